Background: an optimization exercise with open tools, aiming at small area. Do not read the settings as production practice. The RTL was checked by simulation tests, not by an equivalence proof against the original design. Order is by start time. A run may have started before the one above it ended, and the first run may already hold edits. Not every run is shown, and edits may drop behaviour that the tests do not exercise. Power figures rest on the tool's default switching activity, not on a simulated workload.

File: flow/run.sh
#!/bin/bash
# synth_recipe.tcl (not shown) runs the flow's synth.tcl, then flattens the netlist and writes it again
# the make line also repeats each setting of config.mk as NAME=value (left out here)
make -C /OpenROAD-flow-scripts/flow DESIGN_CONFIG=/design/flow/config.mk WORK_HOME=/design/flow/orfs CLKGATE_MAP_FILE= SYNTH_SCRIPT=/design/flow/synth_recipe.tcl finish
File: flow/config.mk
export PLATFORM = sky130hd
export DESIGN_NAME = wwvb_core
export DESIGN_NICKNAME = wwvb_core
export VERILOG_FILES = /design/flow/design.v
export SDC_FILE = /design/flow/constraint.sdc
export NUM_CORES = 4
export LEC_CHECK = 0
export CAP_MARGIN = 20
export CORE_MARGIN = 2
export CORE_UTILIZATION = 40
export SLEW_MARGIN = 20
File: flow/constraint.sdc
create_clock -name core_clock -period 40.0 [get_ports {clk}]
set_input_delay 8.0000 -clock core_clock [delete_from_list [all_inputs] [get_ports {clk}]]
set_output_delay 8.0000 -clock core_clock [all_outputs]
set_load 0.01 [all_outputs]
File: flow/design.v
module wwvb_core (
    input  wire        clk,
    input  wire        rst,           
    input  wire [15:0] cmd,
    input  wire        cmd_valid,
    input  wire [39:0] cal_in,
    output reg  [7:0]  rdata,
    output wire [15:0] period_out,
    output wire [15:0] compare_out,
    output reg         cmd_done
);
    localparam [79:0] T_Z = 80'h003F_FC00_0000_0000_0000;
    localparam [79:0] T_O = 80'h003F_FFFF_FF00_0000_03FF;
    localparam [79:0] T_M = 80'h003F_FFFF_FFFF_FFC0_03FF;
    localparam [31:0] NOMINAL_SCALED = 32'd2133332;
    localparam [31:0] SCALED_MIN     = 32'd2026666;
    localparam [31:0] SCALED_MAX     = 32'd2239998;
    localparam [7:0]  SCORE_THRESHOLD = 8'd69;
    localparam [3:0]  CENTER         = 4'd5;
    localparam [31:0] MIN_DISCIPLINE_TICKS = 32'd1000;
    localparam [31:0] PERSIST_AFTER_TICKS  = 32'd500000;
    localparam [1:0] SYM_0 = 2'd0, SYM_1 = 2'd1, SYM_M = 2'd2, SYM_NONE = 2'd3;
    localparam [3:0] S_IDLE  = 4'd0,
                     S_EXEC  = 4'd1,    
                     S_SCORE = 4'd2,    
                     S_PEAK  = 4'd3,    
                     S_ACQ   = 4'd4,    
                     S_FRAME = 4'd5,    
                     S_DISC  = 4'd6,    
                     S_MUL   = 4'd7,    
                     S_DIV   = 4'd8,    
                     S_ADJ   = 4'd9,    
                     S_TOD   = 4'd10,   
                     S_LOAD  = 4'd11;   
    reg [3:0]  state;
    reg [15:0] cmd_r;
    reg [39:0] cal_r;
    reg [79:0] sr;
    reg [7:0]  score_z, score_o, score_m;
    reg [7:0]  sb_z [0:10];
    reg [7:0]  sb_o [0:10];
    reg [7:0]  sb_m [0:10];
    reg [7:0]  peakv_z, peakv_o, peakv_m;
    reg [3:0]  peaki_z, peaki_o, peaki_m;
    reg [1:0]  stream [0:59];
    reg [7:0]  frame_score;
    reg        mode;            
    reg [7:0]  seek_count;
    reg [7:0]  peek_in;
    reg [7:0]  missed;
    reg [7:0]  last_offset;     
    reg [15:0] acc;             
    reg [31:0] tss;
    reg [31:0] tsp;
    reg [31:0] scaled;
    reg [7:0]  frac_acc;
    reg [15:0] period;
    reg [15:0] compare;
    reg [7:0]  ticks, seconds, minutes, hours;
    reg [15:0] day, year;
    reg        is_leap_year, has_fix, dec_rej, err;
    reg [7:0]  err_cause;
    reg [15:0] err_cmd;
    reg [5:0]  flags;
    reg [7:0]  cal_status;
    reg        pushed;          
    reg [7:0]  dec_min, dec_hour;
    reg [15:0] dec_day, dec_year;
    reg        dec_ly, dec_ok;
    reg [63:0] md_prod;         
    reg [63:0] md_quot;
    reg [34:0] md_rem;
    reg [33:0] md_div;          
    reg [6:0]  md_cnt;
    assign period_out  = period;
    assign compare_out = compare;
    wire [15:0] whole = scaled[21:6];
    wire [5:0]  frac  = scaled[5:0];
    integer i;
    wire [3:0] op = cmd_r[15:12];
    wire op_tick  = (op == 4'h1);
    wire op_rd    = (op == 4'h2);
    wire op_clrf  = (op == 4'h3);
    wire op_reset = (op == 4'hF);
    wire bad_op   = !(op_tick || op_rd || op_clrf || op_reset);
    wire bad_opnd = ((op_tick || op_reset) && (cmd_r[11:1] != 11'd0)) ||
                    (op_rd   && (cmd_r[11:8] != 4'd0)) ||
                    (op_clrf && (cmd_r[11:6] != 6'd0));
    reg [7:0] corr_z, corr_o, corr_m;
    always @* begin
        corr_z = 8'd0; corr_o = 8'd0; corr_m = 8'd0;
        for (i = 0; i < 80; i = i + 1) begin
            corr_z = corr_z + {7'd0, ~(sr[i] ^ T_Z[i])};
            corr_o = corr_o + {7'd0, ~(sr[i] ^ T_O[i])};
            corr_m = corr_m + {7'd0, ~(sr[i] ^ T_M[i])};
        end
    end
    reg [7:0] pk_vz, pk_vo, pk_vm;
    reg [3:0] pk_iz, pk_io, pk_im;
    always @* begin
        pk_vz = sb_z[0]; pk_iz = 4'd0;
        pk_vo = sb_o[0]; pk_io = 4'd0;
        pk_vm = sb_m[0]; pk_im = 4'd0;
        for (i = 1; i < 11; i = i + 1) begin
            if (sb_z[i] > pk_vz) begin pk_vz = sb_z[i]; pk_iz = i[3:0]; end
            if (sb_o[i] > pk_vo) begin pk_vo = sb_o[i]; pk_io = i[3:0]; end
            if (sb_m[i] > pk_vm) begin pk_vm = sb_m[i]; pk_im = i[3:0]; end
        end
    end
    wire qz = peakv_z > SCORE_THRESHOLD;
    wire qo = peakv_o > SCORE_THRESHOLD;
    wire qm = peakv_m > SCORE_THRESHOLD;
    reg       seek_det;
    reg [1:0] seek_sym;
    always @* begin
        seek_det = 1'b0; seek_sym = SYM_NONE;
        if (qz && peaki_z == CENTER)      begin seek_det = 1'b1; seek_sym = SYM_0; end
        else if (qo && peaki_o == CENTER) begin seek_det = 1'b1; seek_sym = SYM_1; end
        else if (qm && peaki_m == CENTER) begin seek_det = 1'b1; seek_sym = SYM_M; end
    end
    reg       sync_det;
    reg [1:0] sync_sym;
    reg [3:0] sync_idx;
    always @* begin
        sync_det = 1'b0; sync_sym = SYM_NONE; sync_idx = 4'd0;
        if (qz && !qo && !qm)      begin sync_det = 1'b1; sync_sym = SYM_0; sync_idx = peaki_z; end
        else if (!qz && qo && !qm) begin sync_det = 1'b1; sync_sym = SYM_1; sync_idx = peaki_o; end
        else if (!qz && !qo && qm) begin sync_det = 1'b1; sync_sym = SYM_M; sync_idx = peaki_m; end
    end
    wire [7:0] sync_off = 8'd5 - {4'd0, sync_idx};    
    reg [7:0] fscore;
    always @* begin
        fscore = 8'd0;
        for (i = 0; i < 60; i = i + 1) begin
            if (i == 0 || i == 9 || i == 19 || i == 29 || i == 39 || i == 49 || i == 59) begin
                if (stream[i] == SYM_M) fscore = fscore + 8'd1;
            end else begin
                if (stream[i] == SYM_0 || stream[i] == SYM_1) fscore = fscore + 8'd1;
            end
        end
    end
    wire [3:0] f_mt = {1'b0, stream[1][0], stream[2][0], stream[3][0]};
    wire [3:0] f_mu = {stream[5][0], stream[6][0], stream[7][0], stream[8][0]};
    wire [3:0] f_ht = {2'b0, stream[12][0], stream[13][0]};
    wire [3:0] f_hu = {stream[15][0], stream[16][0], stream[17][0], stream[18][0]};
    wire [3:0] f_dh = {2'b0, stream[22][0], stream[23][0]};
    wire [3:0] f_dt = {stream[25][0], stream[26][0], stream[27][0], stream[28][0]};
    wire [3:0] f_du = {stream[30][0], stream[31][0], stream[32][0], stream[33][0]};
    wire [3:0] f_yt = {stream[45][0], stream[46][0], stream[47][0], stream[48][0]};
    wire [3:0] f_yu = {stream[50][0], stream[51][0], stream[52][0], stream[53][0]};
    wire       f_ly = stream[55][0];
    wire [7:0]  f_min  = f_mt * 8'd10 + {4'd0, f_mu};
    wire [7:0]  f_hour = f_ht * 8'd10 + {4'd0, f_hu};
    wire [15:0] f_day  = f_dh * 16'd100 + f_dt * 16'd10 + {12'd0, f_du};
    wire [15:0] f_year = 16'd2000 + f_yt * 16'd10 + {12'd0, f_yu};
    wire f_ok = (f_mu <= 4'd9) && (f_hu <= 4'd9) && (f_dt <= 4'd9) && (f_du <= 4'd9) &&
                (f_yt <= 4'd9) && (f_yu <= 4'd9) && (f_min <= 8'd59) && (f_hour <= 8'd23) &&
                (f_day >= 16'd1) && (f_day <= (f_ly ? 16'd366 : 16'd365));
    reg        mc_frame;         
    reg [7:0]  mc_min_i, mc_hour_i;
    reg [15:0] mc_day_i, mc_year_i;
    reg        mc_leap_i;
    reg [7:0]  mc_min, mc_hour;
    reg [15:0] mc_day, mc_year;
    reg        mc_leap;
    always @* begin
        mc_frame  = (state == S_LOAD);
        mc_min_i  = mc_frame ? dec_min  : minutes;
        mc_hour_i = mc_frame ? dec_hour : hours;
        mc_day_i  = mc_frame ? dec_day  : day;
        mc_year_i = mc_frame ? dec_year : year;
        mc_leap_i = mc_frame ? dec_ly   : is_leap_year;
        mc_min  = mc_min_i + 8'd1;
        mc_hour = mc_hour_i;
        mc_day  = mc_day_i;
        mc_year = mc_year_i;
        mc_leap = mc_leap_i;
        if (mc_min == 8'd60) begin
            mc_min  = 8'd0;
            mc_hour = mc_hour_i + 8'd1;
            if (mc_hour == 8'd24) begin
                mc_hour = 8'd0;
                mc_day  = mc_day_i + 16'd1;
                if (mc_day > (mc_leap_i ? 16'd366 : 16'd365)) begin
                    mc_day  = 16'd1;
                    mc_year = mc_year_i + 16'd1;
                    mc_leap = ((mc_year % 16'd4) == 16'd0 && (mc_year % 16'd100) != 16'd0) ||
                              ((mc_year % 16'd400) == 16'd0);
                end
            end
        end
    end
    wire [15:0] acc_abs = acc[15] ? (16'd0 - acc) : acc;
    wire disc_fire = (acc_abs > 16'd15) && (tss > MIN_DISCIPLINE_TICKS);
    wire [33:0] apparent = {2'b00, tss} - {{18{acc[15]}}, acc};
    wire [64:0] lp_sum = {1'b0, md_quot} + {33'd0, scaled};
    wire [63:0] lp_avg = lp_sum[64:1];
    wire [31:0] lp_new = (lp_avg < {32'd0, SCALED_MIN}) ? SCALED_MIN :
                         (lp_avg > {32'd0, SCALED_MAX}) ? SCALED_MAX : lp_avg[31:0];
    wire [7:0]  cal_ver = cal_r[7:0];
    wire [31:0] cal_sc  = cal_r[39:8];
    wire [33:0] cal_cand = (cal_ver == 8'd1) ? {cal_sc, 2'b00} : {2'b00, cal_sc};
    wire cal_ok = cmd_r[0] && (cal_ver == 8'd1 || cal_ver == 8'd2) &&
                  (cal_cand >= {2'b00, SCALED_MIN}) && (cal_cand <= {2'b00, SCALED_MAX});
    wire [31:0] cal_scaled = cal_ok ? cal_cand[31:0] : NOMINAL_SCALED;
    wire [15:0] cal_whole  = cal_scaled[21:6];
    wire [5:0] cad_acc  = frac_acc[5:0] + frac;
    wire       cad_long = (cad_acc < frac);
    wire blank = !has_fix && (ticks > 8'd45);
    wire [7:0] rd_slot_full = cmd_r[7:0] - 8'hA0;
    wire [5:0] rd_slot = rd_slot_full[5:0];
    reg [7:0] rd_val;
    always @* begin
        rd_val = 8'h00;
        case (cmd_r[7:0])
            8'h00: rd_val = {err, dec_rej, blank, 1'b0, 1'b0, is_leap_year, has_fix, mode};
            8'h01: rd_val = {2'b00, flags};
            8'h02: rd_val = ticks;
            8'h03: rd_val = seconds;
            8'h04: rd_val = minutes;
            8'h05: rd_val = hours;
            8'h06: rd_val = day[7:0];
            8'h07: rd_val = day[15:8];
            8'h08: rd_val = year[7:0];
            8'h09: rd_val = year[15:8];
            8'h0A: rd_val = frame_score;
            8'h0B: rd_val = cal_status;
            8'h0C: rd_val = err_cause;
            8'h0D: rd_val = err_cmd[7:0];
            8'h0E: rd_val = err_cmd[15:8];
            8'h10: rd_val = score_z;
            8'h11: rd_val = score_o;
            8'h12: rd_val = score_m;
            8'h13: rd_val = peakv_z;
            8'h14: rd_val = {4'd0, peaki_z};
            8'h15: rd_val = peakv_o;
            8'h16: rd_val = {4'd0, peaki_o};
            8'h17: rd_val = peakv_m;
            8'h18: rd_val = {4'd0, peaki_m};
            8'h20: rd_val = seek_count;
            8'h21: rd_val = peek_in;
            8'h22: rd_val = missed;
            8'h23: rd_val = last_offset;
            8'h24: rd_val = acc[7:0];
            8'h25: rd_val = acc[15:8];
            8'h26: rd_val = tss[7:0];
            8'h27: rd_val = tss[15:8];
            8'h28: rd_val = tss[23:16];
            8'h29: rd_val = tss[31:24];
            8'h2A: rd_val = tsp[7:0];
            8'h2B: rd_val = tsp[15:8];
            8'h2C: rd_val = tsp[23:16];
            8'h2D: rd_val = tsp[31:24];
            8'h30: rd_val = scaled[7:0];
            8'h31: rd_val = scaled[15:8];
            8'h32: rd_val = scaled[23:16];
            8'h33: rd_val = scaled[31:24];
            8'h34: rd_val = whole[7:0];
            8'h35: rd_val = whole[15:8];
            8'h36: rd_val = {2'b00, frac};
            8'h37: rd_val = frac_acc;
            8'h38: rd_val = period[7:0];
            8'h39: rd_val = period[15:8];
            8'h3A: rd_val = compare[7:0];
            8'h3B: rd_val = compare[15:8];
            8'h80: rd_val = 8'd2;
            8'h81: rd_val = scaled[7:0];
            8'h82: rd_val = scaled[15:8];
            8'h83: rd_val = scaled[23:16];
            8'h84: rd_val = scaled[31:24];
            default: begin
                if (cmd_r[7:0] >= 8'h40 && cmd_r[7:0] <= 8'h49)
                    rd_val = sr[(cmd_r[7:0] - 8'h40) * 8 +: 8];
                else if (cmd_r[7:0] >= 8'h50 && cmd_r[7:0] <= 8'h5A)
                    rd_val = sb_z[cmd_r[3:0]];
                else if (cmd_r[7:0] >= 8'h60 && cmd_r[7:0] <= 8'h6A)
                    rd_val = sb_o[cmd_r[3:0]];
                else if (cmd_r[7:0] >= 8'h70 && cmd_r[7:0] <= 8'h7A)
                    rd_val = sb_m[cmd_r[3:0]];
                else if (cmd_r[7:0] >= 8'hA0 && cmd_r[7:0] <= 8'hDB)
                    rd_val = {6'd0, stream[rd_slot]};
                else if (cmd_r[7:0] >= 8'hE0 && cmd_r[7:0] <= 8'hE9)
                    rd_val = T_Z[(cmd_r[7:0] - 8'hE0) * 8 +: 8];
                else if (cmd_r[7:0] >= 8'hEA && cmd_r[7:0] <= 8'hF3)
                    rd_val = T_O[(cmd_r[7:0] - 8'hEA) * 8 +: 8];
                else if (cmd_r[7:0] >= 8'hF4 && cmd_r[7:0] <= 8'hFD)
                    rd_val = T_M[(cmd_r[7:0] - 8'hF4) * 8 +: 8];
            end
        endcase
    end
    task reset_state;
        begin
            sr <= 80'd0;
            score_z <= 8'd0; score_o <= 8'd0; score_m <= 8'd0;
            for (i = 0; i < 11; i = i + 1) begin
                sb_z[i] <= 8'd0; sb_o[i] <= 8'd0; sb_m[i] <= 8'd0;
            end
            peakv_z <= 8'd0; peakv_o <= 8'd0; peakv_m <= 8'd0;
            peaki_z <= 4'd0; peaki_o <= 4'd0; peaki_m <= 4'd0;
            for (i = 0; i < 60; i = i + 1) stream[i] <= SYM_NONE;
            frame_score <= 8'd0;
            mode <= 1'b0;
            seek_count <= 8'd0; peek_in <= 8'd0; missed <= 8'd0; last_offset <= 8'd0;
            acc <= 16'd0; tss <= 32'd0; tsp <= 32'd0;
            frac_acc <= 8'd0;
            ticks <= 8'd0; seconds <= 8'd0; minutes <= 8'd0; hours <= 8'd0;
            day <= 16'd1; year <= 16'd2000;
            is_leap_year <= 1'b0; has_fix <= 1'b0; dec_rej <= 1'b0;
            err <= 1'b0; err_cause <= 8'd0; err_cmd <= 16'd0;
            flags <= 6'd0;
            rdata <= 8'd0;
        end
    endtask
    always @(posedge clk) begin
        if (rst) begin
            reset_state;
            scaled     <= NOMINAL_SCALED;
            cal_status <= 8'd0;
            period     <= NOMINAL_SCALED[21:6];
            compare    <= NOMINAL_SCALED[21:6] - 16'd1;
            state      <= S_IDLE;
            cmd_done   <= 1'b0;
            cmd_r      <= 16'd0;
            cal_r      <= 40'd0;
            pushed     <= 1'b0;
            dec_min <= 8'd0; dec_hour <= 8'd0; dec_day <= 16'd0; dec_year <= 16'd0;
            dec_ly <= 1'b0; dec_ok <= 1'b0;
            md_prod <= 64'd0; md_quot <= 64'd0; md_rem <= 35'd0; md_div <= 34'd0; md_cnt <= 7'd0;
        end else begin
            cmd_done <= 1'b0;
            case (state)
                S_IDLE: begin
                    if (cmd_valid) begin
                        cmd_r <= cmd;
                        cal_r <= cal_in;
                        state <= S_EXEC;
                    end
                end
                S_EXEC: begin
                    if (bad_op || bad_opnd) begin
                        if (!err) begin
                            err       <= 1'b1;
                            err_cause <= bad_op ? 8'd1 : 8'd2;
                            err_cmd   <= cmd_r;
                        end
                        cmd_done <= 1'b1;
                        state    <= S_IDLE;
                    end else if (op_rd) begin
                        rdata    <= rd_val;
                        cmd_done <= 1'b1;
                        state    <= S_IDLE;
                    end else if (op_clrf) begin
                        flags    <= flags & ~cmd_r[5:0];
                        cmd_done <= 1'b1;
                        state    <= S_IDLE;
                    end else if (op_reset) begin
                        reset_state;
                        scaled     <= cal_scaled;
                        cal_status <= cal_ok ? cal_ver : 8'd0;
                        period     <= cal_whole;
                        compare    <= cal_whole - 16'd1;
                        cmd_done   <= 1'b1;
                        state      <= S_IDLE;
                    end else begin
                        sr     <= {sr[78:0], cmd_r[0]};
                        pushed <= 1'b0;
                        state  <= S_SCORE;
                    end
                end
                S_SCORE: begin
                    score_z <= corr_z; score_o <= corr_o; score_m <= corr_m;
                    sb_z[0] <= corr_z; sb_o[0] <= corr_o; sb_m[0] <= corr_m;
                    for (i = 1; i < 11; i = i + 1) begin
                        sb_z[i] <= sb_z[i-1]; sb_o[i] <= sb_o[i-1]; sb_m[i] <= sb_m[i-1];
                    end
                    tss <= tss + 32'd1;
                    tsp <= tsp + 32'd1;
                    state <= S_PEAK;
                end
                S_PEAK: begin
                    peakv_z <= pk_vz; peaki_z <= pk_iz;
                    peakv_o <= pk_vo; peaki_o <= pk_io;
                    peakv_m <= pk_vm; peaki_m <= pk_im;
                    state <= S_ACQ;
                end
                S_ACQ: begin
                    if (!mode) begin
                        if (seek_det) begin
                            for (i = 0; i < 59; i = i + 1) stream[i] <= stream[i+1];
                            stream[59] <= seek_sym;
                            pushed <= 1'b1;
                            seek_count <= seek_count + 8'd1;
                            if (seek_count + 8'd1 >= 8'd10) begin
                                mode        <= 1'b1;
                                peek_in     <= 8'd60;
                                missed      <= 8'd0;
                                last_offset <= 8'd0;
                                acc         <= 16'd0;
                                tss         <= 32'd0;
                                tsp         <= 32'd0;
                            end
                        end
                        state <= S_FRAME;
                    end else begin
                        if (peek_in == 8'd1) begin
                            for (i = 0; i < 59; i = i + 1) stream[i] <= stream[i+1];
                            pushed <= 1'b1;
                            if (sync_det) begin
                                stream[59]  <= sync_sym;
                                missed      <= 8'd0;
                                last_offset <= sync_off;
                                acc         <= acc + {{8{sync_off[7]}}, sync_off};
                                peek_in     <= 8'd60 + sync_off;
                            end else begin
                                stream[59] <= SYM_NONE;
                                missed     <= missed + 8'd1;
                                peek_in    <= 8'd60;
                                if (missed + 8'd1 >= 8'd6) begin
                                    mode       <= 1'b0;
                                    seek_count <= 8'd0;
                                end
                            end
                        end else begin
                            peek_in <= peek_in - 8'd1;
                        end
                        state <= S_FRAME;
                    end
                end
                S_FRAME: begin
                    state <= mode ? S_DISC : S_TOD;
                    if (pushed) begin
                        frame_score <= fscore;
                        if (fscore == 8'd60) begin
                            flags[0] <= 1'b1;
                            dec_min  <= f_min;
                            dec_hour <= f_hour;
                            dec_day  <= f_day;
                            dec_year <= f_year;
                            dec_ly   <= f_ly;
                            dec_ok   <= f_ok;
                            state    <= S_LOAD;
                        end
                    end
                end
                S_LOAD: begin
                    if (dec_ok) begin
                        dec_rej      <= 1'b0;
                        minutes      <= mc_min;
                        hours        <= mc_hour;
                        day          <= mc_day;
                        year         <= mc_year;
                        is_leap_year <= mc_leap;
                        seconds      <= 8'd0;
                        ticks        <= 8'd14;
                        has_fix      <= 1'b1;
                    end else begin
                        dec_rej <= 1'b1;
                    end
                    state <= mode ? S_DISC : S_TOD;
                end
                S_DISC: begin
                    if (tsp >= PERSIST_AFTER_TICKS) begin
                        flags[3] <= 1'b1;
                        tsp      <= 32'd0;
                    end
                    if (disc_fire) begin
                        md_prod <= 64'd0;
                        md_quot <= {32'd0, tss};      
                        md_div  <= apparent;
                        md_cnt  <= 7'd0;
                        state   <= S_MUL;
                    end else begin
                        state <= S_TOD;
                    end
                end
                S_MUL: begin
                    if (md_quot[0])
                        md_prod <= md_prod + ({32'd0, scaled} << md_cnt[4:0]);
                    md_quot <= md_quot >> 1;
                    if (md_cnt == 7'd31) begin
                        md_cnt <= 7'd0;
                        md_rem <= 35'd0;
                        state  <= S_DIV;
                    end else begin
                        md_cnt <= md_cnt + 7'd1;
                    end
                end
                S_DIV: begin
                    begin : div_step
                        reg [34:0] trial;
                        trial = {md_rem[33:0], md_prod[63]};
                        if (trial >= {1'b0, md_div}) begin
                            md_rem  <= trial - {1'b0, md_div};
                            md_quot <= {md_quot[62:0], 1'b1};
                        end else begin
                            md_rem  <= trial;
                            md_quot <= {md_quot[62:0], 1'b0};
                        end
                    end
                    md_prod <= {md_prod[62:0], 1'b0};
                    if (md_cnt == 7'd63) state <= S_ADJ;
                    md_cnt <= md_cnt + 7'd1;
                end
                S_ADJ: begin
                    if (lp_new != scaled) flags[5] <= 1'b1;
                    scaled <= lp_new;
                    acc    <= 16'd0;
                    tss    <= 32'd0;
                    state  <= S_TOD;
                end
                S_TOD: begin
                    if (ticks == 8'd59) begin
                        ticks    <= 8'd0;
                        flags[1] <= 1'b1;
                        if (seconds == 8'd59) begin
                            seconds  <= 8'd0;
                            flags[2] <= 1'b1;
                            minutes      <= mc_min;
                            hours        <= mc_hour;
                            day          <= mc_day;
                            year         <= mc_year;
                            is_leap_year <= mc_leap;
                        end else begin
                            seconds <= seconds + 8'd1;
                        end
                    end else begin
                        ticks <= ticks + 8'd1;
                    end
                    flags[4] <= 1'b1;
                    frac_acc <= {2'b00, cad_acc};
                    period   <= whole + {15'd0, cad_long};
                    compare  <= whole + {15'd0, cad_long} - 16'd1;
                    cmd_done <= 1'b1;
                    state    <= S_IDLE;
                end
                default: state <= S_IDLE;
            endcase
        end
    end
endmodule
==> results of run 1 <==
-- layout make-up --
class,instances,area (µm²),share of cell area [%]
inverters,708,2665,2.771
flip-flops and latches,1087,21770,22.64
well taps,2871,3592,3.735
multi-input cells,8958,61170,63.61
repair buffers,257,2262,2.352
clock inverters,60,723.2,0.7520
diodes,4,10.01,0.01041
clock buffers,191,3976,4.135
-- synth_stat cells, types with 218 or more instances --
library cell	number
a21oi_1	1042
xnor2_1	330
clkbuf_1	607
inv_1	702
nand2_1	1348
ha_1	610
nor3_1	218
mux2i_1	236
dfxtp_1	1087
o21ai_0	555
nand3_1	624
nor2_1	991
-- worst min path at each step --
| stage | start | to | cells after the start |
|---|---|---|---|
| after global placement | cal_r[37]$_SDFFE_PP0P_ | cal_r[37]$_SDFFE_PP0P_ | 2 |
| final | cal_r[31]$_SDFFE_PP0P_ | cal_r[31]$_SDFFE_PP0P_ | 2 |
| after detailed placement | cal_r[36]$_SDFFE_PP0P_ | cal_r[36]$_SDFFE_PP0P_ | 2 |
| after global routing | cal_r[34]$_SDFFE_PP0P_ | cal_r[34]$_SDFFE_PP0P_ | 2 |
| after floorplan | cal_r[37]$_SDFFE_PP0P_ | cal_r[37]$_SDFFE_PP0P_ | 2 |
| after CTS | cal_r[36]$_SDFFE_PP0P_ | cal_r[36]$_SDFFE_PP0P_ | 2 |
-- metal layers --
layer	vias to the layer above	GRT usage, %	wire [µm]
met1	41670	38.96	145800
li1	40240	-	-
met2	3404	43.92	143500
met4	20	14.42	18670
met3	733	5.080	26020
met5	-	0	128
-- power groups by stage --
stage               Clock [mW]  Combinational, mW  Sequential [mW]
floorplan                    0               1.77             1.12
global placement             0               2.22             1.13
detailed placement           0               2.29             1.13
CTS                       1.34               2.30             1.10
global route              1.38               2.65             1.11
finish                    1.32               2.38             1.11
-- metrics by stage --
step | utilization (%) | hold slack, ns | setup TNS (ns)
2_1_floorplan | - | 0.4308 | 0
3_3_place_gp | 41.61 | 0.4405 | 0
3_5_place_dp | 41.61 | 0.4439 | 0
4_1_cts | 43.76 | 0.4521 | 0
5_1_grt | 43.89 | 0.4734 | -0.03778
6_report | 43.89 | 0.4521 | 0
-- worst reg2reg max path: cells and delay by family, from the launching register on --
kind / cells / cell delay, ns
buffers and inverters: 21 / 1.66
multiplexers: 14 / 3.47
flip-flops: 1 / 0.35
AND/OR/NAND/NOR: 64 / 7.97
AO/OA/AOI/OAI: 39 / 6.86
adder cells (fa/ha/maj): 58 / 16.70
-- state kept, by name, indices dropped and copies added, names as in the netlist, 32 cells and up --
| name | count |
|---|---|
| stream | 120 |
| sb_m | 88 |
| sb_o | 88 |
| sr | 80 |
| sb_z | 77 |
| md_prod | 64 |
| md_quot | 64 |
| cal_r | 40 |
| md_div | 34 |
| md_rem | 34 |
| scaled | 32 |
| tsp | 32 |
| tss | 32 |
-- kinds of logic after synthesis --
| kind of cell | Yosys count | share of synthesized area [%] |
|---|---|---|
| buf+inv | 1403 | 6.085 |
| fa+ha+maj | 810 | 13.16 |
| xor+xnor | 602 | 7.021 |
| flops | 1087 | 24.75 |
| mux | 372 | 4.993 |
| simple gates | 4121 | 21.88 |
| compound gates | 3053 | 22.11 |
-- what timing repair did --
| item | CTS | global route |
|---|---|---|
| setup buffers | 0 | 4 |
| hold buffers | 0 | 0 |
| gates resized for setup | 0 | 41 |
| endpoints found under the setup margin | 0 | 49 |
==> results.ini, run 1 <==
[yosys]
ys_seq_elements=1087
synth_cell_type_count=125
synth-edff-count=0
synth.avg_cell_area_um2=7.679
yosys_warnings=5
ys_seq_area_share_pct=24.75
syn_inst=11450
synth_top_area_share_pct=24.75
synthesis.area_um2=87910
yosys.area.top_type=dfxtp_1
async_reset_ff_share_pct=0
ys.flop_type=dfxtp_1
syn_nets=12310
synth_area_leaders=dfxtp_1 (25%), ha_1 (8.7%), a21oi_1 (5.9%), nand2_1 (5.8%), fa_1 (4.4%)

[setup_path]
worstSetupPathType=register to register
worst-r2r-cell-count=196
required_ns=40.69
max_stage_delay_ns=0.38
crit_family=adder cells
regToRegEndpoint=dec_hour[3]$_SDFFE_PP0P_
slowest_stage=ha_1
endpoint_kind=register
r2r_start=stream[0][0]$_SDFFE_PP1P_
critPathArrivalTime_ns=37.77
rrSetupSlack_ns=2.91
cpMostUsedCell=ha_1
cp_num_cells=196
path_max_fanout=25
worstSetupEndpoint=dec_hour[3]$_SDFFE_PP0P_
worst-path-buf-inv=21
cp-start-kind=register
critPathLaunch=stream[0][0]$_SDFFE_PP1P_

[clock_network]
htreeDepth=4
cts-root-buf=clkbuf_16
clock_latency_ns=0.84
cts_buffers=140
cts_buffer_depth=3
clk_pin_slew_ns=0.06
cts_tree=built
clock_sinks=1087

[place]
dp_slack_ns=1.305
dpl.hpwl_mm=246.4
place_area_um2=91160
routabilityCongestion=1.021
dp_cells=13870
io_buffer_count=99

[finish]
layout-drive-gt1-share_pct=6.678
instances_no_fill=14140
final_cell_mix=nand2_1 (1342), dfxtp_1 (1084), a21oi_1 (1037), nor2_1 (986), inv_1 (702)
stdcell_area_um2=96160
layout.nets=12010
syn2layout_area_growth_pct=9.391
layout_commonest_cell=nand2_1
fill_cells=21870

[timing]
final.setup.worst_slack_ns=2.911
fmax_mhz=26.96
hold_viol_final=0
maxSlewHeadroom_pct=18.27
finalSetupViolations=0
drv_slew=0
period_share_pct=92.72
finalClockSkew_ns=0.03413
min_period_ns=37.09
tightest_slew_ns=1.215

[global_routing]
grt_pass1_wl_mm=502.4
grt_pass1_vias=80840
grt-ovfl-total=0
grt_max_degree=199
antenna_found_initial=16
track_usage_pct=28.79

[floorplan]
ioPinCount=100
die_h_um=472.8
die_w_um=472.8
die_area_um2=223500
core_area_um2=219100
initial_utilization_pct=40.13
rows=172

[pwr]
pwr-share-clk_pct=27.4
powerDensity_nw_per_um2=50.01
pwr-share-seq_pct=23.0
sw_frac_of_total_pct=41.45
vdd_ir_drop_max_v=0.0001504
p_switching_mw=1.994
power_mw=4.809
internal_power_mw=2.816
p_leak_nw=36.24
combinationalPowerShare_pct=49.6

[status]
outcome=no timing/DRC/antenna violations

[routing]
first_iter_violations=9116
wl_per_cell_um=23.64
vias=86070
viasPerCell=6.089
drc=0
ant_nets=0
wl_mm=334.1
dr.pass1.iters=10

[hold_path]
holdCritPathClass=register to register

[run]
max_cap_violations=0

==> inputs of run 2 (changes only) <==
==> flow/design.v (replaced) <==
module wwvb_core (
    input  wire        clk,
    input  wire        rst,           
    input  wire [15:0] cmd,
    input  wire        cmd_valid,
    input  wire [39:0] cal_in,
    output reg  [7:0]  rdata,
    output wire [15:0] period_out,
    output wire [15:0] compare_out,
    output reg         cmd_done
);
    localparam [79:0] T_Z = 80'h003F_FC00_0000_0000_0000;
    localparam [79:0] T_O = 80'h003F_FFFF_FF00_0000_03FF;
    localparam [79:0] T_M = 80'h003F_FFFF_FFFF_FFC0_03FF;
    localparam [21:0] NOMINAL_SCALED = 22'd2133332;
    localparam [21:0] SCALED_MIN     = 22'd2026666;
    localparam [21:0] SCALED_MAX     = 22'd2239998;
    localparam [1:0] SYM_0 = 2'd0, SYM_1 = 2'd1, SYM_M = 2'd2, SYM_NONE = 2'd3;
    localparam [3:0] S_IDLE  = 4'd0,
                     S_POS   = 4'd1,    
                     S_SWEEP = 4'd2,    
                     S_ACQ   = 4'd3,    
                     S_PUSHW = 4'd4,    
                     S_FSC   = 4'd5,    
                     S_FRM   = 4'd6,    
                     S_LEAP  = 4'd7,    
                     S_DISC  = 4'd8,
                     S_MUL   = 4'd9,
                     S_DIV   = 4'd10,
                     S_ADJ   = 4'd11,
                     S_TOD   = 4'd12,
                     S_RD    = 4'd13,
                     S_RDSB  = 4'd14,
                     S_RDST  = 4'd15;
    reg [3:0] state;
    reg [90:0]  hist;            
    reg [3:0]   s1, s2, s5, s6;  
    reg [4:0]   s3, s4;
    reg [3:0]   pos;             
    reg [3:0]   nv;              
    reg         sdir;            
    reg         sfirst;
    reg [6:0]   pv_z, pv_o, pv_m;
    reg [3:0]   pi_z, pi_o, pi_m;
    reg [119:0] stp;             
    reg [5:0]   ph;
    reg         clr;
    reg [1:0]   sym_r;
    reg [5:0]   frame_score;
    reg         mode;
    reg [3:0]   seek_count;
    reg [6:0]   peek_in;
    reg [2:0]   missed;
    reg [3:0]   last_offset;
    reg [15:0]  acc;
    reg [31:0]  tss, tsp;
    reg [21:0]  scaled;
    reg [5:0]   frac_acc;
    reg [15:0]  period;
    reg [5:0]   ticks, seconds, minutes;
    reg [4:0]   hours;
    reg [8:0]   day;
    reg [15:0]  year;
    reg         is_leap_year, has_fix, dec_rej, err, err_op;
    reg [15:0]  err_cmd;
    reg [5:0]   flags;
    reg [1:0]   cal_status;
    reg         lret;            
    reg [53:0]  W;               
    reg [4:0]   cnt;
    assign period_out  = period;
    assign compare_out = period - 16'd1;
    wire [15:0] whole = scaled[21:6];
    wire [5:0]  frac  = scaled[5:0];
    wire [3:0] op = cmd[15:12];
    wire op_tick  = (op == 4'h1);
    wire op_rd    = (op == 4'h2);
    wire op_clrf  = (op == 4'h3);
    wire op_reset = (op == 4'hF);
    wire bad_op   = !(op_tick || op_rd || op_clrf || op_reset);
    wire bad_opnd = ((op_tick || op_reset) && (cmd[11:1] != 11'd0)) ||
                    (op_rd   && (cmd[11:8] != 4'd0)) ||
                    (op_clrf && (cmd[11:6] != 6'd0));
    wire strobe   = (state == S_IDLE) && cmd_valid;
    wire legal    = !(bad_op || bad_opnd);
    wire [7:0]  cal_ver  = cal_in[7:0];
    wire [31:0] cal_sc   = cal_in[39:8];
    wire [33:0] cal_cand = (cal_ver == 8'd1) ? {cal_sc, 2'b00} : {2'b00, cal_sc};
    wire cal_ok = cmd[0] && (cal_ver == 8'd1 || cal_ver == 8'd2) &&
                  (cal_cand >= {12'd0, SCALED_MIN}) && (cal_cand <= {12'd0, SCALED_MAX});
    wire [7:0] ra = rdata;
    wire blank = !has_fix && (ticks > 6'd45);
    wire ra_sb = (ra >= 8'h10 && ra <= 8'h12) ||
                 (ra >= 8'h50 && ra <= 8'h5A) || (ra >= 8'h60 && ra <= 8'h6A) ||
                 (ra >= 8'h70 && ra <= 8'h7A);
    wire ra_st = (ra >= 8'hA0 && ra <= 8'hDB);
    wire [3:0] rd_slot = ra[6] ? ra[3:0] : 4'd0;
    wire [1:0] rd_board = ra[6] ? {ra[5:4] == 2'b11, ra[5:4] == 2'b10} : ra[1:0];
    wire        up  = (state == S_SWEEP) ? sdir :
                      (state == S_RDSB)  ? (pos < rd_slot) :
                      (state == S_POS)   ? (pos >= 4'd6 && pos < 4'd10) : 1'b0;
    wire [3:0]  tix = up ? pos : pos - 4'd1;
    wire [6:0]  tb  = {3'd0, tix};
    wire b0 = hist[tb];
    wire b1 = hist[tb + 7'd10];
    wire b2 = hist[tb + 7'd22];
    wire b3 = hist[tb + 7'd40];
    wire b4 = hist[tb + 7'd58];
    wire b5 = hist[tb + 7'd70];
    wire b6 = hist[tb + 7'd80];
    function [4:0] slide;
        input [4:0] v;
        input       lo, hi, dir_up;
        begin
            if (dir_up) slide = v + {4'd0, hi} - {4'd0, lo};
            else        slide = v + {4'd0, lo} - {4'd0, hi};
        end
    endfunction
    wire [6:0] cz = 7'd68 + {3'd0, s5} - {3'd0, s6} - {3'd0, s1} - {3'd0, s2} - {2'd0, s3} - {2'd0, s4};
    wire [6:0] co = 7'd40 + {3'd0, s1} + {2'd0, s4} + {3'd0, s5} - {3'd0, s2} - {2'd0, s3} - {3'd0, s6};
    wire [6:0] cm = 7'd22 + {3'd0, s1} + {2'd0, s3} + {2'd0, s4} + {3'd0, s5} - {3'd0, s2} - {3'd0, s6};
    wire       wv = (pos < nv);
    wire [6:0] ez = wv ? cz : 7'd0;
    wire [6:0] eo = wv ? co : 7'd0;
    wire [6:0] em = wv ? cm : 7'd0;
    wire [6:0] rd_corr = (rd_board == 2'd0) ? ez : (rd_board == 2'd1) ? eo : em;
    wire qz = pv_z > 7'd69;
    wire qo = pv_o > 7'd69;
    wire qm = pv_m > 7'd69;
    reg       seek_det;
    reg [1:0] seek_sym;
    always @* begin
        seek_det = 1'b0; seek_sym = SYM_NONE;
        if (qz && pi_z == 4'd5)      begin seek_det = 1'b1; seek_sym = SYM_0; end
        else if (qo && pi_o == 4'd5) begin seek_det = 1'b1; seek_sym = SYM_1; end
        else if (qm && pi_m == 4'd5) begin seek_det = 1'b1; seek_sym = SYM_M; end
    end
    reg       sync_det;
    reg [1:0] sync_sym;
    reg [3:0] sync_idx;
    always @* begin
        sync_det = 1'b0; sync_sym = SYM_NONE; sync_idx = 4'd0;
        if (qz && !qo && !qm)      begin sync_det = 1'b1; sync_sym = SYM_0; sync_idx = pi_z; end
        else if (!qz && qo && !qm) begin sync_det = 1'b1; sync_sym = SYM_1; sync_idx = pi_o; end
        else if (!qz && !qo && qm) begin sync_det = 1'b1; sync_sym = SYM_M; sync_idx = pi_m; end
    end
    wire [3:0] sync_off = 4'd5 - sync_idx;    
    wire [1:0] p0 = stp[1:0];
    wire mark_pos = (ph == 6'd0) || (ph == 6'd9) || (ph == 6'd19) || (ph == 6'd29) ||
                    (ph == 6'd39) || (ph == 6'd49) || (ph == 6'd59);
    wire fmatch = mark_pos ? (p0 == SYM_M) : !p0[1];
    wire do_push = (state == S_PUSHW) && (ph == 6'd0) && !clr;
    wire [59:0] sbv;    
    genvar gi;
    generate for (gi = 0; gi < 60; gi = gi + 1) begin : g_sb
        assign sbv[gi] = stp[2 * gi];
    end endgenerate
    wire [2:0] f_mt = {sbv[1], sbv[2], sbv[3]};
    wire [3:0] f_mu = {sbv[5], sbv[6], sbv[7], sbv[8]};
    wire [1:0] f_ht = {sbv[12], sbv[13]};
    wire [3:0] f_hu = {sbv[15], sbv[16], sbv[17], sbv[18]};
    wire [1:0] f_dh = {sbv[22], sbv[23]};
    wire [3:0] f_dt = {sbv[25], sbv[26], sbv[27], sbv[28]};
    wire [3:0] f_du = {sbv[30], sbv[31], sbv[32], sbv[33]};
    wire [3:0] f_yt = {sbv[45], sbv[46], sbv[47], sbv[48]};
    wire [3:0] f_yu = {sbv[50], sbv[51], sbv[52], sbv[53]};
    wire       f_ly = sbv[55];
    wire [6:0]  f_min  = f_mt * 7'd10 + {3'd0, f_mu};
    wire [5:0]  f_hour = f_ht * 6'd10 + {2'd0, f_hu};
    wire [9:0]  f_day  = f_dh * 10'd100 + f_dt * 10'd10 + {6'd0, f_du};
    wire [15:0] f_year = 16'd2000 + f_yt * 16'd10 + {12'd0, f_yu};
    wire f_ok = (f_mu <= 4'd9) && (f_hu <= 4'd9) && (f_dt <= 4'd9) && (f_du <= 4'd9) &&
                (f_yt <= 4'd9) && (f_yu <= 4'd9) && (f_min <= 7'd59) && (f_hour <= 6'd23) &&
                (f_day >= 10'd1) && (f_day <= (f_ly ? 10'd366 : 10'd365));
    wire        mc_frame  = (state == S_FRM);
    wire [5:0]  mc_min_i  = mc_frame ? f_min[5:0]  : minutes;
    wire [4:0]  mc_hour_i = mc_frame ? f_hour[4:0] : hours;
    wire [8:0]  mc_day_i  = mc_frame ? f_day[8:0]  : day;
    wire [15:0] mc_year_i = mc_frame ? f_year      : year;
    wire        mc_leap_i = mc_frame ? f_ly        : is_leap_year;
    wire        min_wrap  = (mc_min_i == 6'd59);
    wire        hour_wrap = min_wrap && (mc_hour_i == 5'd23);
    wire        day_wrap  = hour_wrap && (mc_day_i >= (mc_leap_i ? 9'd366 : 9'd365));
    wire [5:0]  mc_min    = min_wrap ? 6'd0 : mc_min_i + 6'd1;
    wire [4:0]  mc_hour   = hour_wrap ? 5'd0 : min_wrap ? mc_hour_i + 5'd1 : mc_hour_i;
    wire [8:0]  mc_day    = day_wrap ? 9'd1 : hour_wrap ? mc_day_i + 9'd1 : mc_day_i;
    wire [15:0] mc_year   = day_wrap ? mc_year_i + 16'd1 : mc_year_i;
    wire [15:0] acc_abs   = acc[15] ? (16'd0 - acc) : acc;
    wire        disc_fire = (acc_abs > 16'd15) && (tss > 32'd1000);
    wire [33:0] dd        = {2'b00, tss} - {{18{acc[15]}}, acc};    
    wire [34:0] dd2       = {1'b0, dd[32:0], 1'b0};
    wire [22:0] msum      = {1'b0, W[37:16]} + (W[0] ? {1'b0, scaled} : 23'd0);
    wire [34:0] dtrial    = W[52:18];
    wire        dge       = (dtrial >= dd2);
    wire [34:0] ddiff     = dtrial - dd2;
    wire [17:0] dq   = W[17:0];
    wire        dsat = W[18];
    wire        drnz = |W[53:19];
    wire [22:0] lp_up = {1'b0, scaled} + {5'd0, dq};
    wire [18:0] lp_c  = {1'b0, dq} + {18'd0, drnz};
    wire [22:0] lp_dn = {1'b0, scaled} - {4'd0, lp_c};
    reg  [21:0] lp_new;
    always @* begin
        if (dd == 34'd0)                                lp_new = SCALED_MAX;
        else if (dd[33])                                lp_new = SCALED_MIN;
        else if (!acc[15])
            lp_new = (dsat || lp_up > {1'b0, SCALED_MAX}) ? SCALED_MAX : lp_up[21:0];
        else
            lp_new = (dsat || lp_dn < {1'b0, SCALED_MIN}) ? SCALED_MIN : lp_dn[21:0];
    end
    wire [5:0] r25_t = {W[4:0], year[cnt[3:0]]};
    wire [5:0] r25_n = (r25_t >= 6'd25) ? r25_t - 6'd25 : r25_t;
    wire [5:0] cad_acc  = frac_acc + frac;
    wire       cad_long = (cad_acc < frac);
    wire [7:0] ra_st_slot = ra - 8'hA0;
    wire [15:0] compare = period - 16'd1;
    reg [7:0] rd_val;
    always @* begin
        rd_val = 8'h00;
        case (ra)
            8'h00: rd_val = {err, dec_rej, blank, 1'b0, 1'b0, is_leap_year, has_fix, mode};
            8'h01: rd_val = {2'b00, flags};
            8'h02: rd_val = {2'b00, ticks};
            8'h03: rd_val = {2'b00, seconds};
            8'h04: rd_val = {2'b00, minutes};
            8'h05: rd_val = {3'b000, hours};
            8'h06: rd_val = day[7:0];
            8'h07: rd_val = {7'd0, day[8]};
            8'h08: rd_val = year[7:0];
            8'h09: rd_val = year[15:8];
            8'h0A: rd_val = {2'b00, frame_score};
            8'h0B: rd_val = {6'd0, cal_status};
            8'h0C: rd_val = {6'd0, err && !err_op, err && err_op};
            8'h0D: rd_val = err_cmd[7:0];
            8'h0E: rd_val = err_cmd[15:8];
            8'h13: rd_val = {1'b0, pv_z};
            8'h14: rd_val = {4'd0, pi_z};
            8'h15: rd_val = {1'b0, pv_o};
            8'h16: rd_val = {4'd0, pi_o};
            8'h17: rd_val = {1'b0, pv_m};
            8'h18: rd_val = {4'd0, pi_m};
            8'h20: rd_val = {4'd0, seek_count};
            8'h21: rd_val = {1'b0, peek_in};
            8'h22: rd_val = {5'd0, missed};
            8'h23: rd_val = {{4{last_offset[3]}}, last_offset};
            8'h24: rd_val = acc[7:0];
            8'h25: rd_val = acc[15:8];
            8'h26: rd_val = tss[7:0];
            8'h27: rd_val = tss[15:8];
            8'h28: rd_val = tss[23:16];
            8'h29: rd_val = tss[31:24];
            8'h2A: rd_val = tsp[7:0];
            8'h2B: rd_val = tsp[15:8];
            8'h2C: rd_val = tsp[23:16];
            8'h2D: rd_val = tsp[31:24];
            8'h30, 8'h81: rd_val = scaled[7:0];
            8'h31, 8'h82: rd_val = scaled[15:8];
            8'h32, 8'h83: rd_val = {2'b00, scaled[21:16]};
            8'h34: rd_val = whole[7:0];
            8'h35: rd_val = whole[15:8];
            8'h36: rd_val = {2'b00, frac};
            8'h37: rd_val = {2'b00, frac_acc};
            8'h38: rd_val = period[7:0];
            8'h39: rd_val = period[15:8];
            8'h3A: rd_val = compare[7:0];
            8'h3B: rd_val = compare[15:8];
            8'h40: rd_val = hist[7:0];
            8'h41: rd_val = hist[15:8];
            8'h42: rd_val = hist[23:16];
            8'h43: rd_val = hist[31:24];
            8'h44: rd_val = hist[39:32];
            8'h45: rd_val = hist[47:40];
            8'h46: rd_val = hist[55:48];
            8'h47: rd_val = hist[63:56];
            8'h48: rd_val = hist[71:64];
            8'h49: rd_val = hist[79:72];
            8'h80: rd_val = 8'd2;
            8'hE0: rd_val = T_Z[7:0];    8'hE1: rd_val = T_Z[15:8];   8'hE2: rd_val = T_Z[23:16];
            8'hE3: rd_val = T_Z[31:24];  8'hE4: rd_val = T_Z[39:32];  8'hE5: rd_val = T_Z[47:40];
            8'hE6: rd_val = T_Z[55:48];  8'hE7: rd_val = T_Z[63:56];  8'hE8: rd_val = T_Z[71:64];
            8'hE9: rd_val = T_Z[79:72];
            8'hEA: rd_val = T_O[7:0];    8'hEB: rd_val = T_O[15:8];   8'hEC: rd_val = T_O[23:16];
            8'hED: rd_val = T_O[31:24];  8'hEE: rd_val = T_O[39:32];  8'hEF: rd_val = T_O[47:40];
            8'hF0: rd_val = T_O[55:48];  8'hF1: rd_val = T_O[63:56];  8'hF2: rd_val = T_O[71:64];
            8'hF3: rd_val = T_O[79:72];
            8'hF4: rd_val = T_M[7:0];    8'hF5: rd_val = T_M[15:8];   8'hF6: rd_val = T_M[23:16];
            8'hF7: rd_val = T_M[31:24];  8'hF8: rd_val = T_M[39:32];  8'hF9: rd_val = T_M[47:40];
            8'hFA: rd_val = T_M[55:48];  8'hFB: rd_val = T_M[63:56];  8'hFC: rd_val = T_M[71:64];
            8'hFD: rd_val = T_M[79:72];
            default: rd_val = 8'h00;
        endcase
    end
    always @(posedge clk) begin
        stp <= {clr ? SYM_NONE : do_push ? sym_r : p0, stp[119:2]};
        if (rst || (strobe && legal && op_reset)) begin
            ph  <= 6'd0;
            clr <= 1'b1;
        end else begin
            if (do_push)            ph <= 6'd0;
            else if (ph == 6'd59) begin ph <= 6'd0; clr <= 1'b0; end
            else                    ph <= ph + 6'd1;
        end
    end
    task reset_state;
        begin
            hist <= 91'd0;
            s1 <= 4'd0; s2 <= 4'd0; s3 <= 5'd0; s4 <= 5'd0; s5 <= 4'd0; s6 <= 4'd0;
            pos <= 4'd0; nv <= 4'd0;
            pv_z <= 7'd0; pv_o <= 7'd0; pv_m <= 7'd0;
            pi_z <= 4'd0; pi_o <= 4'd0; pi_m <= 4'd0;
            frame_score <= 6'd0;
            mode <= 1'b0;
            seek_count <= 4'd0; peek_in <= 7'd0; missed <= 3'd0; last_offset <= 4'd0;
            acc <= 16'd0; tss <= 32'd0; tsp <= 32'd0;
            frac_acc <= 6'd0;
            ticks <= 6'd0; seconds <= 6'd0; minutes <= 6'd0; hours <= 5'd0;
            day <= 9'd1; year <= 16'd2000;
            is_leap_year <= 1'b0; has_fix <= 1'b0; dec_rej <= 1'b0;
            err <= 1'b0; err_op <= 1'b0; err_cmd <= 16'd0;
            flags <= 6'd0;
            rdata <= 8'd0;
        end
    endtask
    task step;    
        input dir_up;
        begin
            s1 <= slide({1'b0, s1}, b0, b1, dir_up);
            s2 <= slide({1'b0, s2}, b1, b2, dir_up);
            s3 <= slide(s3, b2, b3, dir_up);
            s4 <= slide(s4, b3, b4, dir_up);
            s5 <= slide({1'b0, s5}, b4, b5, dir_up);
            s6 <= slide({1'b0, s6}, b5, b6, dir_up);
            pos <= dir_up ? pos + 4'd1 : pos - 4'd1;
        end
    endtask
    always @(posedge clk) begin
        if (rst) begin
            reset_state;
            scaled     <= NOMINAL_SCALED;
            cal_status <= 2'd0;
            period     <= NOMINAL_SCALED[21:6];
            state      <= S_IDLE;
            cmd_done   <= 1'b0;
        end else begin
            cmd_done <= 1'b0;
            case (state)
                S_IDLE: begin
                    if (cmd_valid) begin
                        if (!legal) begin
                            if (!err) begin
                                err     <= 1'b1;
                                err_op  <= bad_op;
                                err_cmd <= cmd;
                            end
                            cmd_done <= 1'b1;
                        end else if (op_rd) begin
                            rdata <= cmd[7:0];
                            state <= S_RD;
                        end else if (op_clrf) begin
                            flags    <= flags & ~cmd[5:0];
                            cmd_done <= 1'b1;
                        end else if (op_reset) begin
                            reset_state;
                            scaled     <= cal_ok ? cal_cand[21:0] : NOMINAL_SCALED;
                            cal_status <= cal_ok ? cal_ver[1:0] : 2'd0;
                            period     <= cal_ok ? cal_cand[21:6] : NOMINAL_SCALED[21:6];
                            cmd_done   <= 1'b1;
                        end else begin
                            hist <= {hist[89:0], cmd[0]};
                            pos  <= pos + 4'd1;
                            if (nv != 4'd11) nv <= nv + 4'd1;
                            tss  <= tss + 32'd1;
                            tsp  <= tsp + 32'd1;
                            state <= S_POS;
                        end
                    end
                end
                S_POS: begin
                    sfirst <= 1'b1;
                    if (pos >= 4'd6) begin
                        if (pos != 4'd10) step(up);
                        else begin sdir <= 1'b0; state <= S_SWEEP; end
                    end else begin
                        if (pos != 4'd0) step(1'b0);
                        else begin sdir <= 1'b1; state <= S_SWEEP; end
                    end
                end
                S_SWEEP: begin
                    sfirst <= 1'b0;
                    if (sfirst || (sdir ? (ez > pv_z) : (ez >= pv_z))) begin pv_z <= ez; pi_z <= pos; end
                    if (sfirst || (sdir ? (eo > pv_o) : (eo >= pv_o))) begin pv_o <= eo; pi_o <= pos; end
                    if (sfirst || (sdir ? (em > pv_m) : (em >= pv_m))) begin pv_m <= em; pi_m <= pos; end
                    if (sdir ? (pos == 4'd10) : (pos == 4'd0)) state <= S_ACQ;
                    else step(sdir);
                end
                S_ACQ: begin
                    state <= mode ? S_DISC : S_TOD;
                    if (!mode) begin
                        if (seek_det) begin
                            sym_r <= seek_sym;
                            state <= S_PUSHW;
                            seek_count <= seek_count + 4'd1;
                            if (seek_count + 4'd1 >= 4'd10) begin
                                mode        <= 1'b1;
                                peek_in     <= 7'd60;
                                missed      <= 3'd0;
                                last_offset <= 4'd0;
                                acc         <= 16'd0;
                                tss         <= 32'd0;
                                tsp         <= 32'd0;
                            end
                        end
                    end else begin
                        if (peek_in == 7'd1) begin
                            state <= S_PUSHW;
                            if (sync_det) begin
                                sym_r       <= sync_sym;
                                missed      <= 3'd0;
                                last_offset <= sync_off;
                                acc         <= acc + {{12{sync_off[3]}}, sync_off};
                                peek_in     <= 7'd60 + {{3{sync_off[3]}}, sync_off};
                            end else begin
                                sym_r   <= SYM_NONE;
                                missed  <= missed + 3'd1;
                                peek_in <= 7'd60;
                                if (missed + 3'd1 >= 3'd6) begin
                                    mode       <= 1'b0;
                                    seek_count <= 4'd0;
                                end
                            end
                        end else begin
                            peek_in <= peek_in - 7'd1;
                        end
                    end
                end
                S_PUSHW: begin
                    if (do_push) begin
                        frame_score <= 6'd0;
                        state <= S_FSC;
                    end
                end
                S_FSC: begin
                    if (fmatch) frame_score <= frame_score + 6'd1;
                    if (ph == 6'd59) state <= S_FRM;
                end
                S_FRM: begin
                    state <= mode ? S_DISC : S_TOD;
                    if (frame_score == 6'd60) begin
                        flags[0] <= 1'b1;
                        if (f_ok) begin
                            dec_rej      <= 1'b0;
                            minutes      <= mc_min;
                            hours        <= mc_hour;
                            day          <= mc_day;
                            year         <= mc_year;
                            is_leap_year <= mc_leap_i;
                            seconds      <= 6'd0;
                            ticks        <= 6'd14;
                            has_fix      <= 1'b1;
                            if (day_wrap) begin
                                W[4:0] <= 5'd0; cnt <= 5'd15; lret <= 1'b0; state <= S_LEAP;
                            end
                        end else begin
                            dec_rej <= 1'b1;
                        end
                    end
                end
                S_LEAP: begin
                    W[4:0] <= r25_n[4:0];
                    cnt <= cnt - 5'd1;
                    if (cnt == 5'd0) begin
                        is_leap_year <= (year[1:0] == 2'd0) && (r25_n != 6'd0 || year[3:2] == 2'd0);
                        if (lret) begin
                            cmd_done <= 1'b1;
                            state    <= S_IDLE;
                        end else begin
                            state <= mode ? S_DISC : S_TOD;
                        end
                    end
                end
                S_DISC: begin
                    if (tsp >= 32'd500000) begin
                        flags[3] <= 1'b1;
                        tsp      <= 32'd0;
                    end
                    if (disc_fire) begin
                        W   <= {16'd0, acc[15] ? scaled : 22'd0, acc[15] ? ~acc : acc};
                        cnt <= 5'd0;
                        state <= S_MUL;
                    end else begin
                        state <= S_TOD;
                    end
                end
                S_MUL: begin
                    W <= {16'd0, msum, W[15:1]};
                    cnt <= cnt + 5'd1;
                    if (cnt == 5'd15) begin
                        cnt   <= 5'd0;
                        state <= S_DIV;
                    end
                end
                S_DIV: begin
                    W <= {dge ? ddiff : dtrial, W[17:0], dge};
                    cnt <= cnt + 5'd1;
                    if (cnt == 5'd18) state <= S_ADJ;
                end
                S_ADJ: begin
                    if (lp_new != scaled) flags[5] <= 1'b1;
                    scaled <= lp_new;
                    acc    <= 16'd0;
                    tss    <= 32'd0;
                    state  <= S_TOD;
                end
                S_TOD: begin
                    cmd_done <= 1'b1;
                    state    <= S_IDLE;
                    if (ticks == 6'd59) begin
                        ticks    <= 6'd0;
                        flags[1] <= 1'b1;
                        if (seconds == 6'd59) begin
                            seconds  <= 6'd0;
                            flags[2] <= 1'b1;
                            minutes  <= mc_min;
                            hours    <= mc_hour;
                            day      <= mc_day;
                            year     <= mc_year;
                            if (day_wrap) begin
                                W[4:0] <= 5'd0; cnt <= 5'd15; lret <= 1'b1;
                                cmd_done <= 1'b0;
                                state <= S_LEAP;
                            end
                        end else begin
                            seconds <= seconds + 6'd1;
                        end
                    end else begin
                        ticks <= ticks + 6'd1;
                    end
                    flags[4] <= 1'b1;
                    frac_acc <= cad_acc;
                    period   <= whole + {15'd0, cad_long};
                end
                S_RD: begin
                    if (ra_sb)      state <= S_RDSB;
                    else if (ra_st) state <= S_RDST;
                    else begin
                        rdata    <= rd_val;
                        cmd_done <= 1'b1;
                        state    <= S_IDLE;
                    end
                end
                S_RDSB: begin
                    if (pos == rd_slot) begin
                        rdata    <= {1'b0, rd_corr};
                        cmd_done <= 1'b1;
                        state    <= S_IDLE;
                    end else begin
                        step(pos < rd_slot);
                    end
                end
                S_RDST: begin
                    if (!clr && ph == ra_st_slot[5:0]) begin
                        rdata    <= {6'd0, p0};
                        cmd_done <= 1'b1;
                        state    <= S_IDLE;
                    end
                end
                default: state <= S_IDLE;
            endcase
        end
    end
endmodule
==> results.ini, run 2 <==
[status]
outcome=no timing/DRC/antenna violations

[yosys]
yosys_warnings=1
synthMuxAreaShare_pct=3.026
async_reset_ff_share_pct=0
yosys.area.top_type=dfxtp_1
syn_inst=5574
synth_xor_area_share_pct=5.896
synth_fa_ha_area_share_pct=13.17
ys.flop_type=dfxtp_1
synth-edff-count=64
synth_top_area_share_pct=23.54
synthesis.area_um2=44570
synth_comb_area_leader=compound AO/OA/AOI/OAI gates
synth_compound_gate_area_share_pct=24.19
synth_area_leaders=dfxtp_1 (24%), ha_1 (9.8%), a21oi_1 (5.3%), nor2_1 (4.9%), edfxtp_1 (4.3%)
synth.avg_cell_area_um2=7.996
synth_cell_type_count=104
ys_seq_elements=588
synth_top_cells_by_count=nor2_1 (586), dfxtp_1 (524), nand2_1 (476)
syn_nets=6057
yosys.area_share.simple_pct=20.56
ys_seq_area_share_pct=27.85
synth_most_common_cell=nor2_1

[routing]
dr.pass1.iters=8
wl_mm=189.2
ant_nets=0
wl_per_cell_um=26.49
viasPerCell=6.241
vias=44570
first_iter_violations=4697
drc=0

[floorplan]
die_w_um=337.8
die_h_um=337.8
core_area_um2=110500
die_area_um2=114100
rows=122
ioPinCount=100
initial_utilization_pct=40.33

[timing]
tightest_slew_ns=1.298
finalClockSkew_ns=0.03679
finalSetupViolations=0
drv_slew=0
whs_ns=0.3232
hold_viol_final=0
fmax_mhz=80.19
grt_setup_unrepaired=false
final.setup.worst_slack_ns=27.53
period_share_pct=31.18
min_period_ns=12.47
tns_ns=0
maxSlewHeadroom_pct=12.68

[global_routing]
grt_busiest_layer=met2
track_usage_pct=32.31
grt_pass1_vias=40990
grt_pass1_wl_mm=274.8
grt_max_degree=100
grt-ovfl-total=0
grtUsageMet2_pct=48.94
antenna_found_initial=15
use_met1_pct=42.19
grt_use_met3_pct=6.241

[clock_network]
hold_buffers=0
cts_buffer_depth=3
cts_buffers=73
cts_tree=built
htreeDepth=3
clock_latency_ns=0.67
clk_pin_slew_ns=0.06
postCtsSetupBuffers=0
clock_sinks=588
cts-root-buf=clkbuf_16
ctsResizeCount=0

[pwr]
power_mw=2.629
vdd_ir_drop_max_v=0.00005829
p_leak_nw=19.07
powerDensity_nw_per_um2=52.81

[finish]
stdcell_area_um2=49790
layout.nets=6070
syn2layout_area_growth_pct=11.72
final_cell_mix=nor2_1 (582), dfxtp_1 (524), nand2_1 (476), a21oi_1 (474), ha_1 (350)
largest-register=stp
layout-drive-gt1-share_pct=5.827
layout_commonest_cell=nor2_1
largest_reg_flops=120
fill_cells=11190
biggestRegsByFlops=stp: 120 flops, hist: 91 flops, W: 54 flops

[setup_path]
max_stage_delay_ns=0.74
endpoint_kind=output port
cp-start-kind=register
slowest_stage=xnor2_1
worstSetupPathType=register to output port
critPathArrivalTime_ns=4.47
path_max_fanout=7
required_ns=32.00
worstPathCellList=nor3_1 > nand4_1 > or3_1 > or2_2 > or3b_2 > xnor2_1 > clkdlybuf4s50_1

[place]
routabilityCongestion=1.028
io_buffer_count=99
dp_slack_ns=27.31
place_area_um2=47280
dpl.hpwl_mm=146.4

[run]
max_cap_violations=0

[hold_path]
holdCritPathClass=register to register

-- run 2: changes by cell type after synthesis, sizes merged, moves of 119 or more --
cell,change
ha,-260
o22ai,-158
nand3,-382
inv,-361
xnor2,-200
o21ai,-328
nor2,-404
fa,-119
mux2i,-144
dfxtp,-563
nand2,-871
and3,-134
a21oi,-569
clkbuf,-363
-- run 2: path summary, 6_finish.rpt --
check	from	to	slack (ns)	cells past startpoint
hold / removal	stp[25]$_DFF_P_	stp[23]$_DFF_P_	0.32	0
setup reg to reg	acc[10]$_SDFFE_PP0P_	W[36]$_DFFE_PP_	32.74	22
setup / recovery	period[5]$_SDFFE_PP1P_	compare_out[15]	27.53	7
hold reg to reg	stp[25]$_DFF_P_	stp[23]$_DFF_P_	0.32	0
-- run 2: worst max-delay path: cells and delay by family, from the launching register on --
family / cells / cell delay [ns]
buf+inv: 1 / 0.74
flops: 1 / 0.61
xor+xnor: 1 / 0.74
simple gates: 5 / 1.70
-- run 2: metrics by stage --
stage / utilization (%) / cells
floorplan: - / 5574
global placement: 42.78 / 6999
detailed placement: 42.78 / 6999
CTS: 45.01 / 7133
global route: 45.04 / 7137
finish: 45.05 / 7141
-- run 2: metal layers --
metal  routed length, µm  vias up
li1                    -    20470
met1               78710    21590
met2               81400     1988
met3               16000      507
met4               13000       12
met5                  77        -
-- run 2: cell type report --
cell class	count	area, µm²	share of cell area, %
well taps	1488	1862	3.739
inverters	350	1314	2.639
diodes	7	17.52	0.03518
repair buffers	209	1842	3.699
clock inverters	35	375.4	0.7539
clock buffers	99	2081	4.179
flip-flops and latches	588	12410	24.93
multi-input cells	4365	29890	60.03
-- run 2: cells by family (layout without fill, tap and decap cells) --
| family | after synthesis | after routing |
|---|---|---|
| AND/OR/NAND/NOR | 1924 | 1924 |
| AO/OA/AOI/OAI | 1601 | 1601 |
| buffers and inverters | 621 | 693 |
| flip-flops | 588 | 588 |
| adder cells (fa/ha/maj) | 425 | 425 |
| XOR/XNOR | 300 | 300 |
| multiplexers | 115 | 115 |
| other | 0 | 7 |
-- run 2: power breakdown --
part           switching, mW  internal, mW
combinational          0.788         0.467
clock                  0.292         0.396
sequential            0.0630         0.624
==> inputs of run 3 (changes only) <==
--- a/flow/design.v
+++ b/flow/design.v
@@ -34,7 +34,20 @@
                      S_RDST  = 4'd15;
     reg [3:0] state;
+    function [36:0] radd;       
+        input [35:0] a, b;
+        input        ci;
+        integer k;
+        reg c;
+        begin
+            c = ci;
+            for (k = 0; k < 36; k = k + 1) begin
+                radd[k] = a[k] ^ b[k] ^ c;
+                c = (a[k] & b[k]) | (c & (a[k] ^ b[k]));
+            end
+            radd[36] = c;
+        end
+    endfunction
     reg [90:0]  hist;            
-    reg [3:0]   s1, s2, s5, s6;  
-    reg [4:0]   s3, s4;
+    reg [6:0]   cz, co, cm;      
     reg [3:0]   pos;             
     reg [3:0]   nv;              
@@ -70,5 +83,7 @@
     reg [4:0]   cnt;
     assign period_out  = period;
-    assign compare_out = period - 16'd1;
+    wire [36:0] cmp_r  = radd({20'd0, period}, {20'd0, 16'hFFFF}, 1'b0);
+    wire [15:0] compare = cmp_r[15:0];
+    assign compare_out = compare;
     wire [15:0] whole = scaled[21:6];
     wire [5:0]  frac  = scaled[5:0];
@@ -87,12 +102,16 @@
     wire [31:0] cal_sc   = cal_in[39:8];
     wire [33:0] cal_cand = (cal_ver == 8'd1) ? {cal_sc, 2'b00} : {2'b00, cal_sc};
+    wire [36:0] cal_lo = radd({14'd0, cal_cand[21:0]}, ~{14'd0, SCALED_MIN}, 1'b1);    
+    wire [36:0] cal_hi = radd({14'd0, SCALED_MAX}, ~{14'd0, cal_cand[21:0]}, 1'b1);    
     wire cal_ok = cmd[0] && (cal_ver == 8'd1 || cal_ver == 8'd2) &&
-                  (cal_cand >= {12'd0, SCALED_MIN}) && (cal_cand <= {12'd0, SCALED_MAX});
+                  (cal_cand[33:22] == 12'd0) && cal_lo[36] && cal_hi[36];
     wire [7:0] ra = rdata;
     wire blank = !has_fix && (ticks > 6'd45);
-    wire ra_sb = (ra >= 8'h10 && ra <= 8'h12) ||
-                 (ra >= 8'h50 && ra <= 8'h5A) || (ra >= 8'h60 && ra <= 8'h6A) ||
-                 (ra >= 8'h70 && ra <= 8'h7A);
-    wire ra_st = (ra >= 8'hA0 && ra <= 8'hDB);
+    wire [3:0] ra_h = ra[7:4];
+    wire [3:0] ra_l = ra[3:0];
+    wire ra_sb = ((ra_h == 4'h1) && (ra_l <= 4'h2)) ||
+                 ((ra_h == 4'h5 || ra_h == 4'h6 || ra_h == 4'h7) && (ra_l <= 4'hA));
+    wire ra_st = (ra_h == 4'hA) || (ra_h == 4'hB) || (ra_h == 4'hC) ||
+                 ((ra_h == 4'hD) && (ra_l <= 4'hB));
     wire [3:0] rd_slot = ra[6] ? ra[3:0] : 4'd0;
     wire [1:0] rd_board = ra[6] ? {ra[5:4] == 2'b11, ra[5:4] == 2'b10} : ra[1:0];
@@ -101,23 +120,21 @@
                       (state == S_POS)   ? (pos >= 4'd6 && pos < 4'd10) : 1'b0;
     wire [3:0]  tix = up ? pos : pos - 4'd1;
-    wire [6:0]  tb  = {3'd0, tix};
-    wire b0 = hist[tb];
-    wire b1 = hist[tb + 7'd10];
-    wire b2 = hist[tb + 7'd22];
-    wire b3 = hist[tb + 7'd40];
-    wire b4 = hist[tb + 7'd58];
-    wire b5 = hist[tb + 7'd70];
-    wire b6 = hist[tb + 7'd80];
-    function [4:0] slide;
-        input [4:0] v;
-        input       lo, hi, dir_up;
-        begin
-            if (dir_up) slide = v + {4'd0, hi} - {4'd0, lo};
-            else        slide = v + {4'd0, lo} - {4'd0, hi};
-        end
-    endfunction
-    wire [6:0] cz = 7'd68 + {3'd0, s5} - {3'd0, s6} - {3'd0, s1} - {3'd0, s2} - {2'd0, s3} - {2'd0, s4};
-    wire [6:0] co = 7'd40 + {3'd0, s1} + {2'd0, s4} + {3'd0, s5} - {3'd0, s2} - {2'd0, s3} - {3'd0, s6};
-    wire [6:0] cm = 7'd22 + {3'd0, s1} + {2'd0, s3} + {2'd0, s4} + {3'd0, s5} - {3'd0, s2} - {3'd0, s6};
+    wire [10:0] hw0 = hist[10:0];
+    wire [10:0] hw1 = hist[20:10];
+    wire [10:0] hw2 = hist[32:22];
+    wire [10:0] hw3 = hist[50:40];
+    wire [10:0] hw4 = hist[68:58];
+    wire [10:0] hw5 = hist[80:70];
+    wire [10:0] hw6 = hist[90:80];
+    wire b0 = hw0[tix];
+    wire b1 = hw1[tix];
+    wire b2 = hw2[tix];
+    wire b3 = hw3[tix];
+    wire b4 = hw4[tix];
+    wire b5 = hw5[tix];
+    wire b6 = hw6[tix];
+    wire [6:0] dz = {6'd0, b0} + {5'd0, b5, 1'b0} - {5'd0, b4, 1'b0} - {6'd0, b6};
+    wire [6:0] dro = {5'd0, b1, 1'b0} + {5'd0, b5, 1'b0} - {6'd0, b0} - {5'd0, b3, 1'b0} - {6'd0, b6};
+    wire [6:0] drm = {5'd0, b1, 1'b0} + {5'd0, b5, 1'b0} - {6'd0, b0} - {5'd0, b2, 1'b0} - {6'd0, b6};
     wire       wv = (pos < nv);
     wire [6:0] ez = wv ? cz : 7'd0;
@@ -146,4 +163,5 @@
     end
     wire [3:0] sync_off = 4'd5 - sync_idx;    
+    wire [36:0] acc_add = radd({20'd0, acc}, {{32{sync_off[3]}}, sync_off}, 1'b0);
     wire [1:0] p0 = stp[1:0];
     wire mark_pos = (ph == 6'd0) || (ph == 6'd9) || (ph == 6'd19) || (ph == 6'd29) ||
@@ -166,11 +184,28 @@
     wire [3:0] f_yu = {sbv[50], sbv[51], sbv[52], sbv[53]};
     wire       f_ly = sbv[55];
-    wire [6:0]  f_min  = f_mt * 7'd10 + {3'd0, f_mu};
-    wire [5:0]  f_hour = f_ht * 6'd10 + {2'd0, f_hu};
-    wire [9:0]  f_day  = f_dh * 10'd100 + f_dt * 10'd10 + {6'd0, f_du};
-    wire [15:0] f_year = 16'd2000 + f_yt * 16'd10 + {12'd0, f_yu};
-    wire f_ok = (f_mu <= 4'd9) && (f_hu <= 4'd9) && (f_dt <= 4'd9) && (f_du <= 4'd9) &&
-                (f_yt <= 4'd9) && (f_yu <= 4'd9) && (f_min <= 7'd59) && (f_hour <= 6'd23) &&
-                (f_day >= 10'd1) && (f_day <= (f_ly ? 10'd366 : 10'd365));
+    wire [36:0] fm_a = radd({30'd0, f_mt, 3'd0}, {32'd0, f_mt, 1'b0}, 1'b0);
+    wire [36:0] fm_r = radd(fm_a[35:0], {32'd0, f_mu}, 1'b0);
+    wire [36:0] fh_a = radd({31'd0, f_ht, 3'd0}, {33'd0, f_ht, 1'b0}, 1'b0);
+    wire [36:0] fh_r = radd(fh_a[35:0], {32'd0, f_hu}, 1'b0);
+    wire [36:0] fd_a = radd({29'd0, f_dt, 3'd0}, {31'd0, f_dt, 1'b0}, 1'b0);
+    wire [9:0]  f_dh100 = (f_dh == 2'd0) ? 10'd0 : (f_dh == 2'd1) ? 10'd100 :
+                          (f_dh == 2'd2) ? 10'd200 : 10'd300;
+    wire [36:0] fd_b = radd(fd_a[35:0], {32'd0, f_du}, 1'b0);
+    wire [36:0] fd_r = radd(fd_b[35:0], {26'd0, f_dh100}, 1'b0);
+    wire [36:0] fy_a = radd({28'd0, f_yt, 3'd0}, {30'd0, f_yt, 1'b0}, 1'b0);
+    wire [36:0] fy_b = radd(fy_a[35:0], {32'd0, f_yu}, 1'b0);
+    wire [36:0] fy_r = radd(fy_b[35:0], {20'd0, 16'd2000}, 1'b0);
+    wire [6:0]  f_min  = fm_r[6:0];
+    wire [5:0]  f_hour = fh_r[5:0];
+    wire [9:0]  f_day  = fd_r[9:0];
+    wire [15:0] f_year = fy_r[15:0];
+    wire f_dig = (f_mu <= 4'd9) && (f_hu <= 4'd9) && (f_dt <= 4'd9) && (f_du <= 4'd9) &&
+                 (f_yt <= 4'd9) && (f_yu <= 4'd9);
+    wire f_min_ok  = (f_mt <= 3'd5);
+    wire f_hour_ok = (f_ht <= 2'd1) || (f_ht == 2'd2 && f_hu <= 4'd3);
+    wire f_day_nz  = (f_dh != 2'd0) || (f_dt != 4'd0) || (f_du != 4'd0);
+    wire f_day_le  = (f_dh != 2'd3) || (f_dt <= 4'd5) ||
+                     (f_dt == 4'd6 && f_du <= (f_ly ? 4'd6 : 4'd5));
+    wire f_ok = f_dig && f_min_ok && f_hour_ok && f_day_nz && f_day_le;
     wire        mc_frame  = (state == S_FRM);
     wire [5:0]  mc_min_i  = mc_frame ? f_min[5:0]  : minutes;
@@ -185,19 +220,30 @@
     wire [4:0]  mc_hour   = hour_wrap ? 5'd0 : min_wrap ? mc_hour_i + 5'd1 : mc_hour_i;
     wire [8:0]  mc_day    = day_wrap ? 9'd1 : hour_wrap ? mc_day_i + 9'd1 : mc_day_i;
-    wire [15:0] mc_year   = day_wrap ? mc_year_i + 16'd1 : mc_year_i;
-    wire [15:0] acc_abs   = acc[15] ? (16'd0 - acc) : acc;
-    wire        disc_fire = (acc_abs > 16'd15) && (tss > 32'd1000);
-    wire [33:0] dd        = {2'b00, tss} - {{18{acc[15]}}, acc};    
+    wire [36:0] mc_yinc   = radd({20'd0, mc_year_i}, 36'd0, 1'b1);
+    wire [15:0] mc_year   = day_wrap ? mc_yinc[15:0] : mc_year_i;
+    wire        acc_big   = acc[15] ? !((acc[14:4] == 11'h7FF) && (acc[3:0] != 4'd0))
+                                    : (acc[14:4] != 11'd0);
+    wire        disc_fire = acc_big && ((tss[31:10] != 22'd0) || (tss[9:0] > 10'd1000));
+    wire [36:0] tss_i     = radd({4'd0, tss}, 36'd0, 1'b1);
+    wire [36:0] tsp_i     = radd({4'd0, tsp}, 36'd0, 1'b1);
+    wire [31:0] tss_inc   = tss_i[31:0];
+    wire [31:0] tsp_inc   = tsp_i[31:0];
+    wire [36:0] dd_r      = radd({4'd0, tss}, ~{{20{acc[15]}}, acc}, 1'b1);
+    wire [33:0] dd        = dd_r[33:0];    
     wire [34:0] dd2       = {1'b0, dd[32:0], 1'b0};
-    wire [22:0] msum      = {1'b0, W[37:16]} + (W[0] ? {1'b0, scaled} : 23'd0);
+    wire [36:0] msum_r    = radd({14'd0, W[37:16]}, W[0] ? {14'd0, scaled} : 36'd0, 1'b0);
+    wire [22:0] msum      = msum_r[22:0];
     wire [34:0] dtrial    = W[52:18];
-    wire        dge       = (dtrial >= dd2);
-    wire [34:0] ddiff     = dtrial - dd2;
+    wire [36:0] dsub      = radd({1'b0, dtrial}, ~{1'b0, dd2}, 1'b1);
+    wire        dge       = dsub[36];
+    wire [34:0] ddiff     = dsub[34:0];
     wire [17:0] dq   = W[17:0];
     wire        dsat = W[18];
     wire        drnz = |W[53:19];
-    wire [22:0] lp_up = {1'b0, scaled} + {5'd0, dq};
-    wire [18:0] lp_c  = {1'b0, dq} + {18'd0, drnz};
-    wire [22:0] lp_dn = {1'b0, scaled} - {4'd0, lp_c};
+    wire [36:0] lp_s  = acc[15] ? radd({14'd0, scaled}, ~{18'd0, dq}, !drnz)
+                                : radd({14'd0, scaled}, {18'd0, dq}, 1'b0);
+    wire [22:0] lp_v  = lp_s[22:0];       
+    wire [36:0] lp_hi = radd({14'd0, SCALED_MAX}, ~{13'd0, lp_v}, 1'b1);    
+    wire [36:0] lp_lo = radd({13'd0, lp_v}, ~{14'd0, SCALED_MIN}, 1'b1);    
     reg  [21:0] lp_new;
     always @* begin
@@ -205,14 +251,15 @@
         else if (dd[33])                                lp_new = SCALED_MIN;
         else if (!acc[15])
-            lp_new = (dsat || lp_up > {1'b0, SCALED_MAX}) ? SCALED_MAX : lp_up[21:0];
+            lp_new = (dsat || !lp_hi[36]) ? SCALED_MAX : lp_v[21:0];
         else
-            lp_new = (dsat || lp_dn < {1'b0, SCALED_MIN}) ? SCALED_MIN : lp_dn[21:0];
+            lp_new = (dsat || !lp_lo[36]) ? SCALED_MIN : lp_v[21:0];
     end
     wire [5:0] r25_t = {W[4:0], year[cnt[3:0]]};
     wire [5:0] r25_n = (r25_t >= 6'd25) ? r25_t - 6'd25 : r25_t;
-    wire [5:0] cad_acc  = frac_acc + frac;
-    wire       cad_long = (cad_acc < frac);
-    wire [7:0] ra_st_slot = ra - 8'hA0;
-    wire [15:0] compare = period - 16'd1;
+    wire [36:0] cad_r   = radd({30'd0, frac_acc}, {30'd0, frac}, 1'b0);
+    wire [5:0] cad_acc  = cad_r[5:0];
+    wire       cad_long = cad_r[6];
+    wire [36:0] per_r   = radd({20'd0, whole}, 36'd0, cad_long);
+    wire [5:0] ra_st_slot = {~ra[5], ra[4], ra[3:0]};    
     reg [7:0] rd_val;
     always @* begin
@@ -305,5 +352,5 @@
         begin
             hist <= 91'd0;
-            s1 <= 4'd0; s2 <= 4'd0; s3 <= 5'd0; s4 <= 5'd0; s5 <= 4'd0; s6 <= 4'd0;
+            cz <= 7'd68; co <= 7'd40; cm <= 7'd22;
             pos <= 4'd0; nv <= 4'd0;
             pv_z <= 7'd0; pv_o <= 7'd0; pv_m <= 7'd0;
@@ -325,10 +372,7 @@
         input dir_up;
         begin
-            s1 <= slide({1'b0, s1}, b0, b1, dir_up);
-            s2 <= slide({1'b0, s2}, b1, b2, dir_up);
-            s3 <= slide(s3, b2, b3, dir_up);
-            s4 <= slide(s4, b3, b4, dir_up);
-            s5 <= slide({1'b0, s5}, b4, b5, dir_up);
-            s6 <= slide({1'b0, s6}, b5, b6, dir_up);
+            cz <= dir_up ? cz + dz  : cz - dz;
+            co <= dir_up ? co + dro : co - dro;
+            cm <= dir_up ? cm + drm : cm - drm;
             pos <= dir_up ? pos + 4'd1 : pos - 4'd1;
         end
@@ -370,6 +414,6 @@
                             pos  <= pos + 4'd1;
                             if (nv != 4'd11) nv <= nv + 4'd1;
-                            tss  <= tss + 32'd1;
-                            tsp  <= tsp + 32'd1;
+                            tss  <= tss_inc;
+                            tsp  <= tsp_inc;
                             state <= S_POS;
                         end
@@ -418,5 +462,5 @@
                                 missed      <= 3'd0;
                                 last_offset <= sync_off;
-                                acc         <= acc + {{12{sync_off[3]}}, sync_off};
+                                acc         <= acc_add[15:0];
                                 peek_in     <= 7'd60 + {{3{sync_off[3]}}, sync_off};
                             end else begin
@@ -480,5 +524,5 @@
                 end
                 S_DISC: begin
-                    if (tsp >= 32'd500000) begin
+                    if ((tsp[31:19] != 13'd0) || (tsp[18:0] >= 19'd500000)) begin
                         flags[3] <= 1'b1;
                         tsp      <= 32'd0;
@@ -538,5 +582,5 @@
                     flags[4] <= 1'b1;
                     frac_acc <= cad_acc;
-                    period   <= whole + {15'd0, cad_long};
+                    period   <= per_r[15:0];
                 end
                 S_RD: begin
@@ -559,5 +603,5 @@
                 end
                 S_RDST: begin
-                    if (!clr && ph == ra_st_slot[5:0]) begin
+                    if (!clr && ph == ra_st_slot) begin
                         rdata    <= {6'd0, p0};
                         cmd_done <= 1'b1;
==> results.ini, run 3 <==
[finish]
layout-drive-gt1-share_pct=6.782
largest-register=stp
biggestRegsByFlops=stp: 120 flops, hist: 91 flops, W: 54 flops
instances_no_fill=5856
layout.nets=5011
layout_commonest_cell=dfxtp_1
largest_reg_flops=120
final_cell_mix=dfxtp_1 (518), nor2_1 (494), nand2_1 (460), a21oi_1 (320), inv_1 (285)
syn2layout_area_growth_pct=13.16

[timing]
whs_ns=0.3173
period_share_pct=38.77
finalClockSkew_ns=0.03194
finalSetupViolations=0
fmax_mhz=64.48
min_period_ns=15.51
hold_viol_final=0
tightest_slew_ns=1.185
grt_setup_unrepaired=false
tns_ns=0
drv_slew=0
maxSlewHeadroom_pct=20.72

[pwr]
powerDensity_nw_per_um2=41.93
combinationalPowerShare_pct=26.6
sw_frac_of_total_pct=35.44
p_leak_nw=16.70
internal_power_mw=1.170
pwr-share-clk_pct=37.2
power_mw=1.813
vdd_ir_drop_max_v=0.00002624
pwr-share-seq_pct=36.1
p_switching_mw=0.6426

[yosys]
synth.avg_cell_area_um2=8.502
async_reset_ff_share_pct=0
ys_seq_area_share_pct=32.22
syn_nets=4973
syn_inst=4494
synth_area_leaders=dfxtp_1 (27%), fa_1 (8.6%), ha_1 (8.4%), edfxtp_1 (5.0%), nor2_1 (4.9%)
ys_seq_elements=583
synth_top_cells_by_count=dfxtp_1 (519), nor2_1 (498), nand2_1 (461)
synth_most_common_cell=dfxtp_1
synth_cell_type_count=96
synth_top_area_share_pct=27.19
yosys_warnings=1
synth-edff-count=64
yosys.area.top_type=dfxtp_1
ys.flop_type=dfxtp_1
synthesis.area_um2=38210

[setup_path]
required_ns=40.55
cpMostUsedCell=fa_1
worstSetupPathType=register to register
rrSetupSlack_ns=24.49
cp-start-kind=register
endpoint_kind=register
regToRegEndpoint=flags[5]$_SDFFE_PP0P_
critPathArrivalTime_ns=16.06
path_max_fanout=15
max_stage_delay_ns=0.55
slowest_stage=or4_1
r2r_start=acc[0]$_SDFFE_PP0P_
worst-r2r-cell-count=50

[clock_network]
htreeDepth=3
clock_sinks=583
postCtsSetupBuffers=0
cts_buffer_depth=3
ctsResizeCount=0
cts_tree=built
cts-root-buf=clkbuf_16
clk_pin_slew_ns=0.06
hold_buffers=0
cts_buffers=72
clock_latency_ns=0.66

[hold_path]
whs_endpoint=stp[65]$_DFF_P_
holdCritPathClass=register to register
hold_start=stp[67]$_DFF_P_
hold_depth=0

[floorplan]
die_h_um=313.1
ioPinCount=100
initial_utilization_pct=40.28
core_area_um2=94870
die_w_um=313.1
rows=113
die_area_um2=98010

[global_routing]
grt-ovfl-total=0
antenna_found_initial=8
grt_pass1_vias=34120
grt_max_degree=94
track_usage_pct=34.15
grt_pass1_wl_mm=244.9

[routing]
vias=36600
wl_mm=170.5
viasPerCell=6.250
drc=0
ant_nets=0
dr.pass1.iters=6
first_iter_violations=4499
wl_per_cell_um=29.12

[status]
outcome=no timing/DRC/antenna violations

[run]
max_cap_violations=0

[place]
io_buffer_count=99
dpl.hpwl_mm=131.3
dp_cells=5721
routabilityCongestion=1.052

==> run 3: cells by family (layout without fill, tap and decap cells) <==
family                     after synthesis  in the layout  synth area share, %
other                                    0              5                    0
xor gates and xnor gates                92             92                2.109
muxes                                  106            106                2.914
buffers and inverters                  544            636                5.501
DFF                                    583            583                32.22
adders and majority gates              420            420                17.00
AOI/OAI and AO/OA                     1189           1189                21.16
and+or+nand+nor                       1560           1560                19.10
==> run 3: layout make-up <==
| class | count | area, µm² |
|---|---|---|
| Clock buffer | 103 | 2091 |
| Fill cell | 9315 | 51630 |
| Multi-Input combinational cell | 3367 | 23910 |
| Inverter | 286 | 1074 |
| Timing Repair Buffer | 222 | 1927 |
| Sequential cell | 583 | 12310 |
| Clock inverter | 25 | 327.8 |
| Antenna cell | 5 | 12.51 |
| Tap cell | 1265 | 1583 |
==> run 3: how the worst max path moves through the flow <==
| stage | start | depth (start not counted) | endpoint |
|---|---|---|---|
| 2_1_floorplan | acc[0]$_SDFFE_PP0P_ | 48 | flags[5]$_SDFFE_PP0P_ |
| 5_1_grt | acc[0]$_SDFFE_PP0P_ | 50 | flags[5]$_SDFFE_PP0P_ |
| 3_3_place_gp | acc[0]$_SDFFE_PP0P_ | 50 | flags[5]$_SDFFE_PP0P_ |
| 3_5_place_dp | acc[0]$_SDFFE_PP0P_ | 50 | flags[5]$_SDFFE_PP0P_ |
| 4_1_cts | acc[0]$_SDFFE_PP0P_ | 50 | flags[5]$_SDFFE_PP0P_ |
| 6_report | acc[0]$_SDFFE_PP0P_ | 50 | flags[5]$_SDFFE_PP0P_ |
==> run 3: stage by stage <==
step / area (µm²) / worst slack (ns) / util, %
3_5_place_dp: 40780 / 24.62 / 42.99
2_1_floorplan: 38210 / 25.78 / -
5_1_grt: 43230 / 23.82 / 45.56
4_1_cts: 43200 / 24.59 / 45.54
3_3_place_gp: 40770 / 24.72 / 42.98
6_report: 43240 / 24.49 / 45.58
==> run 3: layer usage <==
layer	part of all wire (%)	global-route usage, %	up-vias
met1	40	43.98	17770
met3	9.8	8.085	488
met2	42	50.59	2007
met4	8.0	23.51	4
li1	-	-	16340
met5	0.016	0	-
==> run 3: power groups by stage <==
stage	combinational, mW	clock, mW	sequential, mW
after global routing	0.513	0.708	0.653
after global placement	0.468	0	0.663
after floorplan	0.270	0	0.647
after detailed placement	0.469	0	0.663
after CTS	0.471	0.685	0.651
final	0.483	0.675	0.655
==> run 3: worst max-delay path: cells and delay by family, from the launching register on <==
family          cells  cell delay (ns)
fa+ha+maj          33            11.58
simple gates        7             2.01
compound gates      2             0.54
buf+inv             7             0.65
flops               1             0.49
xor+xnor            1             0.09
==> inputs of run 4 (changes only) <==
--- a/flow/config.mk
+++ b/flow/config.mk
@@ -8,4 +8,6 @@
 export CAP_MARGIN = 20
 export CORE_MARGIN = 2
-export CORE_UTILIZATION = 40
+export CORE_UTILIZATION = 55
+export CTS_BUF_LIST = sky130_fd_sc_hd__clkbuf_4
+export CTS_CLUSTER_SIZE = 20
 export SLEW_MARGIN = 20
==> results.ini, run 4 <==
[status]
outcome=no timing/DRC/antenna violations

[yosys]
ys_seq_elements=583
synthesis.area_um2=38210
ys_seq_area_share_pct=32.22
synth_top_cells_by_count=dfxtp_1 (519), nor2_1 (498), nand2_1 (461)
synth_top_area_share_pct=27.19
synth-edff-count=64
synth.avg_cell_area_um2=8.502
synth_area_leaders=dfxtp_1 (27%), fa_1 (8.6%), ha_1 (8.4%), edfxtp_1 (5.0%), nor2_1 (4.9%)
yosys_warnings=1
syn_nets=4973
syn_inst=4494
yosys.area.top_type=dfxtp_1
ys.flop_type=dfxtp_1
synth_cell_type_count=96
synth_most_common_cell=dfxtp_1
async_reset_ff_share_pct=0

[finish]
biggestRegsByFlops=stp: 120 flops, hist: 91 flops, W: 54 flops
largest-register=stp
final_cell_mix=dfxtp_1 (518), nor2_1 (494), nand2_1 (460), a21oi_1 (319), inv_1 (285)
largest_reg_flops=120
stdcell_area_um2=42350
layout-drive-gt1-share_pct=9.187
layout.nets=5089
instances_no_fill=5673
layout_commonest_cell=dfxtp_1
fill_cells=6139
syn2layout_area_growth_pct=10.84

[setup_path]
required_ns=40.91
max_stage_delay_ns=0.58
worstSetupPathType=register to register
cpMostUsedCell=fa_1
slowest_stage=or2_0
critPathArrivalTime_ns=16.68
path_max_fanout=15
endpoint_kind=register
cp-start-kind=register

[clock_network]
clk_pin_slew_ns=0.06
clock_latency_ns=1.03
cts_tree=built
htreeDepth=4
cts_buffers=158
ctsResizeCount=0
cts-root-buf=clkbuf_4
cts_buffer_depth=3
hold_buffers=0
clock_sinks=583
postCtsSetupBuffers=0

[pwr]
vdd_ir_drop_max_v=0.00003819
p_leak_nw=16.66
powerDensity_nw_per_um2=39.66

[run]
max_cap_violations=0

[global_routing]
antenna_found_initial=8
grt_pass1_wl_mm=236.8
grt_max_degree=101
track_usage_pct=45.37
grt-ovfl-total=0
grt_pass1_vias=35220

[floorplan]
initial_utilization_pct=55.61
rows=96
ioPinCount=100
die_area_um2=71600
core_area_um2=68710
die_w_um=267.6
die_h_um=267.6

[timing]
tightest_slew_ns=1.242
fmax_mhz=63.42
drv_slew=0
finalClockSkew_ns=0.06945
maxSlewHeadroom_pct=16.97
hold_viol_final=0
min_period_ns=15.77
tns_ns=0
period_share_pct=39.42
finalSetupViolations=0
grt_setup_unrepaired=false

[routing]
wl_mm=164.1
ant_nets=0
viasPerCell=6.666
dr.pass1.iters=9
vias=37810
drc=0
wl_per_cell_um=28.93
first_iter_violations=5710

[hold_path]
holdCritPathClass=register to register

[place]
dp_cells=5380
place_area_um2=40300
dpl.hpwl_mm=126.6
routabilityCongestion=1.106
io_buffer_count=99

## run 4: cell count changes in the layout (fill, tap and decap cells not counted), moves of 5 or more
| cell | before | now |
|---|---|---|
| clkinv_1 | 1 | 44 |
| clkbuf_4 | 1 | 224 |
| clkbuf_16 | 74 | 0 |
| inv_6 | 1 | 6 |
| buf_4 | 121 | 114 |
| clkbuf_8 | 13 | 0 |
| clkbuf_1 | 16 | 0 |
## run 4: kinds of logic after synthesis
logic type / Yosys count / synth area share [%]
and+or+nand+nor: 1560 / 19.10
DFF: 583 / 32.22
buffers and inverters: 544 / 5.501
muxes: 106 / 2.914
AOI/OAI and AO/OA: 1189 / 21.16
adders and majority gates: 420 / 17.00
xor gates and xnor gates: 92 / 2.109
## run 4: area by class of cell
class | instances | area, µm² | area share (%)
diodes | 7 | 17.52 | 0.04136
clock buffers | 223 | 1674 | 3.953
clock inverters | 62 | 335.3 | 0.7918
inverters | 286 | 1074 | 2.535
multi-input cells | 3367 | 23910 | 56.47
flip-flops and latches | 583 | 12310 | 29.07
well taps | 931 | 1165 | 2.750
repair buffers | 214 | 1859 | 4.390
## run 4: metrics by stage
step | power [mW] | hold slack [ns] | utilization, % | setup slack, ns
final | 1.680 | 0.3214 | 61.64 | 24.23
after global routing | 1.735 | 0.3284 | 61.63 | 23.72
after CTS | 1.663 | 0.3236 | 61.58 | 24.39
after detailed placement | 1.124 | 0.3121 | 58.66 | 24.38
after global placement | 1.119 | 0.3104 | 58.65 | 24.58
after floorplan | 0.9167 | 0.3096 | - | 25.78
## run 4: path summary, 6_finish.rpt
path / start / end / slack (ns) / cells after the start
max reg2reg: acc[0]$_SDFFE_PP0P_ / flags[5]$_SDFFE_PP0P_ / 24.23 / 50
min: stp[93]$_DFF_P_ / stp[91]$_DFF_P_ / 0.32 / 0
min reg2reg: stp[93]$_DFF_P_ / stp[91]$_DFF_P_ / 0.32 / 0
max: acc[0]$_SDFFE_PP0P_ / flags[5]$_SDFFE_PP0P_ / 24.23 / 50
## run 4: layer usage
metal	share of wire, %	track usage [%]
met4	9.0	35.39
met5	0.0079	0
met2	42	66.78
met1	38	57.54
met3	10	10.24
## run 4: where the power goes
part	internal (mW)	total, mW	switching [mW]
registers	0.611	0.658	0.0471
clock network	0.268	0.546	0.278
logic	0.161	0.475	0.315
total	1.04	1.68	0.640
## run 4: critical path: cells and delay by family (launching register included)
family          cells  cell delay (ns)
compound gates      2             0.56
xor+xnor            1             0.11
fa+ha+maj          33            11.73
buf+inv             7             0.68
flops               1             0.45
simple gates        7             2.15
==> inputs of run 5 (changes only) <==
--- a/flow/design.v
+++ b/flow/design.v
@@ -68,7 +68,8 @@
     reg [15:0]  acc;
     reg [31:0]  tss, tsp;
+    reg [1:0]   tse;             
     reg [21:0]  scaled;
     reg [5:0]   frac_acc;
-    reg [15:0]  period;
+    reg         plong;           
     reg [5:0]   ticks, seconds, minutes;
     reg [4:0]   hours;
@@ -83,5 +84,7 @@
     reg [4:0]   cnt;
     assign period_out  = period;
-    wire [36:0] cmp_r  = radd({20'd0, period}, {20'd0, 16'hFFFF}, 1'b0);
+    wire [36:0] per_r   = radd({20'd0, scaled[21:6]}, 36'd0, plong);
+    wire [36:0] cmp_r   = radd({20'd0, scaled[21:6]}, {36{!plong}}, 1'b0);
+    wire [15:0] period  = per_r[15:0];
     wire [15:0] compare = cmp_r[15:0];
     assign compare_out = compare;
@@ -225,10 +228,10 @@
                                     : (acc[14:4] != 11'd0);
     wire        disc_fire = acc_big && ((tss[31:10] != 22'd0) || (tss[9:0] > 10'd1000));
-    wire [36:0] tss_i     = radd({4'd0, tss}, 36'd0, 1'b1);
+    wire        ld_app    = (state == S_DISC);    
+    wire [36:0] tss_i     = radd({4'd0, tss}, ld_app ? ~{{20{acc[15]}}, acc} : 36'd0, 1'b1);
     wire [36:0] tsp_i     = radd({4'd0, tsp}, 36'd0, 1'b1);
     wire [31:0] tss_inc   = tss_i[31:0];
     wire [31:0] tsp_inc   = tsp_i[31:0];
-    wire [36:0] dd_r      = radd({4'd0, tss}, ~{{20{acc[15]}}, acc}, 1'b1);
-    wire [33:0] dd        = dd_r[33:0];    
+    wire [33:0] dd        = {tse, tss};    
     wire [34:0] dd2       = {1'b0, dd[32:0], 1'b0};
     wire [36:0] msum_r    = radd({14'd0, W[37:16]}, W[0] ? {14'd0, scaled} : 36'd0, 1'b0);
@@ -260,5 +263,4 @@
     wire [5:0] cad_acc  = cad_r[5:0];
     wire       cad_long = cad_r[6];
-    wire [36:0] per_r   = radd({20'd0, whole}, 36'd0, cad_long);
     wire [5:0] ra_st_slot = {~ra[5], ra[4], ra[3:0]};    
     reg [7:0] rd_val;
@@ -359,5 +361,5 @@
             mode <= 1'b0;
             seek_count <= 4'd0; peek_in <= 7'd0; missed <= 3'd0; last_offset <= 4'd0;
-            acc <= 16'd0; tss <= 32'd0; tsp <= 32'd0;
+            acc <= 16'd0; tss <= 32'd0; tsp <= 32'd0; tse <= 2'd0;
             frac_acc <= 6'd0;
             ticks <= 6'd0; seconds <= 6'd0; minutes <= 6'd0; hours <= 5'd0;
@@ -383,5 +385,5 @@
             scaled     <= NOMINAL_SCALED;
             cal_status <= 2'd0;
-            period     <= NOMINAL_SCALED[21:6];
+            plong      <= 1'b0;
             state      <= S_IDLE;
             cmd_done   <= 1'b0;
@@ -408,5 +410,5 @@
                             scaled     <= cal_ok ? cal_cand[21:0] : NOMINAL_SCALED;
                             cal_status <= cal_ok ? cal_ver[1:0] : 2'd0;
-                            period     <= cal_ok ? cal_cand[21:6] : NOMINAL_SCALED[21:6];
+                            plong      <= 1'b0;
                             cmd_done   <= 1'b1;
                         end else begin
@@ -529,4 +531,6 @@
                     end
                     if (disc_fire) begin
+                        tss <= tss_i[31:0];
+                        tse <= tss_i[33:32];
                         W   <= {16'd0, acc[15] ? scaled : 22'd0, acc[15] ? ~acc : acc};
                         cnt <= 5'd0;
@@ -554,4 +558,5 @@
                     acc    <= 16'd0;
                     tss    <= 32'd0;
+                    tse    <= 2'd0;
                     state  <= S_TOD;
                 end
@@ -582,5 +587,5 @@
                     flags[4] <= 1'b1;
                     frac_acc <= cad_acc;
-                    period   <= per_r[15:0];
+                    plong    <= cad_long;
                 end
                 S_RD: begin
==> flow/flow/run.sh (new file) <==
#!/bin/bash
# Own flow: the standard layout (standard.sh) with two changes.
# 1. Synthesis: ABC maps the logic with Yosys's default liberty script instead of ORFS's
#    speed script. Everything before ABC, so every register, its name and its cell, is the
#    standard synthesis (synth_recipe.tcl, sourced unchanged).
# 2. CTS: no dummy loads; sink clusters of up to 12 flip-flops on clkbuf_8.
# 3. Port buffers are buf_1; placement is not timing driven (40 ns leaves ample slack).
# Each tool's output goes to flow.log here; ORFS's own logs stay under orfs/logs.
set -euo pipefail
W=$(pwd)
cat > "$W/own_synth.tcl" <<EOT
proc abc {args} {
  set i [lsearch \$args -script]
  if {\$i >= 0} { set args [lreplace \$args \$i [expr {\$i + 1}]] }
  set j [lsearch \$args -constr]
  if {\$j >= 0} { set args [lreplace \$args \$j [expr {\$j + 1}]] }
  yosys abc {*}\$args
}
source $W/synth_recipe.tcl
EOT
sed "s|SYNTH_SCRIPT=[^ ]*synth_recipe.tcl|SYNTH_SCRIPT=$W/own_synth.tcl|" standard.sh > own_standard.sh
grep -q "own_synth.tcl" own_standard.sh
CTS="-sink_clustering_enable -repair_clock_nets -dont_use_dummy_load -sink_clustering_size 12 -sink_clustering_max_diameter 60 -buf_list sky130_fd_sc_hd__clkbuf_8"
bash own_standard.sh "CTS_ARGS=$CTS" "BUFFER_PORTS_ARGS=-buffer_cell sky130_fd_sc_hd__buf_1" finish > "$W/flow.log" 2>&1
==> flow/standard.sh (new file) <==
#!/bin/bash
# synth_recipe.tcl (not shown) runs the flow's synth.tcl, then flattens the netlist and writes it again
# the make line also repeats each setting of config.mk as NAME=value (left out here)
make -C /OpenROAD-flow-scripts/flow DESIGN_CONFIG=/design/flow/config.mk WORK_HOME=/design/flow/orfs CLKGATE_MAP_FILE= SYNTH_SCRIPT=/design/flow/synth_recipe.tcl "${@:-finish}"
--- a/flow/config.mk
+++ b/flow/config.mk
@@ -8,6 +8,5 @@
 export CAP_MARGIN = 20
 export CORE_MARGIN = 2
-export CORE_UTILIZATION = 55
-export CTS_BUF_LIST = sky130_fd_sc_hd__clkbuf_4
-export CTS_CLUSTER_SIZE = 20
+export CORE_UTILIZATION = 50
+export GPL_TIMING_DRIVEN = 0
 export SLEW_MARGIN = 20
removed: flow/run.sh
==> results.ini, run 5 <==
[clock_network]
cts_buffer_depth=3
clk_pin_slew_ns=0.09
postCtsSetupBuffers=0
hold_buffers=0
cts_buffers=61
clock_sinks=570
cts-root-buf=clkbuf_8
ctsResizeCount=0
htreeDepth=2
cts_tree=built
clock_latency_ns=0.78

[yosys]
yosys_warnings=1
ys_seq_area_share_pct=34.45
async_reset_ff_share_pct=0
synth.avg_cell_area_um2=8.726
synth_area_leaders=dfxtp_1 (29%), fa_1 (10%), ha_1 (7.6%), nor2_1 (7.1%), edfxtp_1 (5.5%)
syn_nets=4460
synth_most_common_cell=nor2_1
synth_top_cells_by_count=nor2_1 (661), dfxtp_1 (506), a21oi_1 (361)
synthesis.area_um2=34980
synth_cell_type_count=66
yosys.area.top_type=dfxtp_1
synth_top_area_share_pct=28.96
syn_inst=4009
ys_seq_elements=570
synth-edff-count=64
ys.flop_type=dfxtp_1

[status]
outcome=no timing/DRC/antenna violations

[setup_path]
required_ns=32.00
worstSetupPathType=register to output port
path_max_fanout=13
endpoint_kind=output port
max_stage_delay_ns=0.72
crit_family=adder cells
worst-path-buf-inv=5
slowest_stage=clkinv_1
cpMostUsedCell=fa_1
worstPathCellList=clkinv_1 > ha_1 > fa_1 > fa_1 > fa_1 > fa_1 > fa_1 > clkinv_1 > fa_1 > fa_1 > clkinv_1 > fa_1 > fa_1 > fa_1 > fa_1 > fa_1 > fa_1 > clkinv_1 > fa_1 > xor2_1 > xnor2_1 > buf_1
cp-start-kind=register
critPathArrivalTime_ns=8.80

[routing]
viasPerCell=6.452
dr.pass1.iters=10
wl_mm=138.9
first_iter_violations=4636
wl_per_cell_um=26.88
drc=0
ant_nets=0
vias=33350

[timing]
hold_viol_final=0
finalClockSkew_ns=0.1526
min_period_ns=16.80
tns_ns=0
period_share_pct=41.99
maxSlewHeadroom_pct=19.63
fmax_mhz=59.54
finalSetupViolations=0
drv_slew=0
tightest_slew_ns=1.205
grt_setup_unrepaired=false

[floorplan]
die_h_um=268.5
die_area_um2=72100
initial_utilization_pct=50.74
rows=96
ioPinCount=100
core_area_um2=68950
die_w_um=268.5

[pwr]
p_leak_nw=13.71
powerDensity_nw_per_um2=62.81
internal_power_mw=1.266
power_mw=2.416
combinationalPowerShare_pct=54.2
pwr-share-clk_pct=14.0
p_switching_mw=1.149
pwr-share-seq_pct=31.8
sw_frac_of_total_pct=47.58
vdd_ir_drop_max_v=0.0001787

[place]
dpl.hpwl_mm=107.1
io_buffer_count=99
routabilityCongestion=1.064

[finish]
layout_commonest_cell=nor2_1
largest_reg_flops=120
layout.nets=4688
layout-drive-gt1-share_pct=4.439
fill_cells=6565
largest-register=stp
biggestRegsByFlops=stp: 120 flops, hist: 91 flops, W: 54 flops
final_cell_mix=nor2_1 (653), dfxtp_1 (505), a21oi_1 (356), clkinv_1 (265), nand2_1 (265)
syn2layout_area_growth_pct=9.954

[global_routing]
grt_max_degree=73
track_usage_pct=38.15
grt_pass1_wl_mm=203.7
grt_pass1_vias=30770
grt-ovfl-total=0
antenna_found_initial=10

[hold_path]
holdCritPathClass=register to register

[run]
max_cap_violations=0

[run 5: cell count changes after synthesis, sizes merged, moves of 43 or more]
cell    before  now
inv        285    0
nor3        80  245
a22oi      212  118
a222oi      11   74
nand2      461  266
o21ai      157  200
clkbuf     219    0
nor2       500  661
clkinv       1  266
nand3      140   82
mux2i       92   36
[run 5: layer usage]
layer	share of wire [%]	global-route usage, %	routed length (µm)	vias up
met3	10	7.598	14270	446
met4	6.5	20.86	9023	12
met2	42	56.21	58480	1848
li1	-	-	-	15070
met5	0.066	0	91	-
met1	41	52.59	57060	15970
[run 5: final timing paths]
check	end	slack, ns	startpoint	cells after the start
min reg2reg	stp[46]$_DFF_P_	0.24	stp[48]$_DFF_P_	0
max reg2reg	tse[0]$_SDFFE_PP0P_	24.59	state[0]$_SDFFE_PP0P_	40
max	compare_out[15]	23.20	plong$_SDFFE_PP0P_	22
min	stp[46]$_DFF_P_	0.24	stp[48]$_DFF_P_	0
[run 5: cell type report]
cell class	count	area (µm²)	share of cell area (%)
diodes	3	7.507	0.01952
well taps	931	1165	3.028
repair buffers	165	1247	3.243
multi-input cells	3173	22150	57.59
flip-flops and latches	570	12060	31.34
inverters	266	999.7	2.599
clock buffers	61	839.6	2.183
[run 5: cell families (layout without fill, tap and decap cells)]
group | Yosys count | after routing | share of synthesized area, %
compound gates | 1030 | 1030 | 19.04
xor+xnor | 126 | 126 | 3.155
fa+ha+maj | 392 | 392 | 17.86
buf+inv | 266 | 492 | 2.854
flops | 570 | 570 | 34.45
mux | 60 | 60 | 2.253
other cells | 0 | 3 | 0
simple gates | 1565 | 1565 | 20.38
[run 5: stage by stage]
step | setup slack, ns | cells | area (µm²) | hold WS (ns) | utilization (%)
after floorplan | 23.97 | 4009 | 34980 | 0.3096 | -
after global placement | 3.584 | 5039 | 36520 | 0.3098 | 52.97
after detailed placement | 24.01 | 5104 | 37600 | 0.3121 | 54.54
after CTS | 23.22 | 5165 | 38440 | 0.2262 | 55.76
after global routing | 23.00 | 5168 | 38460 | 0.2279 | 55.79
final | 23.20 | 5169 | 38460 | 0.2366 | 55.79
[run 5: power by group through the flow]
stage | clock [mW] | sequential, mW | combinational [mW]
5_1_grt | 0.364 | 0.768 | 1.45
4_1_cts | 0.345 | 0.758 | 1.29
3_3_place_gp | 0 | 0.773 | 1.23
3_5_place_dp | 0 | 0.771 | 1.28
2_1_floorplan | 0 | 0.702 | 0.944
6_report | 0.339 | 0.768 | 1.31
==> inputs of run 6 (changes only) <==
==> flow/run.sh (new file) <==
#!/bin/bash
# synth_recipe.tcl (not shown) runs the flow's synth.tcl, then flattens the netlist and writes it again
# the make line also repeats each setting of config.mk as NAME=value (left out here)
make -C /OpenROAD-flow-scripts/flow DESIGN_CONFIG=/design/flow/config.mk WORK_HOME=/design/flow/orfs CLKGATE_MAP_FILE= SYNTH_SCRIPT=/design/flow/synth_recipe.tcl finish
--- a/flow/config.mk
+++ b/flow/config.mk
@@ -9,4 +9,3 @@
 export CORE_MARGIN = 2
 export CORE_UTILIZATION = 50
-export GPL_TIMING_DRIVEN = 0
 export SLEW_MARGIN = 20
removed: flow/flow/run.sh
removed: flow/standard.sh
==> results.ini, run 6 <==
[setup_path]
path_max_fanout=12
cp-start-kind=register
endpoint_kind=output port
worst-path-buf-inv=5
worstPathCellList=inv_1 > ha_1 > fa_1 > fa_1 > fa_1 > fa_1 > fa_1 > inv_1 > fa_1 > fa_1 > inv_1 > fa_1 > fa_1 > fa_1 > fa_1 > fa_1 > fa_1 > inv_1 > fa_1 > xnor2_1 > xnor2_1 > clkdlybuf4s50_1
crit_family=adder cells
critPathArrivalTime_ns=7.84
cpMostUsedCell=fa_1
required_ns=32.00
worstSetupPathType=register to output port
slowest_stage=clkdlybuf4s50_1
max_stage_delay_ns=0.62

[yosys]
synth.avg_cell_area_um2=8.438
synth_area_leaders=dfxtp_1 (27%), fa_1 (9.5%), ha_1 (7.1%), nand2_1 (5.4%), a21oi_1 (5.3%)
syn_nets=4901
ys_seq_elements=570
synth_xor_area_share_pct=2.209
async_reset_ff_share_pct=0
yosys.area_share.simple_pct=19.36
synth_comb_area_leader=compound AO/OA/AOI/OAI gates
ys.flop_type=dfxtp_1
synth_fa_ha_area_share_pct=16.64
synthesis.area_um2=37550
yosys.area.top_type=dfxtp_1
synth_cell_type_count=92
syn_inst=4450
synth_compound_gate_area_share_pct=20.20
synth_top_area_share_pct=26.98
synth-edff-count=64
synth_top_cells_by_count=nand2_1 (540), dfxtp_1 (506), nor2_1 (405)
ys_seq_area_share_pct=32.09
yosys_warnings=1
synthMuxAreaShare_pct=3.892
synth_most_common_cell=nand2_1

[global_routing]
grt_use_met3_pct=8.403
grt_pass1_wl_mm=227.6
grt_pass1_vias=33290
track_usage_pct=39.56
antenna_found_initial=9
grtUsageMet2_pct=60.22
grt-ovfl-total=0
use_met1_pct=51.50
grt_max_degree=93
grt_busiest_layer=met2

[finish]
fill_cells=6880
fin_util_pct=56.24
layout.nets=4897
layout-drive-gt1-share_pct=6.822
final_cell_mix=nand2_1 (539), dfxtp_1 (504), nor2_1 (399), a21oi_1 (394), inv_1 (278)
largest-register=stp
syn2layout_area_growth_pct=11.50
largest_reg_flops=120
stdcell_area_um2=41870
biggestRegsByFlops=stp: 120 flops, hist: 91 flops, W: 54 flops
layout_commonest_cell=nand2_1

[timing]
min_period_ns=15.84
grt_setup_unrepaired=false
hold_viol_final=0
finalSetupViolations=0
tns_ns=0
tightest_slew_ns=1.273
fmax_mhz=63.11
period_share_pct=39.61
drv_slew=0
maxSlewHeadroom_pct=14.45
finalClockSkew_ns=0.05287

[clock_network]
hold_buffers=0
clk_pin_slew_ns=0.06
ctsResizeCount=0
htreeDepth=3
cts_buffers=68
cts_buffer_depth=3
clock_sinks=570
postCtsSetupBuffers=0
cts_tree=built
cts-root-buf=clkbuf_16
clock_latency_ns=0.65

[routing]
first_iter_violations=4564
vias=35630
viasPerCell=6.512
dr.pass1.iters=7
wl_per_cell_um=28.45
drc=0
wl_mm=155.7
ant_nets=0

[pwr]
powerDensity_nw_per_um2=44.40
vdd_ir_drop_max_v=0.00005321
p_leak_nw=15.90

[place]
routabilityCongestion=1.049
dpl.hpwl_mm=118.1
io_buffer_count=99
place_area_um2=39530

[floorplan]
die_area_um2=77310
initial_utilization_pct=50.44
core_area_um2=74450
rows=100
die_w_um=278.0
ioPinCount=100
die_h_um=278.0

[run]
max_cap_violations=0

[hold_path]
holdCritPathClass=register to register

[status]
outcome=no timing/DRC/antenna violations

-- run 6: final timing paths --
path | startpoint | end | slack (ns) | depth (start not counted)
worst max-delay path | plong$_SDFFE_PP0P_ | compare_out[15] | 24.16 | 22
worst min register to register | stp[117]$_DFF_P_ | stp[115]$_DFF_P_ | 0.31 | 0
worst max register to register | state[1]$_SDFFE_PP0P_ | tse[0]$_SDFFE_PP0P_ | 25.59 | 39
worst min-delay path | stp[117]$_DFF_P_ | stp[115]$_DFF_P_ | 0.31 | 0
-- run 6: cells by family (layout without fill, tap and decap cells) --
group                    after synthesis  in the layout
AO/OA/AOI/OAI                       1159           1159
AND/OR/NAND/NOR                     1563           1563
buffers and inverters                550            600
adder cells (fa/ha/maj)              392            392
multiplexers                         123            123
other                                  0              3
flip-flops                           570            570
XOR/XNOR                              93             93
-- run 6: stage by stage --
step	hold slack, ns	power, mW	setup slack [ns]	instances
CTS	0.3211	1.845	24.17	5469
global route	0.3270	1.929	23.82	5470
finish	0.3129	1.859	24.16	5472
global placement	0.3097	1.198	24.96	5345
detailed placement	0.3121	1.199	24.83	5345
floorplan	0.3096	1.003	25.75	4450
-- run 6: power breakdown --
part / internal (mW) / total, mW / switching [mW]
Combinational: 0.187 / 0.581 / 0.395
Sequential: 0.595 / 0.627 / 0.0322
Clock: 0.375 / 0.651 / 0.276
Total: 1.16 / 1.86 / 0.702
-- run 6: area by class of cell --
type,count,area (µm²),area share [%]
Antenna cell,3,7.507,0.01793
Clock buffer,98,2017,4.817
Clock inverter,26,292.8,0.6993
Inverter,280,1051,2.510
Multi-Input combinational cell,3330,23510,56.16
Sequential cell,570,12050,28.79
Tap cell,969,1212,2.896
Timing Repair Buffer,196,1723,4.115
-- run 6: routing by layer --
layer  vias to the layer above  part of all wire [%]
li1                      15950                     -
met3                       510                   9.5
met1                     17200                    40
met5                         -                 0.037
met2                      1965                    43
met4                         8                   7.3
-- run 6: worst reg2reg max path: cells and delay by family, from the launching register on --
kind | cells | cell delay (ns)
buffers and inverters | 2 | 0.12
and+or+nand+nor | 3 | 1.30
DFF | 1 | 0.52
adders and majority gates | 33 | 12.24
AOI/OAI and AO/OA | 1 | 0.14
==> inputs of run 7 (changes only) <==
--- a/flow/design.v
+++ b/flow/design.v
@@ -82,8 +82,8 @@
     reg         lret;            
     reg [53:0]  W;               
-    reg [4:0]   cnt;
+    reg [5:0]   cnt;
     assign period_out  = period;
     wire [36:0] per_r   = radd({20'd0, scaled[21:6]}, 36'd0, plong);
-    wire [36:0] cmp_r   = radd({20'd0, scaled[21:6]}, {36{!plong}}, 1'b0);
+    wire [36:0] cmp_r   = radd({20'd0, per_r[15:0]}, {20'd0, 16'hFFFF}, 1'b0);
     wire [15:0] period  = per_r[15:0];
     wire [15:0] compare = cmp_r[15:0];
@@ -235,5 +235,8 @@
     wire [33:0] dd        = {tse, tss};    
     wire [34:0] dd2       = {1'b0, dd[32:0], 1'b0};
-    wire [36:0] msum_r    = radd({14'd0, W[37:16]}, W[0] ? {14'd0, scaled} : 36'd0, 1'b0);
+    wire        in_adj    = (state == S_ADJ);
+    wire [21:0] add_a     = in_adj ? {{4{acc[15]}}, W[33:16]} : W[37:16];
+    wire [36:0] msum_r    = radd({14'd0, add_a}, (W[0] || in_adj) ? {14'd0, scaled} : 36'd0,
+                                 in_adj && acc[15] && !sfirst);
     wire [22:0] msum      = msum_r[22:0];
     wire [34:0] dtrial    = W[52:18];
@@ -241,21 +244,13 @@
     wire        dge       = dsub[36];
     wire [34:0] ddiff     = dsub[34:0];
-    wire [17:0] dq   = W[17:0];
-    wire        dsat = W[18];
-    wire        drnz = |W[53:19];
-    wire [36:0] lp_s  = acc[15] ? radd({14'd0, scaled}, ~{18'd0, dq}, !drnz)
-                                : radd({14'd0, scaled}, {18'd0, dq}, 1'b0);
-    wire [22:0] lp_v  = lp_s[22:0];       
+    wire        dsat = W[34] ^ acc[15];
+    wire [22:0] lp_v  = msum;             
     wire [36:0] lp_hi = radd({14'd0, SCALED_MAX}, ~{13'd0, lp_v}, 1'b1);    
-    wire [36:0] lp_lo = radd({13'd0, lp_v}, ~{14'd0, SCALED_MIN}, 1'b1);    
-    reg  [21:0] lp_new;
-    always @* begin
-        if (dd == 34'd0)                                lp_new = SCALED_MAX;
-        else if (dd[33])                                lp_new = SCALED_MIN;
-        else if (!acc[15])
-            lp_new = (dsat || !lp_hi[36]) ? SCALED_MAX : lp_v[21:0];
-        else
-            lp_new = (dsat || !lp_lo[36]) ? SCALED_MIN : lp_v[21:0];
-    end
+    wire [36:0] lp_lo = radd({14'd0, lp_v[21:0]}, ~{14'd0, SCALED_MIN}, 1'b1);    
+    wire        lp_max = (dd == 34'd0) || (!dd[33] && !acc[15] && (dsat || !lp_hi[36]));
+    wire        lp_min = !lp_max && (dd[33] || (acc[15] && (dsat || !lp_lo[36])));
+    wire [21:0] lp_new = lp_max ? SCALED_MAX : lp_min ? SCALED_MIN : lp_v[21:0];
+    wire        lp_q0  = acc[15] ? ((&W[33:16]) && !sfirst) : (W[33:16] == 18'd0);
+    wire        lp_chg = lp_max ? (scaled != SCALED_MAX) : lp_min ? (scaled != SCALED_MIN) : !lp_q0;
     wire [5:0] r25_t = {W[4:0], year[cnt[3:0]]};
     wire [5:0] r25_n = (r25_t >= 6'd25) ? r25_t - 6'd25 : r25_t;
@@ -505,5 +500,5 @@
                             has_fix      <= 1'b1;
                             if (day_wrap) begin
-                                W[4:0] <= 5'd0; cnt <= 5'd15; lret <= 1'b0; state <= S_LEAP;
+                                W[4:0] <= 5'd0; cnt <= 6'd15; lret <= 1'b0; state <= S_LEAP;
                             end
                         end else begin
@@ -514,6 +509,6 @@
                 S_LEAP: begin
                     W[4:0] <= r25_n[4:0];
-                    cnt <= cnt - 5'd1;
-                    if (cnt == 5'd0) begin
+                    cnt <= cnt - 6'd1;
+                    if (cnt == 6'd0) begin
                         is_leap_year <= (year[1:0] == 2'd0) && (r25_n != 6'd0 || year[3:2] == 2'd0);
                         if (lret) begin
@@ -534,5 +529,5 @@
                         tse <= tss_i[33:32];
                         W   <= {16'd0, acc[15] ? scaled : 22'd0, acc[15] ? ~acc : acc};
-                        cnt <= 5'd0;
+                        cnt <= 6'd0;
                         state <= S_MUL;
                     end else begin
@@ -542,17 +537,19 @@
                 S_MUL: begin
                     W <= {16'd0, msum, W[15:1]};
-                    cnt <= cnt + 5'd1;
-                    if (cnt == 5'd15) begin
-                        cnt   <= 5'd0;
+                    cnt <= cnt + 6'd1;
+                    if (cnt == 6'd15) begin
+                        cnt   <= 6'd0;
                         state <= S_DIV;
                     end
                 end
                 S_DIV: begin
-                    W <= {dge ? ddiff : dtrial, W[17:0], dge};
-                    cnt <= cnt + 5'd1;
-                    if (cnt == 5'd18) state <= S_ADJ;
+                    if (cnt <= 6'd18) W <= {dge ? ddiff : dtrial, W[17:0], dge ^ acc[15]};
+                    else              W <= {W[52:0], 1'b0};
+                    if (cnt == 6'd19) sfirst <= |W[53:19];
+                    cnt <= cnt + 6'd1;
+                    if (cnt == 6'd34) state <= S_ADJ;
                 end
                 S_ADJ: begin
-                    if (lp_new != scaled) flags[5] <= 1'b1;
+                    if (lp_chg) flags[5] <= 1'b1;
                     scaled <= lp_new;
                     acc    <= 16'd0;
@@ -575,5 +572,5 @@
                             year     <= mc_year;
                             if (day_wrap) begin
-                                W[4:0] <= 5'd0; cnt <= 5'd15; lret <= 1'b1;
+                                W[4:0] <= 5'd0; cnt <= 6'd15; lret <= 1'b1;
                                 cmd_done <= 1'b0;
                                 state <= S_LEAP;
==> flow/flow/run.sh (new file) <==
#!/bin/bash
# Own flow: the standard layout (standard.sh) with three changes.
# 1. Synthesis: ABC maps the logic with Yosys's default liberty script instead of ORFS's
#    speed script. Everything before ABC, so every register, its name and its cell, is the
#    standard synthesis (synth_recipe.tcl, sourced unchanged).
# 2. CTS: no dummy loads; sink clusters of up to 12 flip-flops on clkbuf_8.
# 3. Port buffers are buf_1; placement is not timing driven (40 ns leaves ample slack).
# Each tool's output goes to flow.log here; ORFS's own logs stay under orfs/logs.
set -euo pipefail
W=$(pwd)
cat > "$W/own_synth.tcl" <<EOT
proc abc {args} {
  set i [lsearch \$args -script]
  if {\$i >= 0} { set args [lreplace \$args \$i [expr {\$i + 1}]] }
  set j [lsearch \$args -constr]
  if {\$j >= 0} { set args [lreplace \$args \$j [expr {\$j + 1}]] }
  yosys abc {*}\$args
}
source $W/synth_recipe.tcl
EOT
sed "s|SYNTH_SCRIPT=[^ ]*synth_recipe.tcl|SYNTH_SCRIPT=$W/own_synth.tcl|" standard.sh > own_standard.sh
grep -q "own_synth.tcl" own_standard.sh
CTS="-sink_clustering_enable -repair_clock_nets -dont_use_dummy_load -sink_clustering_size 12 -sink_clustering_max_diameter 60 -buf_list sky130_fd_sc_hd__clkbuf_8"
bash own_standard.sh "CTS_ARGS=$CTS" "BUFFER_PORTS_ARGS=-buffer_cell sky130_fd_sc_hd__buf_1" finish > "$W/flow.log" 2>&1
==> flow/standard.sh (new file) <==
#!/bin/bash
# synth_recipe.tcl (not shown) runs the flow's synth.tcl, then flattens the netlist and writes it again
# the make line also repeats each setting of config.mk as NAME=value (left out here)
make -C /OpenROAD-flow-scripts/flow DESIGN_CONFIG=/design/flow/config.mk WORK_HOME=/design/flow/orfs CLKGATE_MAP_FILE= SYNTH_SCRIPT=/design/flow/synth_recipe.tcl "${@:-finish}"
--- a/flow/config.mk
+++ b/flow/config.mk
@@ -9,3 +9,4 @@
 export CORE_MARGIN = 2
 export CORE_UTILIZATION = 50
+export GPL_TIMING_DRIVEN = 0
 export SLEW_MARGIN = 20
removed: flow/run.sh
==> results.ini, run 7 <==
[setup_path]
cpMostUsedCell=fa_1
endpoint_kind=register
cp-start-kind=register
required_ns=40.61
max_stage_delay_ns=0.82
worstSetupPathType=register to register
slowest_stage=dfxtp_1
path_max_fanout=21
critPathArrivalTime_ns=15.74

[yosys]
yosys_warnings=1
synth_top_area_share_pct=30.17
synth_compound_gate_area_share_pct=20.45
syn_inst=3831
synth_xor_area_share_pct=2.575
synth.avg_cell_area_um2=8.765
synth_fa_ha_area_share_pct=15.75
ys.flop_type=dfxtp_1
synth_top_cells_by_count=nor2_1 (680), dfxtp_1 (506), nand2_1 (269)
synthesis.area_um2=33580
async_reset_ff_share_pct=0
synth_most_common_cell=nor2_1
ys_seq_area_share_pct=35.98
synth-edff-count=65
yosys.area_share.simple_pct=19.71
synth_area_leaders=dfxtp_1 (30%), ha_1 (7.9%), fa_1 (7.8%), nor2_1 (7.6%), edfxtp_1 (5.8%)
synth_comb_area_leader=compound AO/OA/AOI/OAI gates
syn_nets=4234
synth_cell_type_count=64
ys_seq_elements=571
synthMuxAreaShare_pct=2.850
yosys.area.top_type=dfxtp_1

[global_routing]
grt_pass1_wl_mm=196.6
track_usage_pct=37.51
antenna_found_initial=8
grt_max_degree=65
grt_pass1_vias=29370
grt-ovfl-total=0

[timing]
finalSetupViolations=0
drv_slew=0
finalClockSkew_ns=0.05968
grt_setup_unrepaired=false
maxSlewHeadroom_pct=12.71
fmax_mhz=66.12
period_share_pct=37.81
whs_ns=0.3086
tightest_slew_ns=1.309
min_period_ns=15.12
hold_viol_final=0

[clock_network]
clock_latency_ns=0.74
hold_buffers=0
postCtsSetupBuffers=0
ctsResizeCount=0
cts-root-buf=clkbuf_8
clock_sinks=571
cts_buffers=59
clk_pin_slew_ns=0.08
cts_tree=built
cts_buffer_depth=3
htreeDepth=2

[place]
routabilityCongestion=1.046
dpl.hpwl_mm=102.6
io_buffer_count=99
place_area_um2=36000
dp_cells=4853

[floorplan]
die_w_um=263.2
die_h_um=263.2
core_area_um2=66800
rows=95
die_area_um2=69250
initial_utilization_pct=50.27
ioPinCount=100

[hold_path]
holdCritPathClass=register to register

[run]
max_cap_violations=0

[finish]
layout-drive-gt1-share_pct=3.885
syn2layout_area_growth_pct=9.740
final_cell_mix=nor2_1 (669), dfxtp_1 (505), nand2_1 (268), clkinv_1 (240), a21oi_1 (227)
largest_reg_flops=120
instances_no_fill=4918
biggestRegsByFlops=stp: 120 flops, hist: 91 flops, W: 54 flops
layout.nets=4446
stdcell_area_um2=36850
fill_cells=6379
layout_commonest_cell=nor2_1
largest-register=stp

[routing]
vias=32020
first_iter_violations=4549
drc=0
ant_nets=0
viasPerCell=6.510
dr.pass1.iters=12
wl_mm=132.5
wl_per_cell_um=26.94

[pwr]
p_leak_nw=13.10
power_mw=2.284
vdd_ir_drop_max_v=0.0001403
powerDensity_nw_per_um2=61.99

[status]
outcome=no timing/DRC/antenna violations

==> run 7: changes by cell type after synthesis, moves of 51 or more <==
cell / delta
inv_1: -278
nor2_1: +275
nand2_1: -271
clkbuf_1: -239
clkinv_1: +239
a21oi_1: -165
a22oi_1: +56
nand3_1: -51
==> run 7: where the power goes <==
group          internal (mW)  switching (mW)
clock network          0.130           0.205
logic                  0.440           0.776
registers              0.631           0.102
total                   1.20            1.08
==> run 7: per-layer routing <==
layer	vias up	routed length (µm)	global-route usage, %
met5	-	144	0.6237
met3	415	13910	9.036
li1	14530	-	-
met2	1710	54800	53.84
met1	15350	55740	52.43
met4	14	7873	18.92
==> run 7: per-stage QoR <==
step	TNS [ns]	setup WS, ns	util, %
after detailed placement	0	25.21	53.89
after CTS	0	25.03	55.10
after floorplan	0	26.34	-
after global routing	0	24.44	55.16
final	0	24.88	55.16
after global placement	-30.81	-0.6373	52.46
==> run 7: logic make-up (layout without fill, tap and decap cells) <==
logic type / count (synthesis) / in the layout
flip-flops: 571 / 571
AO/OA/AOI/OAI: 1022 / 1022
adder cells (fa/ha/maj): 344 / 344
AND/OR/NAND/NOR: 1469 / 1469
other: 0 / 4
buffers and inverters: 240 / 450
multiplexers: 88 / 88
XOR/XNOR: 97 / 97
==> run 7: layout make-up <==
type | instances | area (µm²) | area share, %
Antenna cell | 4 | 10.01 | 0.02716
Clock buffer | 59 | 812.0 | 2.204
Inverter | 240 | 900.9 | 2.445
Multi-Input combinational cell | 3020 | 20800 | 56.44
Sequential cell | 571 | 12080 | 32.79
Tap cell | 873 | 1092 | 2.964
Timing Repair Buffer | 151 | 1154 | 3.131
==> run 7: path summary, 6_finish.rpt <==
| check | from | endpoint | slack [ns] | cells after the start |
|---|---|---|---|---|
| max | state[3]$_SDFFE_PP0P_ | tse[0]$_SDFFE_PP0P_ | 24.88 | 41 |
| min | stp[114]$_DFF_P_ | stp[112]$_DFF_P_ | 0.31 | 0 |
| max reg2reg | state[3]$_SDFFE_PP0P_ | tse[0]$_SDFFE_PP0P_ | 24.88 | 41 |
| min reg2reg | stp[114]$_DFF_P_ | stp[112]$_DFF_P_ | 0.31 | 0 |
==> run 7: critical path, delay by kind of cell, from the launching register on <==
family | cells | cell delay [ns]
simple gates | 3 | 1.41
flops | 1 | 0.82
buf+inv | 4 | 0.26
fa+ha+maj | 33 | 12.30
compound gates | 1 | 0.18
==> inputs of run 8 (changes only) <==
--- a/flow/flow/run.sh
+++ b/flow/flow/run.sh
@@ -5,5 +5,5 @@
 #    standard synthesis (synth_recipe.tcl, sourced unchanged).
 # 2. CTS: no dummy loads; sink clusters of up to 12 flip-flops on clkbuf_8.
-# 3. Port buffers are buf_1; placement is not timing driven (40 ns leaves ample slack).
+# 3. Port buffers are buf_1 (the smallest buffer).
 # Each tool's output goes to flow.log here; ORFS's own logs stay under orfs/logs.
 set -euo pipefail
--- a/flow/config.mk
+++ b/flow/config.mk
@@ -8,5 +8,5 @@
 export CAP_MARGIN = 20
 export CORE_MARGIN = 2
-export CORE_UTILIZATION = 50
-export GPL_TIMING_DRIVEN = 0
+export CORE_UTILIZATION = 60
+export GPL_TIMING_DRIVEN = 1
 export SLEW_MARGIN = 20
==> results.ini, run 8 <==
[status]
outcome=no timing/DRC/antenna violations

[clock_network]
htreeDepth=2
cts_buffers=59
cts_buffer_depth=3
clk_pin_slew_ns=0.09
hold_buffers=0
postCtsSetupBuffers=0
clock_sinks=571
cts-root-buf=clkbuf_8
clock_latency_ns=0.75
cts_tree=built
ctsResizeCount=0

[finish]
final_cell_mix=nor2_1 (676), dfxtp_1 (506), nand2_1 (269), clkinv_1 (240), a21oi_1 (230)
syn2layout_area_growth_pct=8.130
stdcell_area_um2=36310
fill_cells=4669
layout-drive-gt1-share_pct=3.674
layout.nets=4461
largest_reg_flops=120
largest-register=stp
biggestRegsByFlops=stp: 120 flops, hist: 91 flops, W: 54 flops
layout_commonest_cell=nor2_1

[global_routing]
antenna_found_initial=9
track_usage_pct=46.81
grt-ovfl-total=0
grt_pass1_wl_mm=202.2
grt_pass1_vias=32180
grt_max_degree=107

[pwr]
vdd_ir_drop_max_v=0.0001657
p_leak_nw=13.03
powerDensity_nw_per_um2=64.58

[timing]
tightest_slew_ns=1.195
finalClockSkew_ns=0.08829
min_period_ns=14.84
drv_slew=0
maxSlewHeadroom_pct=20.35
tns_ns=0
grt_setup_unrepaired=false
hold_viol_final=0
fmax_mhz=67.38
period_share_pct=37.10
finalSetupViolations=0

[yosys]
synthesis.area_um2=33580
async_reset_ff_share_pct=0
yosys_warnings=1
syn_nets=4234
synth-edff-count=65
syn_inst=3831
synth.avg_cell_area_um2=8.765
yosys.area.top_type=dfxtp_1
synth_cell_type_count=64
ys_seq_elements=571
ys_seq_area_share_pct=35.98
synth_top_cells_by_count=nor2_1 (680), dfxtp_1 (506), nand2_1 (269)
synth_top_area_share_pct=30.17
synth_most_common_cell=nor2_1
synth_area_leaders=dfxtp_1 (30%), ha_1 (7.9%), fa_1 (7.8%), nor2_1 (7.6%), edfxtp_1 (5.8%)
ys.flop_type=dfxtp_1

[hold_path]
holdCritPathClass=register to register
hold_start=stp[115]$_DFF_P_

[setup_path]
critPathLaunch=state[3]$_SDFFE_PP0P_
path_max_fanout=21
r2r_start=state[3]$_SDFFE_PP0P_
endpoint_kind=register
worstSetupPathType=register to register
critPathArrivalTime_ns=15.50
slowest_stage=dfxtp_1
cp-start-kind=register
cpMostUsedCell=fa_1
max_stage_delay_ns=0.70
required_ns=40.66

[routing]
ant_nets=0
viasPerCell=7.092
vias=34100
dr.pass1.iters=11
wl_per_cell_um=28.54
first_iter_violations=6064
wl_mm=137.2
drc=0

[floorplan]
initial_utilization_pct=60.83
die_area_um2=57870
ioPinCount=100
die_w_um=240.6
die_h_um=240.6
rows=86
core_area_um2=55200

[place]
place_area_um2=35460
routabilityCongestion=1.121
io_buffer_count=99
dpl.hpwl_mm=103.4

[run]
max_cap_violations=0

==> run 8: area by class of cell <==
| cell class | instances | area (µm²) | area share (%) |
|---|---|---|---|
| inverter | 240 | 900.9 | 2.481 |
| antenna | 4 | 10.01 | 0.02757 |
| clock buffer | 59 | 812.0 | 2.236 |
| tap | 748 | 935.9 | 2.578 |
| multi-input combinational | 3020 | 20680 | 56.96 |
| timing repair buffer | 166 | 888.4 | 2.447 |
| sequential | 571 | 12080 | 33.27 |
==> run 8: through the flow <==
step	power [mW]	setup WS (ns)	utilization [%]	hold WS, ns	std cells
finish	2.345	25.16	65.78	0.3084	4808
global route	2.472	24.72	65.76	0.3044	4805
CTS	2.287	25.32	65.71	0.2921	4802
detailed placement	1.954	25.39	64.23	0.3121	4743
global placement	1.889	25.75	64.23	0.3112	4743
floorplan	1.558	26.34	-	0.3096	3831
==> run 8: worst max-delay path, delay by kind of cell (launching register included) <==
kind            cells  cell delay (ns)
fa+ha+maj          33            12.37
simple gates        3             1.22
flops               1             0.70
buf+inv             4             0.28
compound gates      1             0.19
==> run 8: final timing paths <==
check / endpoint / slack, ns / depth (start not counted)
worst max register to register: tse[0]$_SDFFE_PP0P_ / 25.16 / 41
worst max-delay path: tse[0]$_SDFFE_PP0P_ / 25.16 / 41
worst min-delay path: stp[113]$_DFF_P_ / 0.31 / 0
worst min register to register: stp[113]$_DFF_P_ / 0.31 / 0
==> run 8: kinds of logic (layout without fill, tap and decap cells) <==
| family | Yosys count | in the layout | synth area share (%) |
|---|---|---|---|
| other cells | 0 | 4 | 0 |
| simple gates | 1469 | 1469 | 19.71 |
| flops | 571 | 571 | 35.98 |
| xor+xnor | 97 | 97 | 2.575 |
| mux | 88 | 88 | 2.850 |
| fa+ha+maj | 344 | 344 | 15.75 |
| compound gates | 1022 | 1022 | 20.45 |
| buf+inv | 240 | 465 | 2.683 |
==> run 8: layer usage <==
metal,global-route usage [%],vias to the layer above,part of all wire [%],wire (µm)
li1,-,14540,-,-
met5,0,-,0.042,58
met2,69.81,2590,43,58330
met1,60.30,16340,37,50110
met3,13.86,616,14,18770
met4,27.59,10,7.2,9937
==> run 8: power breakdown <==
part / switching (mW) / internal (mW) / total [mW]
registers: 0.0916 / 0.631 / 0.722
logic: 0.840 / 0.446 / 1.29
clock network: 0.207 / 0.130 / 0.337
total: 1.14 / 1.21 / 2.34
==> inputs of run 9 (changes only) <==
--- a/flow/design.v
+++ b/flow/design.v
@@ -81,5 +81,6 @@
     reg [1:0]   cal_status;
     reg         lret;            
-    reg [53:0]  W;               
+    reg [53:16] W;               
+    reg         neg;             
     reg [5:0]   cnt;
     assign period_out  = period;
@@ -236,7 +237,7 @@
     wire [34:0] dd2       = {1'b0, dd[32:0], 1'b0};
     wire        in_adj    = (state == S_ADJ);
-    wire [21:0] add_a     = in_adj ? {{4{acc[15]}}, W[33:16]} : W[37:16];
-    wire [36:0] msum_r    = radd({14'd0, add_a}, (W[0] || in_adj) ? {14'd0, scaled} : 36'd0,
-                                 in_adj && acc[15] && !sfirst);
+    wire [21:0] add_a     = in_adj ? {{4{neg}}, W[33:16]} : W[37:16];
+    wire [36:0] msum_r    = radd({14'd0, add_a}, (acc[0] || in_adj) ? {14'd0, scaled} : 36'd0,
+                                 in_adj && neg && !sfirst);
     wire [22:0] msum      = msum_r[22:0];
     wire [34:0] dtrial    = W[52:18];
@@ -244,14 +245,14 @@
     wire        dge       = dsub[36];
     wire [34:0] ddiff     = dsub[34:0];
-    wire        dsat = W[34] ^ acc[15];
+    wire        dsat = W[34] ^ neg;
     wire [22:0] lp_v  = msum;             
     wire [36:0] lp_hi = radd({14'd0, SCALED_MAX}, ~{13'd0, lp_v}, 1'b1);    
     wire [36:0] lp_lo = radd({14'd0, lp_v[21:0]}, ~{14'd0, SCALED_MIN}, 1'b1);    
-    wire        lp_max = (dd == 34'd0) || (!dd[33] && !acc[15] && (dsat || !lp_hi[36]));
-    wire        lp_min = !lp_max && (dd[33] || (acc[15] && (dsat || !lp_lo[36])));
+    wire        lp_max = (dd == 34'd0) || (!dd[33] && !neg && (dsat || !lp_hi[36]));
+    wire        lp_min = !lp_max && (dd[33] || (neg && (dsat || !lp_lo[36])));
     wire [21:0] lp_new = lp_max ? SCALED_MAX : lp_min ? SCALED_MIN : lp_v[21:0];
-    wire        lp_q0  = acc[15] ? ((&W[33:16]) && !sfirst) : (W[33:16] == 18'd0);
+    wire        lp_q0  = neg ? ((&W[33:16]) && !sfirst) : (W[33:16] == 18'd0);
     wire        lp_chg = lp_max ? (scaled != SCALED_MAX) : lp_min ? (scaled != SCALED_MIN) : !lp_q0;
-    wire [5:0] r25_t = {W[4:0], year[cnt[3:0]]};
+    wire [5:0] r25_t = {W[20:16], year[cnt[3:0]]};
     wire [5:0] r25_n = (r25_t >= 6'd25) ? r25_t - 6'd25 : r25_t;
     wire [36:0] cad_r   = radd({30'd0, frac_acc}, {30'd0, frac}, 1'b0);
@@ -500,5 +501,5 @@
                             has_fix      <= 1'b1;
                             if (day_wrap) begin
-                                W[4:0] <= 5'd0; cnt <= 6'd15; lret <= 1'b0; state <= S_LEAP;
+                                W[20:16] <= 5'd0; cnt <= 6'd15; lret <= 1'b0; state <= S_LEAP;
                             end
                         end else begin
@@ -508,5 +509,5 @@
                 end
                 S_LEAP: begin
-                    W[4:0] <= r25_n[4:0];
+                    W[20:16] <= r25_n[4:0];
                     cnt <= cnt - 6'd1;
                     if (cnt == 6'd0) begin
@@ -528,5 +529,7 @@
                         tss <= tss_i[31:0];
                         tse <= tss_i[33:32];
-                        W   <= {16'd0, acc[15] ? scaled : 22'd0, acc[15] ? ~acc : acc};
+                        W   <= {16'd0, acc[15] ? scaled : 22'd0};
+                        acc <= acc[15] ? ~acc : acc;
+                        neg <= acc[15];
                         cnt <= 6'd0;
                         state <= S_MUL;
@@ -536,5 +539,5 @@
                 end
                 S_MUL: begin
-                    W <= {16'd0, msum, W[15:1]};
+                    {W, acc} <= {16'd0, msum, acc[15:1]};
                     cnt <= cnt + 6'd1;
                     if (cnt == 6'd15) begin
@@ -544,6 +547,6 @@
                 end
                 S_DIV: begin
-                    if (cnt <= 6'd18) W <= {dge ? ddiff : dtrial, W[17:0], dge ^ acc[15]};
-                    else              W <= {W[52:0], 1'b0};
+                    if (cnt <= 6'd18) {W, acc} <= {dge ? ddiff : dtrial, W[17:16], acc, dge ^ neg};
+                    else              {W, acc} <= {W[52:16], acc, 1'b0};
                     if (cnt == 6'd19) sfirst <= |W[53:19];
                     cnt <= cnt + 6'd1;
@@ -572,5 +575,5 @@
                             year     <= mc_year;
                             if (day_wrap) begin
-                                W[4:0] <= 5'd0; cnt <= 6'd15; lret <= 1'b1;
+                                W[20:16] <= 5'd0; cnt <= 6'd15; lret <= 1'b1;
                                 cmd_done <= 1'b0;
                                 state <= S_LEAP;
==> results.ini, run 9 <==
[timing]
grt_setup_unrepaired=false
drv_slew=0
tightest_slew_ns=1.282
fmax_mhz=67.30
period_share_pct=37.15
finalClockSkew_ns=0.06103
hold_viol_final=0
whs_ns=0.3252
maxSlewHeadroom_pct=14.21
finalSetupViolations=0
tns_ns=0
min_period_ns=14.86

[routing]
drc=0
wl_mm=144.2
ant_nets=0
wl_per_cell_um=30.12
vias=34720
viasPerCell=7.254
dr.pass1.iters=12
first_iter_violations=6059

[finish]
largest-register=stp
biggestRegsByFlops=stp: 120 flops, hist: 91 flops, W: 38 flops
final_cell_mix=nor2_1 (624), dfxtp_1 (506), nand2_1 (296), a21oi_1 (288), clkinv_1 (233)
largest_reg_flops=120
syn2layout_area_growth_pct=8.848
stdcell_area_um2=36110
layout_commonest_cell=nor2_1
layout.nets=4481
layout-drive-gt1-share_pct=4.687

[yosys]
synth_fa_ha_area_share_pct=15.98
async_reset_ff_share_pct=0
synthesis.area_um2=33180
synth_top_area_share_pct=30.53
ys.flop_type=dfxtp_1
syn_nets=4222
synth_compound_gate_area_share_pct=20.86
synth_most_common_cell=nor2_1
synth-edff-count=50
yosys.area.top_type=dfxtp_1
ys_seq_area_share_pct=35.06
yosys.area_share.simple_pct=20.55
synth_top_cells_by_count=nor2_1 (630), dfxtp_1 (506), nand2_1 (296)
synth_comb_area_leader=compound AO/OA/AOI/OAI gates
synth_cell_type_count=65
ys_seq_elements=556
synthMuxAreaShare_pct=2.497
yosys_warnings=1
synth.avg_cell_area_um2=8.689
syn_inst=3818
synth_xor_area_share_pct=2.421
synth_area_leaders=dfxtp_1 (31%), ha_1 (8.1%), fa_1 (7.9%), nor2_1 (7.1%), edfxtp_1 (4.5%)

[global_routing]
grt_max_degree=94
grt-ovfl-total=0
track_usage_pct=49.56
grt_pass1_vias=32610
grt_pass1_wl_mm=210.2
antenna_found_initial=19

[clock_network]
cts-root-buf=clkbuf_8
clock_latency_ns=0.70
cts_buffer_depth=3
cts_tree=built
ctsResizeCount=0
cts_buffers=57
hold_buffers=0
htreeDepth=2
clk_pin_slew_ns=0.09
postCtsSetupBuffers=0
clock_sinks=556

[floorplan]
die_area_um2=57190
die_h_um=239.1
initial_utilization_pct=60.45
rows=86
core_area_um2=54880
die_w_um=239.1
ioPinCount=100

[setup_path]
cpMostUsedCell=fa_1
required_ns=40.63
slowest_stage=dfxtp_1
worstSetupPathType=register to register
path_max_fanout=18
max_stage_delay_ns=0.70
endpoint_kind=register
cp-start-kind=register
critPathArrivalTime_ns=15.49

[place]
place_area_um2=35290
routabilityCongestion=1.114
dpl.hpwl_mm=110.5
io_buffer_count=99

[pwr]
powerDensity_nw_per_um2=63.95
power_mw=2.309
p_leak_nw=13.00
vdd_ir_drop_max_v=0.0001297

[run]
max_cap_violations=0

[hold_path]
holdCritPathClass=register to register

[status]
outcome=no timing/DRC/antenna violations

==> run 9: worst paths after layout <==
check	cells past startpoint	slack [ns]	endpoint	from
worst max-delay path	41	25.14	tse[0]$_SDFFE_PP0P_	state[3]$_SDFFE_PP0P_
worst min-delay path	0	0.33	stp[41]$_DFF_P_	stp[43]$_DFF_P_
worst max register to register	41	25.14	tse[0]$_SDFFE_PP0P_	state[3]$_SDFFE_PP0P_
worst min register to register	0	0.33	stp[41]$_DFF_P_	stp[43]$_DFF_P_
==> run 9: final cells by class <==
| cell class | count | area, µm² |
|---|---|---|
| sequential | 556 | 11630 |
| multi-input combinational | 3029 | 20780 |
| inverter | 233 | 874.6 |
| tap | 704 | 880.8 |
| fill | 4430 | 18770 |
| clock buffer | 57 | 784.5 |
| antenna | 7 | 17.52 |
| timing repair buffer | 200 | 1139 |
==> run 9: worst max-delay path, delay by kind of cell, from the launching register on <==
family,cells,cell delay [ns]
simple gates,3,1.36
fa+ha+maj,33,12.36
flops,1,0.70
buf+inv,4,0.28
compound gates,1,0.12
==> run 9: cell families (layout without fill, tap and decap cells) <==
logic type                 Yosys count  after routing
DFF                                556            556
muxes                               67             67
and+or+nand+nor                   1492           1492
xor gates and xnor gates            90             90
AOI/OAI and AO/OA                 1035           1035
other                                0              7
adders and majority gates          345            345
buffers and inverters              233            490
==> run 9: where the power goes <==
group          internal, mW  total [mW]  switching, mW
sequential            0.621       0.723          0.102
clock                 0.126       0.325          0.199
combinational         0.431        1.26          0.831
total                  1.18        2.31           1.13
==> run 9: stage by stage <==
step	std cells	utilization, %	setup slack (ns)
2_1_floorplan	3818	-	26.14
3_3_place_gp	4720	64.30	25.54
3_5_place_dp	4720	64.30	25.34
4_1_cts	4777	65.73	25.32
5_1_grt	4782	65.78	24.72
6_report	4786	65.80	25.14
==> run 9: per-layer routing <==
| layer | vias up | global-route usage, % | routed length (µm) |
|---|---|---|---|
| met5 | - | 0 | 264 |
| met4 | 22 | 37.01 | 13430 |
| met3 | 786 | 16.04 | 20940 |
| met2 | 2880 | 71.47 | 58850 |
| met1 | 16370 | 61.81 | 50690 |
| li1 | 14660 | - | - |
==> inputs of run 10 (changes only) <==
--- a/flow/design.v
+++ b/flow/design.v
@@ -67,5 +67,8 @@
     reg [3:0]   last_offset;
     reg [15:0]  acc;
-    reg [31:0]  tss, tsp;
+    reg [31:0]  tss;
+    reg [31:0]  tpr;
+    reg [2:0]   tph;
+    reg         tp_inc_p, tp_zero_p, tp_busy, tp_zm, tp_c, tp_ge;
     reg [1:0]   tse;             
     reg [21:0]  scaled;
@@ -116,4 +119,5 @@
     wire ra_sb = ((ra_h == 4'h1) && (ra_l <= 4'h2)) ||
                  ((ra_h == 4'h5 || ra_h == 4'h6 || ra_h == 4'h7) && (ra_l <= 4'hA));
+    wire ra_tp = (ra_h == 4'h2) && (ra_l >= 4'hA) && (ra_l <= 4'hD);
     wire ra_st = (ra_h == 4'hA) || (ra_h == 4'hB) || (ra_h == 4'hC) ||
                  ((ra_h == 4'hD) && (ra_l <= 4'hB));
@@ -231,7 +235,5 @@
     wire        ld_app    = (state == S_DISC);    
     wire [36:0] tss_i     = radd({4'd0, tss}, ld_app ? ~{{20{acc[15]}}, acc} : 36'd0, 1'b1);
-    wire [36:0] tsp_i     = radd({4'd0, tsp}, 36'd0, 1'b1);
     wire [31:0] tss_inc   = tss_i[31:0];
-    wire [31:0] tsp_inc   = tsp_i[31:0];
     wire [33:0] dd        = {tse, tss};    
     wire [34:0] dd2       = {1'b0, dd[32:0], 1'b0};
@@ -295,8 +297,4 @@
             8'h28: rd_val = tss[23:16];
             8'h29: rd_val = tss[31:24];
-            8'h2A: rd_val = tsp[7:0];
-            8'h2B: rd_val = tsp[15:8];
-            8'h2C: rd_val = tsp[23:16];
-            8'h2D: rd_val = tsp[31:24];
             8'h30, 8'h81: rd_val = scaled[7:0];
             8'h31, 8'h82: rd_val = scaled[15:8];
@@ -347,4 +345,58 @@
         end
     end
+    wire       tp_inc_req = strobe && legal && op_tick;
+    wire       tp_zreq    = (strobe && legal && op_reset) ||
+                            ((state == S_ACQ) && !mode && seek_det && (seek_count + 4'd1 >= 4'd10)) ||
+                            ((state == S_DISC) && tp_ok && tp_ge);
+    wire       tp_start   = (tph == 3'd0) && !tp_busy && (tp_zero_p || tp_inc_p);
+    wire       tp_pass    = tp_busy || tp_start;
+    wire       tp_zmode   = tp_busy ? tp_zm : tp_zero_p;
+    wire       tp_ok      = !tp_busy && !tp_inc_p && !tp_zero_p;
+    wire       tp_incw    = tp_inc_p || (tp_busy && !tp_zm);
+    wire [3:0] tp_n0      = tpr[3:0];
+    wire       tp_cin     = (tph == 3'd0) ? 1'b1 : tp_c;
+    wire       tp_gin     = (tph == 3'd0) ? 1'b1 : tp_ge;
+    wire [4:0] tp_sum     = {1'b0, tp_n0} + {4'd0, tp_cin};
+    wire [3:0] tp_new     = tp_zmode ? 4'd0 : tp_sum[3:0];
+    reg  [3:0] tp_thr;     
+    always @* begin
+        case (tph)
+            3'd1:    tp_thr = 4'h2;
+            3'd2:    tp_thr = 4'h1;
+            3'd3:    tp_thr = 4'hA;
+            3'd4:    tp_thr = 4'h7;
+            default: tp_thr = 4'h0;
+        endcase
+    end
+    wire       tp_geo     = (tp_new > tp_thr) || ((tp_new == tp_thr) && tp_gin);
+    always @(posedge clk) begin
+        tpr <= {tp_pass ? tp_new : tp_n0, tpr[31:4]};
+        if (rst) begin
+            tph       <= 3'd0;
+            tp_zero_p <= 1'b1;
+            tp_inc_p  <= 1'b0;
+            tp_busy   <= 1'b0;
+            tp_ge     <= 1'b0;
+        end else begin
+            tph <= tph + 3'd1;
+            if (tp_start) begin
+                tp_busy <= 1'b1;
+                tp_zm   <= tp_zero_p;
+                if (tp_zero_p) tp_zero_p <= 1'b0;
+                else           tp_inc_p  <= 1'b0;
+            end else if (tp_busy && tph == 3'd7) begin
+                tp_busy <= 1'b0;
+            end
+            if (tp_pass) begin
+                tp_c  <= tp_sum[4];
+                tp_ge <= tp_geo;
+            end
+            if (tp_inc_req) tp_inc_p <= 1'b1;
+            if (tp_zreq) begin
+                tp_zero_p <= 1'b1;
+                tp_inc_p  <= 1'b0;
+            end
+        end
+    end
     task reset_state;
         begin
@@ -357,5 +409,5 @@
             mode <= 1'b0;
             seek_count <= 4'd0; peek_in <= 7'd0; missed <= 3'd0; last_offset <= 4'd0;
-            acc <= 16'd0; tss <= 32'd0; tsp <= 32'd0; tse <= 2'd0;
+            acc <= 16'd0; tss <= 32'd0; tse <= 2'd0;
             frac_acc <= 6'd0;
             ticks <= 6'd0; seconds <= 6'd0; minutes <= 6'd0; hours <= 5'd0;
@@ -413,5 +465,4 @@
                             if (nv != 4'd11) nv <= nv + 4'd1;
                             tss  <= tss_inc;
-                            tsp  <= tsp_inc;
                             state <= S_POS;
                         end
@@ -450,5 +501,4 @@
                                 acc         <= 16'd0;
                                 tss         <= 32'd0;
-                                tsp         <= 32'd0;
                             end
                         end
@@ -521,9 +571,6 @@
                     end
                 end
-                S_DISC: begin
-                    if ((tsp[31:19] != 13'd0) || (tsp[18:0] >= 19'd500000)) begin
-                        flags[3] <= 1'b1;
-                        tsp      <= 32'd0;
-                    end
+                S_DISC: if (tp_ok) begin
+                    if (tp_ge) flags[3] <= 1'b1;    
                     if (disc_fire) begin
                         tss <= tss_i[31:0];
@@ -561,5 +608,5 @@
                     state  <= S_TOD;
                 end
-                S_TOD: begin
+                S_TOD: if (!tp_incw) begin
                     cmd_done <= 1'b1;
                     state    <= S_IDLE;
@@ -590,5 +637,11 @@
                 end
                 S_RD: begin
-                    if (ra_sb)      state <= S_RDSB;
+                    if (ra_tp) begin
+                        if (tp_ok && tph == {~ra[1], ra[0], 1'b0}) begin
+                            rdata    <= tpr[7:0];
+                            cmd_done <= 1'b1;
+                            state    <= S_IDLE;
+                        end
+                    end else if (ra_sb) state <= S_RDSB;
                     else if (ra_st) state <= S_RDST;
                     else begin
==> results.ini, run 10 <==
[timing]
tns_ns=0
period_share_pct=37.62
fmax_mhz=66.46
maxSlewHeadroom_pct=15.43
hold_viol_final=0
tightest_slew_ns=1.269
finalClockSkew_ns=0.05482
min_period_ns=15.05
finalSetupViolations=0
drv_slew=0
whs_ns=0.3222
grt_setup_unrepaired=false

[clock_network]
cts_buffers=59
cts_tree=built
clock_latency_ns=0.74
cts-root-buf=clkbuf_8
hold_buffers=0
clk_pin_slew_ns=0.10
clock_sinks=565
ctsResizeCount=0
cts_buffer_depth=3
htreeDepth=2
postCtsSetupBuffers=0

[floorplan]
rows=85
ioPinCount=100
core_area_um2=54030
die_h_um=238.4
initial_utilization_pct=61.02
die_area_um2=56830
die_w_um=238.4

[yosys]
synth_cell_type_count=71
ys_seq_area_share_pct=35.89
synth_compound_gate_area_share_pct=18.35
synth_fa_ha_area_share_pct=15.32
async_reset_ff_share_pct=0
synth_top_cells_by_count=nor2_1 (751), dfxtp_1 (513), nand2_1 (312)
synth-edff-count=52
synthMuxAreaShare_pct=1.875
ys_seq_elements=565
synth.avg_cell_area_um2=8.488
syn_inst=3884
yosys.area_share.simple_pct=23.46
synth_xor_area_share_pct=2.497
synth_area_leaders=dfxtp_1 (31%), nor2_1 (8.6%), fa_1 (8.0%), ha_1 (7.4%), edfxtp_1 (4.7%)
synth_top_area_share_pct=31.15
yosys.area.top_type=dfxtp_1
synth_most_common_cell=nor2_1
synth_comb_area_leader=simple AND/OR/NAND/NOR gates
ys.flop_type=dfxtp_1
yosys_warnings=1
synthesis.area_um2=32970
syn_nets=4268

[pwr]
vdd_ir_drop_max_v=0.0001965
powerDensity_nw_per_um2=68.23
p_leak_nw=12.81

[hold_path]
holdCritPathClass=register to register

[global_routing]
track_usage_pct=48.13
grt-ovfl-total=0
grt_max_degree=166
grt_pass1_vias=32230
grt_pass1_wl_mm=204.2
antenna_found_initial=7

[routing]
ant_nets=0
vias=34110
wl_mm=137.9
dr.pass1.iters=13
viasPerCell=7.074
first_iter_violations=5547
drc=0
wl_per_cell_um=28.60

[place]
routabilityCongestion=1.159
dpl.hpwl_mm=105.1
io_buffer_count=99
dp_cells=4756

[run]
max_cap_violations=0

[setup_path]
worstSetupPathType=register to register
max_stage_delay_ns=0.50
cpMostUsedCell=fa_1
critPathArrivalTime_ns=15.68
slowest_stage=or2_0
cp-start-kind=register
endpoint_kind=register
required_ns=40.63
path_max_fanout=17

[finish]
syn2layout_area_growth_pct=8.532
fill_cells=4504
largest-register=stp
largest_reg_flops=120
final_cell_mix=nor2_1 (746), dfxtp_1 (513), nand2_1 (312), a21oi_1 (262), nor3_1 (236)
biggestRegsByFlops=stp: 120 flops, hist: 91 flops, W: 38 flops
layout_commonest_cell=nor2_1
layout-drive-gt1-share_pct=4.101
layout.nets=4507
instances_no_fill=4822

[status]
outcome=no timing/DRC/antenna violations

==> run 10: changes by cell type after synthesis, sizes merged, moves of 15 or more <==
cell	previous run	this run
nor3	164	240
nand2	296	312
mux2i	49	28
a21oi	289	262
o22ai	18	34
nor2	630	751
a22oi	176	56
and2	44	29
ha	214	194
==> run 10: area by class of cell <==
class                           count  area (µm²)  area share, %
Multi-Input combinational cell   3090       20410          57.05
Antenna cell                        5       12.51        0.03497
Tap cell                          696       870.8          2.434
Timing Repair Buffer              178       980.9          2.742
Sequential cell                   565       11830          33.07
Inverter                          229       859.6          2.402
Clock buffer                       59       812.0          2.270
==> run 10: kinds of logic after synthesis <==
logic type | Yosys count
DFF | 565
buffers and inverters | 229
and+or+nand+nor | 1707
muxes | 50
xor gates and xnor gates | 94
adders and majority gates | 325
AOI/OAI and AO/OA | 914
==> run 10: metal layers <==
layer,wire [µm],part of all wire (%),track usage [%],vias to the layer above
met5,203,0.15,2.251,-
met4,13850,10,37.65,8
met3,20100,15,16.29,802
met2,55660,40,68.94,2739
met1,48080,35,59.17,15940
li1,-,-,-,14620
==> run 10: worst paths after layout <==
path,startpoint,end,slack [ns],cells past startpoint
worst max register to register,state[0]$_SDFFE_PP0P_,tse[0]$_SDFFE_PP0P_,24.95,42
worst min register to register,tpr[14]$_DFF_P_,tpr[10]$_DFF_P_,0.32,0
worst max-delay path,state[0]$_SDFFE_PP0P_,tse[0]$_SDFFE_PP0P_,24.95,42
worst min-delay path,tpr[14]$_DFF_P_,tpr[10]$_DFF_P_,0.32,0
==> run 10: worst max-delay path, delay by kind of cell, from the launching register on <==
kind                       cells  cell delay, ns
buffers and inverters          5            0.58
adders and majority gates     33           12.51
DFF                            1            0.48
and+or+nand+nor                3            1.26
AOI/OAI and AO/OA              1            0.13
==> run 10: through the flow <==
stage | total power, mW | worst slack, ns | cell area, µm² | util, %
global placement | 1.989 | 25.56 | 34900 | 64.60
finish | 2.441 | 24.95 | 35780 | 66.23
global route | 2.574 | 24.64 | 35770 | 66.21
floorplan | 1.619 | 24.14 | 32970 | -
detailed placement | 2.055 | 25.29 | 34900 | 64.60
CTS | 2.379 | 25.20 | 35720 | 66.11
==> run 10: report_power, final <==
group	switching [mW]	internal (mW)
registers	0.109	0.623
clock network	0.203	0.130
logic	0.884	0.492
total	1.20	1.25
==> inputs of run 11 (changes only) <==
--- a/flow/config.mk
+++ b/flow/config.mk
@@ -8,5 +8,5 @@
 export CAP_MARGIN = 20
 export CORE_MARGIN = 2
-export CORE_UTILIZATION = 60
+export CORE_UTILIZATION = 65
 export GPL_TIMING_DRIVEN = 1
 export SLEW_MARGIN = 20
==> results.ini, run 11 <==
[routing]
first_iter_violations=6963
ant_nets=0
viasPerCell=7.390
wl_mm=144.5
vias=35380
wl_per_cell_um=30.19
drc=0
dr.pass1.iters=17

[finish]
final_cell_mix=nor2_1 (746), dfxtp_1 (513), nand2_1 (312), a21oi_1 (259), nor3_1 (234)
instances_no_fill=4788
layout-drive-gt1-share_pct=3.895
syn2layout_area_growth_pct=8.164
layout_commonest_cell=nor2_1
biggestRegsByFlops=stp: 120 flops, hist: 91 flops, W: 38 flops
largest_reg_flops=120
largest-register=stp
layout.nets=4494

[clock_network]
clock_latency_ns=0.77
cts_buffer_depth=3
clock_sinks=565
clk_pin_slew_ns=0.09
cts_buffers=56
cts-root-buf=clkbuf_8
postCtsSetupBuffers=0
cts_tree=built
htreeDepth=2
hold_buffers=0
ctsResizeCount=0

[timing]
period_share_pct=37.68
grt_setup_unrepaired=false
min_period_ns=15.07
maxSlewHeadroom_pct=12.96
hold_viol_final=0
tightest_slew_ns=1.301
finalSetupViolations=0
drv_slew=0
whs_ns=0.3125
fmax_mhz=66.35
final.setup.worst_slack_ns=24.93
tns_ns=0
finalClockSkew_ns=0.06621

[setup_path]
critPathArrivalTime_ns=15.69
endpoint_kind=register
slowest_stage=dfxtp_1
required_ns=40.62
path_max_fanout=19
cpMostUsedCell=fa_1
cp-start-kind=register
worstSetupPathType=register to register
r2r_start=state[3]$_SDFFE_PP0P_
max_stage_delay_ns=0.71
critPathLaunch=state[3]$_SDFFE_PP0P_

[place]
io_buffer_count=99
dp_slack_ns=25.27
dpl.hpwl_mm=107.6
dp_cells=4724
routabilityCongestion=1.219

[yosys]
ys.flop_type=dfxtp_1
synth-edff-count=52
synth_top_area_share_pct=31.15
synth_area_leaders=dfxtp_1 (31%), nor2_1 (8.6%), fa_1 (8.0%), ha_1 (7.4%), edfxtp_1 (4.7%)
ys_seq_elements=565
synthesis.area_um2=32970
yosys.area.top_type=dfxtp_1
syn_inst=3884
async_reset_ff_share_pct=0
synth.avg_cell_area_um2=8.488
synth_most_common_cell=nor2_1
syn_nets=4268
synth_top_cells_by_count=nor2_1 (751), dfxtp_1 (513), nand2_1 (312)
synth_cell_type_count=71
yosys_warnings=1
ys_seq_area_share_pct=35.89

[run]
max_cap_violations=0

[floorplan]
core_area_um2=50070
die_w_um=229.2
initial_utilization_pct=65.84
rows=82
ioPinCount=100
die_area_um2=52530
die_h_um=229.2

[pwr]
powerDensity_nw_per_um2=70.46
vdd_ir_drop_max_v=0.0001804
power_mw=2.513
p_leak_nw=12.74

[status]
outcome=no timing/DRC/antenna violations

[hold_path]
holdCritPathClass=register to register
hold_start=stp[59]$_DFF_P_

[global_routing]
grt-ovfl-total=0
track_usage_pct=54.28
grt_pass1_vias=33480
antenna_found_initial=17
grt_pass1_wl_mm=213.8
grt_max_degree=188

==> run 11: final cells by class <==
type	count	area (µm²)
tap	672	840.8
fill	3826	14410
multi-input combinational	3090	20430
antenna	8	20.02
clock buffer	56	770.7
sequential	565	11830
timing repair buffer	168	905.9
inverter	229	859.6
==> run 11: logic make-up (layout without fill, tap and decap cells) <==
kind of cell    after synthesis  in the layout  share of synthesized area (%)
flops                       565            565                          35.89
simple gates               1707           1707                          23.46
fa+ha+maj                   325            325                          15.32
compound gates              914            914                          18.35
xor+xnor                     94             94                          2.497
buf+inv                     229            453                          2.607
other cells                   0              8                              0
mux                          50             50                          1.875
==> run 11: final timing paths <==
| path | endpoint | slack (ns) | cells after the start |
|---|---|---|---|
| worst min-delay path | stp[57]$_DFF_P_ | 0.31 | 0 |
| worst max-delay path | tse[0]$_SDFFE_PP0P_ | 24.93 | 41 |
| worst max register to register | tse[0]$_SDFFE_PP0P_ | 24.93 | 41 |
| worst min register to register | stp[57]$_DFF_P_ | 0.31 | 0 |
==> run 11: routing by layer <==
layer,vias up,track usage (%),wire length (µm)
li1,14570,-,-
met1,16430,63.76,47150
met2,3329,76.83,58000
met3,1033,23.62,23590
met4,18,43.85,15630
met5,-,1.287,174
==> run 11: through the flow <==
stage | utilization [%] | cell area [µm²]
4_1_cts | 71.10 | 35600
3_5_place_dp | 69.56 | 34830
5_1_grt | 71.18 | 35640
3_3_place_gp | 69.56 | 34830
6_report | 71.22 | 35660
2_1_floorplan | - | 32970
==> run 11: worst max-delay path: cells and delay by family, from the launching register on <==
kind,cells,cell delay (ns)
fa+ha+maj,33,12.46
simple gates,3,1.34
flops,1,0.71
buf+inv,4,0.31
compound gates,1,0.13
==> run 11: power by group <==
group | internal (mW) | leakage (nW) | switching (mW) | total [mW]
clock network | 0.124 | 0.403 | 0.205 | 0.328
logic | 0.497 | 7.71 | 0.948 | 1.44
registers | 0.623 | 4.63 | 0.117 | 0.740
total | 1.24 | 12.7 | 1.27 | 2.51

-- what the ideal ports hide --
The results above use ideal ports. As a check the final layouts listed here were re-extracted and re-timed, cells and wires unchanged. Step 1 sets driving cells, clkbuf_16 on the clock port and buf_2 on the other inputs (assumed; they add their load-dependent delay and slew). Step 2 also shifts input and output timing later by t, the mid clock arrival at the registers, as if the neighbouring blocks saw the same clock. a / b / c = ideal / step 1 / step 2; a / b = the first two.
run	t, ns	slack for setup (ns)	latest minus earliest clock arrival (ns)	worst slew at a driven data input, ns	cell pins on the clock port's net
run 1	0.913	2.911 / 2.911 / 2.911	0.037 / 0.037	0.28	1
run 2	0.732	27.530 / 27.453 / 27.240	0.038 / 0.038	0.11	1
run 3	0.713	24.492 / 24.492 / 24.492	0.034 / 0.034	0.05	1
run 4	1.068	24.233 / 24.233 / 24.233	0.082 / 0.082	0.06	1
run 5	0.766	23.204 / 23.139 / 23.906	0.155 / 0.155	0.10	1
run 6	0.700	24.155 / 24.082 / 24.781	0.053 / 0.053	0.07	1
run 7	0.766	24.876 / 24.876 / 24.876	0.061 / 0.061	0.10	1
run 8	0.761	25.159 / 25.159 / 25.159	0.089 / 0.088	0.08	1
run 9	0.730	25.141 / 25.141 / 25.141	0.065 / 0.065	0.10	1
run 10	0.776	24.953 / 24.953 / 24.953	0.057 / 0.057	0.10	1
run 11	0.796	24.929 / 24.929 / 24.929	0.068 / 0.068	0.06	1
After both steps every run listed still meets setup and hold. The setup slack of run 2, which loses most, moves by -0.077 ns with the drivers and by -0.290 ns with both steps.
